Background: an optimization exercise with open tools, aiming at small area. Do not read the settings as production practice. At most, simulation tests tie the RTL to the original design; equivalence was not proved. Runs are listed by start time; runs that overlapped did not see each other's results, and the first one shown may already differ from the original design. The series may have gaps, and a smaller design here may also do less where the tests do not look. Only the layout flow was run in runs 9, 12 and 17; the RTL was not checked for function there. No activity file was given, so power comes from the tool's default toggle rates. The clock port is modelled as an ideal driver; clocking choices that lean on that would not hold on a real chip.

==> design/flow/config.mk <==
export PLATFORM = sky130hd
export DESIGN_NAME = image_thresholder
export DESIGN_NICKNAME = image_thresholder
export VERILOG_FILES = /design/flow/design.v
export SDC_FILE = /design/flow/constraint.sdc
export NUM_CORES = 4
export LEC_CHECK = 0
export CAP_MARGIN = 20
export CORE_MARGIN = 2
export CORE_UTILIZATION = 40
export SLEW_MARGIN = 20
==> design/flow/constraint.sdc <==
create_clock -name core_clock -period 12.0 [get_ports {clk}]
set_input_delay 2.4000 -clock core_clock [delete_from_list [all_inputs] [get_ports {clk}]]
set_output_delay 2.4000 -clock core_clock [all_outputs]
set_load 0.01 [all_outputs]
==> design/flow/design.v <==
module image_thresholder (
    input  wire        clk,
    input  wire        rst,           
    input  wire        cmd_valid,
    output wire        cmd_ready,
    input  wire [31:0] cmd_data,
    input  wire [7:0]  rd_idx,
    output reg  [31:0] rd_data,
    output wire        out_valid,
    input  wire        out_ready,
    output reg  [7:0]  out_data,
    output wire        out_last
);
    localparam BUF_BYTES = 256;
    localparam NAME_MAX  = 16;
    localparam [2:0] S_IDLE  = 3'd0;
    localparam [2:0] S_LOAD  = 3'd1;
    localparam [2:0] S_EMIT  = 3'd2;
    localparam [2:0] S_DONE  = 3'd3;
    localparam [2:0] S_ERROR = 3'd4;
    localparam [3:0] ERR_DIM      = 4'd1;
    localparam [3:0] ERR_CAPACITY = 4'd2;
    localparam [3:0] ERR_OVERRUN  = 4'd3;
    localparam [3:0] ERR_UNDERRUN = 4'd4;
    localparam [3:0] ERR_SEQUENCE = 4'd5;
    localparam [3:0] ERR_OPCODE   = 4'd6;
    localparam [3:0] ERR_RESERVED = 4'd7;
    localparam [3:0] ERR_NAME     = 4'd8;
    localparam [7:0] OP_NOP    = 8'h00;
    localparam [7:0] OP_SETW   = 8'h01;
    localparam [7:0] OP_SETH   = 8'h02;
    localparam [7:0] OP_SETF   = 8'h03;
    localparam [7:0] OP_NCLR   = 8'h04;
    localparam [7:0] OP_NBYTE  = 8'h05;
    localparam [7:0] OP_START  = 8'h08;
    localparam [7:0] OP_PIXEL  = 8'h09;
    localparam [7:0] OP_THRESH = 8'h0A;
    localparam [7:0] OP_FINISH = 8'h0B;
    localparam [7:0] OP_ABORT  = 8'h0F;
    localparam [2:0] P_MARK = 3'd0;
    localparam [2:0] P_NAME = 3'd1;
    localparam [2:0] P_C1   = 3'd2;
    localparam [2:0] P_BL   = 3'd3;
    localparam [2:0] P_C2   = 3'd4;
    localparam [2:0] P_RS   = 3'd5;
    localparam [2:0] P_C3   = 3'd6;
    localparam [2:0] P_PAY  = 3'd7;
    localparam [10:0] LSTEP = 11'd1463;
    reg [2:0]  state;
    reg [3:0]  err;
    reg [23:0] width;
    reg [23:0] height;
    reg        flag_inv;
    reg        flag_lb;
    reg [4:0]  name_len;        
    reg [8:0]  row_stride;      
    reg [8:0]  byte_length;     
    reg [10:0] cur_x;           
    reg [8:0]  cur_y;           
    reg [8:0]  thresh_result;
    reg [9:0]  out_count;       
    reg [2047:0] ring;
    reg [127:0]  nring;
    reg [10:0] lpos;            
    reg [11:0] a;               
    reg [7:0]  ob;              
    reg [8:0]  e;               
    reg [2:0]  ph;              
    reg        ov;              
    reg        lf;              
    reg        pend;            
    reg        pad;             
    reg        npend;           
    reg        sbusy;           
    wire [7:0]  op    = cmd_data[31:24];
    wire [23:0] imm   = cmd_data[23:0];
    reg op_known;
    reg op_resv_bits;
    always @(*) begin
        op_known     = 1'b1;
        op_resv_bits = 1'b0;
        case (op)
            OP_NOP, OP_NCLR, OP_START, OP_FINISH, OP_ABORT: op_resv_bits = (imm != 24'd0);
            OP_SETF:                                        op_resv_bits = (imm[23:2] != 22'd0);
            OP_NBYTE:                                       op_resv_bits = (imm[23:8] != 16'd0);
            OP_SETW, OP_SETH, OP_PIXEL, OP_THRESH:          op_resv_bits = 1'b0;
            default:                                        op_known = 1'b0;
        endcase
    end
    wire st_cfg = (state == S_IDLE) || (state == S_DONE) || (state == S_ERROR);
    reg op_legal;
    always @(*) begin
        case (op)
            OP_NOP, OP_THRESH, OP_ABORT:                            op_legal = 1'b1;
            OP_SETW, OP_SETH, OP_SETF, OP_NCLR, OP_NBYTE, OP_START: op_legal = st_cfg;
            OP_PIXEL, OP_FINISH:                                    op_legal = (state == S_LOAD);
            default:                                                op_legal = 1'b0;
        endcase
    end
    wire [9:0] pix_sum   = {2'b00, imm[23:16]} + {2'b00, imm[15:8]} + {2'b00, imm[7:0]};
    wire [9:0] pix_gray  = pix_sum / 10'd3;
    wire       pix_light = (pix_sum >= 10'd381);
    wire        w_zero = (width == 24'd0);
    wire        h_zero = (height == 24'd0);
    wire        w_big  = (width > 24'd2048);
    wire        h_big  = (height > 24'd256);
    wire [8:0]  rs_c   = width[11:3] + {8'd0, |width[2:0]};
    reg         hbit;
    always @(*) begin
        case (e[3:0])
            4'd0:    hbit = height[8];
            4'd1:    hbit = height[7];
            4'd2:    hbit = height[6];
            4'd3:    hbit = height[5];
            4'd4:    hbit = height[4];
            4'd5:    hbit = height[3];
            4'd6:    hbit = height[2];
            4'd7:    hbit = height[1];
            default: hbit = height[0];
        endcase
    end
    wire [9:0]  acc_n  = {a[8:0], 1'b0} + (hbit ? {1'b0, rs_c} : 10'd0);
    wire        acc_ov = (acc_n > 10'd256);
    wire [11:0] x_inc  = {1'b0, cur_x} + 12'd1;
    wire        x_last = (x_inc == width[11:0]);
    wire        y_full = (cur_y == height[8:0]);    
    assign cmd_ready = !(pend || npend || sbusy) && (state != S_EMIT);
    wire   cmd_fire  = cmd_valid && cmd_ready;
    wire        at_tap  = (lpos == a[10:0]);
    wire [11:0] a_inc   = a + 12'd1;
    wire        wr_bit  = pend && at_tap;
    wire        nm_slot = (lpos[3:0] == name_len[3:0]);
    wire        wr_name = npend && nm_slot;
    always @(posedge clk) begin
        ring  <= {ring[2046:0], wr_bit ? ob[0] : ring[2047]};
        nring <= {nring[119:0], wr_name ? ob : nring[127:120]};
    end
    always @(posedge clk) begin
        if (rst) lpos <= 11'd0;
        else     lpos <= lpos + LSTEP;
    end
    wire [8:0] dv = ph[2] ? row_stride : byte_length;
    wire [1:0] dh = (dv >= 9'd200) ? 2'd2 : (dv >= 9'd100) ? 2'd1 : 2'd0;
    wire [6:0] dr = dv[6:0] - ((dh == 2'd2) ? 7'd72 : (dh == 2'd1) ? 7'd100 : 7'd0);  
    reg  [3:0] dt;
    always @(*) begin
        if      (dr >= 7'd90) dt = 4'd9;
        else if (dr >= 7'd80) dt = 4'd8;
        else if (dr >= 7'd70) dt = 4'd7;
        else if (dr >= 7'd60) dt = 4'd6;
        else if (dr >= 7'd50) dt = 4'd5;
        else if (dr >= 7'd40) dt = 4'd4;
        else if (dr >= 7'd30) dt = 4'd3;
        else if (dr >= 7'd20) dt = 4'd2;
        else if (dr >= 7'd10) dt = 4'd1;
        else                  dt = 4'd0;
    end
    wire [3:0] du = dr[3:0] - {dt[2:0], 1'b0} - {dt[0], 3'b000};   
    wire [3:0] dig = (e[1:0] == 2'd0) ? {2'b00, dh} : (e[1:0] == 2'd1) ? dt : du;
    wire [1:0] dfirst = (dv >= 9'd100) ? 2'd0 : (dv >= 9'd10) ? 2'd1 : 2'd2;
    wire [3:0] nib = ob[3:0];
    wire [7:0] hex = (nib < 4'd10) ? {4'h3, nib} : (8'h37 + {4'd0, nib});
    always @(*) begin
        case (ph)
            P_MARK:           out_data = e[1] ? 8'h47 : e[0] ? 8'h44 : 8'h7E;
            P_NAME:           out_data = ob;
            P_C1, P_C2, P_C3: out_data = 8'h2C;
            P_BL, P_RS:       out_data = {4'h3, dig};
            default:          out_data = lf ? 8'h0A : hex;
        endcase
    end
    wire pay_last = (ph == P_PAY) && !lf && !a[2] && (a[11:3] == byte_length);
    assign out_valid = (state == S_EMIT) && ov;
    assign out_last  = out_valid && pay_last;
    wire   out_fire  = out_valid && out_ready;
    always @(*) begin
        case (rd_idx)
            8'h00:   rd_data = {24'd0, err, 1'b0, state};
            8'h01:   rd_data = {8'd0, width};
            8'h02:   rd_data = {8'd0, height};
            8'h03:   rd_data = {30'd0, flag_lb, flag_inv};
            8'h04:   rd_data = {27'd0, name_len};
            8'h05:   rd_data = {23'd0, row_stride};
            8'h06:   rd_data = {23'd0, byte_length};
            8'h07:   rd_data = {21'd0, cur_x};
            8'h08:   rd_data = {23'd0, cur_y};
            8'h09:   rd_data = {23'd0, thresh_result};
            8'h0A:   rd_data = {22'd0, out_count};
            8'h0B:   rd_data = 32'd0;               
            8'h0C:   rd_data = BUF_BYTES;
            8'h0D:   rd_data = NAME_MAX;
            default: rd_data = 32'd0;
        endcase
    end
    always @(posedge clk) begin
        if (rst) begin
            state         <= S_IDLE;
            err           <= 4'd0;
            width         <= 24'd0;
            height        <= 24'd0;
            flag_inv      <= 1'b0;
            flag_lb       <= 1'b0;
            name_len      <= 5'd0;
            row_stride    <= 9'd0;
            byte_length   <= 9'd0;
            cur_x         <= 11'd0;
            cur_y         <= 9'd0;
            thresh_result <= 9'd0;
            out_count     <= 10'd0;
            pend          <= 1'b0;
            npend         <= 1'b0;
            sbusy         <= 1'b0;
        end else begin
            if (wr_bit) begin
                a <= a_inc;
                if (pad && (a_inc[2:0] != 3'd0))
                    ob[0] <= 1'b0;
                else
                    pend <= 1'b0;
            end
            if (wr_name)
                npend <= 1'b0;
            if (sbusy) begin
                if (acc_ov) begin
                    sbusy <= 1'b0;
                    state <= S_ERROR;
                    err   <= ERR_CAPACITY;
                end else if (e[3:0] == 4'd8) begin
                    sbusy       <= 1'b0;
                    state       <= S_LOAD;
                    err         <= 4'd0;
                    row_stride  <= rs_c;
                    byte_length <= acc_n[8:0];
                    cur_x       <= 11'd0;
                    cur_y       <= 9'd0;
                    out_count   <= 10'd0;
                    a           <= 12'd0;
                end else begin
                    a <= {2'b00, acc_n};
                    e <= e + 9'd1;
                end
            end
            if (state == S_EMIT) begin
                if (ov) begin
                    if (out_ready) begin
                        out_count <= out_count + 10'd1;
                        case (ph)
                            P_MARK: begin
                                if (e[1]) begin
                                    if (name_len == 5'd0) begin
                                        ph <= P_C1;
                                    end else begin
                                        ph <= P_NAME;
                                        e  <= 9'd1;
                                        ov <= 1'b0;
                                    end
                                end else begin
                                    e <= e + 9'd1;
                                end
                            end
                            P_NAME: begin
                                if (e[4:0] == name_len) begin
                                    ph <= P_C1;
                                end else begin
                                    e  <= e + 9'd1;
                                    ov <= 1'b0;
                                end
                            end
                            P_C1, P_C2: begin
                                ph <= ph + 3'd1;
                                e  <= {7'd0, dfirst};
                            end
                            P_BL, P_RS: begin
                                if (e[1]) ph <= ph + 3'd1;
                                else      e  <= e + 9'd1;
                            end
                            P_C3: begin
                                ph <= P_PAY;
                                a  <= 12'd0;
                                e  <= 9'd1;
                                lf <= flag_lb;
                                ov <= flag_lb;
                            end
                            default: begin
                                if (lf) begin
                                    lf <= 1'b0;
                                    ov <= 1'b0;
                                end else if (a[2]) begin
                                    ov <= 1'b0;
                                end else if (pay_last) begin
                                    state <= S_DONE;
                                end else if (e == row_stride) begin
                                    e  <= 9'd1;
                                    lf <= flag_lb;
                                    ov <= flag_lb;
                                end else begin
                                    e  <= e + 9'd1;
                                    ov <= 1'b0;
                                end
                            end
                        endcase
                    end
                end else if (ph == P_NAME) begin
                    if (lpos[3:0] == e[3:0]) begin
                        ob <= nring[127:120];
                        ov <= 1'b1;
                    end
                end else begin
                    if (at_tap) begin
                        ob <= {ob[6:0], ring[2047]};
                        a  <= a_inc;
                        if (a[1:0] == 2'd3)
                            ov <= 1'b1;
                    end
                end
            end
            if (cmd_fire) begin
                if (!op_known) begin
                    if (state != S_ERROR) begin state <= S_ERROR; err <= ERR_OPCODE; end
                end else if (op_resv_bits) begin
                    if (state != S_ERROR) begin state <= S_ERROR; err <= ERR_RESERVED; end
                end else if (!op_legal) begin
                    if (state != S_ERROR) begin state <= S_ERROR; err <= ERR_SEQUENCE; end
                end else begin
                    case (op)
                        OP_SETW: width  <= imm;
                        OP_SETH: height <= imm;
                        OP_SETF: begin
                            flag_inv <= imm[0];
                            flag_lb  <= imm[1];
                        end
                        OP_NCLR: name_len <= 5'd0;
                        OP_NBYTE: begin
                            if (name_len == NAME_MAX) begin
                                if (state != S_ERROR) begin state <= S_ERROR; err <= ERR_NAME; end
                            end else begin
                                name_len <= name_len + 5'd1;
                                ob       <= imm[7:0];
                                npend    <= 1'b1;
                            end
                        end
                        OP_START: begin
                            if (w_zero || h_zero) begin
                                state <= S_ERROR;
                                err   <= ERR_DIM;
                            end else if (w_big || h_big) begin
                                state <= S_ERROR;
                                err   <= ERR_CAPACITY;
                            end else begin
                                sbusy <= 1'b1;
                                a     <= 12'd0;
                                e     <= 9'd0;
                            end
                        end
                        OP_PIXEL: begin
                            if (y_full) begin
                                state <= S_ERROR;
                                err   <= ERR_OVERRUN;
                            end else begin
                                pend  <= 1'b1;
                                pad   <= x_last;
                                ob[0] <= pix_light ^ flag_inv;
                                if (x_last) begin
                                    cur_x <= 11'd0;
                                    cur_y <= cur_y + 9'd1;
                                end else begin
                                    cur_x <= x_inc[10:0];
                                end
                            end
                        end
                        OP_THRESH: thresh_result <= {pix_light, pix_gray[7:0]};
                        OP_FINISH: begin
                            if (!y_full) begin
                                state <= S_ERROR;
                                err   <= ERR_UNDERRUN;
                            end else begin
                                state     <= S_EMIT;
                                out_count <= 10'd0;
                                ph        <= P_MARK;
                                e         <= 9'd0;
                                ov        <= 1'b1;
                            end
                        end
                        OP_ABORT: begin
                            state <= S_IDLE;
                            err   <= 4'd0;
                        end
                        default: ;
                    endcase
                end
            end
        end
    end
endmodule
==> design/flow/run.sh <==
#!/bin/bash
# synth_recipe.tcl (not shown) runs the flow's synth.tcl, then flattens the netlist and writes it again
# the make line also repeats each setting of config.mk as NAME=value (left out here)
make -C /OpenROAD-flow-scripts/flow DESIGN_CONFIG=/design/flow/config.mk WORK_HOME=/design/flow/orfs CLKGATE_MAP_FILE= SYNTH_SCRIPT=/design/flow/synth_recipe.tcl finish
==> results.toml, run 1 <==
[power]
ir_drop_v = 0.0001448
pwr-share-seq = 0.511
power_switching_w = 0.003187
p_comb_frac = 0.031
clockPowerShare = 0.459
p_leak_nw = 26.50
switching_share = 0.2072
powerDensity_mw_per_mm2 = 227.2
p_int_w = 0.01220

[finish]
finish.instance_area_mm2 = 0.06771
drive_above_1_share = 0.1037
area_delta_synth_final_pct = 18.54
finalNetCount = 4257

[logic_synthesis]
synth_top_area_frac = 0.8092
ys_async_sr_fraction = 0
ys_ff_latch = 2344
avgSynthCellArea_um2 = 14.44
ys_warn_count = 1
synth_cells = 3956
synth_area_leaders = "dfxtp_1, edfxtp_1, nor2_1"
synth_edf_count = 35
synth_cell_types = 91
syn_area_mm2 = 0.05712
synth_top_area_cell = "dfxtp_1"
ys.flop_type = "dfxtp_1"
ys_seq_area_frac = 0.8276

[clock_network]
clk_path_buf_depth = 3
clkTransAtPathRegs_ps = 70
clock_latency_ps = 810
htree_levels = 4
cts_root_buf = "clkbuf_16"
cts_hold_buf = 0
cts-resized-gates = 0
cts_setup_buffers = 0
cts_sinks = 2344
cts_buffers = 209
cts_tree = "built"

[sta]
setup_tns_ps = 0
max_slew_margin = 0.2696
fin_crit_sh = 0.7152
rsz0062_at_grt = "no"
finalSetupViolCount = 0
skew_ps = 55.31
hold_viol = 0
tightest_slew_ps = 1090
timing.final.ws_setup_ps = 3417
fmax_ghz = 0.1165
fin_crit_ps = 8583
drv_slew = 0

[worst_hold_path]
worstHoldStart = "ring[1931]$_DFF_P_"
hold_depth = 0
holdCritPathClass = "reg -> reg"
hold_end = "ring[1932]$_DFF_P_"

[floorplanning]
core_area_mm2 = 0.1416
die_h_um = 381.9
start_util = 0.4035
die-area_mm2 = 0.1458
rows = 138
io_pins = 87
die_x_um = 381.9

[place]
place.gp.congestion = 0.8889
port_buffers = 78
placed_cell_area_mm2 = 0.06002
post-place-ws_ps = 3818
hpwl_um = 61680

[worst_setup_path]
r2r_slack_ps = 5380
worst_setup_path_end_kind = "output port"
worstPathMaxFanout = 28
r2r_cells = 21
r2r_end = "e[1]$_DFFE_PN_"
start_kind = "register"
rr_startpoint = "e[1]$_DFFE_PN_"
crit_arrival_ps = 6180
crit_type = "reg -> out"
crit_required_ps = 9600

[routing]
drt_drc_violations_left = 0
drt_iter0_drc = 1836
postRouteAntennaNets = 0
wl_um = 100200
vias = 27773
wl_per_cell_um = 16.07
vias_per_cell = 4.457
first_pass_iters = 5

[global_route]
grt_pass1_wl_um = 160100
grt.total_usage = 0.1391
grt_max_degree = 76
grt_pass1_vias = 27624
grt_overflow = 0
antenna_found_initial = 7

[status]
run_status = "complete, no violations"

[job]
max_cap_viol_count = 0
-- worst max path at each step --
| stage | start | to | slack [ps] | cells after the start |
|---|---|---|---|---|
| global route | ph[2]$_DFFE_PN_ | out_data[1] | 2850 | 21 |
| finish | ph[2]$_DFFE_PN_ | out_data[1] | 3420 | 21 |
| detailed placement | cmd_data[1] | thresh_result[0]$_SDFFE_PP0P_ | 3820 | 22 |
| floorplan | ph[2]$_DFFE_PN_ | out_data[1] | 5270 | 21 |
| CTS | ph[2]$_DFFE_PN_ | out_data[0] | 3230 | 19 |
| global placement | cmd_data[1] | thresh_result[0]$_SDFFE_PP0P_ | 3970 | 22 |
-- per-stage QoR --
step / utilization / total power (W) / hold WS [ps] / std cells
2_1_floorplan: - / 0.008363 / 309.6 / 3963
3_3_place_gp: 0.4239 / 0.008485 / 310.3 / 5839
3_5_place_dp: 0.4239 / 0.008488 / 312.1 / 5839
4_1_cts: 0.4780 / 0.01558 / 290.8 / 6229
5_1_grt: 0.4782 / 0.01596 / 295.0 / 6230
6_report: 0.4783 / 0.01538 / 284.5 / 6232
-- cell usage after synthesis, types with 19 or more instances --
library cell,n
nand2_1,178
a211oi_1,30
ha_1,41
and3_1,23
nand3_1,55
mux2i_1,63
o21ai_0,89
inv_1,60
nand4_1,24
nor2_1,225
xor2_1,54
nor3_1,44
xnor2_1,65
clkbuf_1,84
nor2b_1,19
nor4_1,34
or3_1,20
edfxtp_1,35
dfxtp_1,2309
a22oi_1,30
a22o_1,22
a21oi_1,144
-- critical path: stages (launching register included) --
cell             delay (ps)
edfxtp_1               1010
mux2i_1                 380
o21ai_1                 130
nand2_1                  80
nor2_1                   40
nor2_1                  150
nor2_1                  100
ha_1                    220
fa_1                    460
nand2_1                  90
a21oi_1                  80
or3_1                   410
and2_1                  250
a32o_1                  300
a211oi_2                290
ha_1                    280
nor2_1                   80
a21oi_1                  40
o21ai_0                 180
nand2_1                  70
a31oi_1                 190
clkdlybuf4s50_1         580
-- layout make-up --
type | count | area [µm²]
clock inverters | 111 | 1602
diodes | 2 | 5.005
inverters | 63 | 236.5
well taps | 1890 | 2365
multi-input cells | 1441 | 9188
flip-flops and latches | 2344 | 47280
fillers | 12186 | 73870
repair buffers | 102 | 978.4
clock buffers | 279 | 6066
-- cells in the final DEF, fill, tap and decap left out, types with 20 or more instances in the layout --
cell type,synthesis,layout
buf_4,11,24
or3_1,20,20
nand4_1,24,24
a21oi_1,144,144
clkbuf_8,0,53
a22o_1,22,22
dfxtp_1,2309,2309
and3_1,23,23
a22oi_1,30,30
nor4_1,34,32
nor3_1,44,41
inv_1,60,60
o21ai_0,89,89
nand2_1,178,178
bufinv_16,0,28
xnor2_1,65,65
clkinv_2,0,45
nand3_1,55,55
clkbuf_16,0,211
a211oi_1,30,30
mux2i_1,63,63
ha_1,41,41
clkdlybuf4s50_1,0,77
edfxtp_1,35,35
nor2_1,225,224
xor2_1,54,54
-- cells by family (layout without fill, tap and decap cells) --
| family | count (synthesis) | in the layout | synth area share |
|---|---|---|---|
| AND/OR/NAND/NOR | 706 | 706 | 0.05907 |
| multiplexers | 74 | 74 | 0.01340 |
| AO/OA/AOI/OAI | 480 | 480 | 0.05559 |
| adder cells (fa/ha/maj) | 54 | 54 | 0.01319 |
| XOR/XNOR | 119 | 119 | 0.01825 |
| buffers and inverters | 178 | 555 | 0.01284 |
| flip-flops | 2344 | 2344 | 0.8276 |
| other | 1 | 10 | 0.00006565 |
-- layer usage --
metal / track usage / up-vias / part of all wire
met3: 0.03832 / 219 / 0.066
met5: 0 / - / 0.00039
li1: - / 13626 / -
met2: 0.1866 / 761 / 0.39
met1: 0.2090 / 13161 / 0.52
met4: 0.05497 / 6 / 0.030
-- sequential cells by signal, indices dropped and copies added (netlist names), 10 cells and up --
register and flops:
nring 128, a 12, lpos 11, width 24, cur_x 11, height 24, out_count 10, ring 2048
-- power groups by stage --
| stage | Sequential (W) | Combinational, W | Clock (W) |
|---|---|---|---|
| 4_1_cts | 0.00785 | 0.000464 | 0.00727 |
| 5_1_grt | 0.00785 | 0.000523 | 0.00759 |
| 3_5_place_dp | 0.00803 | 0.000462 | 0 |
| 6_report | 0.00785 | 0.000470 | 0.00706 |
| 2_1_floorplan | 0.00801 | 0.000358 | 0 |
| 3_3_place_gp | 0.00803 | 0.000459 | 0 |
==> inputs of run 2 (changes only) <==
--- a/design/flow/config.mk
+++ b/design/flow/config.mk
@@ -8,4 +8,6 @@
 export CAP_MARGIN = 20
 export CORE_MARGIN = 2
 export CORE_UTILIZATION = 40
+export CTS_CLUSTER_DIAMETER = 100
+export CTS_CLUSTER_SIZE = 30
 export SLEW_MARGIN = 20
==> run 2 against run 1 <==
  * Wire length decreased by 2.6%
  * Power shrank 22%
  * Still clean on timing, DRC and antenna
  * Final area fell by 7.5%
==> results.toml, run 2 <==
[status]
run_status = "complete, no violations"

[finish]
final_cell_mix = "dfxtp_1, nor2_1, nand2_1, a21oi_1, clkbuf_16"
final_common_cell = "dfxtp_1"
largest_reg_flops = 2048
finalNetCount = 4139
layoutNonFillerInstCount = 5952
largestRegisters = "ring: 2048 flops, nring: 128 flops"
finish.instance_area_mm2 = 0.06261
multi_input_area_mm2 = 0.009188
drive_above_1_share = 0.04458
nFillCells = 12619
regMostFlops = "ring"
area_delta_synth_final_pct = 9.600
seq_area_mm2 = 0.04728

[power]
ir_drop_v = 0.0001131
clockPowerShare = 0.305
p_comb_frac = 0.039
p_leak_nw = 23.99
p_int_w = 0.009431
power_w = 0.01197
power_switching_w = 0.002541
powerDensity_mw_per_mm2 = 191.2
switching_share = 0.2123
pwr-share-seq = 0.655

[global_route]
grt_max_degree = 76
grt_pass1_wl_um = 154600
grt_overflow = 0
grt.total_usage = 0.1338
antenna_found_initial = 6
grt_pass1_vias = 26221

[sta]
finalSetupViolCount = 0
skew_ps = 37.00
setup_tns_ps = 0
fin_crit_ps = 8523
max_slew_margin = 0.2669
drv_slew = 0
rsz0062_at_grt = "no"
hold_viol = 0
fin_crit_sh = 0.7102
tightest_slew_ps = 1094
fmax_ghz = 0.1173
holdWs_ps = 318.3

[worst_hold_path]
holdCritPathClass = "reg -> reg"
worstHoldStart = "ring[1998]$_DFF_P_"

[logic_synthesis]
synth_area_leaders = "dfxtp_1, edfxtp_1, nor2_1"
synth_top_area_cell = "dfxtp_1"
ys_top_cells_by_count = "dfxtp_1, nor2_1, nand2_1, a21oi_1, o21ai_0"
avgSynthCellArea_um2 = 14.44
synth_edf_count = 35
yosysMostFrequentCell = "dfxtp_1"
synth_cell_types = 91
synth_cells = 3956
ys_seq_area_frac = 0.8276
synth_top_area_frac = 0.8092
ys_ff_latch = 2344
ys_async_sr_fraction = 0
ys_warn_count = 1
ys.flop_type = "dfxtp_1"
syn_area_mm2 = 0.05712

[clock_network]
clk_path_buf_depth = 3
cts_tree = "built"
cts-resized-gates = 0
htree_levels = 3
clock_latency_ps = 720
clkTransAtPathRegs_ps = 120
cts_buffers = 91
cts_hold_buf = 0
cts_sinks = 2344
cts_root_buf = "clkbuf_16"
cts_setup_buffers = 0

[worst_setup_path]
r2r_slack_ps = 5350
worstPathMaxFanout = 28
slowest_delay_ps = 1020
r2r_end = "e[1]$_DFFE_PN_"
rr_startpoint = "e[1]$_DFFE_PN_"
cp_slowest_cell = "edfxtp_1"
cp-startpoint = "ph[2]$_DFFE_PN_"
crit_required_ps = 9600
cpMostUsedCell = "nor2_1"
start_kind = "register"
endpoint = "out_data[1]"
worst_setup_path_end_kind = "output port"
crit_type = "reg -> out"
cp_cell_sequence = "mux2i_1 > o21ai_1 > nand2_1 > nor2_1 > nor2_1 > nor2_1 > ha_1 > fa_1 > nand2_1 > a21oi_1 > or3_1 > and2_1 > a32o_1 > a211oi_2 > ha_1 > nor2_1 > a21oi_1 > o21ai_0 > nand2_1 > a31oi_1 > clkdlybuf4s50_1"
crit_arrival_ps = 6120
r2r_cells = 21

[place]
place.gp.congestion = 0.8889
hpwl_um = 61680
placed_cells = 5839
placed_cell_area_mm2 = 0.06002
port_buffers = 78

[floorplanning]
rows = 138
start_util = 0.4035
die_x_um = 381.9
die_h_um = 381.9
core_area_mm2 = 0.1416
io_pins = 87
die-area_mm2 = 0.1458

[routing]
wl_um = 97540
first_pass_iters = 6
vias = 26786
postRouteAntennaNets = 0
drt_iter0_drc = 1877
vias_per_cell = 4.500
wl_per_cell_um = 16.39
drt_drc_violations_left = 0

[job]
max_cap_viol_count = 0
-- run 2: kinds of logic after synthesis --
| logic type | Yosys count | synth area share |
|---|---|---|
| AOI/OAI and AO/OA | 480 | 0.05559 |
| xor gates and xnor gates | 119 | 0.01825 |
| adders and majority gates | 54 | 0.01319 |
| buffers and inverters | 178 | 0.01284 |
| DFF | 2344 | 0.8276 |
| muxes | 74 | 0.01340 |
| other | 1 | 0.00006565 |
| and+or+nand+nor | 706 | 0.05907 |
-- run 2: worst max-delay path: cells and delay by family (launching register included) --
| family | cells | cell delay [ps] |
|---|---|---|
| AO/OA/AOI/OAI | 7 | 1200 |
| adder cells (fa/ha/maj) | 3 | 960 |
| buffers and inverters | 1 | 580 |
| flip-flops | 1 | 1020 |
| multiplexers | 1 | 380 |
| AND/OR/NAND/NOR | 9 | 1280 |
-- run 2: layout make-up --
cell class | count | area share
sequential | 2344 | 0.7551
multi-input combinational | 1441 | 0.1467
timing repair buffer | 102 | 0.01563
inverter | 63 | 0.003777
antenna | 2 | 0.00007994
clock inverter | 14 | 0.003877
clock buffer | 96 | 0.03701
tap | 1890 | 0.03777
-- run 2: worst min-delay path by stage --
| stage | endpoint | slack (ps) | cells past startpoint |
|---|---|---|---|
| floorplan | nring[100]$_DFF_P_ | 310 | 0 |
| global placement | ring[2046]$_DFF_P_ | 310 | 0 |
| detailed placement | nring[127]$_DFF_P_ | 310 | 0 |
| CTS | ring[1999]$_DFF_P_ | 320 | 0 |
| global route | ring[1074]$_DFF_P_ | 320 | 0 |
| finish | ring[1999]$_DFF_P_ | 320 | 0 |
-- run 2: power groups by stage --
stage / sequential, W / clock (W) / combinational, W
floorplan: 0.00801 / 0 / 0.000358
detailed placement: 0.00803 / 0 / 0.000462
finish: 0.00785 / 0.00365 / 0.000471
CTS: 0.00785 / 0.00381 / 0.000464
global placement: 0.00803 / 0 / 0.000459
global route: 0.00786 / 0.00408 / 0.000523
-- run 2: metrics by stage --
stage               setup slack, ps    util
floorplan                      5268       -
global placement               3974  0.4239
detailed placement             3818  0.4239
CTS                            3322  0.4420
global route                   2924  0.4422
finish                         3477  0.4422
-- run 2: per-layer routing --
| layer | global-route usage | part of all wire | vias up |
|---|---|---|---|
| li1 | - | - | 13224 |
| met1 | 0.2068 | 0.53 | 12762 |
| met2 | 0.1826 | 0.38 | 618 |
| met3 | 0.02947 | 0.057 | 178 |
| met4 | 0.04382 | 0.030 | 4 |
| met5 | 0 | 0.00026 | - |
==> inputs of run 3 (changes only) <==
--- a/design/flow/config.mk
+++ b/design/flow/config.mk
@@ -7,7 +7,7 @@
 export LEC_CHECK = 0
 export CAP_MARGIN = 20
 export CORE_MARGIN = 2
-export CORE_UTILIZATION = 40
-export CTS_CLUSTER_DIAMETER = 100
-export CTS_CLUSTER_SIZE = 30
+export CORE_UTILIZATION = 65
+export CTS_CLUSTER_DIAMETER = 60
+export CTS_CLUSTER_SIZE = 34
 export SLEW_MARGIN = 20
==> run 3 against run 2 <==
  * Clock-buffer cell count grew 21
  * Sequential power about the same
  * Register-to-register slack got worse by 170 ps
  * Via count up 7.9%
  * Largest cell class unchanged
  * Still clean on timing, DRC and antenna
  * Fmax shrank 6.1%
  * Core utilization up 28 points
  * Power rose by 6.9%
  * Combinational power up 3%
  * Non-clock buffer count down 7
  * Critical endpoint unchanged
  * Clock power rose by 22%
  * Critical path type unchanged
  * Area after synthesis is the same
==> results.toml, run 3 <==
[clock_network]
clkTransAtPathRegs_ps = 120
cts_hold_buf = 0
cts_buffers = 102
htree_levels = 3
clk_path_buf_depth = 3
cts-resized-gates = 0
clock_latency_ps = 750
cts_root_buf = "clkbuf_16"
cts_setup_buffers = 0
cts_sinks = 2344
cts_tree = "built"

[floorplanning]
rows = 108
die-area_mm2 = 0.09027
die_h_um = 300.5
die_x_um = 300.5
core_area_mm2 = 0.08689
start_util = 0.6574
io_pins = 87

[power]
switching_share = 0.2303
p_int_w = 0.009850
p_leak_nw = 24.45
p_comb_frac = 0.038
ir_drop_v = 0.0002035
powerDensity_mw_per_mm2 = 204.2
pwr-share-seq = 0.614
power_switching_w = 0.002947
clockPowerShare = 0.348

[sta]
tightest_slew_ps = 1205
skew_ps = 71.64
timing.final.ws_setup_ps = 2926
fin_crit_sh = 0.7562
fmax_ghz = 0.1102
hold_viol = 0
rsz0062_at_grt = "no"
setup_tns_ps = 0
drv_slew = 0
max_slew_margin = 0.1912
finalSetupViolCount = 0
fin_crit_ps = 9074

[finish]
regMostFlops = "ring"
final_common_cell = "dfxtp_1"
multi_input_area_mm2 = 0.009170
seq_area_mm2 = 0.04728
largestRegisters = "ring: 2048 flops, nring: 128 flops"
largest_reg_flops = 2048
area_delta_synth_final_pct = 9.719
final_cell_mix = "dfxtp_1, nor2_1, nand2_1, a21oi_1, clkbuf_16"
drive_above_1_share = 0.05752
nFillCells = 4880
finalNetCount = 4143
finish.instance_area_mm2 = 0.06268
antenna_cells = 0

[worst_setup_path]
path_buf_inv = 1
worst_setup_path_end_kind = "output port"
slowest_delay_ps = 1090
crit_type = "reg -> out"
cp_top_family = "compound AO/OA/AOI/OAI gates"
cpMostUsedCell = "nor2_1"
worstPathMaxFanout = 28
cp_slowest_cell = "edfxtp_1"
crit_arrival_ps = 6670
cp_cell_sequence = "mux2i_1 > o21ai_1 > nand2_1 > nor2_1 > nor2_1 > nor2_1 > ha_1 > fa_1 > nand2_1 > a21oi_1 > or3_1 > and2_1 > a32o_1 > a211oi_2 > ha_1 > nor2_1 > a21oi_1 > o21ai_0 > nand2_1 > a31oi_1 > clkdlybuf4s50_1"
crit_required_ps = 9600
start_kind = "register"

[logic_synthesis]
syn_area_mm2 = 0.05712
synthAdderAreaFrac = 0.01319
synth_top_area_cell = "dfxtp_1"
synth_cells = 3956
synth_compound_area_frac = 0.05559
ys_ff_latch = 2344
synth_area_leaders = "dfxtp_1, edfxtp_1, nor2_1"
ys_seq_area_frac = 0.8276
synthSimpleGateAreaFrac = 0.05907
synth_edf_count = 35
yosysMostFrequentCell = "dfxtp_1"
ys_warn_count = 1
synth_cell_types = 91
synth_mux_area_frac = 0.01340
synth_comb_area_leader = "simple AND/OR/NAND/NOR gates"
synthXorXnorAreaFrac = 0.01825
synth_top_area_frac = 0.8092
avgSynthCellArea_um2 = 14.44
ys_top_cells_by_count = "dfxtp_1, nor2_1, nand2_1, a21oi_1, o21ai_0"
ys_async_sr_fraction = 0
ys.flop_type = "dfxtp_1"

[global_route]
grt_pass1_vias = 30066
grt_max_degree = 69
antenna_found_initial = 0
grt_pass1_wl_um = 194800
grt.total_usage = 0.2870
grt_overflow = 0

[job]
max_cap_viol_count = 0

[routing]
vias_per_cell = 5.477
first_pass_iters = 6
wl_per_cell_um = 24.23
vias = 28891
postRouteAntennaNets = 0
drt_drc_violations_left = 0
drt_iter0_drc = 3210
wl_um = 127800

[place]
placed_cell_area_mm2 = 0.05903
post-place-ws_ps = 3869
place.gp.congestion = 0.8934
port_buffers = 78
hpwl_um = 73600

[worst_hold_path]
holdCritPathClass = "reg -> reg"

[status]
run_status = "complete, no violations"
## run 3: cells by family after synthesis
group           after synthesis
flops                      2344
simple gates                706
compound gates              480
buf+inv                     178
xor+xnor                    119
mux                          74
fa+ha+maj                    54
other cells                   1
## run 3: layer usage
layer | part of all wire | GRT usage | vias up
met2 | 0.49 | 0.4819 | 1232
li1 | - | - | 13278
met3 | 0.056 | 0.04091 | 360
met1 | 0.41 | 0.3793 | 14021
met4 | 0.043 | 0.1121 | 0
met5 | 0 | 0 | -
## run 3: worst paths after layout
kind / start / endpoint / slack (ps) / depth (start not counted)
setup / recovery: ph[2]$_DFFE_PN_ / out_data[1] / 2930 / 21
setup reg to reg: e[1]$_DFFE_PN_ / e[1]$_DFFE_PN_ / 5180 / 23
hold / removal: ring[0]$_DFF_P_ / ring[1]$_DFF_P_ / 270 / 0
hold reg to reg: ring[0]$_DFF_P_ / ring[1]$_DFF_P_ / 270 / 0
## run 3: worst register-to-register path, delay by kind of cell, from the launching register on
kind,cells,cell delay (ps)
buffers and inverters,3,860
flip-flops,1,840
AO/OA/AOI/OAI,11,2470
adder cells (fa/ha/maj),3,990
AND/OR/NAND/NOR,6,1370
## run 3: cell type report
type,count,area share
clock inverters,60,0.01485
repair buffers,95,0.01445
clock buffers,117,0.04326
multi-input cells,1441,0.1463
inverters,63,0.003773
flip-flops and latches,2344,0.7543
well taps,1155,0.02306
## run 3: power groups by stage
stage,sequential [W],combinational [W],clock (W)
global route,0.00786,0.000527,0.00475
global placement,0.00803,0.000441,0
detailed placement,0.00803,0.000462,0
finish,0.00785,0.000485,0.00446
CTS,0.00785,0.000472,0.00450
floorplan,0.00801,0.000358,0
## run 3: metrics by stage
| stage | utilization | total power (W) | instances | hold slack, ps |
|---|---|---|---|---|
| after floorplan | - | 0.008363 | 3963 | 309.6 |
| after detailed placement | 0.6793 | 0.008490 | 5098 | 312.1 |
| final | 0.7213 | 0.01280 | 5275 | 268.9 |
| after CTS | 0.7212 | 0.01282 | 5275 | 259.3 |
| after global routing | 0.7213 | 0.01313 | 5275 | 275.5 |
| after global placement | 0.6793 | 0.008467 | 5098 | 311.9 |
==> inputs of run 4 (changes only) <==
--- a/design/flow/config.mk
+++ b/design/flow/config.mk
@@ -8,6 +8,6 @@
 export CAP_MARGIN = 20
 export CORE_MARGIN = 2
 export CORE_UTILIZATION = 65
-export CTS_CLUSTER_DIAMETER = 60
-export CTS_CLUSTER_SIZE = 34
+export CTS_CLUSTER_DIAMETER = 100
+export CTS_CLUSTER_SIZE = 30
 export SLEW_MARGIN = 20
==> run 4 against run 3 <==
  * Area after synthesis stayed put
  * Flip-flop and latch count stayed put
  * Critical path depth stayed put
  * Non-clock buffer count stayed put
  * Combinational power hardly changed
  * Fmax is 0.44% higher
  * Global-route usage is 0.41 points lower
  * Sequential power hardly changed
  * Power is 5.6% lower
  * Final cell count is 1.2% lower
  * Wire length is 1.2% lower
==> results.toml, run 4 <==
[status]
run_status = "complete, no violations"

[place]
port_buffers = 78
hpwl_um = 73600
place.gp.congestion = 0.8934
post-place-ws_ps = 3869

[clock_network]
cts_sinks = 2344
cts_buffers = 90
clock_latency_ps = 710
cts_hold_buf = 0
clkTransAtPathRegs_ps = 110
cts_root_buf = "clkbuf_16"
htree_levels = 3
cts-resized-gates = 0
clk_path_buf_depth = 3
cts_tree = "built"
cts_setup_buffers = 0

[logic_synthesis]
synth_edf_count = 35
synth_cell_types = 91
avgSynthCellArea_um2 = 14.44
ys_seq_area_frac = 0.8276
ys_top_cells_by_count = "dfxtp_1, nor2_1, nand2_1, a21oi_1, o21ai_0"
synth_area_leaders = "dfxtp_1, edfxtp_1, nor2_1"
synth_top_area_cell = "dfxtp_1"
ys.flop_type = "dfxtp_1"
ys_async_sr_fraction = 0
synth_cells = 3956
synth_top_area_frac = 0.8092
ys_ff_latch = 2344
syn_area_mm2 = 0.05712
yosysMostFrequentCell = "dfxtp_1"
ys_warn_count = 1

[floorplanning]
rows = 108
die_h_um = 300.5
core_area_mm2 = 0.08689
start_util = 0.6574
die_x_um = 300.5
io_pins = 87
die-area_mm2 = 0.09027

[job]
max_cap_viol_count = 0

[finish]
final_common_cell = "dfxtp_1"
largestRegisters = "ring: 2048 flops, nring: 128 flops"
largest_reg_flops = 2048
nFillCells = 5056
regMostFlops = "ring"
finalNetCount = 4131
final_cell_mix = "dfxtp_1, nor2_1, nand2_1, a21oi_1, clkbuf_16"
drive_above_1_share = 0.04217
area_delta_synth_final_pct = 7.833

[power]
p_leak_nw = 23.94
powerDensity_mw_per_mm2 = 196.1
ir_drop_v = 0.0001792

[global_route]
antenna_found_initial = 2
grt_max_degree = 69
grt_overflow = 0
grt.total_usage = 0.2829
grt_pass1_wl_um = 191900
grt_pass1_vias = 29786

[sta]
max_slew_margin = 0.2104
skew_ps = 38.03
finalSetupViolCount = 0
tightest_slew_ps = 1182
fin_crit_sh = 0.7529
timing.final.ws_setup_ps = 2965
fmax_ghz = 0.1107
drv_slew = 0
hold_viol = 0
setup_tns_ps = 0
rsz0062_at_grt = "no"
fin_crit_ps = 9035

[worst_setup_path]
r2r_end = "e[1]$_DFFE_PN_"
crit_arrival_ps = 6630
cpMostUsedCell = "nor2_1"
r2r_slack_ps = 5030
crit_type = "reg -> out"
r2r_cells = 23
rr_startpoint = "e[1]$_DFFE_PN_"
slowest_delay_ps = 1040
worst_setup_path_end_kind = "output port"
cp_slowest_cell = "edfxtp_1"
crit_required_ps = 9600
start_kind = "register"
cp_cell_sequence = "mux2i_1 > o21ai_1 > nand2_1 > nor2_1 > nor2_1 > nor2_1 > ha_1 > fa_1 > nand2_1 > a21oi_1 > or3_1 > and2_1 > a32o_1 > a211oi_2 > ha_1 > nor2_1 > a21oi_1 > o21ai_0 > nand2_1 > a31oi_1 > clkdlybuf4s50_1"
worstPathMaxFanout = 28

[worst_hold_path]
holdCritPathClass = "reg -> reg"
hold_depth = 0
hold_end = "ring[354]$_DFF_P_"
worstHoldStart = "ring[353]$_DFF_P_"

[routing]
postRouteAntennaNets = 0
wl_um = 126200
drt_drc_violations_left = 0
wl_per_cell_um = 24.23
drt_iter0_drc = 2968
vias = 28707
vias_per_cell = 5.509
first_pass_iters = 6
[run 4: power by group]
part	leakage [nW]	total (W)	internal (W)	switching, W
combinational	3.77	0.000482	0.000187	0.000295
sequential	18.9	0.00785	0.00781	0.0000380
clock	1.24	0.00374	0.00142	0.00232
[run 4: how the worst max path moves through the flow]
stage / from / cells after the start / end / slack, ps
after CTS: ph[2]$_DFFE_PN_ / 21 / out_data[1] / 3030
after floorplan: ph[2]$_DFFE_PN_ / 21 / out_data[1] / 5270
after global routing: ph[2]$_DFFE_PN_ / 21 / out_data[1] / 2630
after global placement: cmd_data[9] / 22 / thresh_result[0]$_SDFFE_PP0P_ / 4120
final: ph[2]$_DFFE_PN_ / 21 / out_data[1] / 2970
after detailed placement: ph[2]$_DFFE_PN_ / 21 / out_data[1] / 3870
[run 4: logic make-up (layout without fill, tap and decap cells)]
| family | count (synthesis) | after routing | share of synthesized area |
|---|---|---|---|
| adders and majority gates | 54 | 54 | 0.01319 |
| AOI/OAI and AO/OA | 480 | 480 | 0.05559 |
| muxes | 74 | 74 | 0.01340 |
| DFF | 2344 | 2344 | 0.8276 |
| xor gates and xnor gates | 119 | 119 | 0.01825 |
| other | 1 | 9 | 0.00006565 |
| and+or+nand+nor | 706 | 706 | 0.05907 |
| buffers and inverters | 178 | 270 | 0.01284 |
[run 4: per-layer routing]
| layer | up-vias | GRT usage | wire length [µm] |
|---|---|---|---|
| met3 | 326 | 0.03463 | 6727 |
| li1 | 13183 | - | - |
| met1 | 13952 | 0.3734 | 51990 |
| met5 | - | 0 | 0 |
| met2 | 1246 | 0.4861 | 63030 |
| met4 | 0 | 0.09690 | 4484 |
[run 4: stage by stage]
step	cells	util	total power, W	hold slack, ps	area, µm²
global route	5210	0.7089	0.01240	303.5	61600
CTS	5210	0.7089	0.01210	297.5	61600
floorplan	3963	-	0.008363	309.6	57150
detailed placement	5098	0.6793	0.008490	312.1	59030
finish	5211	0.7089	0.01208	319.3	61600
global placement	5098	0.6793	0.008467	311.9	59030
[run 4: area by class of cell]
type                    instances  area (µm²)  share of cell area
repair buffers                 95       905.9             0.01471
multi-input cells            1441        9163              0.1487
diodes                          1       2.502          0.00004062
clock buffers                  97        2288             0.03715
inverters                      63       236.5            0.003839
clock inverters                15       281.5            0.004570
well taps                    1155        1445             0.02346
flip-flops and latches       2344       47280              0.7675
[run 4: critical path, delay by kind of cell (launching register included)]
| family | cells | cell delay (ps) |
|---|---|---|
| adders and majority gates | 3 | 1000 |
| AOI/OAI and AO/OA | 7 | 1510 |
| muxes | 1 | 400 |
| buffers and inverters | 1 | 610 |
| and+or+nand+nor | 9 | 1350 |
| DFF | 1 | 1040 |
==> inputs of run 5 (changes only) <==
--- a/design/flow/config.mk
+++ b/design/flow/config.mk
@@ -7,7 +7,7 @@
 export LEC_CHECK = 0
 export CAP_MARGIN = 20
 export CORE_MARGIN = 2
-export CORE_UTILIZATION = 65
-export CTS_CLUSTER_DIAMETER = 100
-export CTS_CLUSTER_SIZE = 30
+export CORE_UTILIZATION = 40
+export CTS_CLUSTER_DIAMETER = 80
+export CTS_CLUSTER_SIZE = 26
 export SLEW_MARGIN = 20
==> run 5 against run 4 <==
  * Clock power increased by 7.2%
  * Die area increased by 62%
  * Power increased by 2.1%
  * Final cell count increased by 15%
  * Combinational power decreased by 2%
  * Non-clock buffer count increased by 7
  * Still clean on timing, DRC and antenna
  * Flip-flop and latch count unchanged
  * Core utilization decreased by 26 points
  * Synthesized cell count unchanged
  * Global-route usage decreased by 15 points
  * Largest cell class unchanged
  * Via count decreased by 6.3%
==> results.toml, run 5 <==
[status]
run_status = "complete, no violations"

[clock_network]
cts_hold_buf = 0
clock_latency_ps = 730
cts-resized-gates = 0
cts_buffers = 107
cts_tree = "built"
cts_root_buf = "clkbuf_16"
clk_path_buf_depth = 3
cts_sinks = 2344
cts_setup_buffers = 0
htree_levels = 3
clkTransAtPathRegs_ps = 90

[finish]
final_cell_mix = "dfxtp_1, nor2_1, nand2_1, a21oi_1, clkbuf_16"
area_delta_synth_final_pct = 10.53
nFillCells = 12574
regMostFlops = "ring"
largest_reg_flops = 2048
finalNetCount = 4155
fin_util = 0.4459
final_common_cell = "dfxtp_1"
drive_above_1_share = 0.04967
largestRegisters = "ring: 2048 flops, nring: 128 flops"

[routing]
first_pass_iters = 5
vias = 26902
drt_iter0_drc = 1932
drt_drc_violations_left = 0
wl_um = 97760
postRouteAntennaNets = 0
vias_per_cell = 4.499
wl_per_cell_um = 16.35

[global_route]
grt_pass1_wl_um = 155300
antenna_found_initial = 7
grt_max_degree = 76
grt_overflow = 0
grt.total_usage = 0.1343
grt_pass1_vias = 26349

[job]
max_cap_viol_count = 0

[sta]
fmax_ghz = 0.1165
tightest_slew_ps = 1115
fin_crit_ps = 8585
drv_slew = 0
rsz0062_at_grt = "no"
setup_tns_ps = 0
finalSetupViolCount = 0
skew_ps = 42.02
max_slew_margin = 0.2523
hold_viol = 0
fin_crit_sh = 0.7154
holdWs_ps = 304.7

[logic_synthesis]
synth_top_area_frac = 0.8092
ys_seq_area_frac = 0.8276
ys_async_sr_fraction = 0
synth_top_area_cell = "dfxtp_1"
synth_edf_count = 35
ys_warn_count = 1
synth_cells = 3956
synth_area_leaders = "dfxtp_1, edfxtp_1, nor2_1"
ys.flop_type = "dfxtp_1"
yosysMostFrequentCell = "dfxtp_1"
syn_area_mm2 = 0.05712
synth_cell_types = 91
avgSynthCellArea_um2 = 14.44
ys_ff_latch = 2344
ys_top_cells_by_count = "dfxtp_1, nor2_1, nand2_1, a21oi_1, o21ai_0"

[floorplanning]
die_x_um = 381.9
core_area_mm2 = 0.1416
rows = 138
start_util = 0.4035
die-area_mm2 = 0.1458
die_h_um = 381.9
io_pins = 87

[worst_setup_path]
cp_top_family = "compound AO/OA/AOI/OAI gates"
slowest_delay_ps = 1030
path_buf_inv = 1
cpMostUsedCell = "nor2_1"
cp_slowest_cell = "edfxtp_1"
cp_cell_sequence = "mux2i_1 > o21ai_1 > nand2_1 > nor2_1 > nor2_1 > nor2_1 > ha_1 > fa_1 > nand2_1 > a21oi_1 > or3_1 > and2_1 > a32o_1 > a211oi_2 > a21oi_1 > nor2_1 > a21oi_1 > o21ai_0 > clkdlybuf4s50_1"
crit_required_ps = 9600
worst_setup_path_end_kind = "output port"
crit_arrival_ps = 6180
worstPathMaxFanout = 28
start_kind = "register"
crit_type = "reg -> out"

[place]
hpwl_um = 61680
port_buffers = 78
place.gp.congestion = 0.8889

[power]
powerDensity_mw_per_mm2 = 195.2
ir_drop_v = 0.0001486
p_leak_nw = 24.24

[worst_hold_path]
holdCritPathClass = "reg -> reg"
[run 5: layout make-up]
cell class,count,area (µm²),area share
well taps,1890,2365,0.03745
clock inverters,21,375.4,0.005945
clock buffers,116,2711,0.04294
inverters,63,236.5,0.003745
flip-flops and latches,2344,47280,0.7488
diodes,3,7.507,0.0001189
multi-input cells,1441,9188,0.1455
repair buffers,102,978.4,0.01550
[run 5: cells by family after synthesis]
| group | after synthesis | share of synthesized area |
|---|---|---|
| AO/OA/AOI/OAI | 480 | 0.05559 |
| AND/OR/NAND/NOR | 706 | 0.05907 |
| XOR/XNOR | 119 | 0.01825 |
| buffers and inverters | 178 | 0.01284 |
| adder cells (fa/ha/maj) | 54 | 0.01319 |
| other | 1 | 0.00006565 |
| flip-flops | 2344 | 0.8276 |
| multiplexers | 74 | 0.01340 |
[run 5: power breakdown]
part / leakage (nW) / switching, W / internal, W
sequential: 18.9 / 0.0000351 / 0.00781
clock: 1.50 / 0.00233 / 0.00168
combinational: 3.81 / 0.000284 / 0.000187
total: 24.2 / 0.00265 / 0.00967
[run 5: path summary, 6_finish.rpt]
path	from	to	slack [ps]	cells after the start
worst max register to register	e[1]$_DFFE_PN_	e[1]$_DFFE_PN_	5320	21
worst min register to register	ring[1838]$_DFF_P_	ring[1839]$_DFF_P_	300	0
worst max-delay path	ph[2]$_DFFE_PN_	out_data[0]	3420	19
worst min-delay path	ring[1838]$_DFF_P_	ring[1839]$_DFF_P_	300	0
[run 5: layer usage]
layer,vias to the layer above,GRT usage,wire length [µm]
li1,13263,-,-
met1,12763,0.2067,50960
met2,695,0.1832,37690
met3,177,0.03018,6074
met4,4,0.04520,3016
met5,-,0,24
[run 5: worst register-to-register path: stages (launching register included)]
cell      delay [ps]
edfxtp_1         850
clkinv_1         490
ha_1             540
a22o_1           270
nor3_1           180
a311oi_1          90
a21oi_2          350
nand2b_1         250
inv_1             60
ha_1             270
a21o_1           160
a21oi_1          220
xnor2_1          170
nor4b_1          420
o21ai_0          180
or4_4            580
a221oi_2         270
buf_4            300
nand2_1          280
nor3_1           210
o311a_1          190
o32ai_1           90
[run 5: per-stage QoR]
| step | cells | setup WS (ps) | total power [W] | cell area, µm² |
|---|---|---|---|---|
| floorplan | 3963 | 5268 | 0.008363 | 57150 |
| CTS | 5976 | 3276 | 0.01248 | 63100 |
| global placement | 5839 | 3974 | 0.008485 | 60020 |
| detailed placement | 5839 | 3818 | 0.008488 | 60020 |
| global route | 5977 | 2875 | 0.01282 | 63130 |
| finish | 5980 | 3415 | 0.01233 | 63140 |
==> inputs of run 6 (changes only) <==
==> design/flow/flow/run.sh (new file) <==
#!/bin/bash
# Layout flow: the standard ORFS flow, with two changes to how the clock
# tree and port buffers are built (everything else, including synthesis, is
# the standard flow):
#  - CTS clusters up to 30 flip-flops per leaf buffer and inserts no dummy
#    loads;
#  - ports are buffered with the smallest buffer (buf_1) instead of the one
#    buffer_ports picks by default.
set -euo pipefail
cd "$(dirname "$0")/.."
export CTS_ARGS="-sink_clustering_enable -repair_clock_nets -sink_clustering_size 30 -sink_clustering_max_diameter 100 -dont_use_dummy_load"
export BUFFER_PORTS_ARGS="-buffer_cell sky130_fd_sc_hd__buf_1"
bash standard.sh > flow_standard.log 2>&1
==> design/flow/standard.sh (new file) <==
#!/bin/bash
# synth_recipe.tcl (not shown) runs the flow's synth.tcl, then flattens the netlist and writes it again
# the make line also repeats each setting of config.mk as NAME=value (left out here)
make -C /OpenROAD-flow-scripts/flow DESIGN_CONFIG=/design/flow/config.mk WORK_HOME=/design/flow/orfs CLKGATE_MAP_FILE= SYNTH_SCRIPT=/design/flow/synth_recipe.tcl "${@:-finish}"
--- a/design/flow/config.mk
+++ b/design/flow/config.mk
@@ -8,6 +8,4 @@
 export CAP_MARGIN = 20
 export CORE_MARGIN = 2
 export CORE_UTILIZATION = 40
-export CTS_CLUSTER_DIAMETER = 80
-export CTS_CLUSTER_SIZE = 26
 export SLEW_MARGIN = 20
removed: design/flow/run.sh
==> run 6 against run 5 <==
  * Still clean on timing, DRC and antenna
  * Final cell count fell by 0.85%
  * Worst hold slack got worse by 21 ps
  * Die area did not move
  * Clock skew rose by 28 ps
  * Non-clock buffer count fell by 3
  * Combinational power fell by 4%
  * Sequential share of layout area rose by 1.6 points
  * Fmax rose by 7.7%
  * Flip-flop and latch count did not move
  * First-iteration DRC count rose by 0.98%
  * Via count fell by 0.75%
  * Largest power group unchanged
==> results.toml, run 6 <==
[finish]
multi_input_area_mm2 = 0.009176
largest_reg_flops = 2048
regMostFlops = "ring"
seq_area_mm2 = 0.04728
finish.instance_area_mm2 = 0.06179
drive_above_1_share = 0.03987
largestRegisters = "ring: 2048 flops, nring: 128 flops"
final_common_cell = "dfxtp_1"
finalNetCount = 4136
final_cell_mix = "dfxtp_1, nor2_1, nand2_1, a21oi_1, clkbuf_16"
nFillCells = 12730
area_delta_synth_final_pct = 8.163

[routing]
wl_per_cell_um = 16.11
first_pass_iters = 6
drt_drc_violations_left = 0
postRouteAntennaNets = 0
drt_iter0_drc = 1951
vias_per_cell = 4.503
vias = 26699
wl_um = 95510

[clock_network]
clkTransAtPathRegs_ps = 100
cts_setup_buffers = 0
cts_root_buf = "clkbuf_16"
htree_levels = 3
cts_buffers = 91
cts-resized-gates = 0
cts_hold_buf = 0
clock_latency_ps = 670
cts_tree = "built"
clk_path_buf_depth = 3
cts_sinks = 2344

[worst_setup_path]
crit_arrival_ps = 5570
start_kind = "register"
r2r_slack_ps = 5520
worst_setup_path_end_kind = "output port"
cp_cell_sequence = "mux2i_1 > o21ai_1 > nand2_1 > nor2_1 > nor2_1 > nor2_1 > ha_1 > fa_1 > nand2_1 > a21oi_1 > or3_1 > and2_1 > a32o_1 > a211oi_2 > ha_1 > nor2_1 > a21oi_1 > o21ai_0 > nand2_1 > a31oi_1 > buf_1"
cpMostUsedCell = "nor2_1"
slowest_delay_ps = 990
crit_required_ps = 9600
rr_startpoint = "e[1]$_DFFE_PN_"
r2r_end = "e[1]$_DFFE_PN_"
r2r_cells = 21
cp_slowest_cell = "edfxtp_1"
crit_type = "reg -> out"
worstPathMaxFanout = 28

[floorplanning]
start_util = 0.4035
die-area_mm2 = 0.1458
die_x_um = 381.9
io_pins = 87
die_h_um = 381.9
rows = 138
core_area_mm2 = 0.1416

[logic_synthesis]
synth_area_leaders = "dfxtp_1, edfxtp_1, nor2_1"
avgSynthCellArea_um2 = 14.44
synth_cells = 3956
ys_seq_area_frac = 0.8276
synth_edf_count = 35
ys_ff_latch = 2344
ys_async_sr_fraction = 0
synth_cell_types = 91
synth_top_area_cell = "dfxtp_1"
ys_warn_count = 1
yosysMostFrequentCell = "dfxtp_1"
synth_top_area_frac = 0.8092
syn_area_mm2 = 0.05712
ys_top_cells_by_count = "dfxtp_1, nor2_1, nand2_1, a21oi_1, o21ai_0"
ys.flop_type = "dfxtp_1"

[sta]
rsz0062_at_grt = "no"
skew_ps = 69.97
max_slew_margin = 0.2386
timing.final.ws_setup_ps = 4030
fin_crit_ps = 7970
setup_tns_ps = 0
fmax_ghz = 0.1255
holdWs_ps = 283.5
tightest_slew_ps = 1132
fin_crit_sh = 0.6641
drv_slew = 0
finalSetupViolCount = 0
hold_viol = 0

[power]
powerDensity_mw_per_mm2 = 190.4
p_leak_nw = 23.64
ir_drop_v = 0.0001246
power_w = 0.01176

[global_route]
grt_overflow = 0
grt.total_usage = 0.1309
antenna_found_initial = 10
grt_pass1_wl_um = 151000
grt_pass1_vias = 25552
grt_max_degree = 88

[status]
run_status = "complete, no violations"

[worst_hold_path]
holdCritPathClass = "reg -> reg"
hold_depth = 0
worstHoldStart = "ring[2012]$_DFF_P_"
hold_end = "ring[2013]$_DFF_P_"

[place]
port_buffers = 78
hpwl_um = 60620
post-place-ws_ps = 4194
place.gp.congestion = 0.8997
placed_cell_area_mm2 = 0.05951

[job]
max_cap_viol_count = 0
-- run 6: cell count changes in the layout (fill, tap and decap cells not counted), moves of 4 or more --
cell	delta
buf_1	+77
clkdlybuf4s50_1	-77
clkbuf_16	-16
clkbuf_1	-9
inv_16	-5
clkinv_16	-4
inv_12	-4
-- run 6: cells by family after synthesis --
kind of cell	count (synthesis)	synth area share
other cells	1	0.00006565
simple gates	706	0.05907
buf+inv	178	0.01284
fa+ha+maj	54	0.01319
xor+xnor	119	0.01825
mux	74	0.01340
flops	2344	0.8276
compound gates	480	0.05559
-- run 6: routing by layer --
metal  GRT usage  vias up  wire length, µm
li1            -    13166                -
met1      0.2052    12744            50280
met2      0.1780      619            36980
met3     0.02606      166             5293
met4     0.04148        4             2925
met5           0        -               23
-- run 6: area by class of cell --
cell class              instances  area share
multi-input cells            1441      0.1485
clock buffers                  91     0.03686
well taps                    1890     0.03827
inverters                      63    0.003827
flip-flops and latches       2344      0.7651
diodes                          1  0.00004050
repair buffers                 99    0.007351
-- run 6: power breakdown --
group | internal (W) | switching, W | total (W)
clock | 0.00137 | 0.00210 | 0.00346
sequential | 0.00781 | 0.0000347 | 0.00785
combinational | 0.000174 | 0.000279 | 0.000454
total | 0.00935 | 0.00241 | 0.0118
-- run 6: worst max-delay path by stage --
stage               startpoint                       endpoint  depth (start not counted)
2_1_floorplan  ph[2]$_DFFE_PN_                    out_data[1]                         21
3_3_place_gp       cmd_data[0]  thresh_result[0]$_SDFFE_PP0P_                         22
3_5_place_dp       cmd_data[0]  thresh_result[0]$_SDFFE_PP0P_                         22
4_1_cts        ph[2]$_DFFE_PN_                    out_data[0]                         19
5_1_grt        ph[2]$_DFFE_PN_                    out_data[1]                         21
6_report       ph[2]$_DFFE_PN_                    out_data[1]                         21
-- run 6: critical path, delay by kind of cell, from the launching register on --
kind | cells | cell delay (ps)
fa+ha+maj | 3 | 930
compound gates | 7 | 1180
simple gates | 9 | 1250
mux | 1 | 370
flops | 1 | 990
buf+inv | 1 | 200
-- run 6: per-stage QoR --
step / utilization / instances
finish: 0.4364 / 5929
global route: 0.4364 / 5928
CTS: 0.4364 / 5928
detailed placement: 0.4203 / 5837
global placement: 0.4203 / 5837
floorplan: - / 3963
==> inputs of run 7 (changes only) <==
==> design/flow/flow/run.sh (replaced) <==
#!/bin/bash
# Layout flow: the standard ORFS flow (standard.sh) with these changes:
#  - synthesis: the standard flow's own synthesis script, except that ABC maps the
#    combinational logic with an area-oriented script (flow/abc_deep.script)
#    and adders are left to ABC instead of being mapped to fa/ha cells first.
#    Registers are mapped before ABC, so they are the standard synthesis's.
#  - CTS clusters up to 30 flip-flops per leaf buffer and inserts no dummy
#    loads;
#  - ports are buffered with the smallest buffer (buf_1).
# The full output of the flow goes to flow_standard.log in the work folder.
set -euo pipefail
cd "$(dirname "$0")/.."
WORK=$PWD
export FLOW_ABC_SCRIPT=$WORK/flow/abc_deep.script
export FLOW_SYNTH_TCL=$WORK/synth_recipe.tcl
export CTS_ARGS="-sink_clustering_enable -repair_clock_nets -sink_clustering_size 30 -sink_clustering_max_diameter 100 -dont_use_dummy_load"
export BUFFER_PORTS_ARGS="-buffer_cell sky130_fd_sc_hd__buf_1"
bash standard.sh SYNTH_SCRIPT=$WORK/flow/synth_area.tcl ADDER_MAP_FILE= finish > flow_standard.log 2>&1
==> design/flow/flow/abc_deep.script (new file) <==
strash
&get -n
&deepsyn -T 60
&dch -f
&nf -R 1000
&put
topo
dnsize
==> design/flow/flow/synth_area.tcl (new file) <==
# The standard flow's synthesis script (synth_recipe.tcl, in the work folder) with one change:
# the combinational logic is mapped by ABC with an area-oriented script
# (abc_deep.script beside this file) instead of ORFS's default one. Registers
# are mapped before ABC runs, so they are the standard synthesis's.
set ::area_abc_script $::env(FLOW_ABC_SCRIPT)
proc abc {args} {
  set i [lsearch -exact $args -script]
  if {$i >= 0} { set args [lreplace $args $i [expr {$i + 1}] -script $::area_abc_script] }
  yosys abc {*}$args
}
source $::env(FLOW_SYNTH_TCL)
==> run 7 against run 6 <==
  * Clock skew down 11 ps
  * Wire length down 15%
  * Power is 2.4% lower
  * Combinational power fell by 52%
==> results.toml, run 7 <==
[global_route]
grt_max_degree = 40
grt_pass1_wl_um = 129000
grt_pass1_vias = 22744
grt_overflow = 0
grt.total_usage = 0.1177
antenna_found_initial = 1

[worst_setup_path]
crit_arrival_ps = 6430
r2r_cells = 23
start_kind = "register"
slowest_delay_ps = 860
cp_slowest_cell = "edfxtp_1"
worst_setup_path_end_kind = "output port"
worstPathMaxFanout = 17
r2r_slack_ps = 4040
crit_required_ps = 9600
rr_startpoint = "e[0]$_DFFE_PN_"
crit_type = "reg -> out"
r2r_end = "cur_y[0]$_SDFF_PP0_"
cpMostUsedCell = "nor2_1"

[clock_network]
cts_sinks = 2344
clock_latency_ps = 660
htree_levels = 3
clk_path_buf_depth = 3
cts_setup_buffers = 0
cts_tree = "built"
cts_hold_buf = 0
clkTransAtPathRegs_ps = 110
cts_root_buf = "clkbuf_16"
cts-resized-gates = 0
cts_buffers = 89

[finish]
nFillCells = 11875
regMostFlops = "ring"
drive_above_1_share = 0.03214
largest_reg_flops = 2048
final_common_cell = "dfxtp_1"
area_delta_synth_final_pct = 9.074
final_cell_mix = "dfxtp_1, nand2_1, nor2_1, clkbuf_16, buf_1"
finish.instance_area_mm2 = 0.05873
finalNetCount = 3655
largestRegisters = "ring: 2048 flops, nring: 128 flops"

[worst_hold_path]
holdCritPathClass = "reg -> reg"
worstHoldStart = "nring[0]$_DFF_P_"
hold_end = "nring[8]$_DFF_P_"
hold_depth = 0

[power]
ir_drop_v = 0.0001179
p_leak_nw = 22.51
powerDensity_mw_per_mm2 = 195.5

[sta]
rsz0062_at_grt = "no"
fmax_ghz = 0.1133
tightest_slew_ps = 1048
fin_crit_sh = 0.7355
skew_ps = 58.72
max_slew_margin = 0.2921
timing.final.ws_setup_ps = 3174
setup_tns_ps = 0
fin_crit_ps = 8826
finalSetupViolCount = 0
hold_viol = 0
drv_slew = 0

[place]
place.gp.congestion = 0.9129
hpwl_um = 49440
port_buffers = 78
placed_cell_area_mm2 = 0.05650
post-place-ws_ps = 3886

[floorplanning]
core_area_mm2 = 0.1335
io_pins = 87
die-area_mm2 = 0.1376
die_x_um = 370.9
die_h_um = 370.9
rows = 134
start_util = 0.4035

[logic_synthesis]
synth_cells = 3422
yosysMostFrequentCell = "dfxtp_1"
ys_async_sr_fraction = 0
avgSynthCellArea_um2 = 15.74
synth_top_area_cell = "dfxtp_1"
ys_seq_area_frac = 0.8780
ys.flop_type = "dfxtp_1"
synth_area_leaders = "dfxtp_1, edfxtp_1, nand2_1"
synth_top_area_frac = 0.8584
ys_warn_count = 1
ys_top_cells_by_count = "dfxtp_1, nand2_1, nor2_1, o21ai_0"
synth_cell_types = 62
synth_edf_count = 35
ys_ff_latch = 2344
syn_area_mm2 = 0.05385

[status]
run_status = "complete, no violations"

[routing]
wl_um = 80860
wl_per_cell_um = 15.04
first_pass_iters = 6
vias_per_cell = 4.380
vias = 23555
postRouteAntennaNets = 0
drt_drc_violations_left = 0
drt_iter0_drc = 1718

[job]
max_cap_viol_count = 0
[run 7: worst max-delay path, delay by kind of cell (launching register included)]
kind / cells / cell delay [ps]
flip-flops: 1 / 860
AO/OA/AOI/OAI: 8 / 1690
XOR/XNOR: 1 / 160
multiplexers: 1 / 290
AND/OR/NAND/NOR: 16 / 2490
buffers and inverters: 1 / 290
[run 7: cell families (layout without fill, tap and decap cells)]
logic type               after synthesis  after routing  share of synthesized area
flip-flops                          2344           2344                     0.8780
multiplexers                          28             28                   0.005461
adder cells (fa/ha/maj)                9              9                   0.001673
XOR/XNOR                             101            101                    0.01668
other                                  1              9                 0.00006964
buffers and inverters                 53            233                   0.004252
AND/OR/NAND/NOR                      507            507                    0.04466
AO/OA/AOI/OAI                        379            379                    0.04924
[run 7: how the worst max path moves through the flow]
stage / startpoint / endpoint / slack (ps) / cells after the start
after global placement: ph[2]$_DFFE_PN_ / out_data[2] / 4010 / 27
after floorplan: rd_idx[0] / rd_data[3] / 4760 / 6
after detailed placement: ph[2]$_DFFE_PN_ / out_data[2] / 3890 / 27
after CTS: ph[2]$_DFFE_PN_ / out_data[2] / 3140 / 27
after global routing: ph[2]$_DFFE_PN_ / out_data[2] / 2280 / 27
final: ph[2]$_DFFE_PN_ / out_data[2] / 3170 / 27
[run 7: cell type report]
class,instances,area (µm²),share of cell area
Sequential cell,2344,47280,0.8049
Multi-Input combinational cell,1032,6396,0.1089
Clock buffer,89,2227,0.03792
Tap cell,1768,2212,0.03766
Timing Repair Buffer,99,450.4,0.007669
Inverter,45,168.9,0.002876
Antenna cell,1,2.502,0.00004261
[run 7: routing by layer]
metal | up-vias | share of wire | track usage
met2 | 574 | 0.40 | 0.1696
met1 | 11140 | 0.51 | 0.1741
met3 | 187 | 0.050 | 0.02328
met5 | - | 0.00015 | 0
li1 | 11652 | - | -
met4 | 2 | 0.037 | 0.04376
[run 7: power breakdown]
part / total [W] / internal (W) / switching (W)
registers: 0.00784 / 0.00781 / 0.0000272
clock network: 0.00343 / 0.00134 / 0.00209
logic: 0.000219 / 0.0000774 / 0.000142
[run 7: stage by stage]
stage	std cells	hold WS, ps	util	total power (W)
floorplan	3429	309.6	-	0.008157
global route	5377	261.5	0.4401	0.01192
finish	5378	268.5	0.4401	0.01148
CTS	5377	255.7	0.4401	0.01163
global placement	5288	310.6	0.4234	0.008226
detailed placement	5288	312.1	0.4234	0.008232
==> inputs of run 8 (changes only) <==
==> design/flow/flow/run.sh (replaced) <==
#!/bin/bash
# Layout flow: the standard ORFS flow (standard.sh) with these changes:
#  - synthesis: the standard flow's own synthesis script, except that ABC maps the
#    combinational logic with an area-oriented script (flow/abc_deep.script)
#    and adders are left to ABC instead of being mapped to fa/ha cells first.
#    Registers are mapped before ABC, so they are the standard synthesis's.
#  - CTS clusters up to 32 flip-flops per leaf buffer and inserts no dummy
#    loads;
#  - ports are buffered with the smallest buffer (buf_1).
# The full output of the flow goes to flow_standard.log in the work folder.
set -euo pipefail
cd "$(dirname "$0")/.."
WORK=$PWD
export FLOW_ABC_SCRIPT=$WORK/flow/abc_deep.script
export FLOW_SYNTH_TCL=$WORK/synth_recipe.tcl
export CTS_ARGS="-sink_clustering_enable -repair_clock_nets -sink_clustering_size 32 -sink_clustering_max_diameter 100 -dont_use_dummy_load"
export BUFFER_PORTS_ARGS="-buffer_cell sky130_fd_sc_hd__buf_1"
bash standard.sh SYNTH_SCRIPT=$WORK/flow/synth_area.tcl ADDER_MAP_FILE= finish > flow_standard.log 2>&1
==> run 8 against run 7 <==
  * Still clean on timing, DRC and antenna
  * Synthesized cell count did not move
  * Clock power decreased by 3%
  * Worst hold slack improved by 21 ps
  * Non-clock buffer count stayed put
  * Clock skew is 10 ps lower
  * Wire length shrank 0.19%
  * Via count is 0.39% lower
  * Sequential power about the same
  * Power fell by 0.75%
  * Flip-flop and latch count stayed put
  * Highest routed layer unchanged
==> results.toml, run 8 <==
[power]
p_int_w = 0.009159
ir_drop_v = 0.0001013
pwr-share-seq = 0.688
power_w = 0.01140
power_switching_w = 0.002237
powerDensity_mw_per_mm2 = 194.5
switching_share = 0.1963
p_leak_nw = 22.45
clockPowerShare = 0.293
p_comb_frac = 0.019

[clock_network]
clkTransAtPathRegs_ps = 110
cts_hold_buf = 0
cts_setup_buffers = 0
clk_path_buf_depth = 3
cts_tree = "built"
cts-resized-gates = 0
htree_levels = 3
cts_buffers = 84
cts_sinks = 2344
cts_root_buf = "clkbuf_16"
clock_latency_ps = 690

[sta]
fin_crit_ps = 8839
finalSetupViolCount = 0
rsz0062_at_grt = "no"
setup_tns_ps = 0
max_slew_margin = 0.2976
hold_viol = 0
skew_ps = 48.55
drv_slew = 0
fin_crit_sh = 0.7366
tightest_slew_ps = 1049
fmax_ghz = 0.1131

[global_route]
grt_max_degree = 40
grt.total_usage = 0.1173
antenna_found_initial = 1
grt_pass1_vias = 22583
grt_overflow = 0
grt_pass1_wl_um = 128500

[logic_synthesis]
yosysMostFrequentCell = "dfxtp_1"
ys.flop_type = "dfxtp_1"
synth_cells = 3422
synth_top_area_cell = "dfxtp_1"
synth_edf_count = 35
syn_area_mm2 = 0.05385
ys_top_cells_by_count = "dfxtp_1, nand2_1, nor2_1, o21ai_0"
synth_area_leaders = "dfxtp_1, edfxtp_1, nand2_1"
ys_async_sr_fraction = 0
ys_warn_count = 1
synth_top_area_frac = 0.8584
ys_ff_latch = 2344
synth_cell_types = 62
avgSynthCellArea_um2 = 15.74
ys_seq_area_frac = 0.8780

[finish]
final_cell_mix = "dfxtp_1, nand2_1, nor2_1, clkbuf_16, buf_1"
antenna_cells = 0
largestRegisters = "ring: 2048 flops, nring: 128 flops"
finalNetCount = 3650
final_common_cell = "dfxtp_1"
area_delta_synth_final_pct = 8.837
largest_reg_flops = 2048
drive_above_1_share = 0.03080
regMostFlops = "ring"

[worst_setup_path]
crit_type = "reg -> out"
crit_arrival_ps = 6440
cpMostUsedCell = "nor2_1"
start_kind = "register"
slowest_delay_ps = 850
cp_slowest_cell = "edfxtp_1"
crit_required_ps = 9600
worst_setup_path_end_kind = "output port"
worstPathMaxFanout = 17

[place]
place.gp.congestion = 0.9129
port_buffers = 78
hpwl_um = 49440

[floorplanning]
die-area_mm2 = 0.1376
core_area_mm2 = 0.1335
io_pins = 87
rows = 134
die_x_um = 370.9
die_h_um = 370.9
start_util = 0.4035

[routing]
vias_per_cell = 4.367
wl_per_cell_um = 15.02
drt_drc_violations_left = 0
vias = 23462
drt_iter0_drc = 1758
wl_um = 80710
postRouteAntennaNets = 0
first_pass_iters = 6

[worst_hold_path]
holdCritPathClass = "reg -> reg"

[job]
max_cap_viol_count = 0

[status]
run_status = "complete, no violations"
run 8: cell counts after synthesis:
Identical to the previous run, type by type.
run 8: critical path, delay by kind of cell, from the launching register on:
kind	cells	cell delay [ps]
XOR/XNOR	1	150
AND/OR/NAND/NOR	16	2490
buffers and inverters	1	280
flip-flops	1	850
AO/OA/AOI/OAI	8	1720
multiplexers	1	290
run 8: per-stage QoR:
stage	worst slack [ps]	hold slack (ps)	std cells	utilization	cell area [µm²]
2_1_floorplan	4756	309.6	3429	-	53870
3_3_place_gp	4006	310.6	5288	0.4234	56500
3_5_place_dp	3886	312.1	5288	0.4234	56500
4_1_cts	3173	288.2	5372	0.4391	58610
5_1_grt	2321	296.2	5372	0.4391	58610
6_report	3161	289.7	5372	0.4391	58610
run 8: layout make-up:
cell class | instances | area, µm²
flip-flops and latches | 2344 | 47280
well taps | 1768 | 2212
inverters | 45 | 168.9
multi-input cells | 1032 | 6396
repair buffers | 99 | 450.4
clock buffers | 84 | 2102
fillers | 11882 | 74850
run 8: final timing paths:
check | start | end | slack, ps | cells past startpoint
setup / recovery | ph[2]$_DFFE_PN_ | out_data[2] | 3160 | 27
hold / removal | ring[578]$_DFF_P_ | ring[579]$_DFF_P_ | 290 | 0
setup reg to reg | e[0]$_DFFE_PN_ | cur_x[0]$_SDFF_PP0_ | 4160 | 24
hold reg to reg | ring[578]$_DFF_P_ | ring[579]$_DFF_P_ | 290 | 0
run 8: kinds of logic (layout without fill, tap and decap cells):
group / after synthesis / in the layout / synth area share
and+or+nand+nor: 507 / 507 / 0.04466
DFF: 2344 / 2344 / 0.8780
AOI/OAI and AO/OA: 379 / 379 / 0.04924
adders and majority gates: 9 / 9 / 0.001673
other: 1 / 8 / 0.00006964
buffers and inverters: 53 / 228 / 0.004252
muxes: 28 / 28 / 0.005461
xor gates and xnor gates: 101 / 101 / 0.01668
run 8: routing by layer:
metal | share of wire | GRT usage
met1 | 0.51 | 0.1749
met2 | 0.40 | 0.1681
met3 | 0.047 | 0.02219
met4 | 0.037 | 0.04430
met5 | 0.00015 | 0
run 8: power by group through the flow:
stage / Clock (W) / Sequential (W) / Combinational (W)
2_1_floorplan: 0 / 0.00801 / 0.000149
3_3_place_gp: 0 / 0.00802 / 0.000210
3_5_place_dp: 0 / 0.00802 / 0.000215
4_1_cts: 0.00349 / 0.00784 / 0.000217
5_1_grt: 0.00374 / 0.00785 / 0.000240
6_report: 0.00334 / 0.00784 / 0.000219
==> inputs of run 9 (changes only) <==
--- a/design/flow/design.v
+++ b/design/flow/design.v
@@ -62,9 +62,9 @@
     reg [2047:0] ring;
     reg [127:0]  nring;
     reg [10:0] lpos;            
-    reg [11:0] a;               
+    reg [10:0] a;               
     reg [7:0]  ob;              
-    reg [8:0]  e;               
+    reg [7:0]  e;               
     reg [2:0]  ph;              
     reg        ov;              
     reg        lf;              
@@ -126,8 +126,9 @@
     wire        y_full = (cur_y == height[8:0]);    
     assign cmd_ready = !(pend || npend || sbusy) && (state != S_EMIT);
     wire   cmd_fire  = cmd_valid && cmd_ready;
-    wire        at_tap  = (lpos == a[10:0]);
-    wire [11:0] a_inc   = a + 12'd1;
+    wire        at_tap  = (lpos == a);
+    wire [8:0]  e_inc   = {1'b0, e} + 9'd1;
+    wire [10:0] a_inc   = a + 11'd1;
     wire        wr_bit  = pend && at_tap;
     wire        nm_slot = (lpos[3:0] == name_len[3:0]);
     wire        wr_name = npend && nm_slot;
@@ -169,7 +170,7 @@
             default:          out_data = lf ? 8'h0A : hex;
         endcase
     end
-    wire pay_last = (ph == P_PAY) && !lf && !a[2] && (a[11:3] == byte_length);
+    wire pay_last = (ph == P_PAY) && !lf && !a[2] && (a[10:3] == byte_length[7:0]);
     assign out_valid = (state == S_EMIT) && ov;
     assign out_last  = out_valid && pay_last;
     wire   out_fire  = out_valid && out_ready;
@@ -221,6 +222,8 @@
             if (wr_name)
                 npend <= 1'b0;
             if (sbusy) begin
+                a <= {1'b0, acc_n};
+                e <= e_inc[7:0];
                 if (acc_ov) begin
                     sbusy <= 1'b0;
                     state <= S_ERROR;
@@ -234,10 +237,7 @@
                     cur_x       <= 11'd0;
                     cur_y       <= 9'd0;
                     out_count   <= 10'd0;
-                    a           <= 12'd0;
-                end else begin
-                    a <= {2'b00, acc_n};
-                    e <= e + 9'd1;
+                    a           <= 11'd0;
                 end
             end
             if (state == S_EMIT) begin
@@ -251,33 +251,33 @@
                                         ph <= P_C1;
                                     end else begin
                                         ph <= P_NAME;
-                                        e  <= 9'd1;
+                                        e  <= 8'd1;
                                         ov <= 1'b0;
                                     end
                                 end else begin
-                                    e <= e + 9'd1;
+                                    e <= e_inc[7:0];
                                 end
                             end
                             P_NAME: begin
                                 if (e[4:0] == name_len) begin
                                     ph <= P_C1;
                                 end else begin
-                                    e  <= e + 9'd1;
+                                    e  <= e_inc[7:0];
                                     ov <= 1'b0;
                                 end
                             end
                             P_C1, P_C2: begin
                                 ph <= ph + 3'd1;
-                                e  <= {7'd0, dfirst};
+                                e  <= {6'd0, dfirst};
                             end
                             P_BL, P_RS: begin
                                 if (e[1]) ph <= ph + 3'd1;
-                                else      e  <= e + 9'd1;
+                                else      e  <= e_inc[7:0];
                             end
                             P_C3: begin
                                 ph <= P_PAY;
-                                a  <= 12'd0;
-                                e  <= 9'd1;
+                                a  <= 11'd0;
+                                e  <= 8'd0;
                                 lf <= flag_lb;
                                 ov <= flag_lb;
                             end
@@ -289,12 +289,12 @@
                                     ov <= 1'b0;
                                 end else if (pay_last) begin
                                     state <= S_DONE;
-                                end else if (e == row_stride) begin
-                                    e  <= 9'd1;
+                                end else if (e_inc == row_stride) begin
+                                    e  <= 8'd0;
                                     lf <= flag_lb;
                                     ov <= flag_lb;
                                 end else begin
-                                    e  <= e + 9'd1;
+                                    e  <= e_inc[7:0];
                                     ov <= 1'b0;
                                 end
                             end
@@ -348,8 +348,8 @@
                                 err   <= ERR_CAPACITY;
                             end else begin
                                 sbusy <= 1'b1;
-                                a     <= 12'd0;
-                                e     <= 9'd0;
+                                a     <= 11'd0;
+                                e     <= 8'd0;
                             end
                         end
                         OP_PIXEL: begin
@@ -377,7 +377,7 @@
                                 state     <= S_EMIT;
                                 out_count <= 10'd0;
                                 ph        <= P_MARK;
-                                e         <= 9'd0;
+                                e         <= 8'd0;
                                 ov        <= 1'b1;
                             end
                         end
==> design/flow/flow/run.sh (replaced) <==
#!/bin/bash
# Layout flow: the standard ORFS flow (standard.sh) with these changes:
#  - synthesis: the standard flow's own synthesis script, except that ABC maps the
#    combinational logic with an area-oriented script (flow/abc_deep.script)
#    and adders are left to ABC instead of being mapped to fa/ha cells first.
#    Registers are mapped before ABC, so they are the standard synthesis's.
#  - CTS clusters up to 30 flip-flops per leaf buffer and inserts no dummy
#    loads;
#  - ports are buffered with the smallest buffer (buf_1).
# The full output of the flow goes to flow_standard.log in the work folder.
set -euo pipefail
cd "$(dirname "$0")/.."
WORK=$PWD
export FLOW_ABC_SCRIPT=$WORK/flow/abc_deep.script
export FLOW_SYNTH_TCL=$WORK/synth_recipe.tcl
export CTS_ARGS="-sink_clustering_enable -repair_clock_nets -sink_clustering_size 30 -sink_clustering_max_diameter 100 -dont_use_dummy_load"
export BUFFER_PORTS_ARGS="-buffer_cell sky130_fd_sc_hd__buf_1"
bash standard.sh SYNTH_SCRIPT=$WORK/flow/synth_area.tcl ADDER_MAP_FILE= finish > flow_standard.log 2>&1
==> run 9 against run 8 <==
  * Still clean
  * Worst setup slack improved by 290 ps
  * Clock skew is 38 ps higher
  * Sequential power is essentially flat
  * Sequential share of layout area shrank 0.38 points
  * Core utilization increased by 0.096 points
  * Combinational power grew 16%
  * Critical path type unchanged
==> results.toml, run 9 <==
[finish]
fin_util = 0.4401
largest_reg_flops = 2048
drive_above_1_share = 0.03032
finalNetCount = 3674
regMostFlops = "ring"
final_cell_mix = "dfxtp_1, nand2_1, nor2_1, o21ai_0, clkbuf_16"
final_common_cell = "dfxtp_1"
nFillCells = 11763
area_delta_synth_final_pct = 8.993
largestRegisters = "ring: 2048 flops, nring: 128 flops"

[clock_network]
cts_sinks = 2342
htree_levels = 3
cts_tree = "built"
cts-resized-gates = 0
clock_latency_ps = 690
cts_root_buf = "clkbuf_16"
cts_hold_buf = 0
clk_path_buf_depth = 3
cts_setup_buffers = 0
clkTransAtPathRegs_ps = 100
cts_buffers = 89

[power]
clockPowerShare = 0.298
power_w = 0.01152
power_switching_w = 0.002285
powerDensity_mw_per_mm2 = 195.9
p_comb_frac = 0.022
p_int_w = 0.009237
ir_drop_v = 0.0001037
switching_share = 0.1983
pwr-share-seq = 0.680
p_leak_nw = 22.50

[sta]
skew_ps = 86.42
tightest_slew_ps = 1024
fin_crit_ps = 8553
drv_slew = 0
holdWs_ps = 230.2
rsz0062_at_grt = "no"
setup_tns_ps = 0
fmax_ghz = 0.1169
timing.final.ws_setup_ps = 3447
max_slew_margin = 0.3171
finalSetupViolCount = 0
hold_viol = 0
fin_crit_sh = 0.7127

[logic_synthesis]
synth_cell_types = 65
ys_top_cells_by_count = "dfxtp_1, nand2_1, nor2_1, o21ai_0, a21oi_1"
avgSynthCellArea_um2 = 15.66
syn_area_mm2 = 0.05395
ys_ff_latch = 2342
synth_top_area_cell = "dfxtp_1"
ys.flop_type = "dfxtp_1"
synth_top_area_frac = 0.8567
synth_area_leaders = "dfxtp_1, edfxtp_1, a22o_1"
ys_warn_count = 1
synth_cells = 3446
yosysMostFrequentCell = "dfxtp_1"
ys_seq_area_frac = 0.8751
ys_async_sr_fraction = 0
synth_edf_count = 33

[routing]
postRouteAntennaNets = 0
wl_per_cell_um = 14.77
wl_met1_um = 41270
wl_um = 79700
vias = 23523
highest-signal-layer = "met5"
dr_wl_met3_um = 4314
vias_per_cell = 4.359
first_pass_iters = 9
drt_drc_violations_left = 0
drt_iter0_drc = 1617
met2WireLength_um = 31150

[worst_setup_path]
worst_setup_path_end_kind = "output port"
r2r_slack_ps = 6010
cp-startpoint = "ph[2]$_DFFE_PN_"
worstPathMaxFanout = 17
crit_required_ps = 9600
r2r_cells = 23
r2r_end = "cur_y[8]$_SDFF_PP0_"
crit_arrival_ps = 6150
endpoint = "out_data[0]"
crit_type = "reg -> out"
start_kind = "register"
rr_startpoint = "width[0]$_SDFFE_PP0P_"

[global_route]
antenna_found_initial = 2
grt_pass1_wl_um = 128600
grt_pass1_vias = 22642
grt_overflow = 0
grt.total_usage = 0.1164
grt_max_degree = 31

[worst_hold_path]
holdCritPathClass = "reg -> reg"

[place]
post-place-ws_ps = 3490
hpwl_um = 47880
place.gp.congestion = 0.9142
port_buffers = 78

[floorplanning]
die-area_mm2 = 0.1378
core_area_mm2 = 0.1336
die_h_um = 371.3
start_util = 0.4038
die_x_um = 371.3
rows = 134
io_pins = 87

[status]
run_status = "complete, no violations"

[job]
max_cap_viol_count = 0
run 9: how the worst min path moves through the flow:
| stage | start | end | slack, ps | cells after the start |
|---|---|---|---|---|
| 6_report | ring[581]$_DFF_P_ | ring[582]$_DFF_P_ | 230 | 0 |
| 5_1_grt | ring[581]$_DFF_P_ | ring[582]$_DFF_P_ | 230 | 0 |
| 4_1_cts | ring[581]$_DFF_P_ | ring[582]$_DFF_P_ | 230 | 0 |
| 3_5_place_dp | ring[999]$_DFF_P_ | ring[1000]$_DFF_P_ | 310 | 0 |
| 3_3_place_gp | ring[1155]$_DFF_P_ | ring[1156]$_DFF_P_ | 310 | 0 |
| 2_1_floorplan | nring[92]$_DFF_P_ | nring[100]$_DFF_P_ | 310 | 0 |
run 9: stage by stage:
step                      instance area, µm²  instances
final                                  58810       5397
after global routing                   58800       5396
after CTS                              58800       5396
after detailed placement               56570       5307
after global placement                 56570       5307
after floorplan                        53980       3453
run 9: area by class of cell:
class / count / area, µm² / area share
Antenna cell: 1 / 2.502 / 0.00004255
Clock buffer: 89 / 2227 / 0.03787
Inverter: 38 / 142.6 / 0.002426
Multi-Input combinational cell: 1065 / 6594 / 0.1121
Sequential cell: 2342 / 47220 / 0.8029
Tap cell: 1768 / 2212 / 0.03762
Timing Repair Buffer: 94 / 412.9 / 0.007021
run 9: cell families (layout without fill, tap and decap cells):
logic type | count (synthesis) | in the layout | share of synthesized area
other | 1 | 9 | 0.00006950
AO/OA/AOI/OAI | 395 | 395 | 0.05032
XOR/XNOR | 118 | 118 | 0.01915
AND/OR/NAND/NOR | 516 | 516 | 0.04615
multiplexers | 17 | 17 | 0.003409
buffers and inverters | 46 | 221 | 0.003757
adder cells (fa/ha/maj) | 11 | 11 | 0.002041
flip-flops | 2342 | 2342 | 0.8751
run 9: power groups by stage:
stage,combinational (W),sequential [W],clock [W]
after global placement,0.000246,0.00801,0
after detailed placement,0.000251,0.00801,0
after floorplan,0.000188,0.00800,0
after CTS,0.000253,0.00783,0.00360
after global routing,0.000282,0.00784,0.00387
final,0.000255,0.00783,0.00344
run 9: layer usage:
layer  vias up  global-route usage
li1      11707                   -
met3       163             0.02416
met5         -                   0
met1     11106              0.1754
met4         2             0.04368
met2       545              0.1629
run 9: critical path: stages, from the launching register on:
cell and delay (ps):
edfxtp_1 810, mux2_1 520, nor2b_1 180, a211o_1 130
nand3_1 140, and2_0 260, xnor2_1 520, o21ai_0 340
o22a_1 300, o32ai_1 360, xnor2_1 250, o21ai_0 140
a32oi_1 180, a31oi_1 140, a2111oi_0 620, a221oi_1 110
o21ai_0 190, buf_1 250
==> inputs of run 10 (changes only) <==
==> design/flow/design.v: back to that of run 1 <==
--- a/design/flow/flow/run.sh
+++ b/design/flow/flow/run.sh
@@ -13,6 +13,6 @@
 WORK=$PWD
 export FLOW_ABC_SCRIPT=$WORK/flow/abc_deep.script
 export FLOW_SYNTH_TCL=$WORK/synth_recipe.tcl
-export CTS_ARGS="-sink_clustering_enable -repair_clock_nets -sink_clustering_size 30 -sink_clustering_max_diameter 100 -dont_use_dummy_load"
+export CTS_ARGS="-sink_clustering_enable -repair_clock_nets -sink_clustering_size 34 -sink_clustering_max_diameter 45 -dont_use_dummy_load"
 export BUFFER_PORTS_ARGS="-buffer_cell sky130_fd_sc_hd__buf_1"
 bash standard.sh SYNTH_SCRIPT=$WORK/flow/synth_area.tcl ADDER_MAP_FILE= finish > flow_standard.log 2>&1
==> run 10 against run 9 <==
  * Combinational power fell by 15%
  * Sequential share of layout area shrank 2.0 points
  * Clock-buffer cell count is 67 higher
  * Largest power group unchanged
  * Core utilization rose by 1.3 points
  * Worst setup slack lost 360 ps
  * Clock skew down 15 ps
  * Still clean on timing, DRC and antenna
  * Area after synthesis decreased by 0.20%
==> results.toml, run 10 <==
[global_route]
grt_overflow = 0
grt_max_degree = 40
grt_pass1_wl_um = 131600
grt.total_usage = 0.1213
antenna_found_initial = 1
grt_pass1_vias = 23465

[worst_setup_path]
worstPathMaxFanout = 17
crit_arrival_ps = 6510
worst_setup_path_end_kind = "output port"
start_kind = "register"
crit_required_ps = 9600
cpMostUsedCell = "nor2_1"
crit_type = "reg -> out"
cp_slowest_cell = "edfxtp_1"
slowest_delay_ps = 850

[logic_synthesis]
ys_async_sr_fraction = 0
synth_top_area_cell = "dfxtp_1"
ys_top_cells_by_count = "dfxtp_1, nand2_1, nor2_1, o21ai_0"
synth_area_leaders = "dfxtp_1, edfxtp_1, nand2_1"
synth_edf_count = 35
ys_ff_latch = 2344
ys_seq_area_frac = 0.8780
synth_top_area_frac = 0.8584
synth_cells = 3422
synth_cell_types = 62
ys_warn_count = 1
yosysMostFrequentCell = "dfxtp_1"
avgSynthCellArea_um2 = 15.74
ys.flop_type = "dfxtp_1"
syn_area_mm2 = 0.05385

[clock_network]
cts_root_buf = "clkbuf_16"
cts_setup_buffers = 0
cts_hold_buf = 0
cts_sinks = 2344
clk_path_buf_depth = 3
cts-resized-gates = 0
cts_buffers = 156
htree_levels = 4
cts_tree = "built"
clkTransAtPathRegs_ps = 80
clock_latency_ps = 740

[place]
place.gp.congestion = 0.9129
hpwl_um = 49440
port_buffers = 78
placed_cells = 5288

[sta]
max_slew_margin = 0.3133
hold_viol = 0
fmax_ghz = 0.1122
drv_slew = 0
fin_crit_sh = 0.7428
finalSetupViolCount = 0
setup_tns_ps = 0
tightest_slew_ps = 1025
fin_crit_ps = 8914
rsz0062_at_grt = "no"
skew_ps = 71.70

[finish]
antenna_cells = 0
drive_above_1_share = 0.04978
finalNetCount = 3722
layoutNonFillerInstCount = 5444
seq_area_mm2 = 0.04728
final_common_cell = "dfxtp_1"
area_delta_synth_final_pct = 12.18
fin_util = 0.4526
largestRegisters = "ring: 2048 flops, nring: 128 flops"
multi_input_area_mm2 = 0.006396
nFillCells = 11736
final_cell_mix = "dfxtp_1, clkbuf_16, nand2_1, nor2_1, buf_1"
regMostFlops = "ring"
largest_reg_flops = 2048

[floorplanning]
start_util = 0.4035
io_pins = 87
die_x_um = 370.9
rows = 134
core_area_mm2 = 0.1335
die-area_mm2 = 0.1376
die_h_um = 370.9

[routing]
postRouteAntennaNets = 0
wl_um = 82030
wl_per_cell_um = 15.07
vias_per_cell = 4.403
first_pass_iters = 6
vias = 23972
drt_drc_violations_left = 0
drt_iter0_drc = 1731

[job]
max_cap_viol_count = 0

[power]
powerDensity_mw_per_mm2 = 208.9
ir_drop_v = 0.0001681
p_leak_nw = 23.34

[worst_hold_path]
holdCritPathClass = "reg -> reg"

[status]
run_status = "complete, no violations"
[run 10: worst paths after layout]
kind	start	endpoint	slack (ps)	cells past startpoint
max	ph[2]$_DFFE_PN_	out_data[2]	3090	27
min	ring[98]$_DFF_P_	ring[99]$_DFF_P_	280	0
max reg2reg	e[0]$_DFFE_PN_	e[6]$_DFFE_PN_	4170	25
min reg2reg	ring[98]$_DFF_P_	ring[99]$_DFF_P_	280	0
[run 10: metal layers]
layer  track usage  up-vias  part of all wire
li1              -    11797                 -
met3       0.03028      246             0.059
met5             0        -           0.00015
met2        0.1720      657              0.40
met1        0.1733    11270              0.50
met4       0.05637        2             0.041
[run 10: cell families after synthesis]
family                   share of synthesized area
buffers and inverters                     0.004252
other                                   0.00006964
XOR/XNOR                                   0.01668
AO/OA/AOI/OAI                              0.04924
multiplexers                              0.005461
adder cells (fa/ha/maj)                   0.001673
AND/OR/NAND/NOR                            0.04466
flip-flops                                  0.8780
[run 10: stage by stage]
stage	setup WS [ps]	hold slack, ps	power (W)	cell area [µm²]
floorplan	4756	309.6	0.008157	53870
global placement	4006	310.6	0.008226	56500
detailed placement	3886	312.1	0.008232	56500
CTS	3066	275.7	0.01279	60410
global route	2219	274.7	0.01310	60410
finish	3086	276.2	0.01262	60410
[run 10: power breakdown]
| group | internal [W] | switching (W) | leakage (nW) |
|---|---|---|---|
| Clock | 0.00229 | 0.00227 | 1.92 |
| Sequential | 0.00781 | 0.0000271 | 18.9 |
| Combinational | 0.0000774 | 0.000141 | 2.48 |
[run 10: cell type report]
type                            count  share of cell area
Clock buffer                      156             0.06462
Inverter                           45            0.002796
Multi-Input combinational cell   1032              0.1059
Sequential cell                  2344              0.7826
Tap cell                         1768             0.03662
Timing Repair Buffer               99            0.007457
[run 10: critical path: cells and delay by family, from the launching register on]
family                    cells  cell delay [ps]
xor gates and xnor gates      1              150
and+or+nand+nor              16             2490
AOI/OAI and AO/OA             8             1700
buffers and inverters         1              280
DFF                           1              850
muxes                         1              300
==> inputs of run 11 (changes only) <==
--- a/design/flow/design.v
+++ b/design/flow/design.v
@@ -62,9 +62,9 @@
     reg [2047:0] ring;
     reg [127:0]  nring;
     reg [10:0] lpos;            
-    reg [11:0] a;               
+    reg [10:0] a;               
     reg [7:0]  ob;              
-    reg [8:0]  e;               
+    reg [7:0]  e;               
     reg [2:0]  ph;              
     reg        ov;              
     reg        lf;              
@@ -72,6 +72,7 @@
     reg        pad;             
     reg        npend;           
     reg        sbusy;           
+    reg        tbusy;           
     wire [7:0]  op    = cmd_data[31:24];
     wire [23:0] imm   = cmd_data[23:0];
     reg op_known;
@@ -98,7 +99,6 @@
         endcase
     end
     wire [9:0] pix_sum   = {2'b00, imm[23:16]} + {2'b00, imm[15:8]} + {2'b00, imm[7:0]};
-    wire [9:0] pix_gray  = pix_sum / 10'd3;
     wire       pix_light = (pix_sum >= 10'd381);
     wire        w_zero = (width == 24'd0);
     wire        h_zero = (height == 24'd0);
@@ -121,13 +121,17 @@
     end
     wire [9:0]  acc_n  = {a[8:0], 1'b0} + (hbit ? {1'b0, rs_c} : 10'd0);
     wire        acc_ov = (acc_n > 10'd256);
+    wire [2:0]  t_x    = {ob[1:0], thresh_result[7]};
+    wire        t_q    = ob[1] | (ob[0] & thresh_result[7]);
+    wire [1:0]  t_rem  = t_q ? (t_x[1:0] - 2'd3) : t_x[1:0];
     wire [11:0] x_inc  = {1'b0, cur_x} + 12'd1;
     wire        x_last = (x_inc == width[11:0]);
     wire        y_full = (cur_y == height[8:0]);    
-    assign cmd_ready = !(pend || npend || sbusy) && (state != S_EMIT);
+    assign cmd_ready = !(pend || npend || sbusy || tbusy) && (state != S_EMIT);
     wire   cmd_fire  = cmd_valid && cmd_ready;
-    wire        at_tap  = (lpos == a[10:0]);
-    wire [11:0] a_inc   = a + 12'd1;
+    wire        at_tap  = (lpos == a);
+    wire [8:0]  e_inc   = {1'b0, e} + 9'd1;
+    wire [10:0] a_inc   = a + 11'd1;
     wire        wr_bit  = pend && at_tap;
     wire        nm_slot = (lpos[3:0] == name_len[3:0]);
     wire        wr_name = npend && nm_slot;
@@ -169,7 +173,7 @@
             default:          out_data = lf ? 8'h0A : hex;
         endcase
     end
-    wire pay_last = (ph == P_PAY) && !lf && !a[2] && (a[11:3] == byte_length);
+    wire pay_last = (ph == P_PAY) && !lf && !a[2] && (a[10:3] == byte_length[7:0]);
     assign out_valid = (state == S_EMIT) && ov;
     assign out_last  = out_valid && pay_last;
     wire   out_fire  = out_valid && out_ready;
@@ -210,6 +214,7 @@
             pend          <= 1'b0;
             npend         <= 1'b0;
             sbusy         <= 1'b0;
+            tbusy         <= 1'b0;
         end else begin
             if (wr_bit) begin
                 a <= a_inc;
@@ -221,6 +226,8 @@
             if (wr_name)
                 npend <= 1'b0;
             if (sbusy) begin
+                a <= {1'b0, acc_n};
+                e <= e_inc[7:0];
                 if (acc_ov) begin
                     sbusy <= 1'b0;
                     state <= S_ERROR;
@@ -234,10 +241,16 @@
                     cur_x       <= 11'd0;
                     cur_y       <= 9'd0;
                     out_count   <= 10'd0;
-                    a           <= 12'd0;
-                end else begin
-                    a <= {2'b00, acc_n};
-                    e <= e + 9'd1;
+                    a           <= 11'd0;
+                end
+            end
+            if (tbusy) begin
+                thresh_result[7:0] <= {thresh_result[6:0], t_q};
+                ob[1:0]            <= t_rem;
+                e                  <= e_inc[7:0];
+                if (e[2:0] == 3'd7) begin
+                    tbusy            <= 1'b0;
+                    thresh_result[8] <= thresh_result[6] | ((&thresh_result[5:0]) & t_q);
                 end
             end
             if (state == S_EMIT) begin
@@ -251,33 +264,33 @@
                                         ph <= P_C1;
                                     end else begin
                                         ph <= P_NAME;
-                                        e  <= 9'd1;
+                                        e  <= 8'd1;
                                         ov <= 1'b0;
                                     end
                                 end else begin
-                                    e <= e + 9'd1;
+                                    e <= e_inc[7:0];
                                 end
                             end
                             P_NAME: begin
                                 if (e[4:0] == name_len) begin
                                     ph <= P_C1;
                                 end else begin
-                                    e  <= e + 9'd1;
+                                    e  <= e_inc[7:0];
                                     ov <= 1'b0;
                                 end
                             end
                             P_C1, P_C2: begin
                                 ph <= ph + 3'd1;
-                                e  <= {7'd0, dfirst};
+                                e  <= {6'd0, dfirst};
                             end
                             P_BL, P_RS: begin
                                 if (e[1]) ph <= ph + 3'd1;
-                                else      e  <= e + 9'd1;
+                                else      e  <= e_inc[7:0];
                             end
                             P_C3: begin
                                 ph <= P_PAY;
-                                a  <= 12'd0;
-                                e  <= 9'd1;
+                                a  <= 11'd0;
+                                e  <= 8'd0;
                                 lf <= flag_lb;
                                 ov <= flag_lb;
                             end
@@ -289,12 +302,12 @@
                                     ov <= 1'b0;
                                 end else if (pay_last) begin
                                     state <= S_DONE;
-                                end else if (e == row_stride) begin
-                                    e  <= 9'd1;
+                                end else if (e_inc == row_stride) begin
+                                    e  <= 8'd0;
                                     lf <= flag_lb;
                                     ov <= flag_lb;
                                 end else begin
-                                    e  <= e + 9'd1;
+                                    e  <= e_inc[7:0];
                                     ov <= 1'b0;
                                 end
                             end
@@ -348,8 +361,8 @@
                                 err   <= ERR_CAPACITY;
                             end else begin
                                 sbusy <= 1'b1;
-                                a     <= 12'd0;
-                                e     <= 9'd0;
+                                a     <= 11'd0;
+                                e     <= 8'd0;
                             end
                         end
                         OP_PIXEL: begin
@@ -368,7 +381,12 @@
                                 end
                             end
                         end
-                        OP_THRESH: thresh_result <= {pix_light, pix_gray[7:0]};
+                        OP_THRESH: begin
+                            thresh_result[7:0] <= pix_sum[7:0];
+                            ob[1:0]            <= pix_sum[9:8];
+                            e                  <= 8'd0;
+                            tbusy              <= 1'b1;
+                        end
                         OP_FINISH: begin
                             if (!y_full) begin
                                 state <= S_ERROR;
@@ -377,7 +395,7 @@
                                 state     <= S_EMIT;
                                 out_count <= 10'd0;
                                 ph        <= P_MARK;
-                                e         <= 9'd0;
+                                e         <= 8'd0;
                                 ov        <= 1'b1;
                             end
                         end
--- a/design/flow/flow/run.sh
+++ b/design/flow/flow/run.sh
@@ -13,6 +13,6 @@
 WORK=$PWD
 export FLOW_ABC_SCRIPT=$WORK/flow/abc_deep.script
 export FLOW_SYNTH_TCL=$WORK/synth_recipe.tcl
-export CTS_ARGS="-sink_clustering_enable -repair_clock_nets -sink_clustering_size 34 -sink_clustering_max_diameter 45 -dont_use_dummy_load"
+export CTS_ARGS="-sink_clustering_enable -repair_clock_nets -sink_clustering_size 30 -sink_clustering_max_diameter 100 -dont_use_dummy_load"
 export BUFFER_PORTS_ARGS="-buffer_cell sky130_fd_sc_hd__buf_1"
 bash standard.sh SYNTH_SCRIPT=$WORK/flow/synth_area.tcl ADDER_MAP_FILE= finish > flow_standard.log 2>&1
==> run 11 against run 10 <==
  * Non-clock buffer count down 2
  * Worst hold slack gained 11 ps
  * Worst setup slack lost 810 ps
  * Synthesized cell count about the same
  * Critical endpoint is now out_data[3]
  * Largest power group unchanged
  * Highest routed layer is now met4
==> results.toml, run 11 <==
[sta]
tightest_slew_ps = 1181
skew_ps = 51.57
fmax_ghz = 0.1028
fin_crit_sh = 0.8105
fin_crit_ps = 9726
max_slew_margin = 0.2057
hold_viol = 0
finalSetupViolCount = 0
rsz0062_at_grt = "no"
setup_tns_ps = 0
drv_slew = 0

[finish]
regMostFlops = "ring"
finalNetCount = 3654
final_common_cell = "dfxtp_1"
finish.instance_area_mm2 = 0.05872
largestRegisters = "ring: 2048 flops, nring: 128 flops"
final_cell_mix = "dfxtp_1, nor2_1, nand2_1, clkbuf_16"
drive_above_1_share = 0.03104
area_delta_synth_final_pct = 9.028
largest_reg_flops = 2048
layoutNonFillerInstCount = 5377

[worst_setup_path]
cpMostUsedCell = "o21ai_0"
cp_slowest_cell = "edfxtp_1"
worstPathMaxFanout = 18
start_kind = "register"
crit_required_ps = 9600
cp_top_family = "compound AO/OA/AOI/OAI gates"
path_buf_inv = 2
slowest_delay_ps = 830
crit_type = "reg -> out"
crit_arrival_ps = 7330
worst_setup_path_end_kind = "output port"

[routing]
drt_drc_violations_left = 0
wl_met1_um = 42930
vias = 23369
first_pass_iters = 5
vias_per_cell = 4.346
met2WireLength_um = 30250
wl_per_cell_um = 14.92
wl_um = 80250
drt_iter0_drc = 1836
postRouteAntennaNets = 0
highest-signal-layer = "met4"
dr_wl_met3_um = 4888

[floorplanning]
die_x_um = 370.9
io_pins = 87
rows = 134
core_area_mm2 = 0.1336
start_util = 0.4031
die-area_mm2 = 0.1376
die_h_um = 370.9

[clock_network]
cts_root_buf = "clkbuf_16"
cts_buffers = 89
cts_sinks = 2343
cts_setup_buffers = 0
clkTransAtPathRegs_ps = 100
cts_hold_buf = 0
clock_latency_ps = 680
cts-resized-gates = 0
clk_path_buf_depth = 3
cts_tree = "built"
htree_levels = 3

[logic_synthesis]
synth_edf_count = 33
ys.flop_type = "dfxtp_1"
synth_area_leaders = "dfxtp_1, edfxtp_1, a22o_1"
ys_warn_count = 1
ys_ff_latch = 2343
synth_top_area_frac = 0.8586
ys_top_cells_by_count = "dfxtp_1, nor2_1, nand2_1, a21oi_1, o21ai_0"
yosysMostFrequentCell = "dfxtp_1"
avgSynthCellArea_um2 = 15.73
syn_area_mm2 = 0.05386
ys_async_sr_fraction = 0
synth_cell_types = 61
ys_seq_area_frac = 0.8770
synth_cells = 3423
synth_top_area_cell = "dfxtp_1"

[place]
hpwl_um = 48820
placed_cell_area_mm2 = 0.05649
place.gp.congestion = 0.9012
port_buffers = 78
placed_cells = 5287

[power]
power_w = 0.01145
powerDensity_mw_per_mm2 = 195.0
p_leak_nw = 22.56
ir_drop_v = 0.0001356

[global_route]
grt_pass1_vias = 22197
grt_overflow = 0
grt_pass1_wl_um = 128000
grt_max_degree = 42
antenna_found_initial = 7
grt.total_usage = 0.1170

[worst_hold_path]
holdCritPathClass = "reg -> reg"

[job]
max_cap_viol_count = 0

[status]
run_status = "complete, no violations"
==> run 11: changes by cell type after synthesis, moves of 12 or more <==
cell	before	now
nor2b_1	8	22
xor2_1	38	51
o22ai_1	30	15
a22oi_1	20	8
a21oi_1	63	80
nand2_1	154	129
==> run 11: area by class of cell <==
| cell class | instances | area, µm² |
|---|---|---|
| fillers | 11713 | 74910 |
| flip-flops and latches | 2343 | 47240 |
| multi-input cells | 1041 | 6465 |
| clock buffers | 89 | 2227 |
| well taps | 1768 | 2212 |
| repair buffers | 97 | 435.4 |
| inverters | 38 | 142.6 |
| diodes | 1 | 2.502 |
==> run 11: kinds of logic (layout without fill, tap and decap cells) <==
kind of cell,after synthesis,after routing,synth area share
flops,2343,2343,0.8770
simple gates,516,516,0.04646
compound gates,381,381,0.04983
xor+xnor,112,112,0.01821
buf+inv,46,224,0.003764
mux,14,14,0.002765
fa+ha+maj,10,10,0.001859
other cells,1,9,0.00006963
==> run 11: stage by stage <==
stage | setup slack, ps | hold slack (ps) | util
2_1_floorplan | 4364 | 309.6 | -
3_3_place_gp | 3019 | 310.6 | 0.4228
3_5_place_dp | 2963 | 312.1 | 0.4228
4_1_cts | 2224 | 291.2 | 0.4394
5_1_grt | 1692 | 288.6 | 0.4394
6_report | 2274 | 287.4 | 0.4394
==> run 11: routing by layer <==
metal | up-vias | global-route usage
met4 | 0 | 0.04095
met3 | 152 | 0.02247
met1 | 10966 | 0.1854
met2 | 586 | 0.1560
met5 | - | 0
li1 | 11665 | -
==> run 11: path summary, 6_finish.rpt <==
check                          start             endpoint  slack, ps  cells past startpoint
setup / recovery     ph[2]$_DFFE_PN_          out_data[3]       2270                     26
hold / removal    ring[1433]$_DFF_P_   ring[1434]$_DFF_P_        290                      0
setup reg to reg      e[1]$_DFFE_PN_  cur_x[4]$_SDFF_PP0_       5260                     19
hold reg to reg   ring[1433]$_DFF_P_   ring[1434]$_DFF_P_        290                      0
==> run 11: report_power, final <==
group | total [W] | switching, W | internal [W]
Sequential | 0.00783 | 0.0000285 | 0.00781
Combinational | 0.000191 | 0.000120 | 0.0000714
Clock | 0.00342 | 0.00208 | 0.00134
Total | 0.0114 | 0.00223 | 0.00922
==> inputs of run 12 (changes only) <==
--- a/design/flow/design.v
+++ b/design/flow/design.v
@@ -215,6 +215,13 @@
             npend         <= 1'b0;
             sbusy         <= 1'b0;
             tbusy         <= 1'b0;
+            a             <= 11'd0;
+            e             <= 8'd0;
+            ob            <= 8'd0;
+            ph            <= P_MARK;
+            ov            <= 1'b0;
+            lf            <= 1'b0;
+            pad           <= 1'b0;
         end else begin
             if (wr_bit) begin
                 a <= a_inc;
==> run 12 against run 11 <==
  * Still clean
  * Clock-buffer cell count unchanged
  * Final cell count down 0.32%
  * Fmax up 15%
  * Clock power about the same
  * Largest cell class unchanged
==> results.toml, run 12 <==
[floorplanning]
die-area_mm2 = 0.1364
rows = 134
io_pins = 87
die_h_um = 369.4
start_util = 0.4017
core_area_mm2 = 0.1330
die_x_um = 369.4

[clock_network]
cts_hold_buf = 0
clk_path_buf_depth = 3
cts_buffers = 89
cts-resized-gates = 0
htree_levels = 3
cts_root_buf = "clkbuf_16"
clkTransAtPathRegs_ps = 100
cts_setup_buffers = 0
clock_latency_ps = 690
cts_sinks = 2343
cts_tree = "built"

[worst_setup_path]
slowest_delay_ps = 770
worst_setup_path_end_kind = "output port"
crit_type = "reg -> out"
crit_arrival_ps = 6050
worstPathMaxFanout = 18
start_kind = "register"
cp_top_family = "compound AO/OA/AOI/OAI gates"
crit_required_ps = 9600
path_buf_inv = 2
cp_cell_sequence = "mux2_1 > nor2_1 > a21oi_1 > a21oi_1 > nand2_1 > o21ai_0 > clkinv_1 > a21oi_1 > o21ai_0 > xor2_1 > o31ai_1 > nor2_1 > o211ai_1 > nand2_1 > o31ai_1 > nor2_1 > o221ai_1 > o2111a_1 > buf_1"
cp_slowest_cell = "dfxtp_1"

[routing]
first_pass_iters = 7
wl_per_cell_um = 14.81
drt_iter0_drc = 1764
highest-signal-layer = "met4"
wl_met1_um = 40720
vias_per_cell = 4.345
postRouteAntennaNets = 0
wl_um = 79410
dr_wl_met3_um = 4762
drt_drc_violations_left = 0
met2WireLength_um = 30870
vias = 23289

[finish]
area_delta_synth_final_pct = 8.983
final_common_cell = "dfxtp_1"
multi_input_area_mm2 = 0.006307
finish.instance_area_mm2 = 0.05820
largestRegisters = "ring: 2048 flops, nring: 128 flops"
drive_above_1_share = 0.02867
final_cell_mix = "dfxtp_1, nand2_1, nor2_1, clkbuf_16, o21ai_0"
regMostFlops = "ring"
antenna_cells = 0
largest_reg_flops = 2048
nFillCells = 11821
seq_area_mm2 = 0.04691
finalNetCount = 3638

[power]
switching_share = 0.1914
pwr-share-seq = 0.688
power_switching_w = 0.002168
p_comb_frac = 0.010
p_leak_nw = 22.25
power_w = 0.01133
clockPowerShare = 0.302
powerDensity_mw_per_mm2 = 194.6
p_int_w = 0.009160
ir_drop_v = 0.0001070

[logic_synthesis]
synth_top_area_cell = "dfxtp_1"
ys_top_cells_by_count = "dfxtp_1, nand2_1, nor2_1, o21ai_0, a21oi_1"
synth_cells = 3413
synth_edf_count = 0
avgSynthCellArea_um2 = 15.65
ys_warn_count = 1
ys_ff_latch = 2343
ys_seq_area_frac = 0.8783
ys.flop_type = "dfxtp_1"
synth_cell_types = 63
synth_top_area_frac = 0.8783
ys_async_sr_fraction = 0
syn_area_mm2 = 0.05340
yosysMostFrequentCell = "dfxtp_1"
synth_area_leaders = "dfxtp_1, a22o_1, nand2_1"

[global_route]
grt.total_usage = 0.1168
grt_pass1_wl_um = 127700
antenna_found_initial = 0
grt_overflow = 0
grt_max_degree = 46
grt_pass1_vias = 22612

[sta]
skew_ps = 68.62
fin_crit_sh = 0.7039
setup_tns_ps = 0
fin_crit_ps = 8447
hold_viol = 0
rsz0062_at_grt = "no"
max_slew_margin = 0.3061
tightest_slew_ps = 1031
fmax_ghz = 0.1184
drv_slew = 0
finalSetupViolCount = 0

[place]
port_buffers = 78
placed_cell_area_mm2 = 0.05597
hpwl_um = 48170
place.gp.congestion = 0.9060

[job]
max_cap_viol_count = 0

[worst_hold_path]
holdCritPathClass = "reg -> reg"

[status]
run_status = "complete, no violations"
-- run 12: metal layers --
metal  track usage  vias up
met3       0.02447      172
met2        0.1616      573
met1        0.1748    10971
met4       0.05016        0
li1              -    11573
met5             0        -
-- run 12: worst paths after layout --
check | from | endpoint | slack (ps) | depth (start not counted)
max | ph[2]$_SDFF_PP0_ | out_data[3] | 3550 | 19
min | ring[1148]$_DFF_P_ | ring[1149]$_DFF_P_ | 280 | 0
max reg2reg | width[0]$_SDFFE_PP0P_ | cur_x[7]$_SDFF_PP0_ | 5840 | 21
min reg2reg | ring[1148]$_DFF_P_ | ring[1149]$_DFF_P_ | 280 | 0
-- run 12: worst register-to-register path, stage by stage, from the launching register on --
cell and delay [ps]:
dfxtp_1 450, o31a_1 400, xnor2_1 450, o21bai_1 180, maj3_1 410, maj3_1 390, xnor2_1 160, o22ai_1 150
nand2b_1 100, xnor2_1 160, nor2_1 100, a21oi_1 70, maj3_1 390, maj3_1 380, maj3_1 390, xnor2_1 370
nor3_1 180, nor2_1 120, buf_4 230, and2_0 550, clkinv_1 250, o22ai_1 200
-- run 12: layout make-up --
type                    count  area share
clock buffers              89     0.03827
inverters                  42    0.002709
multi-input cells        1027      0.1084
flip-flops and latches   2343      0.8059
well taps                1768     0.03801
repair buffers             91    0.006729
-- run 12: kinds of logic after synthesis --
family,synth area share
muxes,0.003772
AOI/OAI and AO/OA,0.04892
and+or+nand+nor,0.04592
DFF,0.8783
buffers and inverters,0.004077
other,0.00007022
adders and majority gates,0.002437
xor gates and xnor gates,0.01649
-- run 12: per-stage QoR --
stage	instances	util	setup WS, ps	hold slack, ps
final	5360	0.4377	3553	283.7
after global placement	5271	0.4210	4379	309.6
after detailed placement	5271	0.4210	4324	312.1
after floorplan	3420	-	5290	309.6
after global routing	5360	0.4377	2984	291.3
after CTS	5360	0.4377	3603	286.8
-- run 12: power groups by stage --
stage | registers [W] | logic (W) | clock network (W)
2_1_floorplan | 0.00797 | 0.0000746 | 0
3_3_place_gp | 0.00797 | 0.000109 | 0
3_5_place_dp | 0.00797 | 0.000112 | 0
4_1_cts | 0.00779 | 0.000112 | 0.00359
5_1_grt | 0.00780 | 0.000124 | 0.00386
6_report | 0.00779 | 0.000112 | 0.00342
==> inputs of run 13 (changes only) <==
--- a/design/flow/design.v
+++ b/design/flow/design.v
@@ -64,7 +64,6 @@
     reg [10:0] lpos;            
     reg [10:0] a;               
     reg [7:0]  ob;              
-    reg [7:0]  e;               
     reg [2:0]  ph;              
     reg        ov;              
     reg        lf;              
@@ -107,7 +106,7 @@
     wire [8:0]  rs_c   = width[11:3] + {8'd0, |width[2:0]};
     reg         hbit;
     always @(*) begin
-        case (e[3:0])
+        case (ob[3:0])
             4'd0:    hbit = height[8];
             4'd1:    hbit = height[7];
             4'd2:    hbit = height[6];
@@ -130,7 +129,7 @@
     assign cmd_ready = !(pend || npend || sbusy || tbusy) && (state != S_EMIT);
     wire   cmd_fire  = cmd_valid && cmd_ready;
     wire        at_tap  = (lpos == a);
-    wire [8:0]  e_inc   = {1'b0, e} + 9'd1;
+    wire [7:0]  e       = cur_x[7:0];
     wire [10:0] a_inc   = a + 11'd1;
     wire        wr_bit  = pend && at_tap;
     wire        nm_slot = (lpos[3:0] == name_len[3:0]);
@@ -186,7 +185,7 @@
             8'h04:   rd_data = {27'd0, name_len};
             8'h05:   rd_data = {23'd0, row_stride};
             8'h06:   rd_data = {23'd0, byte_length};
-            8'h07:   rd_data = {21'd0, cur_x};
+            8'h07:   rd_data = (state == S_EMIT) ? 32'd0 : {21'd0, cur_x};
             8'h08:   rd_data = {23'd0, cur_y};
             8'h09:   rd_data = {23'd0, thresh_result};
             8'h0A:   rd_data = {22'd0, out_count};
@@ -216,7 +215,6 @@
             sbusy         <= 1'b0;
             tbusy         <= 1'b0;
             a             <= 11'd0;
-            e             <= 8'd0;
             ob            <= 8'd0;
             ph            <= P_MARK;
             ov            <= 1'b0;
@@ -233,13 +231,13 @@
             if (wr_name)
                 npend <= 1'b0;
             if (sbusy) begin
-                a <= {1'b0, acc_n};
-                e <= e_inc[7:0];
+                a       <= {1'b0, acc_n};
+                ob[3:0] <= ob[3:0] + 4'd1;
                 if (acc_ov) begin
                     sbusy <= 1'b0;
                     state <= S_ERROR;
                     err   <= ERR_CAPACITY;
-                end else if (e[3:0] == 4'd8) begin
+                end else if (ob[3:0] == 4'd8) begin
                     sbusy       <= 1'b0;
                     state       <= S_LOAD;
                     err         <= 4'd0;
@@ -254,8 +252,8 @@
             if (tbusy) begin
                 thresh_result[7:0] <= {thresh_result[6:0], t_q};
                 ob[1:0]            <= t_rem;
-                e                  <= e_inc[7:0];
-                if (e[2:0] == 3'd7) begin
+                ob[4:2]            <= ob[4:2] + 3'd1;
+                if (ob[4:2] == 3'd7) begin
                     tbusy            <= 1'b0;
                     thresh_result[8] <= thresh_result[6] | ((&thresh_result[5:0]) & t_q);
                 end
@@ -271,33 +269,33 @@
                                         ph <= P_C1;
                                     end else begin
                                         ph <= P_NAME;
-                                        e  <= 8'd1;
+                                        cur_x <= 11'd1;
                                         ov <= 1'b0;
                                     end
                                 end else begin
-                                    e <= e_inc[7:0];
+                                    cur_x <= x_inc[10:0];
                                 end
                             end
                             P_NAME: begin
                                 if (e[4:0] == name_len) begin
                                     ph <= P_C1;
                                 end else begin
-                                    e  <= e_inc[7:0];
+                                    cur_x <= x_inc[10:0];
                                     ov <= 1'b0;
                                 end
                             end
                             P_C1, P_C2: begin
                                 ph <= ph + 3'd1;
-                                e  <= {6'd0, dfirst};
+                                cur_x <= {9'd0, dfirst};
                             end
                             P_BL, P_RS: begin
                                 if (e[1]) ph <= ph + 3'd1;
-                                else      e  <= e_inc[7:0];
+                                else      cur_x <= x_inc[10:0];
                             end
                             P_C3: begin
-                                ph <= P_PAY;
-                                a  <= 11'd0;
-                                e  <= 8'd0;
+                                ph    <= P_PAY;
+                                a     <= 11'd0;
+                                cur_x <= 11'd0;
                                 lf <= flag_lb;
                                 ov <= flag_lb;
                             end
@@ -307,15 +305,17 @@
                                     ov <= 1'b0;
                                 end else if (a[2]) begin
                                     ov <= 1'b0;
-                                end else if (pay_last) begin
-                                    state <= S_DONE;
-                                end else if (e_inc == row_stride) begin
-                                    e  <= 8'd0;
-                                    lf <= flag_lb;
-                                    ov <= flag_lb;
                                 end else begin
-                                    e  <= e_inc[7:0];
-                                    ov <= 1'b0;
+                                    if (x_inc[8:0] == row_stride) begin
+                                        cur_x <= 11'd0;
+                                        lf    <= flag_lb;
+                                        ov    <= flag_lb;
+                                    end else begin
+                                        cur_x <= x_inc[10:0];
+                                        ov    <= 1'b0;
+                                    end
+                                    if (pay_last)
+                                        state <= S_DONE;
                                 end
                             end
                         endcase
@@ -369,7 +369,7 @@
                             end else begin
                                 sbusy <= 1'b1;
                                 a     <= 11'd0;
-                                e     <= 8'd0;
+                                ob    <= 8'd0;
                             end
                         end
                         OP_PIXEL: begin
@@ -390,8 +390,7 @@
                         end
                         OP_THRESH: begin
                             thresh_result[7:0] <= pix_sum[7:0];
-                            ob[1:0]            <= pix_sum[9:8];
-                            e                  <= 8'd0;
+                            ob[4:0]            <= {3'd0, pix_sum[9:8]};
                             tbusy              <= 1'b1;
                         end
                         OP_FINISH: begin
@@ -402,7 +401,6 @@
                                 state     <= S_EMIT;
                                 out_count <= 10'd0;
                                 ph        <= P_MARK;
-                                e         <= 8'd0;
                                 ov        <= 1'b1;
                             end
                         end
==> run 13 against run 12 <==
  * Synthesized cell count is 0.97% lower
  * Register-to-register slack better by 70 ps
  * Worst hold slack better by 17 ps
  * Flip-flop and latch count is 8 lower
  * Worst setup slack worse by 970 ps
  * First-iteration DRC count is 1.9% lower
  * Via count is 0.63% lower
  * Non-clock buffer count is 10 higher
  * Clock skew is 19 ps lower
  * Fmax is 10% lower
  * Die area is 0.42% lower
  * Critical path type unchanged
  * Sequential power hardly changed
  * Still clean on timing, DRC and antenna
==> results.toml, run 13 <==
[logic_synthesis]
ys_seq_area_frac = 0.8791
synth_area_leaders = "dfxtp_1, a22o_1, xnor2_1"
ys_async_sr_fraction = 0
synth_cell_types = 57
yosysMostFrequentCell = "dfxtp_1"
ys_top_cells_by_count = "dfxtp_1, nand2_1, nor2_1, o21ai_0, a21oi_1"
syn_area_mm2 = 0.05318
ys.flop_type = "dfxtp_1"
ys_warn_count = 1
ys_ff_latch = 2335
synth_cells = 3380
synth_edf_count = 0
synth_top_area_frac = 0.8791
synth_top_area_cell = "dfxtp_1"
avgSynthCellArea_um2 = 15.73

[clock_network]
clock_latency_ps = 690
clk_path_buf_depth = 3
cts-resized-gates = 0
clkTransAtPathRegs_ps = 120
htree_levels = 3
cts_buffers = 88
cts_root_buf = "clkbuf_16"
cts_hold_buf = 0
cts_sinks = 2335
cts_tree = "built"
cts_setup_buffers = 0

[power]
power_switching_w = 0.002177
powerDensity_mw_per_mm2 = 194.7
p_comb_frac = 0.011
pwr-share-seq = 0.687
clockPowerShare = 0.302
p_leak_nw = 22.21
power_w = 0.01130
p_int_w = 0.009123
switching_share = 0.1927
ir_drop_v = 0.0001333

[sta]
finalSetupViolCount = 0
drv_slew = 0
skew_ps = 49.35
fmax_ghz = 0.1062
max_slew_margin = 0.3606
rsz0062_at_grt = "no"
fin_crit_ps = 9419
tightest_slew_ps = 957.0
fin_crit_sh = 0.7849
hold_viol = 0
holdWs_ps = 300.3
setup_tns_ps = 0

[worst_hold_path]
holdCritPathClass = "reg -> reg"
hold_depth = 0

[routing]
vias = 23142
first_pass_iters = 7
postRouteAntennaNets = 0
wl_per_cell_um = 14.85
drt_drc_violations_left = 0
vias_per_cell = 4.347
wl_um = 79040
drt_iter0_drc = 1731

[global_route]
grt_max_degree = 46
grt_pass1_wl_um = 126900
grt_overflow = 0
antenna_found_initial = 1
grt.total_usage = 0.1165
grt_pass1_vias = 22221

[floorplanning]
start_util = 0.4040
io_pins = 87
core_area_mm2 = 0.1316
rows = 133
die_x_um = 368.6
die-area_mm2 = 0.1359
die_h_um = 368.6

[place]
place.gp.congestion = 0.9090
port_buffers = 78
hpwl_um = 47600
placed_cells = 5235

[finish]
area_delta_synth_final_pct = 9.146
layoutNonFillerInstCount = 5324
largestRegisters = "ring: 2048 flops, nring: 128 flops"
drive_above_1_share = 0.03307
multi_input_area_mm2 = 0.006281
final_common_cell = "dfxtp_1"
largest_reg_flops = 2048
final_cell_mix = "dfxtp_1, nand2_1, nor2_1, clkbuf_16, o21ai_0"
regMostFlops = "ring"
seq_area_mm2 = 0.04674
nFillCells = 11635
finalNetCount = 3614

[worst_setup_path]
worst_setup_path_end_kind = "output port"
start_kind = "register"
crit_type = "reg -> out"
crit_arrival_ps = 7020
worstPathMaxFanout = 15
crit_required_ps = 9600
r2r_cells = 19

[status]
run_status = "complete, no violations"

[job]
max_cap_viol_count = 0
run 13: changes by cell type after synthesis, sizes merged, moves of 5 or more:
| cell | previous run | this run |
|---|---|---|
| nor2 | 140 | 121 |
| o22ai | 27 | 14 |
| o21a | 2 | 8 |
| xnor2 | 55 | 61 |
| a22oi | 16 | 9 |
| nand3 | 38 | 31 |
| dfxtp | 2343 | 2335 |
| o32ai | 5 | 11 |
| o21ai | 78 | 83 |
| and2 | 19 | 13 |
| nand2 | 141 | 132 |
| a22o | 62 | 69 |
| nand4 | 7 | 13 |
run 13: layer usage:
| metal | track usage | routed length [µm] | share of wire |
|---|---|---|---|
| met3 | 0.02510 | 4375 | 0.055 |
| met1 | 0.1804 | 41860 | 0.53 |
| met5 | 0 | 13 | 0.00016 |
| met2 | 0.1586 | 30350 | 0.38 |
| met4 | 0.03940 | 2444 | 0.031 |
run 13: worst paths after layout:
kind                            slack (ps)                   to                  start
worst max-delay path                  2580          out_data[1]       ph[2]$_SDFF_PP0_
worst min-delay path                   300   ring[1395]$_DFF_P_     ring[1394]$_DFF_P_
worst max register to register        5910  cur_x[8]$_SDFF_PP0_  width[0]$_SDFFE_PP0P_
worst min register to register         300   ring[1395]$_DFF_P_     ring[1394]$_DFF_P_
run 13: stage by stage:
step,worst slack [ps],instance area (µm²),util
6_report,2581,58040,0.4409
5_1_grt,1857,58040,0.4409
4_1_cts,2565,58030,0.4408
3_5_place_dp,3440,55830,0.4241
3_3_place_gp,3470,55830,0.4241
2_1_floorplan,4823,53200,-
run 13: cell families (layout without fill, tap and decap cells):
family	Yosys count	after routing	share of synthesized area
flip-flops	2335	2335	0.8791
AND/OR/NAND/NOR	481	481	0.04346
AO/OA/AOI/OAI	375	375	0.04934
XOR/XNOR	108	108	0.01779
buffers and inverters	47	228	0.003882
multiplexers	19	19	0.003765
adder cells (fa/ha/maj)	14	14	0.002635
other	1	9	0.00007052
run 13: critical path: stages, from the launching register on:
cell and delay [ps]:
dfxtp_1 790, mux2i_1 510, and2_0 260, a211oi_1 90, or2_0 290, a21oi_1 490, a21oi_1 200, nor2b_1 240
nor3b_1 80, nor2_1 110, a21oi_1 70, xnor2_1 210, o21ai_0 220, o21ai_0 280, xnor2_1 360, a31oi_1 170
o22ai_1 220, nand2_1 80, nand2_1 100, o21ai_0 240, xor2_1 220, a2111oi_0 450, a221oi_1 90, a21oi_1 360
buf_1 200
run 13: cell type report:
type | instances | area share
diodes | 1 | 0.00004312
repair buffers | 101 | 0.008041
well taps | 1755 | 0.03783
flip-flops and latches | 2335 | 0.8054
multi-input cells | 1005 | 0.1082
inverters | 39 | 0.002522
clock buffers | 88 | 0.03794
run 13: power by group through the flow:
stage | sequential [W] | combinational (W) | clock, W
floorplan | 0.00794 | 0.0000808 | 0
global placement | 0.00795 | 0.000118 | 0
detailed placement | 0.00795 | 0.000119 | 0
CTS | 0.00777 | 0.000119 | 0.00359
global route | 0.00777 | 0.000132 | 0.00384
finish | 0.00777 | 0.000120 | 0.00341
==> inputs of run 14 (changes only) <==
==> design/flow/flow/run.sh (replaced) <==
#!/bin/bash
# Layout flow: the standard ORFS flow (standard.sh) with these changes:
#  - synthesis: the standard flow's own synthesis script, except that ABC maps the
#    combinational logic with an area-oriented script (flow/abc_deep.script)
#    and adders are left to ABC instead of being mapped to fa/ha cells first.
#    Registers are mapped before ABC, so they are the standard synthesis's.
#  - CTS clusters up to 32 flip-flops per leaf buffer and inserts no dummy
#    loads;
#  - ports are buffered with the smallest buffer (buf_1).
# The full output of the flow goes to flow_standard.log in the work folder.
set -euo pipefail
cd "$(dirname "$0")/.."
WORK=$PWD
export FLOW_ABC_SCRIPT=$WORK/flow/abc_deep.script
export FLOW_SYNTH_TCL=$WORK/synth_recipe.tcl
export CTS_ARGS="-sink_clustering_enable -repair_clock_nets -sink_clustering_size 32 -sink_clustering_max_diameter 100 -dont_use_dummy_load"
export BUFFER_PORTS_ARGS="-buffer_cell sky130_fd_sc_hd__buf_1"
bash standard.sh SYNTH_SCRIPT=$WORK/flow/synth_area.tcl ADDER_MAP_FILE= finish > flow_standard.log 2>&1
==> run 14 against run 13 <==
  * Wire length is 0.14% lower
  * Fmax decreased by 0.21%
  * Register-to-register slack is essentially flat
  * Final area shrank 0.18%
  * Clock-buffer cell count is 4 lower
  * Clock skew is 4.8 ps higher
  * Combinational power is essentially flat
  * Critical path depth unchanged
  * Area after synthesis did not move
  * Largest cell class unchanged
==> results.toml, run 14 <==
[worst_hold_path]
holdCritPathClass = "reg -> reg"
hold_depth = 0
worstHoldStart = "ring[99]$_DFF_P_"
hold_end = "ring[100]$_DFF_P_"

[routing]
wl_per_cell_um = 14.84
first_pass_iters = 8
postRouteAntennaNets = 0
drt_iter0_drc = 1849
vias_per_cell = 4.346
drt_drc_violations_left = 0
wl_um = 78930
vias = 23119

[worst_setup_path]
crit_type = "reg -> out"
worstPathMaxFanout = 15
worst_setup_path_end_kind = "output port"
start_kind = "register"
r2r_end = "cur_x[8]$_SDFF_PP0_"
r2r_cells = 19
rr_startpoint = "width[1]$_SDFFE_PP0P_"
crit_required_ps = 9600
r2r_slack_ps = 5920
crit_arrival_ps = 7040

[sta]
max_slew_margin = 0.3786
setup_tns_ps = 0
fmax_ghz = 0.1059
skew_ps = 54.13
fin_crit_sh = 0.7866
finalSetupViolCount = 0
tightest_slew_ps = 930.1
hold_viol = 0
holdWs_ps = 294.5
rsz0062_at_grt = "no"
drv_slew = 0
fin_crit_ps = 9439

[finish]
multi_input_area_mm2 = 0.006281
final_common_cell = "dfxtp_1"
finalNetCount = 3610
largest_reg_flops = 2048
final_cell_mix = "dfxtp_1, nand2_1, nor2_1, clkbuf_16, o21ai_0"
nFillCells = 11647
seq_area_mm2 = 0.04674
regMostFlops = "ring"
area_delta_synth_final_pct = 8.953
drive_above_1_share = 0.03199
largestRegisters = "ring: 2048 flops, nring: 128 flops"
antenna_cells = 0

[power]
p_leak_nw = 22.16
powerDensity_mw_per_mm2 = 193.9
ir_drop_v = 0.0001261

[logic_synthesis]
synth_top_area_cell = "dfxtp_1"
synth_cells = 3380
synth_area_leaders = "dfxtp_1, a22o_1, xnor2_1"
synth_top_area_frac = 0.8791
synth_mux_area_frac = 0.003765
ys.flop_type = "dfxtp_1"
synth_compound_area_frac = 0.04934
yosysMostFrequentCell = "dfxtp_1"
synthXorXnorAreaFrac = 0.01779
ys_async_sr_fraction = 0
avgSynthCellArea_um2 = 15.73
syn_area_mm2 = 0.05318
ys_seq_area_frac = 0.8791
ys_warn_count = 1
ys_ff_latch = 2335
synthSimpleGateAreaFrac = 0.04346
synth_comb_area_leader = "compound AO/OA/AOI/OAI gates"
synth_edf_count = 0
synth_cell_types = 57
ys_top_cells_by_count = "dfxtp_1, nand2_1, nor2_1, o21ai_0, a21oi_1"
synthAdderAreaFrac = 0.002635

[floorplanning]
core_area_mm2 = 0.1316
die_x_um = 368.6
io_pins = 87
start_util = 0.4040
rows = 133
die_h_um = 368.6
die-area_mm2 = 0.1359

[clock_network]
htree_levels = 3
cts-resized-gates = 0
clkTransAtPathRegs_ps = 110
cts_hold_buf = 0
cts_root_buf = "clkbuf_16"
cts_buffers = 84
cts_setup_buffers = 0
cts_tree = "built"
clk_path_buf_depth = 3
cts_sinks = 2335
clock_latency_ps = 680

[global_route]
grt_overflow = 0
top_usage_layer = "met1"
grt.total_usage = 0.1162
grtUsageMet3 = 0.02387
grt_pass1_vias = 22107
use_met2 = 0.1581
grt_pass1_wl_um = 126500
grtUsageMet1 = 0.1807
antenna_found_initial = 0
grt_max_degree = 46

[place]
hpwl_um = 47600
place.gp.congestion = 0.9090
port_buffers = 78

[job]
max_cap_viol_count = 0

[status]
run_status = "complete, no violations"
run 14: power breakdown:
group	internal [W]	leakage, nW	switching, W
Clock	0.00127	1.04	0.00208
Combinational	0.0000449	2.33	0.0000753
Sequential	0.00775	18.8	0.0000142
Total	0.00907	22.2	0.00217
run 14: cell families after synthesis:
group	Yosys count
DFF	2335
adders and majority gates	14
other	1
muxes	19
buffers and inverters	47
AOI/OAI and AO/OA	375
xor gates and xnor gates	108
and+or+nand+nor	481
run 14: per-layer routing:
metal  share of wire  vias up
li1                -    11484
met1            0.53    11001
met2            0.38      492
met3           0.051      142
met4           0.032        0
met5               0        -
run 14: how the worst max path moves through the flow:
| stage | start | to | slack, ps |
|---|---|---|---|
| global route | ph[2]$_SDFF_PP0_ | out_data[1] | 1870 |
| global placement | ph[2]$_SDFF_PP0_ | out_data[1] | 3470 |
| finish | ph[2]$_SDFF_PP0_ | out_data[1] | 2560 |
| CTS | ph[2]$_SDFF_PP0_ | out_data[1] | 2590 |
| detailed placement | ph[2]$_SDFF_PP0_ | out_data[1] | 3440 |
| floorplan | ph[2]$_SDFF_PP0_ | out_data[1] | 4820 |
run 14: final cells by class:
| class | instances | share of cell area |
|---|---|---|
| sequential | 2335 | 0.8068 |
| tap | 1755 | 0.03790 |
| inverter | 39 | 0.002527 |
| clock buffer | 84 | 0.03628 |
| timing repair buffer | 101 | 0.008055 |
| multi-input combinational | 1005 | 0.1084 |
run 14: worst max-delay path, stage by stage (launching register included):
cell	delay [ps]
dfxtp_1	790
mux2i_1	500
and2_0	250
a211oi_1	90
or2_0	290
a21oi_1	500
a21oi_1	200
nor2b_1	240
nor3b_1	80
nor2_1	110
a21oi_1	70
xnor2_1	210
o21ai_0	220
o21ai_0	280
xnor2_1	350
a31oi_1	170
o22ai_1	220
nand2_1	80
nand2_1	100
o21ai_0	250
xor2_1	230
a2111oi_0	470
a221oi_1	90
a21oi_1	390
buf_1	200
run 14: stage by stage:
stage	util	power (W)	setup slack (ps)	std cells	cell area (µm²)
after floorplan	-	0.008021	4823	3387	53200
after global placement	0.4241	0.008063	3470	5235	55830
after detailed placement	0.4241	0.008065	3440	5235	55830
after CTS	0.4401	0.01141	2593	5319	57930
after global routing	0.4401	0.01167	1870	5319	57940
final	0.4401	0.01124	2561	5319	57940
==> inputs of run 15 (changes only) <==
==> design/flow/flow/run.sh (replaced) <==
#!/bin/bash
# Layout flow: the standard ORFS flow (standard.sh) with these changes:
#  - synthesis: the standard flow's own synthesis script, except that ABC maps the
#    combinational logic with an area-oriented script (flow/abc_deep.script)
#    and adders are left to ABC instead of being mapped to fa/ha cells first.
#    Registers are mapped before ABC, so they are the standard synthesis's.
#  - CTS clusters up to 30 flip-flops per leaf buffer and inserts no dummy
#    loads;
#  - ports are buffered with the smallest buffer (buf_1).
# The full output of the flow goes to flow_standard.log in the work folder.
set -euo pipefail
cd "$(dirname "$0")/.."
WORK=$PWD
export FLOW_ABC_SCRIPT=$WORK/flow/abc_deep.script
export FLOW_SYNTH_TCL=$WORK/synth_recipe.tcl
export CTS_ARGS="-sink_clustering_enable -repair_clock_nets -sink_clustering_size 30 -sink_clustering_max_diameter 100 -dont_use_dummy_load -root_buf sky130_fd_sc_hd__clkbuf_8 -tree_buf sky130_fd_sc_hd__clkbuf_8 -sink_clustering_buffer sky130_fd_sc_hd__clkbuf_16"
export BUFFER_PORTS_ARGS="-buffer_cell sky130_fd_sc_hd__buf_1"
bash standard.sh SYNTH_SCRIPT=$WORK/flow/synth_area.tcl ADDER_MAP_FILE= finish > flow_standard.log 2>&1
==> run 15 against run 14 <==
  * Still clean
  * Worst setup slack worse by 150 ps
  * Final area about the same
  * Power fell by 0.21%
==> results.toml, run 15 <==
[worst_setup_path]
cp_slowest_cell = "dfxtp_1"
start_kind = "register"
rr_startpoint = "width[0]$_SDFFE_PP0P_"
slowest_delay_ps = 800
path_buf_inv = 1
worstPathMaxFanout = 15
worst_setup_path_end_kind = "output port"
cpMostUsedCell = "a21oi_1"
r2r_slack_ps = 5900
crit_type = "reg -> out"
crit_required_ps = 9600
cp_top_family = "compound AO/OA/AOI/OAI gates"
r2r_cells = 19
r2r_end = "cur_x[8]$_SDFF_PP0_"
cp-startpoint = "ph[2]$_SDFF_PP0_"
crit_arrival_ps = 7190
cp_cell_sequence = "mux2i_1 > and2_0 > a211oi_1 > or2_0 > a21oi_1 > a21oi_1 > nor2b_1 > nor3b_1 > nor2_1 > a21oi_1 > xnor2_1 > o21ai_0 > o21ai_0 > xnor2_1 > a31oi_1 > o22ai_1 > nand2_1 > nand2_1 > o21ai_0 > xor2_1 > a2111oi_0 > a221oi_1 > a21oi_1 > buf_1"

[logic_synthesis]
ys_async_sr_fraction = 0
ys.flop_type = "dfxtp_1"
syn_area_mm2 = 0.05318
yosysMostFrequentCell = "dfxtp_1"
ys_ff_latch = 2335
synth_cell_types = 57
ys_top_cells_by_count = "dfxtp_1, nand2_1, nor2_1, o21ai_0, a21oi_1"
synth_edf_count = 0
avgSynthCellArea_um2 = 15.73
synth_top_area_frac = 0.8791
synth_area_leaders = "dfxtp_1, a22o_1, xnor2_1"
synth_cells = 3380
ys_warn_count = 1
synth_top_area_cell = "dfxtp_1"
ys_seq_area_frac = 0.8791

[clock_network]
htree_levels = 3
cts_setup_buffers = 0
cts_tree = "built"
cts_buffers = 88
cts_sinks = 2335
cts-resized-gates = 0
cts_hold_buf = 0
cts_root_buf = "clkbuf_8"
clk_path_buf_depth = 3
clock_latency_ps = 830
clkTransAtPathRegs_ps = 120

[routing]
wl_um = 79020
first_pass_iters = 6
wl_per_cell_um = 14.84
vias = 23148
drt_iter0_drc = 1668
vias_per_cell = 4.347
drt_drc_violations_left = 0
postRouteAntennaNets = 0

[sta]
fmax_ghz = 0.1043
fin_crit_sh = 0.7993
fin_crit_ps = 9592
hold_viol = 0
drv_slew = 0
tightest_slew_ps = 942.9
skew_ps = 65.37
rsz0062_at_grt = "no"
finalSetupViolCount = 0
setup_tns_ps = 0
max_slew_margin = 0.3700

[global_route]
grt_overflow = 0
grt_pass1_vias = 22219
grt_max_degree = 46
grt_pass1_wl_um = 126900
grt.total_usage = 0.1165
antenna_found_initial = 1

[place]
placed_cell_area_mm2 = 0.05583
port_buffers = 78
hpwl_um = 47600
place.gp.congestion = 0.9090

[finish]
finalNetCount = 3614
nFillCells = 11642
final_cell_mix = "dfxtp_1, nand2_1, nor2_1, o21ai_0, clkbuf_16"
finish.instance_area_mm2 = 0.05794
largest_reg_flops = 2048
largestRegisters = "ring: 2048 flops, nring: 128 flops"
regMostFlops = "ring"
area_delta_synth_final_pct = 8.960
seq_area_mm2 = 0.04674
final_common_cell = "dfxtp_1"
multi_input_area_mm2 = 0.006281
drive_above_1_share = 0.03307
fin_util = 0.4402

[floorplanning]
die-area_mm2 = 0.1359
start_util = 0.4040
rows = 133
die_h_um = 368.6
die_x_um = 368.6
io_pins = 87
core_area_mm2 = 0.1316

[power]
pwr-share-seq = 0.693
switching_share = 0.1936
p_int_w = 0.009043
clockPowerShare = 0.297
ir_drop_v = 0.0001330
power_switching_w = 0.002170
powerDensity_mw_per_mm2 = 193.5
p_leak_nw = 22.16
p_comb_frac = 0.011
power_w = 0.01121

[worst_hold_path]
hold_end = "ring[1395]$_DFF_P_"
worstHoldStart = "ring[1394]$_DFF_P_"
hold_depth = 0
holdCritPathClass = "reg -> reg"

[job]
max_cap_viol_count = 0

[status]
run_status = "complete, no violations"
run 15: through the flow:
step	hold slack (ps)	std cells	setup slack, ps
floorplan	309.6	3387	4823
global placement	311.2	5235	3470
detailed placement	312.1	5235	3440
CTS	267.5	5323	2405
global route	277.2	5324	1705
finish	273.9	5325	2408
run 15: final cells by class:
type	count	area share
multi-input cells	1005	0.1084
flip-flops and latches	2335	0.8068
well taps	1755	0.03790
repair buffers	101	0.008055
clock buffers	88	0.03626
inverters	39	0.002527
diodes	2	0.00008638
run 15: metal layers:
metal / global-route usage / part of all wire / vias up
met2: 0.1590 / 0.39 / 491
met4: 0.03932 / 0.031 / 0
met5: 0 / 0 / -
met1: 0.1806 / 0.53 / 10997
li1: - / - / 11507
met3: 0.02444 / 0.053 / 153
run 15: worst max-delay path by stage:
stage,end,depth (start not counted)
finish,out_data[1],24
global route,out_data[1],24
CTS,out_data[1],24
detailed placement,out_data[1],24
global placement,out_data[1],24
floorplan,out_data[1],23
run 15: kinds of logic after synthesis:
group | after synthesis | synth area share
AO/OA/AOI/OAI | 375 | 0.04934
XOR/XNOR | 108 | 0.01779
adder cells (fa/ha/maj) | 14 | 0.002635
buffers and inverters | 47 | 0.003882
flip-flops | 2335 | 0.8791
multiplexers | 19 | 0.003765
other | 1 | 0.00007052
AND/OR/NAND/NOR | 481 | 0.04346
run 15: power by group through the flow:
| stage | Clock, W | Combinational (W) | Sequential (W) |
|---|---|---|---|
| finish | 0.00333 | 0.000120 | 0.00777 |
| global route | 0.00375 | 0.000132 | 0.00777 |
| CTS | 0.00349 | 0.000119 | 0.00777 |
| detailed placement | 0 | 0.000119 | 0.00795 |
| global placement | 0 | 0.000118 | 0.00795 |
| floorplan | 0 | 0.0000808 | 0.00794 |
==> inputs of run 16 (changes only) <==
--- a/design/flow/flow/run.sh
+++ b/design/flow/flow/run.sh
@@ -4,7 +4,8 @@
 #    combinational logic with an area-oriented script (flow/abc_deep.script)
 #    and adders are left to ABC instead of being mapped to fa/ha cells first.
 #    Registers are mapped before ABC, so they are the standard synthesis's.
-#  - CTS clusters up to 30 flip-flops per leaf buffer and inserts no dummy
+#  - CTS clusters up to 30 flip-flops per leaf buffer (clkbuf_16), builds
+#    the upper levels of the tree from clkbuf_8, and inserts no dummy
 #    loads;
 #  - ports are buffered with the smallest buffer (buf_1).
 # The full output of the flow goes to flow_standard.log in the work folder.
==> run 16 against run 15 <==
  * Clock-buffer cell count unchanged
  * Fmax unchanged
  * Flip-flop and latch count unchanged
  * Critical path depth unchanged
  * Non-clock buffer count unchanged
  * Clock skew unchanged
  * Clock power about the same
  * Wire length unchanged
  * Sequential share of layout area unchanged
  * Critical endpoint unchanged
  * Highest routed layer unchanged
==> results.toml, run 16 <==
[status]
run_status = "complete, no violations"

[global_route]
grt_overflow = 0
grt_pass1_wl_um = 126900
grt.total_usage = 0.1165
grt_max_degree = 46
antenna_found_initial = 1
grt_pass1_vias = 22219

[worst_setup_path]
r2r_slack_ps = 5900
crit_type = "reg -> out"
cp_top_family = "compound AO/OA/AOI/OAI gates"
crit_required_ps = 9600
worst_setup_path_end_kind = "output port"
crit_arrival_ps = 7190
path_buf_inv = 1
slowest_delay_ps = 800
cp_cell_sequence = "mux2i_1 > and2_0 > a211oi_1 > or2_0 > a21oi_1 > a21oi_1 > nor2b_1 > nor3b_1 > nor2_1 > a21oi_1 > xnor2_1 > o21ai_0 > o21ai_0 > xnor2_1 > a31oi_1 > o22ai_1 > nand2_1 > nand2_1 > o21ai_0 > xor2_1 > a2111oi_0 > a221oi_1 > a21oi_1 > buf_1"
start_kind = "register"
worstPathMaxFanout = 15
cp_slowest_cell = "dfxtp_1"
cpMostUsedCell = "a21oi_1"

[logic_synthesis]
yosysMostFrequentCell = "dfxtp_1"
synth_cell_types = 57
ys_seq_area_frac = 0.8791
synth_cells = 3380
synth_top_area_cell = "dfxtp_1"
synth_area_leaders = "dfxtp_1, a22o_1, xnor2_1"
ys_warn_count = 1
ys.flop_type = "dfxtp_1"
ys_top_cells_by_count = "dfxtp_1, nand2_1, nor2_1, o21ai_0, a21oi_1"
synth_top_area_frac = 0.8791
avgSynthCellArea_um2 = 15.73
synth_edf_count = 0
ys_ff_latch = 2335
ys_async_sr_fraction = 0
syn_area_mm2 = 0.05318

[sta]
max_slew_margin = 0.3700
finalSetupViolCount = 0
drv_slew = 0
skew_ps = 65.37
hold_viol = 0
timing.final.ws_setup_ps = 2408
tightest_slew_ps = 942.9
fin_crit_sh = 0.7993
fmax_ghz = 0.1043
rsz0062_at_grt = "no"
setup_tns_ps = 0
fin_crit_ps = 9592

[floorplanning]
die-area_mm2 = 0.1359
die_x_um = 368.6
core_area_mm2 = 0.1316
start_util = 0.4040
die_h_um = 368.6
rows = 133
io_pins = 87

[routing]
postRouteAntennaNets = 0
vias_per_cell = 4.347
wl_um = 79020
wl_per_cell_um = 14.84
first_pass_iters = 6
drt_drc_violations_left = 0
drt_iter0_drc = 1668
vias = 23148

[finish]
regMostFlops = "ring"
nFillCells = 11642
area_delta_synth_final_pct = 8.960
final_cell_mix = "dfxtp_1, nand2_1, nor2_1, o21ai_0, clkbuf_16"
finish.instance_area_mm2 = 0.05794
drive_above_1_share = 0.03307
largestRegisters = "ring: 2048 flops, nring: 128 flops"
largest_reg_flops = 2048
final_common_cell = "dfxtp_1"
finalNetCount = 3614

[power]
clockPowerShare = 0.297
powerDensity_mw_per_mm2 = 193.5
pwr-share-seq = 0.693
power_switching_w = 0.002170
ir_drop_v = 0.0001330
p_int_w = 0.009043
switching_share = 0.1936
p_leak_nw = 22.16
p_comb_frac = 0.011

[clock_network]
cts_sinks = 2335
clk_path_buf_depth = 3
cts_tree = "built"
htree_levels = 3
cts_buffers = 88
clkTransAtPathRegs_ps = 120
clock_latency_ps = 830
cts_root_buf = "clkbuf_8"
cts_hold_buf = 0
cts_setup_buffers = 0
cts-resized-gates = 0

[place]
placed_cell_area_mm2 = 0.05583
hpwl_um = 47600
place.gp.congestion = 0.9090
post-place-ws_ps = 3440
port_buffers = 78

[worst_hold_path]
holdCritPathClass = "reg -> reg"

[job]
max_cap_viol_count = 0
## run 16: logic make-up (layout without fill, tap and decap cells)
family,Yosys count,in the layout,share of synthesized area
XOR/XNOR,108,108,0.01779
flip-flops,2335,2335,0.8791
AO/OA/AOI/OAI,375,375,0.04934
multiplexers,19,19,0.003765
AND/OR/NAND/NOR,481,481,0.04346
adder cells (fa/ha/maj),14,14,0.002635
buffers and inverters,47,228,0.003882
other,1,10,0.00007052
## run 16: metrics by stage
step	utilization	cells	total power [W]	hold slack (ps)
after floorplan	-	3387	0.008021	309.6
after CTS	0.4401	5323	0.01138	267.5
final	0.4402	5325	0.01121	273.9
after global placement	0.4241	5235	0.008063	311.2
after global routing	0.4402	5324	0.01166	277.2
after detailed placement	0.4241	5235	0.008065	312.1
## run 16: power by group through the flow
stage	clock (W)	combinational (W)	sequential, W
CTS	0.00349	0.000119	0.00777
global route	0.00375	0.000132	0.00777
global placement	0	0.000118	0.00795
floorplan	0	0.0000808	0.00794
finish	0.00333	0.000120	0.00777
detailed placement	0	0.000119	0.00795
## run 16: cell type report
| cell class | count | area [µm²] | area share |
|---|---|---|---|
| flip-flops and latches | 2335 | 46740 | 0.8068 |
| multi-input cells | 1005 | 6281 | 0.1084 |
| well taps | 1755 | 2196 | 0.03790 |
| clock buffers | 88 | 2101 | 0.03626 |
| repair buffers | 101 | 466.7 | 0.008055 |
| inverters | 39 | 146.4 | 0.002527 |
| diodes | 2 | 5.005 | 0.00008638 |
## run 16: layer usage
metal  share of wire  GRT usage  up-vias
met3           0.053    0.02444      153
met2            0.39     0.1590      491
met5               0          0        -
met4           0.031    0.03932        0
met1            0.53     0.1806    10997
li1                -          -    11507
## run 16: worst reg2reg max path, delay by kind of cell, from the launching register on
family                   cells  cell delay (ps)
adder cells (fa/ha/maj)      7             2700
AND/OR/NAND/NOR              6             1520
AO/OA/AOI/OAI                3              620
buffers and inverters        2              470
flip-flops                   1              400
XOR/XNOR                     1              220
## run 16: path summary, 6_finish.rpt
kind                                             from             endpoint  cells past startpoint
worst max-delay path                 ph[2]$_SDFF_PP0_          out_data[1]                     24
worst min-delay path               ring[1394]$_DFF_P_   ring[1395]$_DFF_P_                      0
worst max register to register  width[0]$_SDFFE_PP0P_  cur_x[8]$_SDFF_PP0_                     19
worst min register to register     ring[1394]$_DFF_P_   ring[1395]$_DFF_P_                      0
==> inputs of run 17 (changes only) <==
--- a/design/flow/design.v
+++ b/design/flow/design.v
@@ -68,7 +68,6 @@
     reg        ov;              
     reg        lf;              
     reg        pend;            
-    reg        pad;             
     reg        npend;           
     reg        sbusy;           
     reg        tbusy;           
@@ -128,6 +127,7 @@
     wire        y_full = (cur_y == height[8:0]);    
     assign cmd_ready = !(pend || npend || sbusy || tbusy) && (state != S_EMIT);
     wire   cmd_fire  = cmd_valid && cmd_ready;
+    wire        pad     = (cur_x == 11'd0);
     wire        at_tap  = (lpos == a);
     wire [7:0]  e       = cur_x[7:0];
     wire [10:0] a_inc   = a + 11'd1;
@@ -219,7 +219,6 @@
             ph            <= P_MARK;
             ov            <= 1'b0;
             lf            <= 1'b0;
-            pad           <= 1'b0;
         end else begin
             if (wr_bit) begin
                 a <= a_inc;
@@ -252,8 +251,8 @@
             if (tbusy) begin
                 thresh_result[7:0] <= {thresh_result[6:0], t_q};
                 ob[1:0]            <= t_rem;
-                ob[4:2]            <= ob[4:2] + 3'd1;
-                if (ob[4:2] == 3'd7) begin
+                ph                 <= ph + 3'd1;
+                if (ph == 3'd7) begin
                     tbusy            <= 1'b0;
                     thresh_result[8] <= thresh_result[6] | ((&thresh_result[5:0]) & t_q);
                 end
@@ -378,7 +377,6 @@
                                 err   <= ERR_OVERRUN;
                             end else begin
                                 pend  <= 1'b1;
-                                pad   <= x_last;
                                 ob[0] <= pix_light ^ flag_inv;
                                 if (x_last) begin
                                     cur_x <= 11'd0;
@@ -390,7 +388,8 @@
                         end
                         OP_THRESH: begin
                             thresh_result[7:0] <= pix_sum[7:0];
-                            ob[4:0]            <= {3'd0, pix_sum[9:8]};
+                            ob[1:0]            <= pix_sum[9:8];
+                            ph                 <= 3'd0;
                             tbusy              <= 1'b1;
                         end
                         OP_FINISH: begin
==> run 17 against run 16 <==
  * Still clean
  * Via count rose by 0.30%
  * Synthesized cell count increased by 0.24%
  * Clock power barely moved
  * Fmax rose by 12%
  * First-iteration DRC count fell by 2.3%
  * Critical path type unchanged
  * Critical endpoint is now out_data[3]
  * Largest cell class unchanged
==> results.toml, run 17 <==
[worst_setup_path]
cpMostUsedCell = "o21ai_0"
path_buf_inv = 1
r2r_cells = 24
r2r_slack_ps = 5500
cp_cell_sequence = "mux2i_1 > and3_1 > o21a_1 > o21ai_0 > xnor2_1 > nand2_1 > a21boi_0 > o31a_1 > nor2_1 > o2111ai_1 > a21oi_1 > o21ai_0 > o21ai_0 > xnor2_1 > o21ai_0 > buf_1"
crit_cells = 16
slowest_delay_ps = 840
r2r_end = "cur_x[0]$_SDFF_PP0_"
start_kind = "register"
worstPathMaxFanout = 22
rr_startpoint = "width[0]$_SDFFE_PP0P_"
endpoint = "out_data[3]"
cp-startpoint = "ph[2]$_SDFF_PP0_"
cp_slowest_cell = "dfxtp_1"
crit_type = "reg -> out"
cp_top_family = "compound AO/OA/AOI/OAI gates"
crit_required_ps = 9600
worst_setup_path_end_kind = "output port"
crit_arrival_ps = 6160

[finish]
area_delta_synth_final_pct = 8.940
final_common_cell = "dfxtp_1"
drive_above_1_share = 0.03110
nFillCells = 11707
largestRegisters = "ring: 2048 flops, nring: 128 flops"
final_cell_mix = "dfxtp_1, nand2_1, nor2_1, clkbuf_16, o21ai_0"
layoutNonFillerInstCount = 5333
largest_reg_flops = 2048
finalNetCount = 3615
regMostFlops = "ring"
fin_util = 0.4397

[logic_synthesis]
synth_cells = 3388
synth_cell_types = 60
synth_top_area_cell = "dfxtp_1"
ys.flop_type = "dfxtp_1"
ys_ff_latch = 2334
yosysMostFrequentCell = "dfxtp_1"
ys_warn_count = 1
synth_top_area_frac = 0.8783
syn_area_mm2 = 0.05320
ys_seq_area_frac = 0.8783
synth_edf_count = 0
synth_area_leaders = "dfxtp_1, a22o_1, xnor2_1"
avgSynthCellArea_um2 = 15.70
ys_async_sr_fraction = 0
ys_top_cells_by_count = "dfxtp_1, nand2_1, nor2_1, o21ai_0, a22o_1"

[sta]
max_slew_margin = 0.2351
rsz0062_at_grt = "no"
drv_slew = 0
finalSetupViolCount = 0
fin_crit_sh = 0.7131
setup_tns_ps = 0
skew_ps = 88.50
hold_viol = 0
fmax_ghz = 0.1169
tightest_slew_ps = 1131
fin_crit_ps = 8558

[clock_network]
cts_buffers = 90
clock_latency_ps = 840
cts-resized-gates = 0
htree_levels = 3
cts_hold_buf = 0
cts_root_buf = "clkbuf_8"
clk_path_buf_depth = 3
cts_setup_buffers = 0
cts_tree = "built"
cts_sinks = 2334
clkTransAtPathRegs_ps = 100

[worst_hold_path]
holdCritPathClass = "reg -> reg"

[global_route]
grt_max_degree = 46
grt.total_usage = 0.1190
grt_pass1_vias = 22253
grt_pass1_wl_um = 128700
grt_overflow = 0
antenna_found_initial = 6

[floorplanning]
die-area_mm2 = 0.1359
start_util = 0.4036
core_area_mm2 = 0.1318
rows = 133
die_x_um = 368.7
io_pins = 87
die_h_um = 368.7

[routing]
wl_um = 80770
drt_drc_violations_left = 0
first_pass_iters = 7
vias = 23217
postRouteAntennaNets = 0
drt_iter0_drc = 1629
wl_per_cell_um = 15.14
vias_per_cell = 4.353

[status]
run_status = "complete, no violations"

[power]
ir_drop_v = 0.0001148
powerDensity_mw_per_mm2 = 193.8
p_leak_nw = 22.11

[place]
placed_cells = 5233
port_buffers = 78
hpwl_um = 49910
place.gp.congestion = 0.9209

[job]
max_cap_viol_count = 0
==> run 17: cell count changes after synthesis, moves of 5 or more <==
| cell | before | now |
|---|---|---|
| nand3_1 | 31 | 25 |
| and2_0 | 13 | 24 |
| or2_0 | 14 | 8 |
| clkinv_1 | 39 | 44 |
| nand2_1 | 132 | 144 |
| a21oi_1 | 72 | 60 |
| xor2_1 | 47 | 31 |
| and3_1 | 16 | 22 |
| o22ai_1 | 14 | 23 |
==> run 17: cell type report <==
type,count,area [µm²],share of cell area
Antenna cell,9,22.52,0.0003886
Clock buffer,90,2151,0.03711
Inverter,44,165.2,0.002850
Multi-Input combinational cell,1009,6292,0.1086
Sequential cell,2334,46720,0.8062
Tap cell,1755,2196,0.03789
Timing Repair Buffer,92,402.9,0.006952
==> run 17: cell families after synthesis <==
group	count (synthesis)	synth area share
buffers and inverters	52	0.004234
AO/OA/AOI/OAI	373	0.04932
multiplexers	20	0.004445
adder cells (fa/ha/maj)	12	0.002258
other	1	0.00007049
flip-flops	2334	0.8783
AND/OR/NAND/NOR	500	0.04556
XOR/XNOR	96	0.01581
==> run 17: how the worst min path moves through the flow <==
stage                             from                 end  cells after the start
floorplan            nring[92]$_DFF_P_  nring[100]$_DFF_P_                      0
global placement     nring[40]$_DFF_P_   nring[48]$_DFF_P_                      0
detailed placement  ring[1164]$_DFF_P_  ring[1165]$_DFF_P_                      0
CTS                 ring[1663]$_DFF_P_  ring[1664]$_DFF_P_                      0
global route        ring[1624]$_DFF_P_  ring[1625]$_DFF_P_                      0
finish              ring[1624]$_DFF_P_  ring[1625]$_DFF_P_                      0
==> run 17: power breakdown <==
group	internal (W)	total (W)	switching, W
clock	0.00127	0.00335	0.00208
combinational	0.0000426	0.000117	0.0000747
sequential	0.00775	0.00776	0.0000120
==> run 17: stage by stage <==
stage	hold slack, ps	worst slack [ps]	power [W]	cell area [µm²]
floorplan	309.6	5114	0.008012	53220
global placement	309.9	4406	0.008055	55760
detailed placement	312.1	4343	0.008056	55760
CTS	266.5	3362	0.01139	57920
global route	277.8	2767	0.01167	57950
finish	261.0	3442	0.01123	57950
==> run 17: per-layer routing <==
layer  track usage  vias to the layer above  routed length [µm]  part of all wire
met1        0.1772                    10983               41460              0.51
met2        0.1675                      534               31840              0.39
met5             0                        -                   0                 0
met4       0.04812                        0                3212             0.040
met3       0.02448                      170                4257             0.053
li1              -                    11530                   -                 -
==> run 17: worst register-to-register path, cell delays in order (launching register included) <==
cell and delay [ps]:
dfxtp_1 440, o31a_1 450, maj3_1 430, maj3_1 410, maj3_1 380, o21bai_1 160, a21oi_1 90, nand2_1 110
nand3b_1 110, xnor2_1 170, nor2_1 90, a21oi_1 70, maj3_1 400, maj3_1 390, maj3_1 380, xnor2_1 160
nor2_1 120, clkinv_1 120, nor2_1 360, or2_0 480, buf_6 230, nor3_1 70, buf_4 200, and3_1 170
or3_1 360

[port drivers added, routing unchanged]
In the flow no input, the clock included, has a driving cell. The finished layouts below were timed again as built, in two steps.
Step 1: set_driving_cell puts a clkbuf_16 on clk and a buf_2 on each other input, an assumption about the parent block.
Step 2 adds t to the input delays and takes it off the output delays; t is the mean of the earliest and latest rising clock arrival at the registers after step 1. Input paths then give back, and output paths get back, about the clock's delay inside the block.
Slacks: ideal ports / drivers / drivers and shift; pairs: ideal ports / drivers.
| run | t, ns | slack for setup (ns) | worst register clock-pin slew, ns | worst data-port slew with drivers (ns) |
|---|---|---|---|---|
| run 1 | 0.859 | 3.417 / 3.345 / 3.664 | 0.07 / 0.07 | 0.27 |
| run 2 | 0.772 | 3.477 / 3.405 / 3.692 | 0.12 / 0.12 | 0.26 |
| run 3 | 0.789 | 2.926 / 2.848 / 3.637 | 0.12 / 0.12 | 0.09 |
| run 4 | 0.771 | 2.965 / 2.895 / 3.666 | 0.12 / 0.12 | 0.09 |
| run 5 | 0.784 | 3.415 / 3.345 / 3.670 | 0.10 / 0.10 | 0.27 |
| run 6 | 0.730 | 4.030 / 3.960 / 4.045 | 0.11 / 0.11 | 0.26 |
| run 7 | 0.708 | 3.174 / 3.107 / 3.815 | 0.12 / 0.12 | 0.09 |
| run 8 | 0.724 | 3.161 / 3.094 / 3.817 | 0.12 / 0.12 | 0.09 |
| run 9 | 0.720 | 3.447 / 3.378 / 3.434 | 0.12 / 0.12 | 0.08 |
| run 10 | 0.792 | 3.086 / 3.018 / 3.810 | 0.10 / 0.10 | 0.09 |
| run 11 | 0.727 | 2.274 / 2.206 / 2.933 | 0.12 / 0.12 | 0.11 |
| run 12 | 0.729 | 3.553 / 3.482 / 4.211 | 0.12 / 0.12 | 0.06 |
| run 13 | 0.736 | 2.581 / 2.517 / 3.252 | 0.12 / 0.12 | 0.08 |
| run 14 | 0.730 | 2.561 / 2.497 / 3.227 | 0.12 / 0.12 | 0.08 |
| run 15 | 0.863 | 2.408 / 2.346 / 3.209 | 0.12 / 0.12 | 0.08 |
| run 16 | 0.863 | 2.408 / 2.346 / 3.209 | 0.12 / 0.12 | 0.08 |
| run 17 | 0.844 | 3.442 / 3.378 / 4.221 | 0.12 / 0.12 | 0.11 |
After both steps every run listed still meets setup and hold. The setup slack of run 9, which loses most, moves by -0.069 ns with the drivers and by -0.013 ns with both steps.
